From an optimization exercise on the open Yosys and OpenROAD flow, aimed at small area and few clock cycles; shortcuts taken in it are not production practice.
RTL that was checked went through simulation tests only; none was proved equivalent to the original.
The runs stand in the order in which they began. Some may have run side by side, so a run need not build on the results above it, and the first need not be the original design.
Not every run is shown, and edits may drop behaviour that the tests do not exercise.
For runs 5 to 8, only the layout was checked, not whether the RTL still works. The clock port is modelled as an ideal driver; clocking choices that lean on that would not hold on a real chip.

## flow/run.sh

```bash
#!/bin/bash
# synth_recipe.tcl (not shown) runs the flow's synth.tcl, then flattens the netlist and writes it again
# the make line also repeats each setting of config.mk as NAME=value (left out here)
make -C /OpenROAD-flow-scripts/flow DESIGN_CONFIG=/design/flow/config.mk WORK_HOME=/design/flow/orfs CLKGATE_MAP_FILE= SYNTH_SCRIPT=/design/flow/synth_recipe.tcl finish
```

## flow/config.mk

```make
export PLATFORM = sky130hd
export DESIGN_NAME = jtag_acc
export DESIGN_NICKNAME = jtag_acc
export VERILOG_FILES = /design/flow/design.v
export SDC_FILE = /design/flow/constraint.sdc
export NUM_CORES = 4
export LEC_CHECK = 0
export CAP_MARGIN = 20
export CORE_MARGIN = 2
export CORE_UTILIZATION = 40
export SLEW_MARGIN = 20
```

## flow/constraint.sdc

```tcl
create_clock -name core_clock -period 10.0 [get_ports {clk}]
set_input_delay 2.0000 -clock core_clock [delete_from_list [all_inputs] [get_ports {clk}]]
set_output_delay 2.0000 -clock core_clock [all_outputs]
set_load 0.01 [all_outputs]
```

## flow/design.v

```verilog
module jtag_acc (
    input  wire        clk,
    input  wire        rst,
    input  wire        cmd_valid,
    output wire        cmd_ready,
    input  wire [31:0] cmd_word,
    output wire        rsp_valid,
    output wire [2:0]  rsp_status,
    output wire        tx_valid,
    input  wire        tx_ready,
    output reg  [7:0]  tx_data,
    input  wire        rx_valid,
    output wire        rx_ready,
    input  wire [7:0]  rx_data,
    input  wire        link_err,
    output wire        busy,
    output reg         err,
    output reg  [1:0]  err_kind,
    output reg         sess_open,
    output wire [31:0] nbits,
    output reg         diag_valid,
    output reg  [5:0]  diag_index,
    output reg  [7:0]  diag_obs,
    output reg  [7:0]  diag_mask,
    output reg  [7:0]  diag_exp
);
    localparam CAP_BYTES = 32;
    localparam CAP_BITS  = 8 * CAP_BYTES;
    localparam [2:0] ST_OK      = 3'd0;
    localparam [2:0] ST_ALREADY = 3'd1;
    localparam [2:0] ST_VMIS    = 3'd2;
    localparam [2:0] ST_CONN    = 3'd3;
    localparam [2:0] ST_ILLEGAL = 3'd4;
    localparam [2:0] ST_NOSESS  = 3'd5;
    localparam [1:0] EK_NONE = 2'd0;
    localparam [1:0] EK_VMIS = 2'd1;
    localparam [1:0] EK_CONN = 2'd2;
    localparam [3:0] OP_SETUP    = 4'h1;
    localparam [3:0] OP_RECORD   = 4'h2;
    localparam [3:0] OP_WAIT     = 4'h3;
    localparam [3:0] OP_FLUSH    = 4'h4;
    localparam [3:0] OP_SHUTDOWN = 4'h5;
    localparam [2:0] C_IDLE  = 3'd0;
    localparam [2:0] C_SETUP = 3'd1;
    localparam [2:0] C_REC   = 3'd2;
    localparam [2:0] C_WLOOP = 3'd3;
    localparam [2:0] C_FLUSH = 3'd4;
    localparam [2:0] C_RSP   = 3'd5;
    localparam [3:0] F_IDLE  = 4'd0;
    localparam [3:0] F_START = 4'd1;
    localparam [3:0] F_TAG   = 4'd2;
    localparam [3:0] F_CNT   = 4'd3;
    localparam [3:0] F_TMS   = 4'd4;
    localparam [3:0] F_TDI   = 4'd5;
    localparam [3:0] F_RX    = 4'd6;
    localparam [3:0] F_VFY   = 4'd7;
    localparam [3:0] F_CLR   = 4'd8;
    localparam [3:0] F_DONE  = 4'd9;
    localparam [1:0] K_RSP   = 2'd0;   
    localparam [1:0] K_WAUTO = 2'd1;   
    localparam [1:0] K_WTAIL = 2'd2;   
    reg [CAP_BITS-1:0] pl_tms;
    reg [CAP_BITS-1:0] pl_tdi;
    reg [CAP_BITS-1:0] pl_exp;
    reg [CAP_BITS-1:0] pl_mask;
    reg [CAP_BITS-1:0] obs;
    reg [5:0]  byte_idx;       
    reg [7:0]  bit_mask;       
    reg [2:0]  cph;
    reg [3:0]  fph;
    reg [5:0]  fctr;
    reg [8:0]  len_bits;
    reg [5:0]  len_bytes;
    reg [31:0] cmd;
    reg [23:0] wcnt;
    reg [2:0]  wres;
    reg [2:0]  status;
    reg [2:0]  fstat;
    reg [1:0]  kont;
    reg [2:0] bitpos;
    always @(*) begin
        case (bit_mask)
            8'h02:   bitpos = 3'd1;
            8'h04:   bitpos = 3'd2;
            8'h08:   bitpos = 3'd3;
            8'h10:   bitpos = 3'd4;
            8'h20:   bitpos = 3'd5;
            8'h40:   bitpos = 3'd6;
            8'h80:   bitpos = 3'd7;
            default: bitpos = 3'd0;
        endcase
    end
    wire [8:0] cur_bits  = {byte_idx, bitpos};
    wire [5:0] cur_bytes = byte_idx + ((bit_mask == 8'h01) ? 6'd0 : 6'd1);
    wire [7:0] bit_pos   = cur_bits[7:0];    
    wire       will_fill = (bit_mask == 8'h80) && (byte_idx == CAP_BYTES - 1);
    assign nbits = {23'd0, cur_bits};
    wire [3:0] op = cmd_word[31:28];
    reg        illegal;
    always @(*) begin
        case (op)
            OP_SETUP, OP_FLUSH, OP_SHUTDOWN: illegal = (cmd_word[27:0] != 28'd0);
            OP_RECORD:                       illegal = (cmd_word[27:5] != 23'd0);
            OP_WAIT:                         illegal = (cmd_word[27:25] != 3'd0);
            default:                         illegal = 1'b1;
        endcase
    end
    wire        is_wait  = (cmd[31:28] == OP_WAIT);
    wire        r_tms    = is_wait ? cmd[24] : cmd[0];
    wire        r_tdi    = is_wait ? 1'b0 : cmd[1];
    wire        r_tdo    = is_wait ? 1'b0 : cmd[2];
    wire        r_cmp    = is_wait ? 1'b0 : cmd[3];
    wire        r_sync   = is_wait ? 1'b0 : cmd[4];
    wire [7:0] tms_byte  = pl_tms[fctr*8 +: 8];
    wire [7:0] tdi_byte  = pl_tdi[fctr*8 +: 8];
    wire [7:0] exp_byte  = pl_exp[fctr*8 +: 8];
    wire [7:0] mask_byte = pl_mask[fctr*8 +: 8];
    wire [7:0] obs_byte  = obs[fctr*8 +: 8];
    wire [31:0] len32 = {23'd0, len_bits};
    always @(*) begin
        case (fph)
            F_TAG: begin
                case (fctr[2:0])
                    3'd0:    tx_data = 8'h73;   
                    3'd1:    tx_data = 8'h68;   
                    3'd2:    tx_data = 8'h69;   
                    3'd3:    tx_data = 8'h66;   
                    3'd4:    tx_data = 8'h74;   
                    default: tx_data = 8'h3A;   
                endcase
            end
            F_CNT:   tx_data = len32[fctr[1:0]*8 +: 8];
            F_TMS:   tx_data = tms_byte;
            F_TDI:   tx_data = tdi_byte;
            default: tx_data = 8'h00;
        endcase
    end
    wire io_tx = (fph == F_TAG) || (fph == F_CNT) || (fph == F_TMS) || (fph == F_TDI);
    wire io_rx = (fph == F_RX);
    assign tx_valid   = io_tx;
    assign rx_ready   = io_rx;
    assign cmd_ready  = (cph == C_IDLE);
    assign busy       = (cph != C_IDLE);
    assign rsp_valid  = (cph == C_RSP);
    assign rsp_status = status;
    always @(posedge clk) begin
        if (rst) begin
            cph        <= C_IDLE;
            fph        <= F_IDLE;
            byte_idx   <= 6'd0;
            bit_mask   <= 8'h01;
            err        <= 1'b0;
            err_kind   <= EK_NONE;
            sess_open  <= 1'b0;
            diag_valid <= 1'b0;
            diag_index <= 6'd0;
            diag_obs   <= 8'd0;
            diag_mask  <= 8'd0;
            diag_exp   <= 8'd0;
        end else begin
            case (cph)
                C_IDLE: begin
                    if (cmd_valid) begin
                        cmd <= cmd_word;
                        if (illegal) begin
                            status <= ST_ILLEGAL;
                            cph    <= C_RSP;
                        end else if (!sess_open && op != OP_SETUP) begin
                            status <= ST_NOSESS;
                            cph    <= C_RSP;
                        end else begin
                            case (op)
                                OP_SETUP:  cph <= C_SETUP;
                                OP_RECORD: cph <= C_REC;
                                OP_WAIT: begin
                                    wcnt <= cmd_word[23:0];
                                    wres <= ST_OK;
                                    cph  <= C_WLOOP;
                                end
                                default: begin       
                                    kont <= K_RSP;
                                    fph  <= F_START;
                                    cph  <= C_FLUSH;
                                end
                            endcase
                        end
                    end
                end
                C_SETUP: begin
                    pl_tms     <= {CAP_BITS{1'b0}};
                    pl_tdi     <= {CAP_BITS{1'b0}};
                    pl_exp     <= {CAP_BITS{1'b0}};
                    pl_mask    <= {CAP_BITS{1'b0}};
                    byte_idx   <= 6'd0;
                    bit_mask   <= 8'h01;
                    err        <= 1'b0;
                    err_kind   <= EK_NONE;
                    diag_valid <= 1'b0;
                    diag_index <= 6'd0;
                    diag_obs   <= 8'd0;
                    diag_mask  <= 8'd0;
                    diag_exp   <= 8'd0;
                    sess_open  <= 1'b1;
                    status     <= ST_OK;
                    cph        <= C_RSP;
                end
                C_REC: begin
                    if (err) begin
                        status <= ST_ALREADY;
                        cph    <= C_RSP;
                    end else begin
                        if (r_tms) pl_tms[bit_pos]  <= 1'b1;
                        if (r_tdi) pl_tdi[bit_pos]  <= 1'b1;
                        if (r_cmp) begin
                            pl_exp[bit_pos]  <= r_tdo;
                            pl_mask[bit_pos] <= 1'b1;
                        end
                        if (bit_mask != 8'h80) begin
                            bit_mask <= bit_mask << 1;
                        end else begin
                            byte_idx <= byte_idx + 6'd1;
                            bit_mask <= 8'h01;
                        end
                        if (will_fill || r_sync) begin
                            kont <= K_RSP;
                            fph  <= F_START;
                            cph  <= C_FLUSH;
                        end else begin
                            status <= ST_OK;
                            cph    <= C_RSP;
                        end
                    end
                end
                C_WLOOP: begin
                    if (wcnt != 24'd0 && wres == ST_OK) begin
                        wcnt <= wcnt - 24'd1;
                        if (err) begin
                            wres <= ST_ALREADY;
                        end else begin
                            if (r_tms) pl_tms[bit_pos] <= 1'b1;
                            if (bit_mask != 8'h80) begin
                                bit_mask <= bit_mask << 1;
                            end else begin
                                byte_idx <= byte_idx + 6'd1;
                                bit_mask <= 8'h01;
                            end
                            if (will_fill) begin
                                kont <= K_WAUTO;
                                fph  <= F_START;
                                cph  <= C_FLUSH;
                            end
                        end
                    end else begin
                        kont <= K_WTAIL;
                        fph  <= F_START;
                        cph  <= C_FLUSH;
                    end
                end
                C_FLUSH: begin
                    if (fph == F_DONE) begin
                        fph <= F_IDLE;
                        case (kont)
                            K_WAUTO: begin
                                wres <= fstat;
                                cph  <= C_WLOOP;
                            end
                            K_WTAIL: begin
                                status <= (wres != ST_OK) ? wres : fstat;
                                cph    <= C_RSP;
                            end
                            default: begin
                                status <= fstat;
                                cph    <= C_RSP;
                            end
                        endcase
                    end
                end
                C_RSP: begin
                    if (cmd[31:28] == OP_SHUTDOWN && status != ST_ILLEGAL && status != ST_NOSESS)
                        sess_open <= 1'b0;
                    cph <= C_IDLE;
                end
                default: cph <= C_IDLE;
            endcase
            case (fph)
                F_START: begin
                    if (cur_bits == 9'd0) begin
                        fstat <= ST_OK;
                        fph   <= F_DONE;
                    end else if (err) begin
                        fstat <= ST_ALREADY;
                        fph   <= F_DONE;
                    end else begin
                        len_bits  <= cur_bits;
                        len_bytes <= cur_bytes;
                        fctr      <= 6'd0;
                        fph       <= F_TAG;
                    end
                end
                F_TAG, F_CNT, F_TMS, F_TDI: begin
                    if (link_err) begin
                        err      <= 1'b1;
                        err_kind <= EK_CONN;
                        fstat    <= ST_CONN;
                        fph      <= F_DONE;
                    end else if (tx_ready) begin
                        case (fph)
                            F_TAG: begin
                                if (fctr == 6'd5) begin
                                    fctr <= 6'd0;
                                    fph  <= F_CNT;
                                end else begin
                                    fctr <= fctr + 6'd1;
                                end
                            end
                            F_CNT: begin
                                if (fctr == 6'd3) begin
                                    fctr <= 6'd0;
                                    fph  <= F_TMS;
                                end else begin
                                    fctr <= fctr + 6'd1;
                                end
                            end
                            F_TMS: begin
                                if (fctr == len_bytes - 6'd1) begin
                                    fctr <= 6'd0;
                                    fph  <= F_TDI;
                                end else begin
                                    fctr <= fctr + 6'd1;
                                end
                            end
                            default: begin   
                                if (fctr == len_bytes - 6'd1) begin
                                    fctr <= 6'd0;
                                    fph  <= F_RX;
                                end else begin
                                    fctr <= fctr + 6'd1;
                                end
                            end
                        endcase
                    end
                end
                F_RX: begin
                    if (link_err) begin
                        err      <= 1'b1;
                        err_kind <= EK_CONN;
                        fstat    <= ST_CONN;
                        fph      <= F_DONE;
                    end else if (rx_valid) begin
                        obs[fctr*8 +: 8] <= rx_data;
                        if (fctr == len_bytes - 6'd1) begin
                            fctr <= 6'd0;
                            fph  <= F_VFY;
                        end else begin
                            fctr <= fctr + 6'd1;
                        end
                    end
                end
                F_VFY: begin
                    if (exp_byte != (obs_byte & mask_byte)) begin
                        err        <= 1'b1;
                        err_kind   <= EK_VMIS;
                        diag_valid <= 1'b1;
                        diag_index <= fctr;
                        diag_obs   <= obs_byte;
                        diag_mask  <= mask_byte;
                        diag_exp   <= exp_byte;
                        fstat      <= ST_VMIS;
                        fph        <= F_DONE;
                    end else if (fctr == len_bytes - 6'd1) begin
                        fph <= F_CLR;
                    end else begin
                        fctr <= fctr + 6'd1;
                    end
                end
                F_CLR: begin
                    pl_tms   <= {CAP_BITS{1'b0}};
                    pl_tdi   <= {CAP_BITS{1'b0}};
                    pl_exp   <= {CAP_BITS{1'b0}};
                    pl_mask  <= {CAP_BITS{1'b0}};
                    byte_idx <= 6'd0;
                    bit_mask <= 8'h01;
                    fstat    <= ST_OK;
                    fph      <= F_DONE;
                end
                default: ;   
            endcase
        end
    end
endmodule
```

==> results.py, run 1 <==
metrics = {
    "timing": {
        "fin_crit_ns": 7.62,
        "setup_viol": 0,
        "tightest_slew_ns": 1.24,
        "skew_ns": 0.0312,
        "postLayoutSetupSlackWorst_ns": 2.38,
        "maxSlewHeadroom": 0.172,
        "max_freq_mhz": 131,
        "rsz0062_at_grt": "no",
        "finalCritPeriodShare": 0.762,
        "hold_viol": 0,
        "slew_viol_final": 0,
    },
    "synthesis": {
        "ys_types": 100,
        "synth_warnings": 1,
        "async_flop_share": 0,
        "ys_ff_latch": 1400,
        "synth_edf_count": 1344,
        "yosysSeqAreaShare": 0.578,
        "syn_avg_cell_area_um2": 13.1,
        "syn-cell-area_um2": 71800,
        "synth_cells": 5493,
        "synth_flop_cell": "edfxtp_1",
    },
    "global_route": {
        "grt-ovfl-total": 0,
        "grt_max_degree": 204,
        "grt_pass1_wl_mm": 341,
        "track_usage": 0.254,
        "grt_pass1_vias": 47524,
        "antenna_found_initial": 7,
    },
    "cts": {
        "ctsHtreeMaxLevel": 4,
        "postCtsSetupRepairBufs": 0,
        "root_buffer": "clkbuf_16",
        "cts_buffers": 151,
        "clk_path_buf_depth": 3,
        "cts_hold_buf": 0,
        "path_clk_slew_ns": 0.06,
        "clock_latency_ns": 0.82,
        "cts_tree": "done",
        "cts_resized": 0,
        "cts.sinks": 1400,
    },
    "worst_setup_path": {
        "crit_fanout": 30,
        "cp.required_ns": 8.00,
        "crit_type": "flip-flop to output pin",
        "startpoint_type": "flip-flop",
        "crit_path_end_kind": "output pin",
        "arrival_ns": 5.62,
    },
    "detailed_routing": {
        "vias": 50251,
        "wl_met1_mm": 95.4,
        "routedWlPerCell_um": 29.8,
        "met3WireLength_mm": 23.4,
        "route.detailed.drc": 0,
        "vias_per_cell": 6.33,
        "met2_wirelength_mm": 106,
        "drtIter0Drc": 6717,
        "drt-total-wl_mm": 236,
        "top_layer": "met5",
        "drtAntennaViolNets": 0,
        "firstDrtPassIters": 6,
    },
    "cells_and_area": {
        "utilization": 0.450,
        "syn_to_final_growth_pct": 11.7,
        "multiInputGateArea_um2": 28500,
        "drive_gt1_frac": 0.184,
        "nNetsFinal": 5524,
        "n_fill_cell": 16011,
        "fin_area_um2": 80200,
        "seqCellArea_um2": 41500,
    },
    "status": {
        "status": "complete, no violations",
    },
    "place": {
        "io_buffers": 105,
        "dpl_worst_slack_ns": 3.16,
        "dpl.hpwl_mm": 150,
        "routabilityCongestion": 0.888,
        "placed_area_um2": 75300,
    },
    "floorplanning": {
        "fp.coreArea_um2": 178000,
        "die-area_um2": 183000,
        "start_util": 0.403,
        "num_io_pins": 129,
        "die_h_um": 428,
        "num_rows": 155,
        "die_w_um": 428,
    },
    "run": {
        "cap_violations": 0,
    },
    "hold_path": {
        "holdCritPathClass": "flip-flop to flip-flop",
    },
}
## routing by layer
metal | up-vias | global-route usage
li1 | 21217 | -
met1 | 25797 | 0.351
met2 | 2756 | 0.384
met3 | 477 | 0.0539
met4 | 4 | 0.115
met5 | - | 0
## cells in the mapped netlist (all sizes together), types with 22 or more instances
| master | instances | area, um^2 |
|---|---|---|
| edfxtp | 1344 | 40400 |
| a32o | 23 | 230 |
| inv | 33 | 124 |
| a22o | 30 | 263 |
| nor2 | 467 | 1770 |
| buf | 146 | 962 |
| clkbuf | 304 | 1140 |
| o21ai | 231 | 1160 |
| mux4 | 292 | 6580 |
| a21oi | 155 | 780 |
| mux2 | 282 | 3180 |
| and3 | 26 | 163 |
| a31oi | 22 | 138 |
| nand2b | 26 | 163 |
| xnor2 | 28 | 272 |
| o21a | 512 | 3840 |
| mux2i | 230 | 2300 |
| xor2 | 26 | 243 |
| nand3 | 101 | 526 |
| o22ai | 143 | 895 |
| nor3 | 69 | 390 |
| a22oi | 43 | 323 |
| dfxtp | 56 | 1120 |
| o211ai | 66 | 500 |
| nand2 | 582 | 2180 |
## path summary, 6_finish.rpt
check | end | slack (ns) | depth (start not counted) | startpoint
worst min-delay path | diag_obs[3]$_SDFF_PP0_ | 0.46 | 2 | diag_obs[3]$_SDFF_PP0_
worst max register to register | diag_obs[4]$_SDFF_PP0_ | 3.76 | 12 | fctr[0]$_DFFE_PP_
worst min register to register | diag_obs[3]$_SDFF_PP0_ | 0.46 | 2 | diag_obs[3]$_SDFF_PP0_
worst max-delay path | tx_data[6] | 2.38 | 9 | fph[3]$_SDFF_PP0_
## layout make-up
class,count,share of cell area
Timing Repair Buffer,241,0.0279
Inverter,35,0.00168
Antenna cell,1,0.0000312
Tap cell,2355,0.0367
Sequential cell,1400,0.517
Clock buffer,196,0.0526
Clock inverter,82,0.00852
Multi-Input combinational cell,3630,0.355
## cells in the final DEF, fill, tap and decap left out, types with 14 or more instances in the layout
cell and instances:
a21oi_1 151, a221oi_1 14, a22o_1 30, a22oi_1 43, a31oi_1 21, a32o_1 23
and3_1 26, buf_12 14, buf_4 119, clkbuf_1 29, clkbuf_16 161, clkdlybuf4s50_1 102
clkinv_1 37, clkinv_2 25, conb_1 23, dfxtp_1 56, edfxtp_1 1344, ha_1 19
inv_1 28, mux2_2 279, mux2i_1 230, mux4_2 292, nand2_1 580, nand2b_1 25
nand3_1 93, nand4_1 14, nor2_1 452, nor2b_1 15, nor3_1 58, o211ai_1 65
o21a_1 511, o21ai_0 217, o22ai_1 143, o31ai_1 14, or3_1 16, xnor2_1 24
xor2_1 24
## worst max-delay path: stages (launching register included)
cell and delay (ns):
dfxtp_1 0.51, nand2b_1 0.34, nor2_4 0.63, buf_4 0.62, mux4_2 0.58, mux4_2 0.50, mux4_2 0.57, a222oi_1 0.40
inv_1 0.10, clkdlybuf4s50_1 0.49
## per-stage QoR
step,cells,hold WS [ns],setup TNS (ns)
final,7940,0.464,0
after global routing,7939,0.475,0
after CTS,7938,0.467,0
after detailed placement,7660,0.459,0
after global placement,7657,0.448,0
after floorplan,5515,0.475,-2760.31
## state kept, by name (all words and copies together) (netlist names), 2 cells and up
signal      count
status          3
len_bits        9
pl_mask       256
pl_exp        256
cph             3
diag_exp        8
diag_obs        8
fph             4
diag_mask       8
cmd            10
wres            2
byte_idx        6
bit_mask        8
pl_tdi        256
obs           256
fstat           2
diag_index      6
kont            2
pl_tms        256
wcnt           24
len_bytes       6
err_kind        2
fctr            6
## cells by family after synthesis
| logic type | synth area share |
|---|---|
| simple gates | 0.0850 |
| xor+xnor | 0.00716 |
| flops | 0.578 |
| fa+ha+maj | 0.00331 |
| other cells | 0.0000522 |
| compound gates | 0.128 |
| buf+inv | 0.0311 |
| mux | 0.168 |
Testbench counts, summed over its fixed seeds: cycles 138,734.
Power of run 1 is not shown: the default activity estimate is doubtful for this run.
==> inputs of run 2 (changes only) <==
==> flow/design.v (replaced) <==
module jtag_acc (
    input  wire        clk,
    input  wire        rst,
    input  wire        cmd_valid,
    output wire        cmd_ready,
    input  wire [31:0] cmd_word,
    output wire        rsp_valid,
    output wire [2:0]  rsp_status,
    output wire        tx_valid,
    input  wire        tx_ready,
    output reg  [7:0]  tx_data,
    input  wire        rx_valid,
    output wire        rx_ready,
    input  wire [7:0]  rx_data,
    input  wire        link_err,
    output wire        busy,
    output reg         err,
    output reg  [1:0]  err_kind,
    output reg         sess_open,
    output wire [31:0] nbits,
    output reg         diag_valid,
    output reg  [5:0]  diag_index,
    output reg  [7:0]  diag_obs,
    output reg  [7:0]  diag_mask,
    output reg  [7:0]  diag_exp
);
    localparam CAP_BYTES = 32;
    localparam CAP_BITS  = 8 * CAP_BYTES;
    localparam [2:0] ST_OK      = 3'd0;
    localparam [2:0] ST_ALREADY = 3'd1;
    localparam [2:0] ST_VMIS    = 3'd2;
    localparam [2:0] ST_CONN    = 3'd3;
    localparam [2:0] ST_ILLEGAL = 3'd4;
    localparam [2:0] ST_NOSESS  = 3'd5;
    localparam [1:0] EK_NONE = 2'd0;
    localparam [1:0] EK_VMIS = 2'd1;
    localparam [1:0] EK_CONN = 2'd2;
    localparam [3:0] OP_SETUP    = 4'h1;
    localparam [3:0] OP_RECORD   = 4'h2;
    localparam [3:0] OP_WAIT     = 4'h3;
    localparam [3:0] OP_FLUSH    = 4'h4;
    localparam [3:0] OP_SHUTDOWN = 4'h5;
    localparam [2:0] P_IDLE = 3'd0;
    localparam [2:0] P_RSP  = 3'd1;    
    localparam [2:0] P_WAIT = 3'd2;    
    localparam [2:0] P_HDR  = 3'd3;    
    localparam [2:0] P_TMS  = 3'd4;
    localparam [2:0] P_TDI  = 3'd5;
    localparam [2:0] P_RX   = 3'd6;
    reg [CAP_BITS-1:0] pl_tms;
    reg [CAP_BITS-1:0] pl_tdi;
    reg [CAP_BITS-1:0] pl_exp;
    reg [CAP_BITS-1:0] pl_mask;
    reg [2:0]  ph;
    reg [8:0]  n;           
    reg [4:0]  idx;         
    reg [2:0]  status;
    reg [23:0] wcnt;        
    reg        wtms;
    reg        in_wait;     
    assign nbits = {23'd0, n};
    assign cmd_ready  = (ph == P_IDLE) || (ph == P_RSP);
    assign busy       = (ph != P_IDLE);
    assign rsp_valid  = (ph == P_RSP);
    assign rsp_status = status;
    assign tx_valid   = (ph == P_HDR) || (ph == P_TMS) || (ph == P_TDI);
    assign rx_ready   = (ph == P_RX);
    wire [3:0] op = cmd_word[31:28];
    reg        illegal;
    always @(*) begin
        case (op)
            OP_SETUP, OP_FLUSH, OP_SHUTDOWN: illegal = (cmd_word[27:0] != 28'd0);
            OP_RECORD:                       illegal = (cmd_word[27:5] != 23'd0);
            OP_WAIT:                         illegal = (cmd_word[27:25] != 3'd0);
            default:                         illegal = 1'b1;
        endcase
    end
    wire accept   = cmd_valid && cmd_ready;
    wire legal_go = accept && !illegal && (sess_open || op == OP_SETUP);
    wire rec_go   = legal_go && op == OP_RECORD && !err;
    wire n_zero   = (n == 9'd0);
    wire [3:0] w_end  = {1'b0, n[2:0]} + ((wcnt[23:3] != 21'd0) ? 4'd8 : {1'b0, wcnt[2:0]});
    wire       w_wrap = w_end[3];
    wire [3:0] w_k    = (w_wrap ? 4'd8 : w_end) - {1'b0, n[2:0]};
    reg  [7:0] w_mask;
    integer j;
    always @(*) begin
        for (j = 0; j < 8; j = j + 1)
            w_mask[j] = (j >= n[2:0]) && (w_wrap || j < w_end[2:0]);
    end
    wire [8:0]  w_n    = w_wrap ? {n[8:3] + 6'd1, 3'd0} : {n[8:3], w_end[2:0]};
    wire [23:0] w_cnt  = wcnt - {20'd0, w_k};
    wire       in_w    = (ph == P_WAIT);
    wire       wr_en   = rec_go || in_w;
    wire [7:0] wr_bits = in_w ? w_mask : (8'd1 << n[2:0]);
    wire       d_tms   = in_w ? wtms : cmd_word[0];
    wire       d_tdi   = !in_w && cmd_word[1];
    wire       d_exp   = !in_w && cmd_word[3] && cmd_word[2];
    wire       d_mask  = !in_w && cmd_word[3];
    wire [31:0] wr_byte = wr_en ? (32'd1 << n[7:3]) : 32'd0;
    integer b, i;
    always @(posedge clk) begin
        for (b = 0; b < CAP_BYTES; b = b + 1)
            for (i = 0; i < 8; i = i + 1)
                if (wr_byte[b] && wr_bits[i]) begin
                    pl_tms[b*8+i]  <= d_tms;
                    pl_tdi[b*8+i]  <= d_tdi;
                    pl_exp[b*8+i]  <= d_exp;
                    pl_mask[b*8+i] <= d_mask;
                end
    end
    wire [8:0] nm1      = n - 9'd1;
    wire       at_last  = (idx == nm1[7:3]);
    wire [7:0] tail     = (n[2:0] == 3'd0) ? 8'hFF : ((8'd1 << n[2:0]) - 8'd1);
    wire [7:0] rmask    = at_last ? tail : 8'hFF;
    wire [7:0] r_tms    = pl_tms[idx*8 +: 8] & rmask;
    wire [7:0] r_tdi    = pl_tdi[idx*8 +: 8] & rmask;
    wire [7:0] r_exp    = pl_exp[idx*8 +: 8] & rmask;
    wire [7:0] r_mask   = pl_mask[idx*8 +: 8] & rmask;
    always @(*) begin
        case (ph)
            P_HDR: begin
                case (idx[3:0])
                    4'd0:    tx_data = 8'h73;   
                    4'd1:    tx_data = 8'h68;   
                    4'd2:    tx_data = 8'h69;   
                    4'd3:    tx_data = 8'h66;   
                    4'd4:    tx_data = 8'h74;   
                    4'd5:    tx_data = 8'h3A;   
                    4'd6:    tx_data = n[7:0];
                    4'd7:    tx_data = {7'd0, n[8]};
                    default: tx_data = 8'h00;
                endcase
            end
            P_TMS:   tx_data = r_tms;
            default: tx_data = r_tdi;
        endcase
    end
    wire mismatch = ((rx_data & r_mask) != r_exp);
    always @(posedge clk) begin
        if (rst) begin
            ph         <= P_IDLE;
            n          <= 9'd0;
            err        <= 1'b0;
            err_kind   <= EK_NONE;
            sess_open  <= 1'b0;
            diag_valid <= 1'b0;
            diag_index <= 6'd0;
            diag_obs   <= 8'd0;
            diag_mask  <= 8'd0;
            diag_exp   <= 8'd0;
        end else begin
            case (ph)
                P_IDLE, P_RSP: begin
                    if (!cmd_valid) begin
                        ph <= P_IDLE;
                    end else if (illegal) begin
                        status <= ST_ILLEGAL;
                        ph     <= P_RSP;
                    end else if (!sess_open && op != OP_SETUP) begin
                        status <= ST_NOSESS;
                        ph     <= P_RSP;
                    end else begin
                        idx     <= 5'd0;
                        in_wait <= 1'b0;
                        case (op)
                            OP_SETUP: begin
                                n          <= 9'd0;
                                err        <= 1'b0;
                                err_kind   <= EK_NONE;
                                diag_valid <= 1'b0;
                                diag_index <= 6'd0;
                                diag_obs   <= 8'd0;
                                diag_mask  <= 8'd0;
                                diag_exp   <= 8'd0;
                                sess_open  <= 1'b1;
                                status     <= ST_OK;
                                ph         <= P_RSP;
                            end
                            OP_RECORD: begin
                                if (err) begin
                                    status <= ST_ALREADY;
                                    ph     <= P_RSP;
                                end else begin
                                    n <= n + 9'd1;
                                    if (n == CAP_BITS - 1 || cmd_word[4]) begin
                                        ph <= P_HDR;
                                    end else begin
                                        status <= ST_OK;
                                        ph     <= P_RSP;
                                    end
                                end
                            end
                            OP_WAIT: begin
                                if (err) begin
                                    status <= (cmd_word[23:0] != 24'd0 || !n_zero) ? ST_ALREADY : ST_OK;
                                    ph     <= P_RSP;
                                end else if (cmd_word[23:0] != 24'd0) begin
                                    wcnt    <= cmd_word[23:0];
                                    wtms    <= cmd_word[24];
                                    in_wait <= 1'b1;
                                    ph      <= P_WAIT;
                                end else if (n_zero) begin
                                    status <= ST_OK;
                                    ph     <= P_RSP;
                                end else begin
                                    ph <= P_HDR;
                                end
                            end
                            default: begin   
                                if (op == OP_SHUTDOWN)
                                    sess_open <= 1'b0;
                                if (n_zero) begin
                                    status <= ST_OK;
                                    ph     <= P_RSP;
                                end else if (err) begin
                                    status <= ST_ALREADY;
                                    ph     <= P_RSP;
                                end else begin
                                    ph <= P_HDR;
                                end
                            end
                        endcase
                    end
                end
                P_WAIT: begin
                    n    <= w_n;
                    wcnt <= w_cnt;
                    idx  <= 5'd0;
                    if (w_n[8]) begin
                        ph <= P_HDR;                
                    end else if (w_cnt == 24'd0) begin
                        in_wait <= 1'b0;            
                        ph      <= P_HDR;
                    end
                end
                P_HDR, P_TMS, P_TDI: begin
                    if (link_err) begin
                        err      <= 1'b1;
                        err_kind <= EK_CONN;
                        status   <= ST_CONN;
                        ph       <= P_RSP;
                    end else if (tx_ready) begin
                        idx <= idx + 5'd1;
                        if (ph == P_HDR) begin
                            if (idx[3:0] == 4'd9) begin
                                idx <= 5'd0;
                                ph  <= P_TMS;
                            end
                        end else if (at_last) begin
                            idx <= 5'd0;
                            ph  <= (ph == P_TMS) ? P_TDI : P_RX;
                        end
                    end
                end
                P_RX: begin
                    if (link_err) begin
                        err        <= 1'b1;
                        err_kind   <= EK_CONN;
                        status     <= ST_CONN;
                        diag_valid <= 1'b0;
                        diag_index <= 6'd0;
                        diag_obs   <= 8'd0;
                        diag_mask  <= 8'd0;
                        diag_exp   <= 8'd0;
                        ph         <= P_RSP;
                    end else if (rx_valid) begin
                        idx <= idx + 5'd1;
                        if (mismatch && !diag_valid) begin
                            diag_valid <= 1'b1;
                            diag_index <= {1'b0, idx};
                            diag_obs   <= rx_data;
                            diag_mask  <= r_mask;
                            diag_exp   <= r_exp;
                        end
                        if (at_last) begin
                            idx <= 5'd0;
                            if (mismatch || diag_valid) begin
                                err      <= 1'b1;
                                err_kind <= EK_VMIS;
                                status   <= ST_VMIS;
                                ph       <= P_RSP;
                            end else begin
                                n      <= 9'd0;
                                status <= ST_OK;
                                ph     <= (in_wait && wcnt != 24'd0) ? P_WAIT : P_RSP;
                            end
                        end
                    end
                end
                default: ph <= P_IDLE;
            endcase
        end
    end
endmodule
==> run 2 against run 1 <==
  * Design area is 34% lower
  * Largest cell class unchanged
  * Routed wire length shrank 46%
  * Register-to-register slack lost 1.4 ns
  * Count of clock-buffer cells in the layout is 56 lower
  * Critical path type is now flip-flop to flip-flop
  * Via count fell by 48%
==> results.py, run 2 <==
metrics = {
    "status": {
        "status": "complete, no violations",
    },
    "cts": {
        "cts_resized": 0,
        "ctsHtreeMaxLevel": 3,
        "cts_buffers": 113,
        "clk_path_buf_depth": 3,
        "cts_hold_buf": 0,
        "path_clk_slew_ns": 0.06,
        "root_buffer": "clkbuf_16",
        "postCtsSetupRepairBufs": 0,
        "clock_latency_ns": 0.71,
        "cts_tree": "done",
        "cts.sinks": 1104,
    },
    "synthesis": {
        "synth_edf_count": 1058,
        "ys_types": 88,
        "yosysSeqAreaShare": 0.703,
        "synth.area.top_cells": "edfxtp_1 68%, mux4_2 12%, mux2i_1 2.9%, nor2_1 2.7%, dfxtp_1 2.0%",
        "async_flop_share": 0,
        "ys_top_cells_by_count": "1058 x edfxtp_1, 332 x nor2_1, 238 x mux4_2",
        "synth_top_area_share": 0.683,
        "syn-cell-area_um2": 46500,
        "synth_top_area_cell": "edfxtp_1",
        "yosysMostFrequentCell": "edfxtp_1",
        "syn_avg_cell_area_um2": 16.9,
        "synth_warnings": 1,
        "ys_ff_latch": 1104,
        "synth_flop_cell": "edfxtp_1",
        "synth_cells": 2747,
    },
    "detailed_routing": {
        "firstDrtPassIters": 6,
        "drtIter0Drc": 2960,
        "routedWlPerCell_um": 28.4,
        "route.detailed.drc": 0,
        "vias_per_cell": 5.88,
        "vias": 26246,
        "drtAntennaViolNets": 0,
        "drt-total-wl_mm": 127,
    },
    "worst_setup_path": {
        "cp.required_ns": 10.55,
        "crit_fanout": 6,
        "startpoint_type": "flip-flop",
        "crit_path_end_kind": "flip-flop",
        "crit_type": "flip-flop to flip-flop",
        "arrival_ns": 8.17,
    },
    "cells_and_area": {
        "nNetsFinal": 2930,
        "final_cell_mix": "1058 x edfxtp_1, 331 x nor2_1, 238 x mux4_2",
        "n_fill_cell": 9870,
        "syn_to_final_growth_pct": 13.1,
        "layout_commonest_cell": "edfxtp_1",
        "drive_gt1_frac": 0.167,
    },
    "place": {
        "dpl.hpwl_mm": 79.5,
        "io_buffers": 104,
        "routabilityCongestion": 0.883,
    },
    "timing": {
        "rsz0062_at_grt": "no",
        "setup_viol": 0,
        "tightest_slew_ns": 1.15,
        "tns_ns": 0,
        "max_freq_mhz": 131,
        "fin_crit_ns": 7.62,
        "hold_viol": 0,
        "skew_ns": 0.0256,
        "slew_viol_final": 0,
        "finalCritPeriodShare": 0.762,
        "maxSlewHeadroom": 0.228,
    },
    "run": {
        "cap_violations": 0,
    },
    "global_route": {
        "grt_max_degree": 119,
        "grt_pass1_vias": 26501,
        "grt_pass1_wl_mm": 184,
        "grt-ovfl-total": 0,
        "track_usage": 0.212,
        "antenna_found_initial": 3,
    },
    "hold_path": {
        "holdCritPathClass": "flip-flop to flip-flop",
    },
    "floorplanning": {
        "die_h_um": 345,
        "num_rows": 125,
        "die_w_um": 345,
        "num_io_pins": 129,
        "start_util": 0.402,
        "die-area_um2": 119000,
        "fp.coreArea_um2": 116000,
    },
}
run 2: worst paths after layout:
kind | start | slack, ns | to | cells past startpoint
min | diag_exp[4]$_SDFFE_PP0P_ | 0.47 | diag_exp[4]$_SDFFE_PP0P_ | 2
max reg2reg | wcnt[6]$_DFFE_PP_ | 2.38 | ph[2]$_SDFFE_PP0P_ | 26
min reg2reg | diag_exp[4]$_SDFFE_PP0P_ | 0.47 | diag_exp[4]$_SDFFE_PP0P_ | 2
max | wcnt[6]$_DFFE_PP_ | 2.38 | ph[2]$_SDFFE_PP0P_ | 26
run 2: cells by family (layout without fill, tap and decap cells):
logic type               after synthesis  count (layout)  synth area share
XOR/XNOR                              45              45           0.00848
AO/OA/AOI/OAI                        300             300            0.0459
buffers and inverters                214             385            0.0232
multiplexers                         379             379             0.146
adder cells (fa/ha/maj)               31              31           0.00861
other                                  1              25         0.0000807
flip-flops                          1104            1104             0.703
AND/OR/NAND/NOR                      673             673            0.0647
run 2: layer usage:
metal  track usage  share of wire  up-vias
li1              -              -    11060
met4        0.0580          0.025        2
met1         0.294           0.41    13648
met5             0        0.00010        -
met3        0.0429          0.094      191
met2         0.341           0.47     1345
run 2: worst max-delay path, stage by stage, from the launching register on:
cell and delay, ns:
edfxtp_1 0.48, or4_1 0.60, nor3_2 0.32, nand3_1 0.17, nor4_2 0.59, nand2_1 0.20
inv_1 0.10, ha_1 0.22, a21o_1 0.16, a21oi_1 0.29, xor2_1 0.43, nor2_1 0.16
xnor2_1 0.16, ha_1 0.21, a21oi_1 0.15, xnor2_1 0.13, ha_1 0.29, a21o_1 0.19
a21oi_1 0.47, nand4_1 0.26, xnor2_1 0.20, a2111oi_0 0.32, nand3_1 0.14, or4_1 0.46
a32oi_1 0.43, mux2i_1 0.26, nor2_1 0.05
run 2: layout make-up:
type,count,area (um^2),share of cell area
diodes,1,2.50,0.0000476
flip-flops and latches,1104,32700,0.622
inverters,33,129,0.00245
multi-input cells,1452,12900,0.245
clock inverters,62,517,0.00983
repair buffers,150,1450,0.0276
clock buffers,140,2990,0.0569
well taps,1524,1910,0.0363
run 2: metrics by stage:
stage	setup WS (ns)	hold WS [ns]	std cells	area [um^2]	utilization
floorplan	3.68	0.472	2770	46600	-
global placement	2.65	0.455	4263	49100	0.424
detailed placement	2.45	0.455	4263	49100	0.424
CTS	2.39	0.476	4465	52600	0.454
global route	1.75	0.485	4465	52600	0.454
finish	2.38	0.472	4466	52600	0.454
Testbench counts for the RTL of run 2, summed over its fixed seeds: cycles 56,487.
Power of run 2 is not shown: the default activity estimate is doubtful for this run.
==> inputs of run 3 (changes only) <==
--- a/flow/design.v
+++ b/flow/design.v
@@ -8,7 +8,7 @@
     output wire [2:0]  rsp_status,
     output wire        tx_valid,
     input  wire        tx_ready,
-    output reg  [7:0]  tx_data,
+    output wire [7:0]  tx_data,
     input  wire        rx_valid,
     output wire        rx_ready,
     input  wire [7:0]  rx_data,
@@ -47,10 +47,22 @@
     localparam [2:0] P_TMS  = 3'd4;
     localparam [2:0] P_TDI  = 3'd5;
     localparam [2:0] P_RX   = 3'd6;
-    reg [CAP_BITS-1:0] pl_tms;
-    reg [CAP_BITS-1:0] pl_tdi;
-    reg [CAP_BITS-1:0] pl_exp;
-    reg [CAP_BITS-1:0] pl_mask;
+    localparam [2:0] P_TXE  = 3'd7;    
+    reg [CAP_BITS-1:0] rg_tms;      
+    reg [CAP_BITS-1:0] rg_tdi;
+    reg [CAP_BITS-1:0] rg_exp;
+    reg [CAP_BITS-1:0] rg_mask;
+    reg [4:0]  rot;                 
+    reg [7:0]  s_tms, s_tdi, s_exp, s_mask;    
+    reg        s_full;                          
+    reg [7:0]  p_tms, p_tdi, p_exp, p_mask;    
+    reg [4:0]  p_idx;
+    reg        p_valid;
+    reg        f_act;                           
+    reg [2:0]  f_cnt;
+    reg [4:0]  f_lo;
+    reg [5:0]  f_hi;
+    reg        f_tms;
     reg [2:0]  ph;
     reg [8:0]  n;           
     reg [4:0]  idx;         
@@ -59,12 +71,6 @@
     reg        wtms;
     reg        in_wait;     
     assign nbits = {23'd0, n};
-    assign cmd_ready  = (ph == P_IDLE) || (ph == P_RSP);
-    assign busy       = (ph != P_IDLE);
-    assign rsp_valid  = (ph == P_RSP);
-    assign rsp_status = status;
-    assign tx_valid   = (ph == P_HDR) || (ph == P_TMS) || (ph == P_TDI);
-    assign rx_ready   = (ph == P_RX);
     wire [3:0] op = cmd_word[31:28];
     reg        illegal;
     always @(*) begin
@@ -75,11 +81,42 @@
             default:                         illegal = 1'b1;
         endcase
     end
-    wire accept   = cmd_valid && cmd_ready;
+    wire cmd_in   = (ph == P_IDLE) || (ph == P_RSP);
+    wire accept   = cmd_valid && cmd_in;
     wire legal_go = accept && !illegal && (sess_open || op == OP_SETUP);
     wire rec_go   = legal_go && op == OP_RECORD && !err;
     wire n_zero   = (n == 9'd0);
-    wire [3:0] w_end  = {1'b0, n[2:0]} + ((wcnt[23:3] != 21'd0) ? 4'd8 : {1'b0, wcnt[2:0]});
+    wire [4:0] p_off = p_idx - rot - 5'd1;
+    wire       p_inj = p_valid && (p_off[2:0] == 3'd0);
+    wire       mv    = s_full && (!p_valid || p_inj);    
+    wire       pend  = s_full || p_valid || f_act;
+    integer s, b;
+    reg [4:0] arr;
+    always @(posedge clk) begin
+        for (s = 0; s < CAP_BYTES; s = s + 1) begin
+            arr = s[4:0] + rot + 5'd1;        
+            if (s % 8 == 0 && p_valid && p_idx == arr) begin
+                rg_tms[s*8 +: 8]  <= p_tms;
+                rg_tdi[s*8 +: 8]  <= p_tdi;
+                rg_exp[s*8 +: 8]  <= p_exp;
+                rg_mask[s*8 +: 8] <= p_mask;
+            end else if (s % 8 == 0 && f_act && arr >= f_lo && {1'b0, arr} < f_hi) begin
+                rg_tms[s*8 +: 8]  <= {8{f_tms}};
+                rg_tdi[s*8 +: 8]  <= 8'd0;
+                rg_exp[s*8 +: 8]  <= 8'd0;
+                rg_mask[s*8 +: 8] <= 8'd0;
+            end else begin
+                rg_tms[s*8 +: 8]  <= rg_tms[((s+1)%CAP_BYTES)*8 +: 8];
+                rg_tdi[s*8 +: 8]  <= rg_tdi[((s+1)%CAP_BYTES)*8 +: 8];
+                rg_exp[s*8 +: 8]  <= rg_exp[((s+1)%CAP_BYTES)*8 +: 8];
+                rg_mask[s*8 +: 8] <= rg_mask[((s+1)%CAP_BYTES)*8 +: 8];
+            end
+        end
+        rot <= rst ? 5'd0 : rot + 5'd1;
+    end
+    wire       w_a    = (n[2:0] != 3'd0);
+    wire       w_b    = !w_a && (wcnt[23:3] != 21'd0);
+    wire [3:0] w_end  = {1'b0, n[2:0]} + (w_b ? 4'd8 : ((wcnt[23:3] != 21'd0) ? 4'd8 : {1'b0, wcnt[2:0]}));
     wire       w_wrap = w_end[3];
     wire [3:0] w_k    = (w_wrap ? 4'd8 : w_end) - {1'b0, n[2:0]};
     reg  [7:0] w_mask;
@@ -88,54 +125,86 @@
         for (j = 0; j < 8; j = j + 1)
             w_mask[j] = (j >= n[2:0]) && (w_wrap || j < w_end[2:0]);
     end
-    wire [8:0]  w_n    = w_wrap ? {n[8:3] + 6'd1, 3'd0} : {n[8:3], w_end[2:0]};
-    wire [23:0] w_cnt  = wcnt - {20'd0, w_k};
-    wire       in_w    = (ph == P_WAIT);
+    wire [5:0]  b_room  = 6'd32 - {1'b0, n[7:3]};
+    wire [5:0]  b_bytes = (wcnt[23:3] >= {15'd0, b_room}) ? b_room : wcnt[8:3];
+    wire [5:0]  b_end   = {1'b0, n[7:3]} + b_bytes;
+    wire        w_stall = (s_full && !mv) || (w_b && f_act);
+    wire [8:0]  w_n     = w_b ? {b_end, 3'd0}
+                        : w_wrap ? {n[8:3] + 6'd1, 3'd0} : {n[8:3], w_end[2:0]};
+    wire [23:0] w_cnt   = w_b ? wcnt - {15'd0, b_bytes, 3'd0} : wcnt - {20'd0, w_k};
+    wire       in_w    = (ph == P_WAIT) && !w_b && !w_stall;
     wire       wr_en   = rec_go || in_w;
     wire [7:0] wr_bits = in_w ? w_mask : (8'd1 << n[2:0]);
     wire       d_tms   = in_w ? wtms : cmd_word[0];
     wire       d_tdi   = !in_w && cmd_word[1];
     wire       d_exp   = !in_w && cmd_word[3] && cmd_word[2];
     wire       d_mask  = !in_w && cmd_word[3];
-    wire [31:0] wr_byte = wr_en ? (32'd1 << n[7:3]) : 32'd0;
-    integer b, i;
+    wire       wr_fill = wr_en && wr_bits[7];        
+    integer i;
     always @(posedge clk) begin
-        for (b = 0; b < CAP_BYTES; b = b + 1)
-            for (i = 0; i < 8; i = i + 1)
-                if (wr_byte[b] && wr_bits[i]) begin
-                    pl_tms[b*8+i]  <= d_tms;
-                    pl_tdi[b*8+i]  <= d_tdi;
-                    pl_exp[b*8+i]  <= d_exp;
-                    pl_mask[b*8+i] <= d_mask;
-                end
+        for (i = 0; i < 8; i = i + 1)
+            if (wr_en && wr_bits[i]) begin
+                s_tms[i]  <= d_tms;
+                s_tdi[i]  <= d_tdi;
+                s_exp[i]  <= d_exp;
+                s_mask[i] <= d_mask;
+            end
+        if (mv) begin
+            p_tms  <= s_tms;
+            p_tdi  <= s_tdi;
+            p_exp  <= s_exp;
+            p_mask <= s_mask;
+            p_idx  <= n[7:3] - 5'd1;
+        end
     end
     wire [8:0] nm1      = n - 9'd1;
     wire       at_last  = (idx == nm1[7:3]);
-    wire [7:0] tail     = (n[2:0] == 3'd0) ? 8'hFF : ((8'd1 << n[2:0]) - 8'd1);
-    wire [7:0] rmask    = at_last ? tail : 8'hFF;
-    wire [7:0] r_tms    = pl_tms[idx*8 +: 8] & rmask;
-    wire [7:0] r_tdi    = pl_tdi[idx*8 +: 8] & rmask;
-    wire [7:0] r_exp    = pl_exp[idx*8 +: 8] & rmask;
-    wire [7:0] r_mask   = pl_mask[idx*8 +: 8] & rmask;
+    wire       from_s   = at_last && (n[2:0] != 3'd0);
+    wire [7:0] tail     = (8'd1 << n[2:0]) - 8'd1;
+    wire [4:0] rp       = idx - rot - ((ph == P_RX) ? 5'd3 : 5'd0);
+    wire       r_ok     = from_s || (rp[1:0] == 2'd0);
+    wire [7:0] rsel     = 8'd1 << rp[4:2];
+    reg  [7:0] q_tms, q_tdi, q_exp, q_mask;
+    integer k;
     always @(*) begin
-        case (ph)
-            P_HDR: begin
-                case (idx[3:0])
-                    4'd0:    tx_data = 8'h73;   
-                    4'd1:    tx_data = 8'h68;   
-                    4'd2:    tx_data = 8'h69;   
-                    4'd3:    tx_data = 8'h66;   
-                    4'd4:    tx_data = 8'h74;   
-                    4'd5:    tx_data = 8'h3A;   
-                    4'd6:    tx_data = n[7:0];
-                    4'd7:    tx_data = {7'd0, n[8]};
-                    default: tx_data = 8'h00;
-                endcase
-            end
-            P_TMS:   tx_data = r_tms;
-            default: tx_data = r_tdi;
+        q_tms = 8'd0; q_tdi = 8'd0; q_exp = 8'd0; q_mask = 8'd0;
+        for (k = 0; k < 8; k = k + 1) begin
+            q_tms  = q_tms  | (rg_tms[k*32 +: 8]  & {8{rsel[k]}});
+            q_tdi  = q_tdi  | (rg_tdi[k*32 +: 8]  & {8{rsel[k]}});
+            q_exp  = q_exp  | (rg_exp[(k*32+3*8) +: 8]  & {8{rsel[k]}});
+            q_mask = q_mask | (rg_mask[(k*32+3*8) +: 8] & {8{rsel[k]}});
+        end
+    end
+    wire [7:0] r_tms    = from_s ? (s_tms  & tail) : q_tms;
+    wire [7:0] r_tdi    = from_s ? (s_tdi  & tail) : q_tdi;
+    wire [7:0] r_exp    = from_s ? (s_exp  & tail) : q_exp;
+    wire [7:0] r_mask   = from_s ? (s_mask & tail) : q_mask;
+    reg  [7:0] tx_r;
+    reg        tx_v;
+    reg  [7:0] hdr_byte;
+    always @(*) begin
+        case (idx[3:0])
+            4'd1:    hdr_byte = 8'h68;   
+            4'd2:    hdr_byte = 8'h69;   
+            4'd3:    hdr_byte = 8'h66;   
+            4'd4:    hdr_byte = 8'h74;   
+            4'd5:    hdr_byte = 8'h3A;   
+            4'd6:    hdr_byte = n[7:0];
+            4'd7:    hdr_byte = {7'd0, n[8]};
+            default: hdr_byte = 8'h00;
         endcase
     end
+    wire       tx_free  = !tx_v || tx_ready;
+    wire       ld_ok    = (ph == P_HDR) ? !((idx[3:0] == 4'd9) && pend) : r_ok;
+    wire       tx_ld    = tx_free && ld_ok && ((ph == P_HDR) || (ph == P_TMS) || (ph == P_TDI));
+    wire [7:0] ld_byte  = (ph == P_HDR) ? hdr_byte : (ph == P_TMS) ? r_tms : r_tdi;
+    assign cmd_ready  = cmd_in;
+    assign busy       = (ph != P_IDLE);
+    assign rsp_valid  = (ph == P_RSP);
+    assign rsp_status = status;
+    assign tx_valid   = tx_v;
+    assign tx_data    = tx_r;
+    assign rx_ready   = (ph == P_RX) && r_ok;
     wire mismatch = ((rx_data & r_mask) != r_exp);
     always @(posedge clk) begin
         if (rst) begin
@@ -149,7 +218,24 @@
             diag_obs   <= 8'd0;
             diag_mask  <= 8'd0;
             diag_exp   <= 8'd0;
+            s_full     <= 1'b0;
+            p_valid    <= 1'b0;
+            f_act      <= 1'b0;
+            tx_v       <= 1'b0;
         end else begin
+            if (mv)
+                p_valid <= 1'b1;
+            else if (p_inj)
+                p_valid <= 1'b0;
+            if (wr_fill)
+                s_full <= 1'b1;
+            else if (mv)
+                s_full <= 1'b0;
+            if (f_act) begin
+                f_cnt <= f_cnt + 3'd1;
+                if (f_cnt == 3'd7)
+                    f_act <= 1'b0;
+            end
             case (ph)
                 P_IDLE, P_RSP: begin
                     if (!cmd_valid) begin
@@ -174,6 +260,9 @@
                                 diag_mask  <= 8'd0;
                                 diag_exp   <= 8'd0;
                                 sess_open  <= 1'b1;
+                                s_full     <= 1'b0;
+                                p_valid    <= 1'b0;
+                                f_act      <= 1'b0;
                                 status     <= ST_OK;
                                 ph         <= P_RSP;
                             end
@@ -184,7 +273,7 @@
                                 end else begin
                                     n <= n + 9'd1;
                                     if (n == CAP_BITS - 1 || cmd_word[4]) begin
-                                        ph <= P_HDR;
+                                        begin ph <= P_HDR; tx_r <= 8'h73; tx_v <= 1'b1; idx <= 5'd1; end
                                     end else begin
                                         status <= ST_OK;
                                         ph     <= P_RSP;
@@ -204,7 +293,7 @@
                                     status <= ST_OK;
                                     ph     <= P_RSP;
                                 end else begin
-                                    ph <= P_HDR;
+                                    begin ph <= P_HDR; tx_r <= 8'h73; tx_v <= 1'b1; idx <= 5'd1; end
                                 end
                             end
                             default: begin   
@@ -217,39 +306,57 @@
                                     status <= ST_ALREADY;
                                     ph     <= P_RSP;
                                 end else begin
-                                    ph <= P_HDR;
+                                    begin ph <= P_HDR; tx_r <= 8'h73; tx_v <= 1'b1; idx <= 5'd1; end
                                 end
                             end
                         endcase
                     end
                 end
                 P_WAIT: begin
-                    n    <= w_n;
-                    wcnt <= w_cnt;
-                    idx  <= 5'd0;
-                    if (w_n[8]) begin
-                        ph <= P_HDR;                
-                    end else if (w_cnt == 24'd0) begin
-                        in_wait <= 1'b0;            
-                        ph      <= P_HDR;
+                    idx <= 5'd0;
+                    if (!w_stall) begin
+                        n    <= w_n;
+                        wcnt <= w_cnt;
+                        if (w_b) begin
+                            f_act <= 1'b1;
+                            f_cnt <= 3'd0;
+                            f_lo  <= n[7:3];
+                            f_hi  <= b_end;
+                            f_tms <= wtms;
+                        end
+                        if (w_n[8]) begin
+                            begin ph <= P_HDR; tx_r <= 8'h73; tx_v <= 1'b1; idx <= 5'd1; end                
+                        end else if (w_cnt == 24'd0) begin
+                            in_wait <= 1'b0;            
+                            begin ph <= P_HDR; tx_r <= 8'h73; tx_v <= 1'b1; idx <= 5'd1; end
+                        end
                     end
                 end
-                P_HDR, P_TMS, P_TDI: begin
+                P_HDR, P_TMS, P_TDI, P_TXE: begin
                     if (link_err) begin
                         err      <= 1'b1;
                         err_kind <= EK_CONN;
                         status   <= ST_CONN;
+                        tx_v     <= 1'b0;
                         ph       <= P_RSP;
-                    end else if (tx_ready) begin
-                        idx <= idx + 5'd1;
-                        if (ph == P_HDR) begin
-                            if (idx[3:0] == 4'd9) begin
+                    end else begin
+                        if (tx_ld) begin
+                            tx_r <= ld_byte;
+                            tx_v <= 1'b1;
+                            idx  <= idx + 5'd1;
+                            if (ph == P_HDR) begin
+                                if (idx[3:0] == 4'd9) begin
+                                    idx <= 5'd0;
+                                    ph  <= P_TMS;
+                                end
+                            end else if (at_last) begin
                                 idx <= 5'd0;
-                                ph  <= P_TMS;
+                                ph  <= (ph == P_TMS) ? P_TDI : P_TXE;
                             end
-                        end else if (at_last) begin
-                            idx <= 5'd0;
-                            ph  <= (ph == P_TMS) ? P_TDI : P_RX;
+                        end else if (tx_v && tx_ready) begin
+                            tx_v <= 1'b0;
+                            if (ph == P_TXE)
+                                ph <= P_RX;
                         end
                     end
                 end
@@ -264,7 +371,7 @@
                         diag_mask  <= 8'd0;
                         diag_exp   <= 8'd0;
                         ph         <= P_RSP;
-                    end else if (rx_valid) begin
+                    end else if (rx_valid && r_ok) begin
                         idx <= idx + 5'd1;
                         if (mismatch && !diag_valid) begin
                             diag_valid <= 1'b1;
==> run 3 against run 2 <==
  * Still clean on timing, DRC and antenna
  * Non-clock buffer count shrank 1
  * Clock skew shrank 0.0016 ns
  * Sequential share of layout area shrank 2.1 points
  * Routed wire length shrank 27%
  * Cell count shrank 2.5%
  * Fmax shrank 2.8%
  * Synthesized cell count grew 6.8%
  * Register-to-register slack lost 0.22 ns
  * Sequential cell count grew 101
  * Design area shrank 20%
  * Critical path depth shrank 3
  * Count of clock-buffer cells in the layout grew 28
  * Critical path type unchanged
  * Critical endpoint is now tx_r[3]$_SDFFCE_PN0P_
==> results.py, run 3 <==
metrics = {
    "place": {
        "dpl_worst_slack_ns": 2.19,
        "dpl.hpwl_mm": 60.4,
        "io_buffers": 104,
        "routabilityCongestion": 0.912,
    },
    "cts": {
        "cts_hold_buf": 0,
        "ctsHtreeMaxLevel": 3,
        "path_clk_slew_ns": 0.06,
        "clock_latency_ns": 0.69,
        "cts_buffers": 112,
        "cts.sinks": 1205,
        "postCtsSetupRepairBufs": 0,
        "cts_resized": 0,
        "root_buffer": "clkbuf_16",
        "cts_tree": "done",
        "clk_path_buf_depth": 3,
    },
    "synthesis": {
        "async_flop_share": 0,
        "syn-cell-area_um2": 36000,
        "yosysMostFrequentCell": "dfxtp_1",
        "synth_top_area_share": 0.600,
        "synth_warnings": 1,
        "yosysSeqAreaShare": 0.705,
        "synth.area.top_cells": "dfxtp_1 60%, edfxtp_1 11%, nand2_1 3.8%, o21ai_0 2.6%, ha_1 2.4%",
        "ys_top_cells_by_count": "1079 x dfxtp_1, 360 x nand2_1, 186 x o21ai_0",
        "synth_cells": 2934,
        "synth_top_area_cell": "dfxtp_1",
        "ys_ff_latch": 1205,
        "syn_avg_cell_area_um2": 12.3,
        "synth_edf_count": 126,
        "synth_flop_cell": "dfxtp_1",
        "ys_types": 101,
    },
    "global_route": {
        "antenna_found_initial": 2,
        "track_usage": 0.197,
        "grt_max_degree": 65,
        "grt_pass1_wl_mm": 138,
        "grt-ovfl-total": 0,
        "grt_pass1_vias": 21513,
    },
    "cells_and_area": {
        "n_fill_cell": 7948,
        "layout_commonest_cell": "dfxtp_1",
        "final_cell_mix": "1079 x dfxtp_1, 360 x nand2_1, 186 x o21ai_0",
        "diodes": 0,
        "nNetsFinal": 3205,
        "drive_gt1_frac": 0.100,
        "syn_to_final_growth_pct": 17.4,
    },
    "detailed_routing": {
        "drtIter0Drc": 1855,
        "route.detailed.drc": 0,
        "vias": 22187,
        "drt-total-wl_mm": 92.3,
        "vias_per_cell": 5.10,
        "firstDrtPassIters": 5,
        "routedWlPerCell_um": 21.2,
        "drtAntennaViolNets": 0,
    },
    "floorplanning": {
        "die_h_um": 304,
        "num_rows": 110,
        "num_io_pins": 129,
        "die_w_um": 304,
        "fp.coreArea_um2": 89600,
        "die-area_um2": 92400,
        "start_util": 0.402,
    },
    "timing": {
        "slew_viol_final": 0,
        "fin_crit_ns": 7.85,
        "setup_viol": 0,
        "tns_ns": 0,
        "postLayoutSetupSlackWorst_ns": 2.15,
        "maxSlewHeadroom": 0.258,
        "skew_ns": 0.0240,
        "tightest_slew_ns": 1.08,
        "rsz0062_at_grt": "no",
        "max_freq_mhz": 127,
        "finalCritPeriodShare": 0.785,
        "hold_viol": 0,
    },
    "hold_path": {
        "holdCritPathClass": "flip-flop to flip-flop",
    },
    "worst_setup_path": {
        "startpoint_type": "flip-flop",
        "cp.required_ns": 10.30,
        "crit_path_end_kind": "flip-flop",
        "arrival_ns": 8.15,
        "crit_type": "flip-flop to flip-flop",
        "crit_fanout": 12,
    },
    "run": {
        "cap_violations": 0,
    },
    "status": {
        "status": "complete, no violations",
    },
}
run 3: path summary, 6_finish.rpt:
check	from	endpoint	slack, ns	cells after the start
setup reg to reg	wcnt[11]$_DFFE_PP_	tx_r[3]$_SDFFCE_PN0P_	2.15	23
hold / removal	rg_exp[229]$_DFF_P_	rg_exp[221]$_DFF_P_	0.30	0
setup / recovery	wcnt[11]$_DFFE_PP_	tx_r[3]$_SDFFCE_PN0P_	2.15	23
hold reg to reg	rg_exp[229]$_DFF_P_	rg_exp[221]$_DFF_P_	0.30	0
run 3: area by class of cell:
class / instances / area [um^2] / share of cell area
clock buffers: 168 / 3440 / 0.0814
clock inverters: 40 / 433 / 0.0102
inverters: 71 / 267 / 0.00630
multi-input cells: 1544 / 9900 / 0.234
flip-flops and latches: 1205 / 25400 / 0.600
well taps: 1176 / 1470 / 0.0348
repair buffers: 149 / 1380 / 0.0326
run 3: metrics by stage:
stage | cells | hold WS [ns] | cell area, um^2 | utilization
detailed placement | 4144 | 0.312 | 38400 | 0.429
floorplan | 2957 | 0.310 | 36100 | -
global route | 4353 | 0.322 | 42300 | 0.472
finish | 4353 | 0.304 | 42300 | 0.472
global placement | 4144 | 0.310 | 38400 | 0.428
CTS | 4352 | 0.298 | 42300 | 0.472
run 3: critical path: stages (launching register included):
cell      delay [ns]
edfxtp_1        0.54
or4_4           0.61
or4_4           0.54
nor4_1          0.55
ha_1            0.33
a21o_1          0.18
a21oi_1         0.28
xnor2_1         0.42
and2_1          0.28
inv_1           0.07
fa_1            0.41
xor2_1          0.16
xnor2_1         0.19
ha_1            0.28
nor2b_1         0.14
o21ai_0         0.30
nand3b_1        0.19
nor3_1          0.17
o21a_1          0.18
nor4bb_1        0.29
xor2_1          0.20
nor4_4          0.46
o31ai_2         0.15
nor2_1          0.56
run 3: logic make-up after synthesis:
logic type	Yosys count	share of synthesized area
adder cells (fa/ha/maj)	77	0.0284
AO/OA/AOI/OAI	576	0.105
buffers and inverters	208	0.0259
flip-flops	1205	0.705
AND/OR/NAND/NOR	722	0.0932
multiplexers	68	0.0224
other	1	0.000104
XOR/XNOR	77	0.0196
run 3: layer usage:
layer  global-route usage  wire length (um)  up-vias  part of all wire
met3               0.0318              6290      166             0.068
met2                0.301             40500      785              0.44
met1                0.282             42700    10763              0.46
met5                    0                 0        -                 0
li1                     -                 -    10473                 -
met4               0.0713              2800        0             0.030
Testbench counts for the RTL of run 3, summed over its fixed seeds: cycles 56,458.
Power of run 3 is not shown: the default activity estimate is doubtful for this run.
==> inputs of run 4 (changes only) <==
--- a/flow/config.mk
+++ b/flow/config.mk
@@ -7,5 +7,7 @@
 export LEC_CHECK = 0
 export CAP_MARGIN = 20
 export CORE_MARGIN = 2
-export CORE_UTILIZATION = 40
+export CORE_UTILIZATION = 60
+export CTS_BUF_LIST = sky130_fd_sc_hd__clkbuf_8
+export CTS_CLUSTER_SIZE = 30
 export SLEW_MARGIN = 20
==> run 4 against run 3 <==
  * Area after synthesis is the same
  * Setup slack worse by 0.28 ns
  * Design area fell by 1.7%
  * Highest routed layer is now met5
==> results.py, run 4 <==
metrics = {
    "status": {
        "status": "complete, no violations",
    },
    "floorplanning": {
        "num_io_pins": 129,
        "fp.coreArea_um2": 59100,
        "start_util": 0.609,
        "num_rows": 89,
        "die_w_um": 249,
        "die_h_um": 249,
        "die-area_um2": 62000,
    },
    "hold_path": {
        "holdCritPathClass": "flip-flop to flip-flop",
        "hp-start": "rg_tdi[234]$_DFF_P_",
        "holdPathStages": 0,
        "hold_end": "rg_tdi[226]$_DFF_P_",
    },
    "detailed_routing": {
        "firstDrtPassIters": 6,
        "drtAntennaViolNets": 0,
        "routedWlPerCell_um": 22.7,
        "vias": 23039,
        "route.detailed.drc": 0,
        "drt-total-wl_mm": 92.2,
        "drtIter0Drc": 1909,
        "vias_per_cell": 5.67,
    },
    "timing": {
        "hold_slack_ns": 0.302,
        "tightest_slew_ns": 1.20,
        "fin_crit_ns": 8.13,
        "maxSlewHeadroom": 0.192,
        "hold_viol": 0,
        "finalCritPeriodShare": 0.813,
        "skew_ns": 0.0317,
        "slew_viol_final": 0,
        "rsz0062_at_grt": "no",
        "max_freq_mhz": 123,
        "setup_viol": 0,
        "tns_ns": 0,
    },
    "synthesis": {
        "synth_top_area_cell": "dfxtp_1",
        "synth_edf_count": 126,
        "syn-cell-area_um2": 36000,
        "yosysMostFrequentCell": "dfxtp_1",
        "synth_cells": 2934,
        "synth_top_area_share": 0.600,
        "syn_avg_cell_area_um2": 12.3,
        "synth_warnings": 1,
        "ys_top_cells_by_count": "1079 x dfxtp_1, 360 x nand2_1, 186 x o21ai_0",
        "synth_flop_cell": "dfxtp_1",
        "ys_ff_latch": 1205,
        "synth.area.top_cells": "dfxtp_1 60%, edfxtp_1 11%, nand2_1 3.8%, o21ai_0 2.6%, ha_1 2.4%",
        "async_flop_share": 0,
        "yosysSeqAreaShare": 0.705,
        "ys_types": 101,
    },
    "global_route": {
        "grt_pass1_vias": 22955,
        "grt_pass1_wl_mm": 138,
        "grt-ovfl-total": 0,
        "track_usage": 0.296,
        "grt_max_degree": 65,
        "antenna_found_initial": 3,
    },
    "worst_setup_path": {
        "cp.required_ns": 10.43,
        "r2r_slack_ns": 1.87,
        "crit_path_end_kind": "flip-flop",
        "r2r_start": "wcnt[11]$_DFFE_PP_",
        "arrival_ns": 8.56,
        "r2r_cells": 22,
        "startpoint_type": "flip-flop",
        "crit_type": "flip-flop to flip-flop",
        "rr_endpoint": "tx_r[5]$_SDFFCE_PN1P_",
        "crit_fanout": 12,
    },
    "cells_and_area": {
        "final_cell_mix": "1079 x dfxtp_1, 358 x nand2_1, 225 x clkbuf_8",
        "nNetsFinal": 3268,
        "n_fill_cell": 4206,
        "multiInputGateArea_um2": 9910,
        "seqCellArea_um2": 25400,
        "layout_commonest_cell": "dfxtp_1",
        "drive_gt1_frac": 0.118,
        "syn_to_final_growth_pct": 15.4,
    },
    "cts": {
        "cts_buffers": 175,
        "cts_resized": 0,
        "root_buffer": "clkbuf_8",
        "clk_path_buf_depth": 3,
        "path_clk_slew_ns": 0.06,
        "cts.sinks": 1205,
        "cts_hold_buf": 0,
        "ctsHtreeMaxLevel": 4,
        "cts_tree": "done",
        "clock_latency_ns": 0.83,
        "postCtsSetupRepairBufs": 0,
    },
    "place": {
        "io_buffers": 104,
        "dpl.hpwl_mm": 59.3,
        "routabilityCongestion": 0.913,
    },
    "run": {
        "cap_violations": 0,
    },
}
run 4: per-layer routing:
metal / part of all wire / vias to the layer above / track usage / wire (um)
met4: 0.036 / 2 / 0.127 / 3280
met1: 0.45 / 11293 / 0.408 / 41400
met5: 0.000076 / - / 0 / 7
li1: - / 10657 / - / -
met3: 0.064 / 202 / 0.0610 / 5860
met2: 0.45 / 885 / 0.456 / 41600
run 4: area by class of cell:
| cell class | count | share of cell area |
|---|---|---|
| clock buffers | 225 | 0.0745 |
| repair buffers | 149 | 0.0332 |
| diodes | 1 | 0.0000602 |
| inverters | 71 | 0.00641 |
| multi-input cells | 1544 | 0.239 |
| well taps | 773 | 0.0233 |
| flip-flops and latches | 1205 | 0.611 |
| clock inverters | 93 | 0.0130 |
run 4: logic make-up after synthesis:
kind of cell / count (synthesis) / share of synthesized area
flops: 1205 / 0.705
simple gates: 722 / 0.0932
compound gates: 576 / 0.105
buf+inv: 208 / 0.0259
fa+ha+maj: 77 / 0.0284
xor+xnor: 77 / 0.0196
mux: 68 / 0.0224
other cells: 1 / 0.000104
run 4: worst max-delay path by stage:
stage	start	to	slack [ns]	cells past startpoint
final	wcnt[11]$_DFFE_PP_	tx_r[5]$_SDFFCE_PN1P_	1.87	22
after global routing	wcnt[11]$_DFFE_PP_	tx_r[5]$_SDFFCE_PN1P_	1.24	22
after CTS	wcnt[11]$_DFFE_PP_	tx_r[5]$_SDFFCE_PN1P_	1.89	22
after detailed placement	wcnt[11]$_DFFE_PP_	tx_r[2]$_SDFFCE_PN0P_	1.94	22
after global placement	wcnt[11]$_DFFE_PP_	tx_r[2]$_SDFFCE_PN0P_	2.17	22
after floorplan	wcnt[11]$_DFFE_PP_	tx_r[0]$_SDFFCE_PN1P_	2.99	26
run 4: critical path, cell delays in order (launching register included):
cell and delay (ns):
edfxtp_1 0.54, or4_4 0.61, or4_4 0.55, nor4_1 0.58
ha_1 0.34, a21o_1 0.17, a21oi_1 0.29, xnor2_1 0.46
and2_1 0.29, inv_1 0.07, fa_1 0.40, xor2_1 0.16
xnor2_1 0.16, ha_1 0.32, o21ai_0 0.13, a21boi_0 0.69
nor4b_2 0.13, o21ai_0 0.23, xor2_1 0.21, o21ai_0 0.17
nor4_4 0.43, o31ai_2 0.15, nor2_1 0.66
run 4: through the flow:
step,instance area (um^2),utilization,setup slack [ns],instances
2_1_floorplan,36100,-,2.99,2957
3_3_place_gp,37900,0.641,2.17,3742
3_5_place_dp,37900,0.641,1.94,3742
4_1_cts,41500,0.703,1.89,4060
5_1_grt,41500,0.703,1.24,4061
6_report,41500,0.703,1.87,4061
Power of run 4 is not shown: the default activity estimate is doubtful for this run.
==> inputs of run 5 (changes only) <==
--- a/flow/design.v
+++ b/flow/design.v
@@ -54,10 +54,7 @@
     reg [CAP_BITS-1:0] rg_mask;
     reg [4:0]  rot;                 
     reg [7:0]  s_tms, s_tdi, s_exp, s_mask;    
-    reg        s_full;                          
-    reg [7:0]  p_tms, p_tdi, p_exp, p_mask;    
-    reg [4:0]  p_idx;
-    reg        p_valid;
+    reg        pv;      
     reg        f_act;                           
     reg [2:0]  f_cnt;
     reg [4:0]  f_lo;
@@ -67,7 +64,7 @@
     reg [8:0]  n;           
     reg [4:0]  idx;         
     reg [2:0]  status;
-    reg [23:0] wcnt;        
+    reg [24:0] we;          
     reg        wtms;
     reg        in_wait;     
     assign nbits = {23'd0, n};
@@ -86,20 +83,26 @@
     wire legal_go = accept && !illegal && (sess_open || op == OP_SETUP);
     wire rec_go   = legal_go && op == OP_RECORD && !err;
     wire n_zero   = (n == 9'd0);
-    wire [4:0] p_off = p_idx - rot - 5'd1;
-    wire       p_inj = p_valid && (p_off[2:0] == 3'd0);
-    wire       mv    = s_full && (!p_valid || p_inj);    
-    wire       pend  = s_full || p_valid || f_act;
+    wire [4:0] cb     = n[7:3];
+    wire [4:0] cb_m1  = cb - 5'd1;
+    wire [4:0] pv_off = cb_m1 - rot - 5'd1;
+    wire       pv_inj = pv && (pv_off[2:0] == 3'd0);
+    wire       pend   = pv || f_act;
+    wire [7:0] lo_m   = (8'd1 << n[2:0]) - 8'd1;
     integer s, b;
     reg [4:0] arr;
+    reg [7:0] im;
     always @(posedge clk) begin
         for (s = 0; s < CAP_BYTES; s = s + 1) begin
             arr = s[4:0] + rot + 5'd1;        
-            if (s % 8 == 0 && p_valid && p_idx == arr) begin
-                rg_tms[s*8 +: 8]  <= p_tms;
-                rg_tdi[s*8 +: 8]  <= p_tdi;
-                rg_exp[s*8 +: 8]  <= p_exp;
-                rg_mask[s*8 +: 8] <= p_mask;
+            im  = ((arr == cb) ? lo_m : 8'd0) | ((pv && arr == cb_m1) ? ~lo_m : 8'd0);
+            if (s % 8 == 0 && im != 8'd0) begin
+                for (b = 0; b < 8; b = b + 1) begin
+                    rg_tms[s*8+b]  <= im[b] ? s_tms[b]  : rg_tms[((s+1)%CAP_BYTES)*8+b];
+                    rg_tdi[s*8+b]  <= im[b] ? s_tdi[b]  : rg_tdi[((s+1)%CAP_BYTES)*8+b];
+                    rg_exp[s*8+b]  <= im[b] ? s_exp[b]  : rg_exp[((s+1)%CAP_BYTES)*8+b];
+                    rg_mask[s*8+b] <= im[b] ? s_mask[b] : rg_mask[((s+1)%CAP_BYTES)*8+b];
+                end
             end else if (s % 8 == 0 && f_act && arr >= f_lo && {1'b0, arr} < f_hi) begin
                 rg_tms[s*8 +: 8]  <= {8{f_tms}};
                 rg_tdi[s*8 +: 8]  <= 8'd0;
@@ -115,23 +118,20 @@
         rot <= rst ? 5'd0 : rot + 5'd1;
     end
     wire       w_a    = (n[2:0] != 3'd0);
-    wire       w_b    = !w_a && (wcnt[23:3] != 21'd0);
-    wire [3:0] w_end  = {1'b0, n[2:0]} + (w_b ? 4'd8 : ((wcnt[23:3] != 21'd0) ? 4'd8 : {1'b0, wcnt[2:0]}));
-    wire       w_wrap = w_end[3];
-    wire [3:0] w_k    = (w_wrap ? 4'd8 : w_end) - {1'b0, n[2:0]};
+    wire       e_far  = (we[24:8] != 17'd0);                
+    wire       e_here = !e_far && (we[7:3] == n[7:3]);      
+    wire       w_b    = !w_a && !e_here;
     reg  [7:0] w_mask;
     integer j;
     always @(*) begin
         for (j = 0; j < 8; j = j + 1)
-            w_mask[j] = (j >= n[2:0]) && (w_wrap || j < w_end[2:0]);
+            w_mask[j] = (j >= n[2:0]) && (!e_here || j < we[2:0]);
     end
-    wire [5:0]  b_room  = 6'd32 - {1'b0, n[7:3]};
-    wire [5:0]  b_bytes = (wcnt[23:3] >= {15'd0, b_room}) ? b_room : wcnt[8:3];
-    wire [5:0]  b_end   = {1'b0, n[7:3]} + b_bytes;
-    wire        w_stall = (s_full && !mv) || (w_b && f_act);
+    wire [5:0]  b_end   = e_far ? 6'd32 : {1'b0, we[7:3]};
+    wire        w_stall = (pv && !pv_inj) || (w_b && f_act);
     wire [8:0]  w_n     = w_b ? {b_end, 3'd0}
-                        : w_wrap ? {n[8:3] + 6'd1, 3'd0} : {n[8:3], w_end[2:0]};
-    wire [23:0] w_cnt   = w_b ? wcnt - {15'd0, b_bytes, 3'd0} : wcnt - {20'd0, w_k};
+                        : e_here ? we[8:0] : {n[8:3] + 6'd1, 3'd0};
+    wire        w_done  = !e_far && (w_n == we[8:0]);
     wire       in_w    = (ph == P_WAIT) && !w_b && !w_stall;
     wire       wr_en   = rec_go || in_w;
     wire [7:0] wr_bits = in_w ? w_mask : (8'd1 << n[2:0]);
@@ -149,13 +149,6 @@
                 s_exp[i]  <= d_exp;
                 s_mask[i] <= d_mask;
             end
-        if (mv) begin
-            p_tms  <= s_tms;
-            p_tdi  <= s_tdi;
-            p_exp  <= s_exp;
-            p_mask <= s_mask;
-            p_idx  <= n[7:3] - 5'd1;
-        end
     end
     wire [8:0] nm1      = n - 9'd1;
     wire       at_last  = (idx == nm1[7:3]);
@@ -218,19 +211,14 @@
             diag_obs   <= 8'd0;
             diag_mask  <= 8'd0;
             diag_exp   <= 8'd0;
-            s_full     <= 1'b0;
-            p_valid    <= 1'b0;
+            pv         <= 1'b0;
             f_act      <= 1'b0;
             tx_v       <= 1'b0;
         end else begin
-            if (mv)
-                p_valid <= 1'b1;
-            else if (p_inj)
-                p_valid <= 1'b0;
             if (wr_fill)
-                s_full <= 1'b1;
-            else if (mv)
-                s_full <= 1'b0;
+                pv <= 1'b1;
+            else if (pv_inj)
+                pv <= 1'b0;
             if (f_act) begin
                 f_cnt <= f_cnt + 3'd1;
                 if (f_cnt == 3'd7)
@@ -260,8 +248,7 @@
                                 diag_mask  <= 8'd0;
                                 diag_exp   <= 8'd0;
                                 sess_open  <= 1'b1;
-                                s_full     <= 1'b0;
-                                p_valid    <= 1'b0;
+                                pv         <= 1'b0;
                                 f_act      <= 1'b0;
                                 status     <= ST_OK;
                                 ph         <= P_RSP;
@@ -285,7 +272,7 @@
                                     status <= (cmd_word[23:0] != 24'd0 || !n_zero) ? ST_ALREADY : ST_OK;
                                     ph     <= P_RSP;
                                 end else if (cmd_word[23:0] != 24'd0) begin
-                                    wcnt    <= cmd_word[23:0];
+                                    we      <= {16'd0, n} + {1'b0, cmd_word[23:0]};
                                     wtms    <= cmd_word[24];
                                     in_wait <= 1'b1;
                                     ph      <= P_WAIT;
@@ -316,7 +303,6 @@
                     idx <= 5'd0;
                     if (!w_stall) begin
                         n    <= w_n;
-                        wcnt <= w_cnt;
                         if (w_b) begin
                             f_act <= 1'b1;
                             f_cnt <= 3'd0;
@@ -326,7 +312,7 @@
                         end
                         if (w_n[8]) begin
                             begin ph <= P_HDR; tx_r <= 8'h73; tx_v <= 1'b1; idx <= 5'd1; end                
-                        end else if (w_cnt == 24'd0) begin
+                        end else if (w_done) begin
                             in_wait <= 1'b0;            
                             begin ph <= P_HDR; tx_r <= 8'h73; tx_v <= 1'b1; idx <= 5'd1; end
                         end
@@ -390,7 +376,8 @@
                             end else begin
                                 n      <= 9'd0;
                                 status <= ST_OK;
-                                ph     <= (in_wait && wcnt != 24'd0) ? P_WAIT : P_RSP;
+                                we     <= {we[24:8] - 17'd1, we[7:0]};
+                                ph     <= (in_wait && we != 25'd256) ? P_WAIT : P_RSP;
                             end
                         end
                     end
--- a/flow/config.mk
+++ b/flow/config.mk
@@ -7,7 +7,7 @@
 export LEC_CHECK = 0
 export CAP_MARGIN = 20
 export CORE_MARGIN = 2
-export CORE_UTILIZATION = 60
-export CTS_BUF_LIST = sky130_fd_sc_hd__clkbuf_8
+export CORE_UTILIZATION = 40
+export CTS_CLUSTER_DIAMETER = 100
 export CTS_CLUSTER_SIZE = 30
 export SLEW_MARGIN = 20
==> run 5 against run 4 <==
  * Non-clock buffer count down 3
  * Via count down 4.4%
  * First-iteration DRC count up 19%
  * Die area up 44%
  * Critical path depth down 4
  * Global-route usage down 7.3 points
  * Area after synthesis down 3.5%
  * Routed wire length up 10%
  * Fmax up 11%
  * Design area down 7.1%
  * Sequential share of layout area up 1.8 points
  * Largest cell class unchanged
  * Highest routed layer is now met4
==> results.py, run 5 <==
metrics = {
    "detailed_routing": {
        "route.detailed.drc": 0,
        "routedWlPerCell_um": 25.0,
        "firstDrtPassIters": 8,
        "drtAntennaViolNets": 0,
        "vias_per_cell": 5.43,
        "drtIter0Drc": 2276,
        "vias": 22033,
        "drt-total-wl_mm": 102,
    },
    "global_route": {
        "grt-ovfl-total": 0,
        "grt_pass1_vias": 21462,
        "grt_pass1_wl_mm": 147,
        "track_usage": 0.223,
        "grt_max_degree": 50,
        "antenna_found_initial": 2,
    },
    "floorplanning": {
        "die-area_um2": 89200,
        "die_h_um": 299,
        "num_io_pins": 129,
        "fp.coreArea_um2": 86500,
        "start_util": 0.402,
        "num_rows": 108,
        "die_w_um": 299,
    },
    "worst_setup_path": {
        "crit_family": "compound AO/OA/AOI/OAI gates",
        "rr_endpoint": "n[1]$_SDFFE_PP0P_",
        "crit_chain": "inv_1 -> nor2_1 -> nand2_1 -> fa_1 -> fa_1 -> xor2_2 -> buf_4 -> a211oi_2 -> nor2_2 -> nor2_2 -> buf_4 -> a221oi_1 -> a41o_1 -> xnor2_1 -> nand4_2 -> o41ai_4 -> a21oi_1 -> a311oi_2",
        "r2r_start": "ph[1]$_SDFFE_PP0P_",
        "cp.required_ns": 10.56,
        "cp_slowest_cell": "o41ai_4",
        "startpoint_type": "flip-flop",
        "arrival_ns": 7.91,
        "crit_type": "flip-flop to flip-flop",
        "cp_slowest_stage_delay_ns": 0.99,
        "r2r_cells": 18,
        "r2r_slack_ns": 2.64,
        "critPathBufInv": 3,
        "crit_path_end_kind": "flip-flop",
        "crit_fanout": 21,
    },
    "synthesis": {
        "synth_top_area_share": 0.621,
        "synth_top_area_cell": "dfxtp_1",
        "synth_cells": 2772,
        "syn-cell-area_um2": 34700,
        "syn_avg_cell_area_um2": 12.5,
        "synth_edf_count": 90,
        "yosysSeqAreaShare": 0.699,
        "synth_flop_cell": "dfxtp_1",
        "ys_top_cells_by_count": "1078 x dfxtp_1, 193 x nand2_1, 131 x o21ai_0",
        "synth.area.top_cells": "dfxtp_1 62%, edfxtp_1 7.8%, a22o_1 2.2%, nand2_1 2.1%, ha_1 2.1%",
        "synth_warnings": 1,
        "ys_ff_latch": 1168,
        "async_flop_share": 0,
        "yosysMostFrequentCell": "dfxtp_1",
        "ys_types": 103,
    },
    "timing": {
        "hold_viol": 0,
        "setup_viol": 0,
        "maxSlewHeadroom": 0.184,
        "slew_viol_final": 0,
        "fin_crit_ns": 7.36,
        "tns_ns": 0,
        "postLayoutSetupSlackWorst_ns": 2.64,
        "finalCritPeriodShare": 0.736,
        "tightest_slew_ns": 1.21,
        "max_freq_mhz": 136,
        "rsz0062_at_grt": "no",
        "skew_ns": 0.0396,
    },
    "cts": {
        "cts_buffers": 48,
        "cts_hold_buf": 0,
        "cts_resized": 0,
        "root_buffer": "clkbuf_16",
        "cts_tree": "done",
        "clock_latency_ns": 0.66,
        "clk_path_buf_depth": 3,
        "postCtsSetupRepairBufs": 0,
        "cts.sinks": 1168,
        "path_clk_slew_ns": 0.11,
        "ctsHtreeMaxLevel": 2,
    },
    "hold_path": {
        "holdPathStages": 0,
        "hold_end": "rg_exp[38]$_DFF_P_",
        "hp-start": "rg_exp[46]$_DFF_P_",
        "holdCritPathClass": "flip-flop to flip-flop",
    },
    "place": {
        "routabilityCongestion": 1.01,
        "io_buffers": 104,
        "dpl_worst_slack_ns": 2.81,
        "placed_area_um2": 37100,
        "dpl.hpwl_mm": 73.9,
    },
    "status": {
        "status": "complete, no violations",
    },
    "cells_and_area": {
        "nNetsFinal": 2981,
        "final_cell_mix": "1078 x dfxtp_1, 193 x nand2_1, 127 x o21ai_0",
        "drive_gt1_frac": 0.0625,
        "fin_area_um2": 38600,
        "layout_commonest_cell": "dfxtp_1",
        "syn_to_final_growth_pct": 11.0,
    },
    "run": {
        "cap_violations": 0,
    },
}
## run 5: cell types whose count changed after synthesis, sizes merged, moves of 16 or more
cell	change
nand2	-166
inv	+25
clkbuf	-22
a22oi	+33
nand4	+16
a22o	+54
o21ai	-58
edfxtp	-36
## run 5: how the worst max path moves through the flow
| stage | start | endpoint | slack (ns) | cells past startpoint |
|---|---|---|---|---|
| 2_1_floorplan | ph[1]$_SDFFE_PP0P_ | we[10]$_DFFE_PP_ | 4.05 | 23 |
| 3_3_place_gp | ph[2]$_SDFFE_PP0P_ | diag_mask[6]$_SDFFE_PP0P_ | 3.08 | 16 |
| 3_5_place_dp | ph[2]$_SDFFE_PP0P_ | diag_exp[5]$_SDFFE_PP0P_ | 2.81 | 16 |
| 4_1_cts | ph[2]$_SDFFE_PP0P_ | diag_exp[2]$_SDFFE_PP0P_ | 2.79 | 16 |
| 5_1_grt | ph[1]$_SDFFE_PP0P_ | n[2]$_SDFFE_PP0P_ | 2.39 | 18 |
| 6_report | ph[1]$_SDFFE_PP0P_ | n[1]$_SDFFE_PP0P_ | 2.64 | 18 |
## run 5: cells by family (layout without fill, tap and decap cells)
kind of cell,after synthesis,count (layout),share of synthesized area
AOI/OAI and AO/OA,636,636,0.132
and+or+nand+nor,556,556,0.0783
muxes,53,53,0.0172
buffers and inverters,212,315,0.0273
xor gates and xnor gates,85,85,0.0236
other,1,26,0.000108
adders and majority gates,61,61,0.0228
DFF,1168,1168,0.699
## run 5: metal layers
| layer | track usage | part of all wire | vias to the layer above |
|---|---|---|---|
| li1 | - | - | 9965 |
| met1 | 0.313 | 0.44 | 10879 |
| met2 | 0.342 | 0.44 | 1001 |
| met3 | 0.0402 | 0.083 | 188 |
| met4 | 0.0862 | 0.042 | 0 |
| met5 | 0 | 0 | - |
## run 5: final cells by class
class / instances / area (um^2)
Antenna cell: 2 / 5.00
Clock buffer: 62 / 1250
Clock inverter: 12 / 208
Fill cell: 8025 / 47900
Inverter: 95 / 357
Multi-Input combinational cell: 1415 / 9680
Sequential cell: 1168 / 24300
Tap cell: 1155 / 1450
Timing Repair Buffer: 146 / 1350
## run 5: metrics by stage
step	std cells	hold slack [ns]	util
3_5_place_dp	3979	0.312	0.429
3_3_place_gp	3978	0.310	0.429
4_1_cts	4053	0.309	0.446
5_1_grt	4053	0.331	0.446
2_1_floorplan	2795	0.310	-
6_report	4055	0.307	0.446
Power of run 5 is not shown: the default activity estimate is doubtful for this run.
==> inputs of run 6 (changes only) <==
--- a/flow/config.mk
+++ b/flow/config.mk
@@ -9,5 +9,5 @@
 export CORE_MARGIN = 2
 export CORE_UTILIZATION = 40
 export CTS_CLUSTER_DIAMETER = 100
-export CTS_CLUSTER_SIZE = 30
+export CTS_CLUSTER_SIZE = 22
 export SLEW_MARGIN = 20
==> run 6 against run 5 <==
  * Still clean
  * Register-to-register slack got worse by 0.03 ns
  * Sequential cell count did not move
  * Hold slack improved by 0.0033 ns
  * Count of clock-buffer cells in the layout rose by 19
  * Fmax fell by 0.44%
  * Critical endpoint unchanged
  * Highest routed layer is now met5
==> results.py, run 6 <==
metrics = {
    "worst_setup_path": {
        "r2r_cells": 18,
        "rr_endpoint": "n[1]$_SDFFE_PP0P_",
        "r2r_start": "ph[1]$_SDFFE_PP0P_",
        "r2r_slack_ns": 2.61,
        "crit_path_end_kind": "flip-flop",
        "crit_type": "flip-flop to flip-flop",
        "crit_fanout": 21,
        "startpoint_type": "flip-flop",
        "cp.required_ns": 10.57,
        "arrival_ns": 7.96,
    },
    "synthesis": {
        "ys_ff_latch": 1168,
        "synth_warnings": 1,
        "synth_cells": 2772,
        "ys_top_cells_by_count": "1078 x dfxtp_1, 193 x nand2_1, 131 x o21ai_0",
        "synth.area.top_cells": "dfxtp_1 62%, edfxtp_1 7.8%, a22o_1 2.2%, nand2_1 2.1%, ha_1 2.1%",
        "synth_top_area_cell": "dfxtp_1",
        "syn-cell-area_um2": 34700,
        "synth_edf_count": 90,
        "synth_top_area_share": 0.621,
        "async_flop_share": 0,
        "ys_types": 103,
        "synth_flop_cell": "dfxtp_1",
        "yosysSeqAreaShare": 0.699,
        "syn_avg_cell_area_um2": 12.5,
        "yosysMostFrequentCell": "dfxtp_1",
    },
    "cells_and_area": {
        "nNetsFinal": 2994,
        "syn_to_final_growth_pct": 11.9,
        "n_fill_cell": 8004,
        "final_cell_mix": "1078 x dfxtp_1, 193 x nand2_1, 127 x o21ai_0",
        "layout_commonest_cell": "dfxtp_1",
        "finalNonFillerCells": 4070,
        "drive_gt1_frac": 0.0659,
        "fin_area_um2": 38900,
    },
    "cts": {
        "ctsHtreeMaxLevel": 2,
        "clock_latency_ns": 0.68,
        "postCtsSetupRepairBufs": 0,
        "cts.sinks": 1168,
        "path_clk_slew_ns": 0.09,
        "cts_tree": "done",
        "cts_resized": 0,
        "clk_path_buf_depth": 3,
        "cts_hold_buf": 0,
        "root_buffer": "clkbuf_16",
        "cts_buffers": 61,
    },
    "global_route": {
        "grt_pass1_wl_mm": 147,
        "antenna_found_initial": 3,
        "grt_pass1_vias": 21599,
        "grt-ovfl-total": 0,
        "grt_max_degree": 50,
        "track_usage": 0.223,
    },
    "hold_path": {
        "hold_end": "rg_mask[251]$_DFF_P_",
        "holdCritPathClass": "flip-flop to flip-flop",
        "holdPathStages": 0,
        "hp-start": "rg_mask[3]$_DFF_P_",
    },
    "floorplanning": {
        "die-area_um2": 89200,
        "start_util": 0.402,
        "die_w_um": 299,
        "num_rows": 108,
        "num_io_pins": 129,
        "fp.coreArea_um2": 86500,
        "die_h_um": 299,
    },
    "detailed_routing": {
        "firstDrtPassIters": 6,
        "drtIter0Drc": 2159,
        "vias": 22037,
        "routedWlPerCell_um": 25.0,
        "vias_per_cell": 5.41,
        "drt-total-wl_mm": 102,
        "route.detailed.drc": 0,
        "drtAntennaViolNets": 0,
    },
    "place": {
        "dpl_worst_slack_ns": 2.81,
        "io_buffers": 104,
        "placed_area_um2": 37100,
        "dp_cells": 3979,
        "dpl.hpwl_mm": 73.9,
        "routabilityCongestion": 1.01,
    },
    "timing": {
        "rsz0062_at_grt": "no",
        "tightest_slew_ns": 1.20,
        "tns_ns": 0,
        "skew_ns": 0.0232,
        "hold_viol": 0,
        "max_freq_mhz": 135,
        "setup_viol": 0,
        "slew_viol_final": 0,
        "fin_crit_ns": 7.39,
        "finalCritPeriodShare": 0.739,
        "maxSlewHeadroom": 0.201,
        "postLayoutSetupSlackWorst_ns": 2.61,
    },
    "status": {
        "status": "complete, no violations",
    },
    "run": {
        "cap_violations": 0,
    },
}
-- run 6: metal layers --
metal  up-vias  GRT usage  part of all wire
li1       9999          -                 -
met1     10853      0.311              0.44
met2       997      0.341              0.44
met3       186     0.0465             0.084
met4         2     0.0890             0.042
met5         -          0          0.000078
-- run 6: worst max path at each step --
stage / from / end / cells after the start
finish: ph[1]$_SDFFE_PP0P_ / n[1]$_SDFFE_PP0P_ / 18
detailed placement: ph[2]$_SDFFE_PP0P_ / diag_exp[5]$_SDFFE_PP0P_ / 16
global route: ph[1]$_SDFFE_PP0P_ / n[2]$_SDFFE_PP0P_ / 18
global placement: ph[2]$_SDFFE_PP0P_ / diag_mask[6]$_SDFFE_PP0P_ / 16
floorplan: ph[1]$_SDFFE_PP0P_ / we[10]$_DFFE_PP_ / 23
CTS: ph[2]$_SDFFE_PP0P_ / diag_exp[2]$_SDFFE_PP0P_ / 16
-- run 6: layout make-up --
cell class	instances	area [um^2]	share of cell area
Clock inverter	9	134	0.00344
Inverter	95	357	0.00917
Timing Repair Buffer	146	1350	0.0348
Sequential cell	1168	24300	0.625
Multi-Input combinational cell	1415	9680	0.249
Tap cell	1155	1450	0.0372
Antenna cell	1	2.50	0.0000644
Clock buffer	81	1620	0.0417
-- run 6: worst max-delay path: stages, from the launching register on --
cell and delay (ns):
dfxtp_1 0.55, inv_1 0.15, nor2_1 0.25, nand2_1 0.56, fa_1 0.68, fa_1 0.52
xor2_2 0.76, buf_4 0.35, a211oi_2 0.09, nor2_2 0.43, nor2_2 0.04, buf_4 0.26
a221oi_1 0.29, a41o_1 0.29, xnor2_1 0.18, nand4_2 0.38, o41ai_4 1.00, a21oi_1 0.19
a311oi_2 0.28
-- run 6: stage by stage --
| step | hold WS [ns] | util |
|---|---|---|
| 2_1_floorplan | 0.310 | - |
| 3_3_place_gp | 0.310 | 0.429 |
| 3_5_place_dp | 0.312 | 0.429 |
| 4_1_cts | 0.318 | 0.449 |
| 5_1_grt | 0.323 | 0.449 |
| 6_report | 0.311 | 0.449 |
-- run 6: cells by family after synthesis --
group | after synthesis | synth area share
other cells | 1 | 0.000108
fa+ha+maj | 61 | 0.0228
xor+xnor | 85 | 0.0236
mux | 53 | 0.0172
buf+inv | 212 | 0.0273
compound gates | 636 | 0.132
flops | 1168 | 0.699
simple gates | 556 | 0.0783
Power of run 6 is not shown: the default activity estimate is doubtful for this run.
==> inputs of run 7 (changes only) <==
--- a/flow/design.v
+++ b/flow/design.v
@@ -156,7 +156,8 @@
     wire [7:0] tail     = (8'd1 << n[2:0]) - 8'd1;
     wire [4:0] rp       = idx - rot - ((ph == P_RX) ? 5'd3 : 5'd0);
     wire       r_ok     = from_s || (rp[1:0] == 2'd0);
-    wire [7:0] rsel     = 8'd1 << rp[4:2];
+    wire [7:0] rsel     = from_s ? 8'd0 : (8'd1 << rp[4:2]);
+    wire [7:0] tail_s   = from_s ? tail : 8'd0;
     reg  [7:0] q_tms, q_tdi, q_exp, q_mask;
     integer k;
     always @(*) begin
@@ -168,10 +169,10 @@
             q_mask = q_mask | (rg_mask[(k*32+3*8) +: 8] & {8{rsel[k]}});
         end
     end
-    wire [7:0] r_tms    = from_s ? (s_tms  & tail) : q_tms;
-    wire [7:0] r_tdi    = from_s ? (s_tdi  & tail) : q_tdi;
-    wire [7:0] r_exp    = from_s ? (s_exp  & tail) : q_exp;
-    wire [7:0] r_mask   = from_s ? (s_mask & tail) : q_mask;
+    wire [7:0] r_tms = q_tms | (s_tms & tail_s);
+    wire [7:0] r_tdi = q_tdi | (s_tdi & tail_s);
+    wire [7:0] r_exp = q_exp | (s_exp & tail_s);
+    wire [7:0] r_mask = q_mask | (s_mask & tail_s);
     reg  [7:0] tx_r;
     reg        tx_v;
     reg  [7:0] hdr_byte;
@@ -190,7 +191,7 @@
     wire       tx_free  = !tx_v || tx_ready;
     wire       ld_ok    = (ph == P_HDR) ? !((idx[3:0] == 4'd9) && pend) : r_ok;
     wire       tx_ld    = tx_free && ld_ok && ((ph == P_HDR) || (ph == P_TMS) || (ph == P_TDI));
-    wire [7:0] ld_byte  = (ph == P_HDR) ? hdr_byte : (ph == P_TMS) ? r_tms : r_tdi;
+    wire [7:0] ld_byte  = (hdr_byte & {8{ph == P_HDR}}) | (r_tms & {8{ph == P_TMS}}) | (r_tdi & {8{ph == P_TDI}});
     assign cmd_ready  = cmd_in;
     assign busy       = (ph != P_IDLE);
     assign rsp_valid  = (ph == P_RSP);
==> flow/flow/run.sh (new file) <==
#!/bin/bash
export BUFFER_PORTS_ARGS="-buffer_cell sky130_fd_sc_hd__buf_1"
export CTS_ARGS="-sink_clustering_enable -repair_clock_nets -sink_clustering_size 26 -sink_clustering_max_diameter 100 -dont_use_dummy_load"
bash standard.sh > standard.log 2>&1
==> flow/standard.sh (new file) <==
#!/bin/bash
# synth_recipe.tcl (not shown) runs the flow's synth.tcl, then flattens the netlist and writes it again
# the make line also repeats each setting of config.mk as NAME=value (left out here)
make -C /OpenROAD-flow-scripts/flow DESIGN_CONFIG=/design/flow/config.mk WORK_HOME=/design/flow/orfs CLKGATE_MAP_FILE= SYNTH_SCRIPT=/design/flow/synth_recipe.tcl "${@:-finish}"
--- a/flow/config.mk
+++ b/flow/config.mk
@@ -8,6 +8,4 @@
 export CAP_MARGIN = 20
 export CORE_MARGIN = 2
 export CORE_UTILIZATION = 40
-export CTS_CLUSTER_DIAMETER = 100
-export CTS_CLUSTER_SIZE = 22
 export SLEW_MARGIN = 20
removed: flow/run.sh
==> run 7 against run 6 <==
  * Count of clock-buffer cells in the layout fell by 29
  * Die area decreased by 0.45%
  * Sequential cell count is the same
  * Clock skew rose by 0.053 ns
  * Design area shrank 3.1%
==> results.py, run 7 <==
metrics = {
    "status": {
        "status": "complete, no violations",
    },
    "timing": {
        "tns_ns": 0,
        "rsz0062_at_grt": "no",
        "skew_ns": 0.0766,
        "slew_viol_final": 0,
        "setup_viol": 0,
        "max_freq_mhz": 130,
        "tightest_slew_ns": 1.17,
        "maxSlewHeadroom": 0.199,
        "hold_viol": 0,
        "fin_crit_ns": 7.71,
        "finalCritPeriodShare": 0.771,
    },
    "synthesis": {
        "yosysMostFrequentCell": "dfxtp_1",
        "syn-cell-area_um2": 34600,
        "synth_warnings": 1,
        "synth_edf_count": 90,
        "ys_top_cells_by_count": "1078 x dfxtp_1, 141 x nand2_1, 125 x nor2_1",
        "ys_ff_latch": 1168,
        "synth_flop_cell": "dfxtp_1",
        "synth_top_area_cell": "dfxtp_1",
        "syn_avg_cell_area_um2": 12.6,
        "ys_types": 98,
        "synth_cells": 2738,
        "synth_top_area_share": 0.624,
        "async_flop_share": 0,
        "yosysSeqAreaShare": 0.702,
        "synth.area.top_cells": "dfxtp_1 62%, edfxtp_1 7.8%, a22o_1 2.5%, ha_1 2.0%, nand2_1 1.5%",
    },
    "detailed_routing": {
        "route.detailed.drc": 0,
        "firstDrtPassIters": 8,
        "drtAntennaViolNets": 0,
        "routedWlPerCell_um": 24.9,
        "vias_per_cell": 5.50,
        "drt-total-wl_mm": 99.3,
        "vias": 21954,
        "drtIter0Drc": 2353,
    },
    "floorplanning": {
        "die_w_um": 298,
        "die-area_um2": 88800,
        "num_rows": 107,
        "fp.coreArea_um2": 85400,
        "start_util": 0.405,
        "num_io_pins": 129,
        "die_h_um": 298,
    },
    "worst_setup_path": {
        "crit_chain": "buf_4 -> inv_1 -> nor2_1 -> nand2_1 -> buf_4 -> fa_1 -> inv_1 -> ha_1 -> o211a_1 -> o21ai_1 -> nand2_1 -> a31oi_4 -> and2_1 -> buf_4 -> a221o_1 -> o211a_1 -> o221ai_1 -> nor4b_4 -> nand2b_1 -> o32ai_1 -> nor3b_2 -> buf_4",
        "crit_start": "ph[1]$_SDFFE_PP0P_",
        "crit_family": "simple AND/OR/NAND/NOR gates",
        "startpoint_type": "flip-flop",
        "rr_endpoint": "we[22]$_DFFE_PP_",
        "crit_fanout": 26,
        "cp.required_ns": 10.32,
        "cp_slowest_stage_delay_ns": 0.91,
        "r2r_cells": 22,
        "cp-endpoint": "we[22]$_DFFE_PP_",
        "crit_path_end_kind": "flip-flop",
        "critPathBufInv": 6,
        "crit_top_cell": "buf_4",
        "arrival_ns": 8.03,
        "cp.depth": 22,
        "r2r_slack_ns": 2.29,
        "cp_slowest_cell": "nor4b_4",
        "r2r_start": "ph[1]$_SDFFE_PP0P_",
        "crit_type": "flip-flop to flip-flop",
    },
    "cts": {
        "root_buffer": "clkbuf_16",
        "cts.sinks": 1168,
        "cts_hold_buf": 0,
        "cts_tree": "done",
        "postCtsSetupRepairBufs": 0,
        "clock_latency_ns": 0.65,
        "ctsHtreeMaxLevel": 2,
        "clk_path_buf_depth": 3,
        "cts_buffers": 52,
        "path_clk_slew_ns": 0.10,
        "cts_resized": 0,
    },
    "cells_and_area": {
        "layout_commonest_cell": "dfxtp_1",
        "syn_to_final_growth_pct": 8.87,
        "nNetsFinal": 2950,
        "drive_gt1_frac": 0.0559,
        "final_cell_mix": "1078 x dfxtp_1, 140 x nand2_1, 124 x nor2_1",
    },
    "hold_path": {
        "hp-start": "rg_mask[230]$_DFF_P_",
        "holdCritPathClass": "flip-flop to flip-flop",
    },
    "place": {
        "routabilityCongestion": 0.965,
        "dpl.hpwl_mm": 72.7,
        "io_buffers": 104,
    },
    "global_route": {
        "grt-ovfl-total": 0,
        "track_usage": 0.217,
        "antenna_found_initial": 3,
        "grt_pass1_vias": 20978,
        "grt_pass1_wl_mm": 143,
        "grt_max_degree": 63,
    },
    "run": {
        "cap_violations": 0,
    },
}
-- run 7: cell types whose count changed after synthesis, sizes merged, moves of 15 or more --
cell | previous run | this run
a221o | 15 | 39
o21ai | 134 | 116
nand3 | 55 | 101
xnor2 | 53 | 36
o211ai | 22 | 7
inv | 92 | 58
and3 | 16 | 49
xor2 | 30 | 52
a22oi | 54 | 30
nand2 | 195 | 142
-- run 7: final cells by class --
class,instances,area [um^2]
Tap cell,1144,1430
Inverter,61,229
Fill cell,7956,47800
Clock buffer,52,1300
Timing Repair Buffer,162,827
Multi-Input combinational cell,1400,9580
Antenna cell,2,5.00
Sequential cell,1168,24300
-- run 7: how the worst min path moves through the flow --
stage / end / slack, ns / cells past startpoint
after global routing: rg_mask[142]$_DFF_P_ / 0.31 / 0
after CTS: rg_mask[142]$_DFF_P_ / 0.31 / 0
after global placement: rg_tms[34]$_DFF_P_ / 0.31 / 0
after detailed placement: rg_mask[219]$_DFF_P_ / 0.31 / 0
final: rg_mask[222]$_DFF_P_ / 0.31 / 0
after floorplan: rg_exp[100]$_DFF_P_ / 0.31 / 0
-- run 7: through the flow --
stage / utilization / std cells / worst slack (ns) / area, um^2 / hold WS, ns
2_1_floorplan: - / 2761 / 3.06 / 34700 / 0.310
3_3_place_gp: 0.425 / 3934 / 2.77 / 36300 / 0.310
3_5_place_dp: 0.425 / 3935 / 2.50 / 36300 / 0.312
4_1_cts: 0.441 / 3987 / 2.46 / 37600 / 0.310
5_1_grt: 0.441 / 3987 / 1.96 / 37600 / 0.314
6_report: 0.441 / 3989 / 2.29 / 37700 / 0.309
-- run 7: kinds of logic (layout without fill, tap and decap cells) --
| logic type | after synthesis | in the layout | synth area share |
|---|---|---|---|
| adders and majority gates | 59 | 59 | 0.0222 |
| DFF | 1168 | 1168 | 0.702 |
| AOI/OAI and AO/OA | 580 | 580 | 0.124 |
| and+or+nand+nor | 595 | 595 | 0.0870 |
| muxes | 53 | 53 | 0.0161 |
| xor gates and xnor gates | 89 | 89 | 0.0234 |
| other | 1 | 26 | 0.000108 |
| buffers and inverters | 193 | 275 | 0.0254 |
-- run 7: worst register-to-register path, cell delays in order (launching register included) --
cell and delay, ns:
dfxtp_1 0.33, buf_4 0.25, inv_1 0.17, nor2_1 0.15, nand2_1 0.08, buf_4 0.25, fa_1 0.58, inv_1 0.05
ha_1 0.17, o211a_1 0.23, o21ai_1 0.48, nand2_1 0.75, a31oi_4 0.61, and2_1 0.19, buf_4 0.35, a221o_1 0.32
o211a_1 0.16, o221ai_1 0.18, nor4b_4 0.91, nand2b_1 0.42, o32ai_1 0.31, nor3b_2 0.20, buf_4 0.27
-- run 7: layer usage --
layer / track usage / share of wire
met1: 0.291 / 0.43
met2: 0.348 / 0.45
met3: 0.0336 / 0.073
met4: 0.0934 / 0.048
met5: 0 / 0
Power of run 7 is not shown: the default activity estimate is doubtful for this run.
==> inputs of run 8 (changes only) <==
==> flow/flow/run.sh (replaced) <==
#!/bin/bash
export BUFFER_PORTS_ARGS="-buffer_cell sky130_fd_sc_hd__buf_1"
export CTS_ARGS="-sink_clustering_enable -repair_clock_nets -sink_clustering_size 30 -sink_clustering_max_diameter 100 -dont_use_dummy_load"
bash standard.sh > standard.log 2>&1
==> run 8 against run 7 <==
  * Still clean on timing, DRC and antenna
  * First-iteration DRC count rose by 3.4%
  * Via count fell by 0.32%
  * Setup slack worse by 0.033 ns
  * Sequential share of layout area rose by 0.22 points
  * Area after synthesis unchanged
  * Sequential cell count did not move
  * Synthesized cell count is the same
  * Cell count shrank 0.15%
  * Clock skew decreased by 0.0031 ns
  * Count of clock-buffer cells in the layout fell by 5
  * Critical path depth is the same
==> results.py, run 8 <==
metrics = {
    "floorplanning": {
        "die_w_um": 298,
        "num_io_pins": 129,
        "fp.coreArea_um2": 85400,
        "start_util": 0.405,
        "num_rows": 107,
        "die_h_um": 298,
        "die-area_um2": 88800,
    },
    "global_route": {
        "track_usage": 0.217,
        "antenna_found_initial": 2,
        "use_met2": 0.349,
        "grt-ovfl-total": 0,
        "use_met3": 0.0325,
        "grt_pass1_wl_mm": 143,
        "grtUsageMet1": 0.293,
        "grt_pass1_vias": 20909,
        "grt_max_degree": 63,
        "busiest_layer": "met2",
    },
    "worst_setup_path": {
        "crit_path_end_kind": "flip-flop",
        "crit_chain": "buf_4 -> inv_1 -> nor2_1 -> nand2_1 -> buf_4 -> fa_1 -> inv_1 -> ha_1 -> o211a_1 -> o21ai_1 -> nand2_1 -> a31oi_4 -> and2_1 -> buf_4 -> a221o_1 -> o211a_1 -> o221ai_1 -> nor4b_4 -> nand2b_1 -> o32ai_1 -> nor3b_2 -> buf_4",
        "startpoint_type": "flip-flop",
        "cp_slowest_stage_delay_ns": 0.93,
        "crit_top_cell": "buf_4",
        "crit_family": "simple AND/OR/NAND/NOR gates",
        "rr_endpoint": "we[21]$_DFFE_PP_",
        "cp.required_ns": 10.29,
        "r2r_cells": 22,
        "critPathBufInv": 6,
        "arrival_ns": 8.04,
        "r2r_slack_ns": 2.25,
        "cp_slowest_cell": "nor4b_4",
        "r2r_start": "ph[1]$_SDFFE_PP0P_",
        "crit_type": "flip-flop to flip-flop",
        "crit_fanout": 26,
    },
    "cts": {
        "cts_hold_buf": 0,
        "cts_tree": "done",
        "cts_buffers": 47,
        "cts.sinks": 1168,
        "ctsHtreeMaxLevel": 2,
        "clock_latency_ns": 0.64,
        "cts_resized": 0,
        "root_buffer": "clkbuf_16",
        "clk_path_buf_depth": 3,
        "postCtsSetupRepairBufs": 0,
        "path_clk_slew_ns": 0.10,
    },
    "timing": {
        "skew_ns": 0.0735,
        "setup_viol": 0,
        "slew_viol_final": 0,
        "tightest_slew_ns": 1.23,
        "rsz0062_at_grt": "no",
        "hold_viol": 0,
        "fin_crit_ns": 7.75,
        "maxSlewHeadroom": 0.171,
        "finalCritPeriodShare": 0.775,
        "max_freq_mhz": 129,
        "tns_ns": 0,
    },
    "hold_path": {
        "hold_end": "rg_exp[153]$_DFF_P_",
        "holdPathStages": 0,
        "holdCritPathClass": "flip-flop to flip-flop",
        "hp-start": "rg_exp[161]$_DFF_P_",
    },
    "synthesis": {
        "synth.area.top_cells": "dfxtp_1 62%, edfxtp_1 7.8%, a22o_1 2.5%, ha_1 2.0%, nand2_1 1.5%",
        "synth_edf_count": 90,
        "synth_warnings": 1,
        "synth_top_area_share": 0.624,
        "synth_cells": 2738,
        "yosysSeqAreaShare": 0.702,
        "ys_top_cells_by_count": "1078 x dfxtp_1, 141 x nand2_1, 125 x nor2_1",
        "ys_ff_latch": 1168,
        "synth_flop_cell": "dfxtp_1",
        "syn-cell-area_um2": 34600,
        "synth_top_area_cell": "dfxtp_1",
        "ys_types": 98,
        "syn_avg_cell_area_um2": 12.6,
        "yosysMostFrequentCell": "dfxtp_1",
        "async_flop_share": 0,
    },
    "place": {
        "dpl.hpwl_mm": 72.7,
        "routabilityCongestion": 0.965,
        "io_buffers": 104,
    },
    "status": {
        "status": "complete, no violations",
    },
    "detailed_routing": {
        "firstDrtPassIters": 7,
        "drtIter0Drc": 2434,
        "drt-total-wl_mm": 99.4,
        "routedWlPerCell_um": 25.0,
        "vias": 21883,
        "route.detailed.drc": 0,
        "drtAntennaViolNets": 0,
        "vias_per_cell": 5.49,
    },
    "run": {
        "cap_violations": 0,
    },
    "cells_and_area": {
        "nNetsFinal": 2945,
        "final_cell_mix": "1078 x dfxtp_1, 140 x nand2_1, 124 x nor2_1",
        "syn_to_final_growth_pct": 8.50,
        "seqCellArea_um2": 24300,
        "layout_commonest_cell": "dfxtp_1",
        "n_fill_cell": 7979,
        "multiInputGateArea_um2": 9580,
        "utilization": 0.439,
        "drive_gt1_frac": 0.0543,
    },
}
## run 8: cell counts after synthesis
Identical to the previous run, type by type.
## run 8: worst max path at each step
stage | from | end | slack [ns] | cells past startpoint
after global placement | ph[1]$_SDFFE_PP0P_ | we[18]$_DFFE_PP_ | 2.77 | 22
after floorplan | ph[1]$_SDFFE_PP0P_ | we[10]$_DFFE_PP_ | 3.06 | 23
after global routing | ph[1]$_SDFFE_PP0P_ | we[22]$_DFFE_PP_ | 1.90 | 22
after detailed placement | ph[1]$_SDFFE_PP0P_ | we[21]$_DFFE_PP_ | 2.50 | 22
final | ph[1]$_SDFFE_PP0P_ | we[21]$_DFFE_PP_ | 2.25 | 22
after CTS | ph[1]$_SDFFE_PP0P_ | we[18]$_DFFE_PP_ | 2.45 | 22
## run 8: kinds of logic after synthesis
family          count (synthesis)  share of synthesized area
flops                        1168                      0.702
simple gates                  595                     0.0870
compound gates                580                      0.124
buf+inv                       193                     0.0254
xor+xnor                       89                     0.0234
fa+ha+maj                      59                     0.0222
mux                            53                     0.0161
other cells                     1                   0.000108
## run 8: layout make-up
| class | count | area share |
|---|---|---|
| clock buffer | 47 | 0.0313 |
| multi-input combinational | 1400 | 0.255 |
| sequential | 1168 | 0.647 |
| inverter | 61 | 0.00610 |
| timing repair buffer | 162 | 0.0220 |
| antenna | 1 | 0.0000667 |
| tap | 1144 | 0.0381 |
## run 8: through the flow
step                      cells  hold WS [ns]  cell area, um^2  worst slack (ns)
after CTS                  3982         0.304            37500              2.45
after detailed placement   3935         0.312            36300              2.50
final                      3983         0.300            37500              2.25
after global placement     3934         0.310            36300              2.77
after global routing       3982         0.311            37500              1.90
after floorplan            2761         0.310            34700              3.06
## run 8: routing by layer
layer | wire [um] | vias up
li1 | - | 9857
met1 | 42600 | 10772
met2 | 45400 | 1026
met3 | 6980 | 228
met4 | 4500 | 0
met5 | 0 | -
Power of run 8 is not shown: the default activity estimate is doubtful for this run.
==> inputs of run 9 (changes only) <==
--- a/flow/design.v
+++ b/flow/design.v
@@ -64,7 +64,8 @@
     reg [8:0]  n;           
     reg [4:0]  idx;         
     reg [2:0]  status;
-    reg [24:0] we;          
+    reg [15:0] wp;          
+    reg [8:0]  wl;
     reg        wtms;
     reg        in_wait;     
     assign nbits = {23'd0, n};
@@ -118,20 +119,20 @@
         rot <= rst ? 5'd0 : rot + 5'd1;
     end
     wire       w_a    = (n[2:0] != 3'd0);
-    wire       e_far  = (we[24:8] != 17'd0);                
-    wire       e_here = !e_far && (we[7:3] == n[7:3]);      
+    wire       e_far  = (wp != 16'd0) || wl[8];             
+    wire       e_here = !e_far && (wl[7:3] == n[7:3]);      
     wire       w_b    = !w_a && !e_here;
     reg  [7:0] w_mask;
     integer j;
     always @(*) begin
         for (j = 0; j < 8; j = j + 1)
-            w_mask[j] = (j >= n[2:0]) && (!e_here || j < we[2:0]);
+            w_mask[j] = (j >= n[2:0]) && (!e_here || j < wl[2:0]);
     end
-    wire [5:0]  b_end   = e_far ? 6'd32 : {1'b0, we[7:3]};
+    wire [5:0]  b_end   = e_far ? 6'd32 : {1'b0, wl[7:3]};
     wire        w_stall = (pv && !pv_inj) || (w_b && f_act);
     wire [8:0]  w_n     = w_b ? {b_end, 3'd0}
-                        : e_here ? we[8:0] : {n[8:3] + 6'd1, 3'd0};
-    wire        w_done  = !e_far && (w_n == we[8:0]);
+                        : e_here ? wl : {n[8:3] + 6'd1, 3'd0};
+    wire        w_done  = !e_far && (w_n == wl);
     wire       in_w    = (ph == P_WAIT) && !w_b && !w_stall;
     wire       wr_en   = rec_go || in_w;
     wire [7:0] wr_bits = in_w ? w_mask : (8'd1 << n[2:0]);
@@ -150,8 +151,8 @@
                 s_mask[i] <= d_mask;
             end
     end
-    wire [8:0] nm1      = n - 9'd1;
-    wire       at_last  = (idx == nm1[7:3]);
+    wire [5:0] last     = n[8:3] - {5'd0, (n[2:0] == 3'd0)};    
+    wire       at_last  = ({1'b0, idx} == last);
     wire       from_s   = at_last && (n[2:0] != 3'd0);
     wire [7:0] tail     = (8'd1 << n[2:0]) - 8'd1;
     wire [4:0] rp       = idx - rot - ((ph == P_RX) ? 5'd3 : 5'd0);
@@ -273,7 +274,8 @@
                                     status <= (cmd_word[23:0] != 24'd0 || !n_zero) ? ST_ALREADY : ST_OK;
                                     ph     <= P_RSP;
                                 end else if (cmd_word[23:0] != 24'd0) begin
-                                    we      <= {16'd0, n} + {1'b0, cmd_word[23:0]};
+                                    wp      <= cmd_word[23:8];
+                                    wl      <= {1'b0, n[7:0]} + {1'b0, cmd_word[7:0]};
                                     wtms    <= cmd_word[24];
                                     in_wait <= 1'b1;
                                     ph      <= P_WAIT;
@@ -377,8 +379,11 @@
                             end else begin
                                 n      <= 9'd0;
                                 status <= ST_OK;
-                                we     <= {we[24:8] - 17'd1, we[7:0]};
-                                ph     <= (in_wait && we != 25'd256) ? P_WAIT : P_RSP;
+                                if (wl[8])
+                                    wl[8] <= 1'b0;
+                                else
+                                    wp <= wp - 16'd1;
+                                ph     <= (in_wait && !(wl[7:0] == 8'd0 && (wl[8] ? wp == 16'd0 : wp == 16'd1))) ? P_WAIT : P_RSP;
                             end
                         end
                     end
==> run 9 against run 8 <==
  * Largest cell class unchanged
  * Non-clock buffer count is 14 lower
  * Still clean on timing, DRC and antenna
  * Synthesized cell count is 5.0% lower
  * Area after synthesis decreased by 2.1%
  * Sequential share of layout area increased by 1.3 points
  * Critical path depth fell by 2
==> results.py, run 9 <==
metrics = {
    "status": {
        "status": "complete, no violations",
    },
    "global_route": {
        "grt-ovfl-total": 0,
        "antenna_found_initial": 3,
        "grt_pass1_vias": 20356,
        "grt_pass1_wl_mm": 140,
        "grt_max_degree": 46,
        "track_usage": 0.221,
    },
    "detailed_routing": {
        "routedWlPerCell_um": 25.2,
        "drtAntennaViolNets": 0,
        "vias": 20908,
        "met3WireLength_mm": 7.38,
        "drtIter0Drc": 2315,
        "met2_wirelength_mm": 43.4,
        "top_layer": "met5",
        "drt-total-wl_mm": 96.9,
        "wl_met1_mm": 43.0,
        "vias_per_cell": 5.43,
        "route.detailed.drc": 0,
        "firstDrtPassIters": 6,
    },
    "cells_and_area": {
        "nNetsFinal": 2820,
        "syn_to_final_growth_pct": 8.66,
        "drive_gt1_frac": 0.0579,
        "final_cell_mix": "1078 x dfxtp_1, 168 x nand2_1, 118 x a22o_1",
        "layout_commonest_cell": "dfxtp_1",
        "n_fill_cell": 7636,
    },
    "floorplanning": {
        "fp.coreArea_um2": 83700,
        "num_rows": 106,
        "die-area_um2": 87000,
        "num_io_pins": 129,
        "die_h_um": 295,
        "die_w_um": 295,
        "start_util": 0.404,
    },
    "worst_setup_path": {
        "startpoint_type": "flip-flop",
        "cp.required_ns": 10.31,
        "crit_fanout": 40,
        "crit_path_end_kind": "flip-flop",
        "crit_type": "flip-flop to flip-flop",
        "arrival_ns": 7.69,
    },
    "run": {
        "cap_violations": 0,
    },
    "timing": {
        "tightest_slew_ns": 1.22,
        "setup_viol": 0,
        "tns_ns": 0,
        "max_freq_mhz": 136,
        "skew_ns": 0.0854,
        "fin_crit_ns": 7.38,
        "maxSlewHeadroom": 0.176,
        "finalCritPeriodShare": 0.738,
        "slew_viol_final": 0,
        "hold_slack_ns": 0.264,
        "rsz0062_at_grt": "no",
        "hold_viol": 0,
    },
    "synthesis": {
        "async_flop_share": 0,
        "synth_cells": 2602,
        "synth_top_area_share": 0.638,
        "ys_ff_latch": 1168,
        "ys_top_cells_by_count": "1078 x dfxtp_1, 168 x nand2_1, 118 x a22o_1",
        "synth_flop_cell": "dfxtp_1",
        "syn-cell-area_um2": 33900,
        "yosysSeqAreaShare": 0.717,
        "ys_types": 97,
        "synth_edf_count": 90,
        "syn_avg_cell_area_um2": 13.0,
        "synth_top_area_cell": "dfxtp_1",
        "synth_warnings": 1,
        "synth.area.top_cells": "dfxtp_1 64%, edfxtp_1 8.0%, a22o_1 3.1%, ha_1 2.0%, nand2_1 1.9%",
        "yosysMostFrequentCell": "dfxtp_1",
    },
    "cts": {
        "clock_latency_ns": 0.65,
        "cts_buffers": 46,
        "root_buffer": "clkbuf_16",
        "path_clk_slew_ns": 0.11,
        "cts_hold_buf": 0,
        "cts_tree": "done",
        "cts_resized": 0,
        "clk_path_buf_depth": 3,
        "ctsHtreeMaxLevel": 2,
        "cts.sinks": 1168,
        "postCtsSetupRepairBufs": 0,
    },
    "place": {
        "io_buffers": 104,
        "dpl.hpwl_mm": 69.4,
        "routabilityCongestion": 0.967,
    },
    "hold_path": {
        "holdCritPathClass": "flip-flop to flip-flop",
    },
}
[run 9: stage by stage]
step / instances / worst slack, ns / utilization / area [um^2]
after floorplan: 2625 / 3.95 / - / 33900
after global placement: 3800 / 2.74 / 0.426 / 35600
after detailed placement: 3800 / 2.48 / 0.426 / 35600
after CTS: 3846 / 2.49 / 0.439 / 36800
after global routing: 3849 / 2.01 / 0.440 / 36800
final: 3849 / 2.62 / 0.440 / 36800
[run 9: per-layer routing]
metal | GRT usage | up-vias
met5 | 0 | -
met2 | 0.347 | 949
met1 | 0.308 | 10349
li1 | - | 9418
met3 | 0.0391 | 190
met4 | 0.0724 | 2
[run 9: worst paths after layout]
| path | slack (ns) | endpoint | depth (start not counted) | start |
|---|---|---|---|---|
| max reg2reg | 2.62 | wp[15]$_DFFE_PP_ | 20 | ph[1]$_SDFFE_PP0P_ |
| min | 0.26 | rg_tdi[78]$_DFF_P_ | 0 | rg_tdi[86]$_DFF_P_ |
| max | 2.62 | wp[15]$_DFFE_PP_ | 20 | ph[1]$_SDFFE_PP0P_ |
| min reg2reg | 0.26 | rg_tdi[78]$_DFF_P_ | 0 | rg_tdi[86]$_DFF_P_ |
[run 9: layout make-up]
| cell class | instances | area, um^2 | area share |
|---|---|---|---|
| Antenna cell | 2 | 5.00 | 0.000136 |
| Multi-Input combinational cell | 1294 | 8990 | 0.244 |
| Tap cell | 1134 | 1420 | 0.0386 |
| Clock buffer | 46 | 1150 | 0.0313 |
| Timing Repair Buffer | 148 | 721 | 0.0196 |
| Sequential cell | 1168 | 24300 | 0.660 |
| Inverter | 57 | 214 | 0.00582 |
[run 9: kinds of logic after synthesis]
| family | count (synthesis) | synth area share |
|---|---|---|
| compound gates | 581 | 0.127 |
| xor+xnor | 76 | 0.0215 |
| fa+ha+maj | 59 | 0.0227 |
| buf+inv | 163 | 0.0228 |
| flops | 1168 | 0.717 |
| mux | 57 | 0.0173 |
| other cells | 1 | 0.000111 |
| simple gates | 497 | 0.0710 |
[run 9: critical path, stage by stage, from the launching register on]
cell and delay, ns:
dfxtp_1 0.81, inv_1 0.16, nor2_1 0.21, nand2_1 0.08, buf_4 0.26, inv_1 0.51
ha_1 0.26, inv_1 0.05, ha_1 0.38, a21o_1 0.23, o21ai_0 0.37, nand2_1 0.60
nor2_1 0.49, a221oi_1 0.13, a31oi_1 0.30, nand4_1 0.19, a2111oi_4 0.73, and3b_1 0.37
a21oi_1 0.14, a2111oi_4 0.46, buf_4 0.30
Testbench counts for the RTL of run 9, summed over its fixed seeds: cycles 56,990.
Power of run 9 is not shown: the default activity estimate is doubtful for this run.
==> inputs of run 10 (changes only) <==
--- a/flow/design.v
+++ b/flow/design.v
@@ -57,9 +57,7 @@
     reg        pv;      
     reg        f_act;                           
     reg [2:0]  f_cnt;
-    reg [4:0]  f_lo;
-    reg [5:0]  f_hi;
-    reg        f_tms;
+    reg [4:0]  f_lo;    
     reg [2:0]  ph;
     reg [8:0]  n;           
     reg [4:0]  idx;         
@@ -104,8 +102,8 @@
                     rg_exp[s*8+b]  <= im[b] ? s_exp[b]  : rg_exp[((s+1)%CAP_BYTES)*8+b];
                     rg_mask[s*8+b] <= im[b] ? s_mask[b] : rg_mask[((s+1)%CAP_BYTES)*8+b];
                 end
-            end else if (s % 8 == 0 && f_act && arr >= f_lo && {1'b0, arr} < f_hi) begin
-                rg_tms[s*8 +: 8]  <= {8{f_tms}};
+            end else if (s % 8 == 0 && f_act && arr >= f_lo) begin
+                rg_tms[s*8 +: 8]  <= {8{wtms}};
                 rg_tdi[s*8 +: 8]  <= 8'd0;
                 rg_exp[s*8 +: 8]  <= 8'd0;
                 rg_mask[s*8 +: 8] <= 8'd0;
@@ -310,8 +308,6 @@
                             f_act <= 1'b1;
                             f_cnt <= 3'd0;
                             f_lo  <= n[7:3];
-                            f_hi  <= b_end;
-                            f_tms <= wtms;
                         end
                         if (w_n[8]) begin
                             begin ph <= P_HDR; tx_r <= 8'h73; tx_v <= 1'b1; idx <= 5'd1; end                
==> run 10 against run 9 <==
  * Still clean
  * Non-clock buffer count up 4
  * Critical path depth unchanged
  * Core utilization down 0.22 points
  * Count of clock-buffer cells in the layout unchanged
  * Hold slack better by 0.062 ns
  * Routed wire length up 1.4%
  * Design area down 0.66%
  * Sequential cell count down 7
  * Via count up 1.0%
  * Sequential share of layout area down 0.13 points
  * Clock skew down 0.014 ns
  * Critical path type unchanged
  * Largest cell class unchanged
==> results.py, run 10 <==
metrics = {
    "cts": {
        "clk_path_buf_depth": 3,
        "postCtsSetupRepairBufs": 0,
        "cts_tree": "done",
        "root_buffer": "clkbuf_16",
        "cts.sinks": 1161,
        "cts_hold_buf": 0,
        "path_clk_slew_ns": 0.11,
        "cts_buffers": 46,
        "clock_latency_ns": 0.62,
        "cts_resized": 0,
        "ctsHtreeMaxLevel": 2,
    },
    "place": {
        "routabilityCongestion": 0.949,
        "dpl.hpwl_mm": 71.5,
        "placed_area_um2": 35400,
        "io_buffers": 104,
    },
    "timing": {
        "tns_ns": 0,
        "slew_viol_final": 0,
        "skew_ns": 0.0710,
        "tightest_slew_ns": 1.24,
        "maxSlewHeadroom": 0.168,
        "fin_crit_ns": 7.96,
        "setup_viol": 0,
        "rsz0062_at_grt": "no",
        "hold_slack_ns": 0.326,
        "finalCritPeriodShare": 0.796,
        "hold_viol": 0,
        "max_freq_mhz": 126,
    },
    "synthesis": {
        "synth_compound_area_frac": 0.128,
        "yosys.area_share.simple": 0.0813,
        "yosysMostFrequentCell": "dfxtp_1",
        "synthMuxAreaShare": 0.00968,
        "synth_warnings": 1,
        "syn-cell-area_um2": 33700,
        "yosysSeqAreaShare": 0.714,
        "ys_top_cells_by_count": "1078 x dfxtp_1, 231 x nand2_1, 145 x o21ai_0",
        "synth_xor_area_frac": 0.0197,
        "synth_edf_count": 83,
        "synth_comb_area_leader": "compound AO/OA/AOI/OAI gates",
        "ys_ff_latch": 1161,
        "synth_cells": 2710,
        "synthAdderAreaFrac": 0.0202,
        "synth_flop_cell": "dfxtp_1",
        "synth_top_area_cell": "dfxtp_1",
        "synth.area.top_cells": "dfxtp_1 64%, edfxtp_1 7.4%, nand2_1 2.6%, a22o_1 2.4%, o21ai_0 2.2%",
        "async_flop_share": 0,
        "ys_types": 97,
        "syn_avg_cell_area_um2": 12.4,
        "synth_top_area_share": 0.640,
    },
    "floorplanning": {
        "start_util": 0.404,
        "fp.coreArea_um2": 83600,
        "num_io_pins": 129,
        "die-area_um2": 86700,
        "die_h_um": 294,
        "num_rows": 106,
        "die_w_um": 294,
    },
    "detailed_routing": {
        "vias": 21120,
        "route.detailed.drc": 0,
        "drtAntennaViolNets": 0,
        "vias_per_cell": 5.42,
        "firstDrtPassIters": 6,
        "routedWlPerCell_um": 25.2,
        "drt-total-wl_mm": 98.2,
        "drtIter0Drc": 2227,
    },
    "cells_and_area": {
        "n_fill_cell": 7722,
        "nNetsFinal": 2912,
        "fin_area_um2": 36500,
        "syn_to_final_growth_pct": 8.33,
        "utilization": 0.437,
        "final_cell_mix": "1078 x dfxtp_1, 231 x nand2_1, 129 x o21ai_0",
        "drive_gt1_frac": 0.0537,
        "layout_commonest_cell": "dfxtp_1",
    },
    "worst_setup_path": {
        "cp.required_ns": 10.23,
        "crit_type": "flip-flop to flip-flop",
        "startpoint_type": "flip-flop",
        "crit_path_end_kind": "flip-flop",
        "arrival_ns": 8.19,
        "crit_fanout": 37,
    },
    "global_route": {
        "grt-ovfl-total": 0,
        "track_usage": 0.223,
        "grt_pass1_wl_mm": 141,
        "grt_max_degree": 38,
        "antenna_found_initial": 3,
        "grt_pass1_vias": 20295,
    },
    "hold_path": {
        "holdCritPathClass": "flip-flop to flip-flop",
    },
    "run": {
        "cap_violations": 0,
    },
    "status": {
        "status": "complete, no violations",
    },
}
==> run 10: cell types whose count changed in the layout (fill, tap and decap cells not counted), moves of 13 or more <==
cell	previous run	this run
mux2i_1	46	18
nand2_1	168	231
inv_1	54	85
a211oi_1	12	25
o22ai_1	9	37
o21ai_0	97	129
a22o_1	118	91
==> run 10: layout make-up <==
type / count / area (um^2) / share of cell area
sequential: 1161 / 24100 / 0.659
tap: 1080 / 1350 / 0.0370
multi-input combinational: 1365 / 8880 / 0.243
clock buffer: 46 / 1150 / 0.0315
timing repair buffer: 152 / 751 / 0.0205
antenna: 2 / 5.00 / 0.000137
inverter: 88 / 330 / 0.00904
==> run 10: cells by family (layout without fill, tap and decap cells) <==
kind of cell / count (synthesis) / count (layout)
AOI/OAI and AO/OA: 601 / 601
adders and majority gates: 52 / 52
buffers and inverters: 207 / 286
other: 1 / 26
DFF: 1161 / 1161
and+or+nand+nor: 585 / 585
muxes: 29 / 29
xor gates and xnor gates: 74 / 74
==> run 10: worst paths after layout <==
kind	startpoint	slack (ns)	cells after the start	end
worst max-delay path	ph[1]$_SDFFE_PP0P_	2.04	20	wp[5]$_DFFE_PP_
worst min-delay path	rg_tdi[47]$_DFF_P_	0.33	0	rg_tdi[39]$_DFF_P_
worst max register to register	ph[1]$_SDFFE_PP0P_	2.04	20	wp[5]$_DFFE_PP_
worst min register to register	rg_tdi[47]$_DFF_P_	0.33	0	rg_tdi[39]$_DFF_P_
==> run 10: critical path: stages (launching register included) <==
cell	delay (ns)
dfxtp_1	0.81
nor2b_1	0.29
nand2_1	0.08
buf_4	0.25
inv_1	0.09
buf_4	0.28
ha_1	0.20
inv_1	0.04
ha_1	0.46
o211a_1	0.34
or3_1	0.36
nand2_1	0.72
a211oi_4	0.49
buf_4	0.46
nand2_1	0.13
a211oi_1	0.26
xnor2_1	0.27
nand4_1	0.32
or3_1	0.69
o41ai_1	0.31
and3_1	0.69
==> run 10: layer usage <==
metal  track usage  wire length (um)  vias up
met2         0.345             43100      906
met3        0.0350              6550      192
li1              -                 -     9657
met5             0                 0        -
met4        0.0971              4760        0
met1         0.310             43800    10365
==> run 10: stage by stage <==
step                      cells  setup slack [ns]
final                      3894              2.04
after global routing       3892              1.61
after CTS                  3892              2.16
after detailed placement   3846              2.20
after global placement     3843              2.30
after floorplan            2733              4.32
Testbench counts for the RTL of run 10, summed over its fixed seeds: cycles 56,990.
Power of run 10 is not shown: the default activity estimate is doubtful for this run.
==> inputs of run 11 (changes only) <==
--- a/flow/config.mk
+++ b/flow/config.mk
@@ -7,5 +7,5 @@
 export LEC_CHECK = 0
 export CAP_MARGIN = 20
 export CORE_MARGIN = 2
-export CORE_UTILIZATION = 40
+export CORE_UTILIZATION = 60
 export SLEW_MARGIN = 20
==> run 11 against run 10 <==
  * Cell count down 8.6%
  * Non-clock buffer count up 2
  * Routed wire length decreased by 0.64%
  * Core utilization increased by 22 points
  * Design area down 1.2%
  * Hold slack worse by 0.089 ns
  * Critical path depth decreased by 2
  * Register-to-register slack worse by 0.05 ns
  * Still clean on timing, DRC and antenna
  * Setup slack lost 0.055 ns
  * Sequential share of layout area is 0.79 points higher
  * First-iteration DRC count is 16% higher
==> results.py, run 11 <==
metrics = {
    "floorplanning": {
        "die_w_um": 241,
        "die-area_um2": 58100,
        "start_util": 0.610,
        "fp.coreArea_um2": 55300,
        "die_h_um": 241,
        "num_io_pins": 129,
        "num_rows": 86,
    },
    "detailed_routing": {
        "route.detailed.drc": 0,
        "drtIter0Drc": 2579,
        "routedWlPerCell_um": 27.4,
        "vias": 21450,
        "drt-total-wl_mm": 97.6,
        "drtAntennaViolNets": 0,
        "firstDrtPassIters": 6,
        "vias_per_cell": 6.02,
    },
    "global_route": {
        "antenna_found_initial": 0,
        "grt_pass1_wl_mm": 138,
        "track_usage": 0.333,
        "grt_max_degree": 38,
        "grt-ovfl-total": 0,
        "grt_pass1_vias": 20305,
    },
    "place": {
        "io_buffers": 104,
        "dpl.hpwl_mm": 71.8,
        "placed_area_um2": 35000,
        "routabilityCongestion": 0.955,
    },
    "worst_setup_path": {
        "startpoint_type": "flip-flop",
        "crit_path_end_kind": "flip-flop",
        "crit_type": "flip-flop to flip-flop",
        "cp.required_ns": 10.23,
        "crit_fanout": 37,
        "arrival_ns": 8.24,
    },
    "cells_and_area": {
        "n_fill_cell": 4211,
        "final_cell_mix": "1078 x dfxtp_1, 231 x nand2_1, 129 x o21ai_0",
        "drive_gt1_frac": 0.0547,
        "seqCellArea_um2": 24100,
        "syn_to_final_growth_pct": 7.05,
        "multiInputGateArea_um2": 8880,
        "layout_commonest_cell": "dfxtp_1",
        "fin_area_um2": 36100,
        "nNetsFinal": 2913,
        "diodes": 0,
    },
    "timing": {
        "slew_viol_final": 0,
        "rsz0062_at_grt": "no",
        "fin_crit_ns": 8.01,
        "maxSlewHeadroom": 0.162,
        "hold_viol": 0,
        "tightest_slew_ns": 1.26,
        "setup_viol": 0,
        "max_freq_mhz": 125,
        "tns_ns": 0,
        "skew_ns": 0.0880,
        "finalCritPeriodShare": 0.801,
    },
    "cts": {
        "cts_hold_buf": 0,
        "ctsHtreeMaxLevel": 2,
        "path_clk_slew_ns": 0.11,
        "cts_buffers": 45,
        "clock_latency_ns": 0.66,
        "cts_resized": 0,
        "postCtsSetupRepairBufs": 0,
        "root_buffer": "clkbuf_16",
        "cts.sinks": 1161,
        "cts_tree": "done",
        "clk_path_buf_depth": 3,
    },
    "run": {
        "cap_violations": 0,
    },
    "synthesis": {
        "ys_top_cells_by_count": "1078 x dfxtp_1, 231 x nand2_1, 145 x o21ai_0",
        "syn_avg_cell_area_um2": 12.4,
        "yosysMostFrequentCell": "dfxtp_1",
        "synth.area.top_cells": "dfxtp_1 64%, edfxtp_1 7.4%, nand2_1 2.6%, a22o_1 2.4%, o21ai_0 2.2%",
        "synth_top_area_share": 0.640,
        "synth_top_area_cell": "dfxtp_1",
        "yosysSeqAreaShare": 0.714,
        "syn-cell-area_um2": 33700,
        "synth_flop_cell": "dfxtp_1",
        "ys_ff_latch": 1161,
        "synth_edf_count": 83,
        "synth_cells": 2710,
        "synth_warnings": 1,
        "async_flop_share": 0,
        "ys_types": 97,
    },
    "hold_path": {
        "holdCritPathClass": "flip-flop to flip-flop",
    },
    "status": {
        "status": "complete, no violations",
    },
}
## run 11: cell counts after synthesis
Identical to the previous run, type by type.
## run 11: stage by stage
step	utilization	hold WS (ns)	cells	worst slack, ns
2_1_floorplan	-	0.310	2733	4.32
3_3_place_gp	0.632	0.310	3515	2.47
3_5_place_dp	0.632	0.312	3515	2.19
4_1_cts	0.653	0.243	3560	2.18
5_1_grt	0.653	0.242	3561	1.41
6_report	0.653	0.237	3561	1.99
## run 11: final timing paths
kind / startpoint / to / slack (ns) / cells past startpoint
worst max-delay path: ph[1]$_SDFFE_PP0P_ / wp[8]$_DFFE_PP_ / 1.99 / 18
worst min-delay path: rg_mask[196]$_DFF_P_ / rg_mask[188]$_DFF_P_ / 0.24 / 0
worst max register to register: ph[1]$_SDFFE_PP0P_ / wp[8]$_DFFE_PP_ / 1.99 / 18
worst min register to register: rg_mask[196]$_DFF_P_ / rg_mask[188]$_DFF_P_ / 0.24 / 0
## run 11: routing by layer
metal | wire, um | global-route usage
met3 | 8240 | 0.0635
met5 | 0 | 0
met4 | 4870 | 0.147
met1 | 40400 | 0.448
met2 | 44000 | 0.528
## run 11: critical path, stage by stage, from the launching register on
cell and delay (ns):
dfxtp_1 0.78, nor2b_1 0.29, nand2_1 0.07, buf_4 0.28
inv_1 0.58, ha_1 0.29, inv_1 0.05, ha_1 0.26
a21oi_1 0.43, nand3_1 0.67, nand2_1 0.73, mux2_2 0.41
a2111oi_2 0.40, a211oi_1 0.15, xnor2_1 0.29, nand4_1 0.24
or3_1 0.67, o41ai_1 0.34, and3_1 0.71
## run 11: cell type report
class / count / share of cell area
Sequential cell: 1161 / 0.667
Timing Repair Buffer: 154 / 0.0211
Clock buffer: 45 / 0.0312
Multi-Input combinational cell: 1365 / 0.246
Tap cell: 748 / 0.0259
Inverter: 88 / 0.00915
## run 11: logic make-up (layout without fill, tap and decap cells)
| kind of cell | Yosys count | in the layout | synth area share |
|---|---|---|---|
| mux | 29 | 29 | 0.00968 |
| fa+ha+maj | 52 | 52 | 0.0202 |
| buf+inv | 207 | 287 | 0.0274 |
| flops | 1161 | 1161 | 0.714 |
| simple gates | 585 | 585 | 0.0813 |
| compound gates | 601 | 601 | 0.128 |
| other cells | 1 | 24 | 0.000111 |
| xor+xnor | 74 | 74 | 0.0197 |
Power of run 11 is not shown: the default activity estimate is doubtful for this run.
==> inputs of run 12 (changes only) <==
--- a/flow/design.v
+++ b/flow/design.v
@@ -55,6 +55,7 @@
     reg [4:0]  rot;                 
     reg [7:0]  s_tms, s_tdi, s_exp, s_mask;    
     reg        pv;      
+    reg [4:0]  pidx;    
     reg        f_act;                           
     reg [2:0]  f_cnt;
     reg [4:0]  f_lo;    
@@ -83,8 +84,7 @@
     wire rec_go   = legal_go && op == OP_RECORD && !err;
     wire n_zero   = (n == 9'd0);
     wire [4:0] cb     = n[7:3];
-    wire [4:0] cb_m1  = cb - 5'd1;
-    wire [4:0] pv_off = cb_m1 - rot - 5'd1;
+    wire [4:0] pv_off = pidx - rot - 5'd1;
     wire       pv_inj = pv && (pv_off[2:0] == 3'd0);
     wire       pend   = pv || f_act;
     wire [7:0] lo_m   = (8'd1 << n[2:0]) - 8'd1;
@@ -94,7 +94,7 @@
     always @(posedge clk) begin
         for (s = 0; s < CAP_BYTES; s = s + 1) begin
             arr = s[4:0] + rot + 5'd1;        
-            im  = ((arr == cb) ? lo_m : 8'd0) | ((pv && arr == cb_m1) ? ~lo_m : 8'd0);
+            im  = ((arr == cb) ? lo_m : 8'd0) | ((pv && arr == pidx) ? ~lo_m : 8'd0);
             if (s % 8 == 0 && im != 8'd0) begin
                 for (b = 0; b < 8; b = b + 1) begin
                     rg_tms[s*8+b]  <= im[b] ? s_tms[b]  : rg_tms[((s+1)%CAP_BYTES)*8+b];
@@ -127,7 +127,7 @@
             w_mask[j] = (j >= n[2:0]) && (!e_here || j < wl[2:0]);
     end
     wire [5:0]  b_end   = e_far ? 6'd32 : {1'b0, wl[7:3]};
-    wire        w_stall = (pv && !pv_inj) || (w_b && f_act);
+    wire        w_stall = w_b ? f_act : (pv && !pv_inj);
     wire [8:0]  w_n     = w_b ? {b_end, 3'd0}
                         : e_here ? wl : {n[8:3] + 6'd1, 3'd0};
     wire        w_done  = !e_far && (w_n == wl);
@@ -216,6 +216,8 @@
             tx_v       <= 1'b0;
         end else begin
             if (wr_fill)
+                pidx <= cb;
+            if (wr_fill)
                 pv <= 1'b1;
             else if (pv_inj)
                 pv <= 1'b0;
--- a/flow/config.mk
+++ b/flow/config.mk
@@ -7,5 +7,5 @@
 export LEC_CHECK = 0
 export CAP_MARGIN = 20
 export CORE_MARGIN = 2
-export CORE_UTILIZATION = 60
+export CORE_UTILIZATION = 40
 export SLEW_MARGIN = 20
==> run 12 against run 11 <==
  * Non-clock buffer count up 3
  * Critical path depth increased by 3
  * Routed wire length up 1.7%
  * Design area rose by 3.2%
  * Fmax up 9.6%
  * First-iteration DRC count fell by 20%
  * Clock skew decreased by 0.0092 ns
  * Core utilization down 21 points
  * Die area up 52%
==> results.py, run 12 <==
metrics = {
    "synthesis": {
        "syn-cell-area_um2": 34300,
        "synth_edf_count": 88,
        "ys_ff_latch": 1166,
        "ys_types": 102,
        "synth_top_area_share": 0.629,
        "synth_cells": 2696,
        "ys_top_cells_by_count": "1078 x dfxtp_1, 172 x nand2_1, 114 x nor2_1",
        "async_flop_share": 0,
        "yosysMostFrequentCell": "dfxtp_1",
        "syn_avg_cell_area_um2": 12.7,
        "yosysSeqAreaShare": 0.706,
        "synth.area.top_cells": "dfxtp_1 63%, edfxtp_1 7.7%, a22o_1 2.7%, nand2_1 1.9%, ha_1 1.7%",
        "synth_flop_cell": "dfxtp_1",
        "synth_top_area_cell": "dfxtp_1",
        "synth_warnings": 1,
    },
    "hold_path": {
        "holdCritPathClass": "flip-flop to flip-flop",
    },
    "worst_setup_path": {
        "arrival_ns": 7.62,
        "crit_path_end_kind": "flip-flop",
        "crit_chain": "inv_1 -> nor2_1 -> nand2_1 -> buf_4 -> inv_1 -> ha_1 -> inv_1 -> ha_1 -> o211a_1 -> o21ai_0 -> nand2_1 -> o2bb2ai_1 -> a211o_1 -> a222oi_1 -> o21a_1 -> o221ai_2 -> nor4_1 -> buf_4 -> o21ai_1 -> a2111oi_2 -> buf_4",
        "crit_type": "flip-flop to flip-flop",
        "startpoint_type": "flip-flop",
        "cp.required_ns": 10.31,
        "cp_slowest_cell": "a222oi_1",
        "cp_slowest_stage_delay_ns": 0.68,
        "crit_fanout": 37,
    },
    "detailed_routing": {
        "vias": 21526,
        "drtAntennaViolNets": 0,
        "drtIter0Drc": 2063,
        "routedWlPerCell_um": 25.2,
        "firstDrtPassIters": 7,
        "vias_per_cell": 5.46,
        "drt-total-wl_mm": 99.3,
        "route.detailed.drc": 0,
    },
    "cells_and_area": {
        "layout_commonest_cell": "dfxtp_1",
        "drive_gt1_frac": 0.0587,
        "syn_to_final_growth_pct": 8.58,
        "utilization": 0.438,
        "nNetsFinal": 2895,
        "final_cell_mix": "1078 x dfxtp_1, 172 x nand2_1, 112 x nor2_1",
        "diodes": 0,
    },
    "cts": {
        "root_buffer": "clkbuf_16",
        "clock_latency_ns": 0.66,
        "cts.sinks": 1166,
        "cts_buffers": 46,
        "cts_hold_buf": 0,
        "path_clk_slew_ns": 0.11,
        "cts_tree": "done",
        "cts_resized": 0,
        "postCtsSetupRepairBufs": 0,
        "ctsHtreeMaxLevel": 2,
        "clk_path_buf_depth": 3,
    },
    "place": {
        "dpl_worst_slack_ns": 2.79,
        "dpl.hpwl_mm": 72.7,
        "routabilityCongestion": 0.951,
        "io_buffers": 104,
    },
    "floorplanning": {
        "num_io_pins": 129,
        "start_util": 0.404,
        "num_rows": 107,
        "die-area_um2": 88100,
        "die_h_um": 297,
        "die_w_um": 297,
        "fp.coreArea_um2": 85000,
    },
    "timing": {
        "hold_slack_ns": 0.264,
        "rsz0062_at_grt": "no",
        "finalCritPeriodShare": 0.732,
        "setup_viol": 0,
        "maxSlewHeadroom": 0.171,
        "tns_ns": 0,
        "postLayoutSetupSlackWorst_ns": 2.68,
        "max_freq_mhz": 137,
        "slew_viol_final": 0,
        "fin_crit_ns": 7.32,
        "tightest_slew_ns": 1.24,
        "skew_ns": 0.0788,
        "hold_viol": 0,
    },
    "global_route": {
        "antenna_found_initial": 6,
        "grt_pass1_wl_mm": 143,
        "grt_pass1_vias": 20775,
        "grt_max_degree": 73,
        "track_usage": 0.219,
        "grt-ovfl-total": 0,
    },
    "run": {
        "cap_violations": 0,
    },
    "status": {
        "status": "complete, no violations",
    },
}
run 12: changes by cell type in the layout (fill, tap and decap cells not counted), moves of 16 or more:
cell,previous run,this run
o22ai_1,37,3
inv_1,85,69
nand4_1,14,45
a22oi_1,33,17
a22o_1,91,107
o21ai_0,129,85
o311ai_0,0,25
mux2i_1,17,52
nand2_1,231,172
run 12: layout make-up:
class                           count  area [um^2]
Multi-Input combinational cell   1355         9380
Sequential cell                  1166        24200
Timing Repair Buffer              157          790
Tap cell                         1144         1430
Clock buffer                       46         1150
Inverter                           72          270
Fill cell                        7795        47800
run 12: final timing paths:
check,startpoint,to,slack [ns],cells past startpoint
setup / recovery,ph[1]$_SDFFE_PP0P_,wp[14]$_DFFE_PP_,2.68,21
hold / removal,rg_tdi[104]$_DFF_P_,rg_tdi[96]$_DFF_P_,0.26,0
setup reg to reg,ph[1]$_SDFFE_PP0P_,wp[14]$_DFFE_PP_,2.68,21
hold reg to reg,rg_tdi[104]$_DFF_P_,rg_tdi[96]$_DFF_P_,0.26,0
run 12: logic make-up after synthesis:
kind of cell / count (synthesis) / share of synthesized area
DFF: 1166 / 0.706
AOI/OAI and AO/OA: 589 / 0.131
and+or+nand+nor: 561 / 0.0799
buffers and inverters: 198 / 0.0263
xor gates and xnor gates: 67 / 0.0178
muxes: 63 / 0.0198
adders and majority gates: 51 / 0.0195
other: 1 / 0.000109
run 12: worst max-delay path, delay by kind of cell, from the launching register on:
kind | cells | cell delay (ns)
buffers and inverters | 6 | 1.74
and+or+nand+nor | 4 | 1.20
adders and majority gates | 2 | 0.92
DFF | 1 | 0.62
AOI/OAI and AO/OA | 9 | 2.51
run 12: per-layer routing:
| metal | vias up | global-route usage | part of all wire |
|---|---|---|---|
| li1 | 9806 | - | - |
| met1 | 10630 | 0.301 | 0.44 |
| met2 | 923 | 0.350 | 0.45 |
| met3 | 167 | 0.0352 | 0.071 |
| met4 | 0 | 0.0804 | 0.037 |
| met5 | - | 0 | 0 |
run 12: stage by stage:
step,std cells,cell area (um^2)
after floorplan,2719,34400
after global placement,3894,36100
after detailed placement,3894,36100
after CTS,3940,37200
after global routing,3940,37200
final,3940,37200
Testbench counts for the RTL of run 12, summed over its fixed seeds: cycles 56,830.
Power of run 12 is not shown: the default activity estimate is doubtful for this run.
==> inputs of run 13 (changes only) <==
--- a/flow/design.v
+++ b/flow/design.v
@@ -55,7 +55,6 @@
     reg [4:0]  rot;                 
     reg [7:0]  s_tms, s_tdi, s_exp, s_mask;    
     reg        pv;      
-    reg [4:0]  pidx;    
     reg        f_act;                           
     reg [2:0]  f_cnt;
     reg [4:0]  f_lo;    
@@ -84,7 +83,8 @@
     wire rec_go   = legal_go && op == OP_RECORD && !err;
     wire n_zero   = (n == 9'd0);
     wire [4:0] cb     = n[7:3];
-    wire [4:0] pv_off = pidx - rot - 5'd1;
+    wire [4:0] cb_m1  = cb - 5'd1;
+    wire [4:0] pv_off = cb_m1 - rot - 5'd1;
     wire       pv_inj = pv && (pv_off[2:0] == 3'd0);
     wire       pend   = pv || f_act;
     wire [7:0] lo_m   = (8'd1 << n[2:0]) - 8'd1;
@@ -94,7 +94,7 @@
     always @(posedge clk) begin
         for (s = 0; s < CAP_BYTES; s = s + 1) begin
             arr = s[4:0] + rot + 5'd1;        
-            im  = ((arr == cb) ? lo_m : 8'd0) | ((pv && arr == pidx) ? ~lo_m : 8'd0);
+            im  = ((arr == cb) ? lo_m : 8'd0) | ((pv && arr == cb_m1) ? ~lo_m : 8'd0);
             if (s % 8 == 0 && im != 8'd0) begin
                 for (b = 0; b < 8; b = b + 1) begin
                     rg_tms[s*8+b]  <= im[b] ? s_tms[b]  : rg_tms[((s+1)%CAP_BYTES)*8+b];
@@ -127,7 +127,7 @@
             w_mask[j] = (j >= n[2:0]) && (!e_here || j < wl[2:0]);
     end
     wire [5:0]  b_end   = e_far ? 6'd32 : {1'b0, wl[7:3]};
-    wire        w_stall = w_b ? f_act : (pv && !pv_inj);
+    wire        w_stall = (pv && !pv_inj) || (w_b && f_act);
     wire [8:0]  w_n     = w_b ? {b_end, 3'd0}
                         : e_here ? wl : {n[8:3] + 6'd1, 3'd0};
     wire        w_done  = !e_far && (w_n == wl);
@@ -216,8 +216,6 @@
             tx_v       <= 1'b0;
         end else begin
             if (wr_fill)
-                pidx <= cb;
-            if (wr_fill)
                 pv <= 1'b1;
             else if (pv_inj)
                 pv <= 1'b0;
==> flow/flow/run.sh (replaced) <==
#!/bin/bash
export BUFFER_PORTS_ARGS="-buffer_cell sky130_fd_sc_hd__buf_1"
export CTS_ARGS="-sink_clustering_enable -repair_clock_nets -sink_clustering_size 16 -sink_clustering_max_diameter 60 -dont_use_dummy_load -buf_list sky130_fd_sc_hd__clkbuf_8"
bash standard.sh > standard.log 2>&1
==> run 13 against run 12 <==
  * Design area shrank 1.7%
  * Critical path depth down 2
  * Clock skew increased by 0.018 ns
  * Routed wire length down 0.55%
  * Setup slack worse by 0.57 ns
  * Via count decreased by 0.61%
  * Synthesized cell count grew 0.52%
  * Cell count barely moved
  * Sequential share of layout area up 0.72 points
==> results.py, run 13 <==
metrics = {
    "timing": {
        "max_freq_mhz": 127,
        "rsz0062_at_grt": "no",
        "hold_slack_ns": 0.227,
        "slew_viol_final": 0,
        "tightest_slew_ns": 1.27,
        "skew_ns": 0.0963,
        "hold_viol": 0,
        "maxSlewHeadroom": 0.144,
        "setup_viol": 0,
        "postLayoutSetupSlackWorst_ns": 2.12,
        "fin_crit_ns": 7.88,
        "finalCritPeriodShare": 0.788,
        "tns_ns": 0,
    },
    "synthesis": {
        "syn_avg_cell_area_um2": 12.4,
        "syn-cell-area_um2": 33700,
        "synth_cells": 2710,
        "synth_flop_cell": "dfxtp_1",
        "ys_types": 97,
        "synth_warnings": 1,
        "ys_ff_latch": 1161,
        "yosysMostFrequentCell": "dfxtp_1",
        "synth_top_area_cell": "dfxtp_1",
        "synth.area.top_cells": "dfxtp_1 64%, edfxtp_1 7.4%, nand2_1 2.6%, a22o_1 2.4%, o21ai_0 2.2%",
        "yosysSeqAreaShare": 0.714,
        "ys_top_cells_by_count": "1078 x dfxtp_1, 231 x nand2_1, 145 x o21ai_0",
        "async_flop_share": 0,
        "synth_top_area_share": 0.640,
        "synth_edf_count": 83,
    },
    "detailed_routing": {
        "vias": 21395,
        "route.detailed.drc": 0,
        "drtIter0Drc": 2262,
        "firstDrtPassIters": 6,
        "vias_per_cell": 5.43,
        "routedWlPerCell_um": 25.1,
        "drt-total-wl_mm": 98.7,
        "drtAntennaViolNets": 0,
    },
    "place": {
        "dpl.hpwl_mm": 71.5,
        "routabilityCongestion": 0.949,
        "io_buffers": 104,
        "dpl_worst_slack_ns": 2.20,
    },
    "hold_path": {
        "hp-start": "rg_tms[18]$_DFF_P_",
        "holdCritPathClass": "flip-flop to flip-flop",
    },
    "floorplanning": {
        "die_h_um": 294,
        "start_util": 0.404,
        "num_rows": 106,
        "num_io_pins": 129,
        "die-area_um2": 86700,
        "die_w_um": 294,
        "fp.coreArea_um2": 83600,
    },
    "global_route": {
        "grt_pass1_wl_mm": 142,
        "grt-ovfl-total": 0,
        "grt_pass1_vias": 20704,
        "antenna_found_initial": 3,
        "track_usage": 0.226,
        "grt_max_degree": 38,
    },
    "cells_and_area": {
        "n_fill_cell": 7713,
        "utilization": 0.438,
        "syn_to_final_growth_pct": 8.56,
        "layout_commonest_cell": "dfxtp_1",
        "drive_gt1_frac": 0.0680,
        "final_cell_mix": "1078 x dfxtp_1, 231 x nand2_1, 129 x o21ai_0",
        "nNetsFinal": 2955,
    },
    "cts": {
        "clock_latency_ns": 0.72,
        "cts_tree": "done",
        "cts_buffers": 89,
        "cts_resized": 0,
        "postCtsSetupRepairBufs": 0,
        "cts.sinks": 1161,
        "root_buffer": "clkbuf_8",
        "path_clk_slew_ns": 0.09,
        "clk_path_buf_depth": 3,
        "cts_hold_buf": 0,
        "ctsHtreeMaxLevel": 3,
    },
    "worst_setup_path": {
        "crit_path_end_kind": "flip-flop",
        "cp.required_ns": 10.31,
        "startpoint_type": "flip-flop",
        "crit_fanout": 37,
        "crit_start": "ph[1]$_SDFFE_PP0P_",
        "crit_type": "flip-flop to flip-flop",
        "r2r_start": "ph[1]$_SDFFE_PP0P_",
        "arrival_ns": 8.20,
    },
    "run": {
        "cap_violations": 0,
    },
    "status": {
        "status": "complete, no violations",
    },
}
-- run 13: changes by cell type in the layout (fill, tap and decap cells not counted), moves of 31 or more --
cell,delta
clkbuf_8,+89
nand2_1,+59
clkbuf_16,-46
o21ai_0,+44
mux2i_1,-34
o22ai_1,+34
nand4_1,-31
-- run 13: metal layers --
| layer | track usage | vias up | share of wire |
|---|---|---|---|
| met4 | 0.103 | 2 | 0.048 |
| met1 | 0.309 | 10494 | 0.44 |
| met2 | 0.349 | 960 | 0.44 |
| met3 | 0.0394 | 217 | 0.068 |
| li1 | - | 9722 | - |
| met5 | 0 | - | 0.00012 |
-- run 13: logic make-up after synthesis --
kind of cell	synth area share
xor+xnor	0.0197
simple gates	0.0813
compound gates	0.128
flops	0.714
fa+ha+maj	0.0202
buf+inv	0.0274
other cells	0.000111
mux	0.00968
-- run 13: layout make-up --
class	count	area, um^2	area share
sequential	1161	24100	0.657
clock buffer	89	1220	0.0335
inverter	88	330	0.00902
antenna	3	7.51	0.000205
timing repair buffer	152	751	0.0205
multi-input combinational	1365	8880	0.242
tap	1080	1350	0.0369
-- run 13: stage by stage --
stage          instance area [um^2]  cells
6_report                      36600   3938
5_1_grt                       36600   3936
4_1_cts                       36600   3935
3_5_place_dp                  35400   3846
3_3_place_gp                  35300   3843
2_1_floorplan                 33800   2733
-- run 13: final timing paths --
kind,endpoint,slack (ns),cells after the start
setup reg to reg,wp[0]$_DFFE_PP_,2.12,19
hold / removal,rg_tms[10]$_DFF_P_,0.23,0
setup / recovery,wp[0]$_DFFE_PP_,2.12,19
hold reg to reg,rg_tms[10]$_DFF_P_,0.23,0
-- run 13: critical path, stage by stage (launching register included) --
cell and delay (ns):
dfxtp_1 0.80, nor2b_1 0.30, nand2_1 0.08, buf_4 0.25, inv_1 0.09, buf_4 0.28
ha_1 0.20, inv_1 0.04, ha_1 0.25, a21oi_1 0.41, nand3_1 0.71, nand2_1 0.76
mux2_2 0.41, a2111oi_2 0.42, a211oi_1 0.15, xnor2_1 0.36, nand4_1 0.32, or3_1 0.68
o41ai_1 0.31, and3_1 0.70
Testbench counts for the RTL of run 13, summed over its fixed seeds: cycles 56,990.
Power of run 13 is not shown: the default activity estimate is doubtful for this run.

==> static timing again, ports no longer ideal <==
How much do the figures lean on ideal ports? The routed layouts below were timed once more, with nothing changed but the port constraints. Step 1 (the two cells are an assumption about what drives the block):
set clk [get_ports {clk}]
set_driving_cell -lib_cell sky130_fd_sc_hd__clkbuf_16 $clk
set_driving_cell -lib_cell sky130_fd_sc_hd__buf_2 [delete_from_list [all_inputs] $clk]
Step 2 adds t to the input delays and takes it off the output delays; t is the mean of the earliest and latest rising clock arrival at the registers after step 1. Input paths then give back, and output paths get back, about the clock's delay inside the block. Slacks: ideal ports / drivers / drivers and shift; pairs: ideal ports / drivers.
run | t, ns | setup slack, ns | clock arrival spread, ns | slew at the worst register clock pin (ns) | worst data-port slew with drivers (ns)
run 1 | 0.898 | 2.383 / 2.287 / 3.185 | 0.032 / 0.032 | 0.07 / 0.07 | 0.10
run 2 | 0.768 | 2.376 / 2.376 / 2.376 | 0.027 / 0.027 | 0.07 / 0.07 | 0.05
run 3 | 0.740 | 2.154 / 2.154 / 2.154 | 0.025 / 0.025 | 0.07 / 0.07 | 0.04
run 4 | 0.867 | 1.871 / 1.871 / 1.871 | 0.036 / 0.036 | 0.07 / 0.07 | 0.05
run 5 | 0.709 | 2.644 / 2.644 / 2.644 | 0.047 / 0.047 | 0.12 / 0.12 | 0.05
run 6 | 0.729 | 2.612 / 2.612 / 2.612 | 0.028 / 0.028 | 0.10 / 0.10 | 0.05
run 7 | 0.678 | 2.286 / 2.286 / 2.286 | 0.077 / 0.077 | 0.10 / 0.10 | 0.06
run 8 | 0.669 | 2.252 / 2.252 / 2.252 | 0.073 / 0.074 | 0.11 / 0.11 | 0.06
run 9 | 0.668 | 2.622 / 2.622 / 2.622 | 0.092 / 0.092 | 0.12 / 0.12 | 0.08
run 10 | 0.654 | 2.041 / 2.041 / 2.041 | 0.071 / 0.071 | 0.11 / 0.11 | 0.13
run 11 | 0.679 | 1.986 / 1.986 / 1.986 | 0.089 / 0.088 | 0.11 / 0.11 | 0.06
run 12 | 0.678 | 2.685 / 2.685 / 2.685 | 0.101 / 0.101 | 0.11 / 0.11 | 0.04
run 13 | 0.753 | 2.117 / 2.117 / 2.117 | 0.121 / 0.121 | 0.11 / 0.11 | 0.11
After both steps every run listed still meets setup and hold.
